What follows belongs to an exercise in optimizing a design on an open flow for small area, a short achievable clock period and few clock cycles; a production flow would make more cautious choices. Where RTL was checked, it was by simulation tests only, not by an equivalence proof against the original. Order is by start time. A run may have started before the one above it ended, and the first run may already hold edits. The series may have gaps, and a smaller design here may also do less where the tests do not look. The RTL of runs 3, 4 and 7 was laid out without a check of its function. Power figures rest on the tool's default switching activity, not on a simulated workload.

==> flow/design.v <==
module box_blur_engine (
    input  wire        clk,
    input  wire        rst,
    input  wire        reg_wr,
    input  wire [2:0]  reg_addr,
    input  wire [31:0] reg_wdata,
    output reg  [31:0] reg_rdata,
    output reg         mem_req,
    output reg         mem_we,
    output reg  [15:0] mem_addr,
    output reg  [7:0]  mem_wdata,
    input  wire        mem_ack,
    input  wire [7:0]  mem_rdata,
    output reg         snap_req,
    output reg         snap_we,
    output reg  [13:0] snap_addr,
    output reg  [7:0]  snap_wdata,
    input  wire        snap_ack,
    input  wire [7:0]  snap_rdata
);
    localparam [32:0] MEM_BYTES  = 33'd65536;
    localparam [32:0] SNAP_BYTES = 33'd16384;
    localparam [3:0] ERR_NONE   = 4'd0,
                     ERR_CMD    = 4'd1,
                     ERR_DIM    = 4'd2,
                     ERR_RADIUS = 4'd3,
                     ERR_FACTOR = 4'd4,
                     ERR_LEN    = 4'd5,
                     ERR_BUF    = 4'd6,
                     ERR_SNAP   = 4'd7;
    localparam [3:0] S_IDLE  = 4'd0,
                     S_VAL   = 4'd1,
                     S_PRD   = 4'd2,    
                     S_PWR   = 4'd3,    
                     S_GRD   = 4'd4,    
                     S_GWR   = 4'd5,    
                     S_SRD   = 4'd6,    
                     S_SWR   = 4'd7,    
                     S_WIN   = 4'd8,    
                     S_ACC   = 4'd9,    
                     S_DIV   = 4'd10,   
                     S_BWR   = 4'd11;   
    reg [31:0] buf_base, buf_len, width, height, param;
    reg [31:0] cmdw;
    reg        busy, done, ovr;
    reg [3:0]  err;
    reg [3:0]  state;
    wire is_blur     = (cmdw == 32'd1);
    wire is_bright   = (cmdw == 32'd2);
    wire is_contrast = (cmdw == 32'd3);
    wire is_gray     = (cmdw == 32'd4);
    always @* begin
        case (reg_addr)
            3'd1:    reg_rdata = {24'd0, err, 1'b0, ovr, done, busy};
            3'd2:    reg_rdata = buf_base;
            3'd3:    reg_rdata = buf_len;
            3'd4:    reg_rdata = width;
            3'd5:    reg_rdata = height;
            3'd6:    reg_rdata = param;
            default: reg_rdata = 32'd0;
        endcase
    end
    wire [61:0] wh_prod  = width[30:0] * height[30:0];
    wire        len_ok   = (wh_prod[61:30] == 32'd0) && ({wh_prod[29:0], 2'b00} == buf_len);
    wire [32:0] buf_end  = {1'b0, buf_base} + {1'b0, buf_len};
    reg [3:0] val_err;
    always @* begin
        if (!(is_blur || is_bright || is_contrast || is_gray))
            val_err = ERR_CMD;
        else if (width[31] || height[31])
            val_err = ERR_DIM;
        else if (is_blur && (width == 32'd0 || height == 32'd0))
            val_err = ERR_DIM;
        else if (is_blur && param[31])
            val_err = ERR_RADIUS;
        else if ((is_bright || is_contrast) && param[30:23] == 8'hff)
            val_err = ERR_FACTOR;
        else if (!len_ok)
            val_err = ERR_LEN;
        else if (buf_end > MEM_BYTES)
            val_err = ERR_BUF;
        else if (is_blur && {1'b0, buf_len} > SNAP_BYTES)
            val_err = ERR_SNAP;
        else
            val_err = ERR_NONE;
    end
    wire        f_sign = param[31];
    wire [7:0]  f_exp  = param[30:23];
    wire [23:0] f_man  = (f_exp == 8'd0) ? {1'b0, param[22:0]} : {1'b1, param[22:0]};
    wire signed [9:0] f_k = (f_exp == 8'd0) ? -10'sd149 : ($signed({2'b00, f_exp}) - 10'sd150);
    reg  [7:0]  chan;           
    wire [31:0] b_prod = chan * f_man;
    reg  [7:0]  bright_out;
    reg  [39:0] b_shl;
    reg  [31:0] b_shr;
    always @* begin
        b_shl = 40'd0;
        b_shr = 32'd0;
        if (f_sign || b_prod == 32'd0) begin
            bright_out = 8'd0;
        end else if (f_k >= 0) begin
            if (f_k >= 10'sd8) begin
                bright_out = 8'd255;
            end else begin
                b_shl = {8'd0, b_prod} << f_k[2:0];
                bright_out = (b_shl > 40'd255) ? 8'd255 : b_shl[7:0];
            end
        end else begin
            if (-f_k >= 10'sd32) begin
                bright_out = 8'd0;
            end else begin
                b_shr = b_prod >> (-f_k);
                bright_out = (b_shr > 32'd255) ? 8'd255 : b_shr[7:0];
            end
        end
    end
    wire signed [8:0]  c_d    = $signed({1'b0, chan}) - 9'sd128;
    wire signed [33:0] c_mag  = $signed({1'b0, f_man}) * c_d;
    wire signed [33:0] c_t    = f_sign ? -c_mag : c_mag;
    reg  signed [41:0] c_g;
    reg  signed [42:0] c_q;
    reg  [7:0]         contrast_out;
    always @* begin
        c_g = 42'sd0;
        if (c_t == 34'sd0) begin
            c_g = 42'sd0;
        end else if (f_k >= 0) begin
            if (f_k >= 10'sd8)
                c_g = c_t[33] ? -42'sd1024 : 42'sd1024;    
            else
                c_g = $signed({{8{c_t[33]}}, c_t}) <<< f_k[2:0];
        end else begin
            if (-f_k >= 10'sd34)
                c_g = c_t[33] ? -42'sd1 : 42'sd0;
            else
                c_g = $signed({{8{c_t[33]}}, c_t}) >>> (-f_k);
        end
        c_q = $signed({c_g[41], c_g}) + 43'sd128;
        if (c_q < 0)
            contrast_out = 8'd0;
        else if (c_q > 43'sd255)
            contrast_out = 8'd255;
        else
            contrast_out = c_q[7:0];
    end
    reg  [7:0]  g_r, g_g, g_b;
    wire [17:0] g_num  = 18'd299 * g_r + 18'd587 * g_g + 18'd114 * g_b;
    wire [17:0] g_quot = g_num / 18'd1000;
    reg  [7:0]  gray_val;
    reg  [16:0] off;            
    reg  [1:0]  ch;             
    reg  [12:0] bw, bh, rad;
    reg  [12:0] bx, by;         
    reg  [12:0] x0, x1, y0, y1;
    reg  [12:0] u, v;           
    reg  [12:0] cnt;
    reg  [19:0] sum;
    reg  [19:0] dq;             
    reg  [13:0] drem;           
    reg  [4:0]  dcount;
    wire signed [14:0] wx0 = $signed({2'b00, bx}) - $signed({2'b00, rad});
    wire signed [14:0] wy0 = $signed({2'b00, by}) - $signed({2'b00, rad});
    wire        [13:0] wx1 = {1'b0, bx} + {1'b0, rad};
    wire        [13:0] wy1 = {1'b0, by} + {1'b0, rad};
    wire        [12:0] cx0 = (wx0 < 0) ? 13'd0 : wx0[12:0];
    wire        [12:0] cy0 = (wy0 < 0) ? 13'd0 : wy0[12:0];
    wire        [12:0] cx1 = (wx1 > {1'b0, bw} - 14'd1) ? bw - 13'd1 : wx1[12:0];
    wire        [12:0] cy1 = (wy1 > {1'b0, bh} - 14'd1) ? bh - 13'd1 : wy1[12:0];
    wire        [25:0] win_cnt = (cx1 - cx0 + 13'd1) * (cy1 - cy0 + 13'd1);
    wire [25:0] samp_pix = v * bw + u;
    wire [25:0] out_pix  = by * bw + bx;
    wire [14:0] div_trial = {drem, dq[19]} - {2'b00, cnt};
    wire [31:0] rad_full = param;
    task finish(input [3:0] code);
        begin
            busy     <= 1'b0;
            done     <= 1'b1;
            err      <= code;
            state    <= S_IDLE;
            mem_req  <= 1'b0;
            snap_req <= 1'b0;
        end
    endtask
    always @(posedge clk) begin
        if (rst) begin
            buf_base   <= 32'd0;
            buf_len    <= 32'd0;
            width      <= 32'd0;
            height     <= 32'd0;
            param      <= 32'd0;
            cmdw       <= 32'd0;
            busy       <= 1'b0;
            done       <= 1'b0;
            ovr        <= 1'b0;
            err        <= 4'd0;
            state      <= S_IDLE;
            mem_req    <= 1'b0;
            mem_we     <= 1'b0;
            mem_addr   <= 16'd0;
            mem_wdata  <= 8'd0;
            snap_req   <= 1'b0;
            snap_we    <= 1'b0;
            snap_addr  <= 14'd0;
            snap_wdata <= 8'd0;
        end else begin
            if (reg_wr) begin
                if (reg_addr == 3'd1) begin
                    if (reg_wdata[2])
                        ovr <= 1'b0;
                end else if (busy) begin
                    ovr <= 1'b1;
                end else begin
                    case (reg_addr)
                        3'd0: begin
                            cmdw  <= reg_wdata;
                            busy  <= 1'b1;
                            done  <= 1'b0;
                            err   <= 4'd0;
                            state <= S_VAL;
                        end
                        3'd2: buf_base <= reg_wdata;
                        3'd3: buf_len  <= reg_wdata;
                        3'd4: width    <= reg_wdata;
                        3'd5: height   <= reg_wdata;
                        3'd6: param    <= reg_wdata;
                        default: ;
                    endcase
                end
            end
            case (state)
                S_IDLE: ;
                S_VAL: begin
                    off <= 17'd0;
                    ch  <= 2'd0;
                    if (val_err != ERR_NONE) begin
                        finish(val_err);
                    end else if (buf_len == 32'd0) begin
                        finish(ERR_NONE);
                    end else if (is_gray) begin
                        state    <= S_GRD;
                        mem_req  <= 1'b1;
                        mem_we   <= 1'b0;
                        mem_addr <= buf_base[15:0];
                    end else if (is_blur) begin
                        bw  <= width[12:0];
                        bh  <= height[12:0];
                        rad <= (rad_full > 32'd4096) ? 13'd4096 : rad_full[12:0];
                        state    <= S_SRD;
                        mem_req  <= 1'b1;
                        mem_we   <= 1'b0;
                        mem_addr <= buf_base[15:0];
                    end else begin
                        state    <= S_PRD;
                        mem_req  <= 1'b1;
                        mem_we   <= 1'b0;
                        mem_addr <= buf_base[15:0];
                    end
                end
                S_PRD: begin
                    if (mem_ack) begin
                        chan <= mem_rdata;
                        mem_req <= 1'b0;
                        state   <= S_PWR;
                    end
                end
                S_PWR: begin
                    if (!mem_req) begin
                        mem_req   <= 1'b1;
                        mem_we    <= 1'b1;
                        mem_wdata <= is_bright ? bright_out : contrast_out;
                    end else if (mem_ack) begin
                        mem_we <= 1'b0;
                        if (off[1:0] == 2'd2) begin
                            if (off + 17'd2 >= buf_len[16:0]) begin
                                finish(ERR_NONE);
                            end else begin
                                off      <= off + 17'd2;
                                mem_addr <= buf_base[15:0] + off[15:0] + 16'd2;
                                state    <= S_PRD;
                            end
                        end else begin
                            off      <= off + 17'd1;
                            mem_addr <= buf_base[15:0] + off[15:0] + 16'd1;
                            state    <= S_PRD;
                        end
                    end
                end
                S_GRD: begin
                    if (mem_ack) begin
                        case (ch)
                            2'd0: g_r <= mem_rdata;
                            2'd1: g_g <= mem_rdata;
                            default: g_b <= mem_rdata;
                        endcase
                        if (ch == 2'd2) begin
                            mem_req <= 1'b0;
                            ch      <= 2'd0;
                            state   <= S_GWR;
                        end else begin
                            ch       <= ch + 2'd1;
                            mem_addr <= mem_addr + 16'd1;
                        end
                    end
                end
                S_GWR: begin
                    if (!mem_req) begin
                        gray_val  <= g_quot[7:0];
                        mem_req   <= 1'b1;
                        mem_we    <= 1'b1;
                        mem_addr  <= buf_base[15:0] + off[15:0];
                        mem_wdata <= g_quot[7:0];
                    end else if (mem_ack) begin
                        if (ch == 2'd2) begin
                            mem_we <= 1'b0;
                            ch     <= 2'd0;
                            if (off + 17'd4 >= buf_len[16:0]) begin
                                finish(ERR_NONE);
                            end else begin
                                off      <= off + 17'd4;
                                mem_addr <= buf_base[15:0] + off[15:0] + 16'd4;
                                state    <= S_GRD;
                            end
                        end else begin
                            ch        <= ch + 2'd1;
                            mem_addr  <= mem_addr + 16'd1;
                            mem_wdata <= gray_val;
                        end
                    end
                end
                S_SRD: begin
                    if (mem_ack) begin
                        mem_req    <= 1'b0;
                        snap_req   <= 1'b1;
                        snap_we    <= 1'b1;
                        snap_addr  <= off[13:0];
                        snap_wdata <= mem_rdata;
                        state      <= S_SWR;
                    end
                end
                S_SWR: begin
                    if (snap_ack) begin
                        snap_req <= 1'b0;
                        snap_we  <= 1'b0;
                        if (off + 17'd1 >= buf_len[16:0]) begin
                            bx    <= 13'd0;
                            by    <= 13'd0;
                            state <= S_WIN;
                        end else begin
                            off      <= off + 17'd1;
                            mem_req  <= 1'b1;
                            mem_addr <= buf_base[15:0] + off[15:0] + 16'd1;
                            state    <= S_SRD;
                        end
                    end
                end
                S_WIN: begin
                    x0    <= cx0;
                    x1    <= cx1;
                    y0    <= cy0;
                    y1    <= cy1;
                    cnt   <= win_cnt[12:0];
                    u     <= cx0;
                    v     <= cy0;
                    ch    <= 2'd0;
                    sum   <= 20'd0;
                    state <= S_ACC;
                end
                S_ACC: begin
                    if (!snap_req) begin
                        snap_req  <= 1'b1;
                        snap_we   <= 1'b0;
                        snap_addr <= {samp_pix[11:0], ch};
                    end else if (snap_ack) begin
                        snap_req <= 1'b0;
                        sum      <= sum + {12'd0, snap_rdata};
                        if (u == x1) begin
                            u <= x0;
                            if (v == y1) begin
                                v      <= y0;
                                dq     <= sum + {12'd0, snap_rdata};
                                drem   <= 14'd0;
                                dcount <= 5'd0;
                                state  <= S_DIV;
                            end else begin
                                v <= v + 13'd1;
                            end
                        end else begin
                            u <= u + 13'd1;
                        end
                    end
                end
                S_DIV: begin
                    if (!div_trial[14]) begin
                        drem <= div_trial[13:0];
                        dq   <= {dq[18:0], 1'b1};
                    end else begin
                        drem <= {drem[12:0], dq[19]};
                        dq   <= {dq[18:0], 1'b0};
                    end
                    dcount <= dcount + 5'd1;
                    if (dcount == 5'd19)
                        state <= S_BWR;
                end
                S_BWR: begin
                    if (!mem_req) begin
                        mem_req   <= 1'b1;
                        mem_we    <= 1'b1;
                        mem_addr  <= buf_base[15:0] + {out_pix[13:0], ch};
                        mem_wdata <= dq[7:0];
                    end else if (mem_ack) begin
                        mem_req <= 1'b0;
                        mem_we  <= 1'b0;
                        sum     <= 20'd0;
                        if (ch == 2'd2) begin
                            if (bx == bw - 13'd1) begin
                                bx <= 13'd0;
                                if (by == bh - 13'd1)
                                    finish(ERR_NONE);
                                else begin
                                    by    <= by + 13'd1;
                                    state <= S_WIN;
                                end
                            end else begin
                                bx    <= bx + 13'd1;
                                state <= S_WIN;
                            end
                        end else begin
                            ch    <= ch + 2'd1;
                            state <= S_ACC;
                        end
                    end
                end
                default: state <= S_IDLE;
            endcase
        end
    end
endmodule
==> flow/run.sh <==
#!/bin/bash
# synth_recipe.tcl (not shown) runs the flow's synth.tcl, then flattens the netlist and writes it again
# the make line also repeats each setting of config.mk as NAME=value (left out here)
make -C /OpenROAD-flow-scripts/flow DESIGN_CONFIG=/design/flow/config.mk WORK_HOME=/design/flow/orfs CLKGATE_MAP_FILE= SYNTH_SCRIPT=/design/flow/synth_recipe.tcl finish
==> flow/config.mk <==
export PLATFORM = sky130hd
export DESIGN_NAME = box_blur_engine
export DESIGN_NICKNAME = box_blur_engine
export VERILOG_FILES = /design/flow/design.v
export SDC_FILE = /design/flow/constraint.sdc
export NUM_CORES = 4
export LEC_CHECK = 0
export CAP_MARGIN = 20
export CORE_MARGIN = 2
export CORE_UTILIZATION = 40
export SLEW_MARGIN = 20
==> flow/constraint.sdc <==
create_clock -name core_clock -period 13.0 [get_ports {clk}]
set_input_delay 2.6000 -clock core_clock [delete_from_list [all_inputs] [get_ports {clk}]]
set_output_delay 2.6000 -clock core_clock [all_outputs]
set_load 0.01 [all_outputs]
==> reports/qor.yml, run 1 <==
synth:
  syn-cell-area_um2: 104000
  synth_nets: 14900
  ys_warn_count: 1
  synth-seq-cells: 527
  syn_avg_cell_area_um2: 8.28
  syn_inst: 12600
  synth-edff-count: 274
  synth_cell_types: 131
  ys.flop_type: "edfxtp_1"
  async_reset_ff_frac: 0
  yosysSeqAreaShare: 0.128
worst_setup_path:
  cpMaxStageDelayCell: "dfxtp_1"
  max_stage_delay_ps: 960
  startpoint_type: "register"
  crit_type: "reg2reg"
  endpoint_kind: "register"
  crit_fanout: 39
  arrival_ps: 13000
  crit_top_cell: "fa_1"
  crit_required_ps: 13310
sta:
  hold_violations: 0
  max_freq_mhz: 78.9
  tns_ps: 0
  slew_headroom: 0.101
  slew_viol_final: 0
  layout_min_cycle_time_ps: 12680
  worstMarginPinSlew_ps: 1350
  setup_violations: 0
  fin_crit_sh: 0.976
  fin_skew_ps: 32.2
run:
  drv_cap: 0
global_routing:
  grt_pass1_wl_um: 541000
  grt_antenna_before_repair: 14
  grtUsageMet1: 0.364
  grt_util_met3: 0.0420
  busiest_layer: "met2"
  grt_usage: 0.263
  grt_pass1_vias: 88100
  overflow: 0
  grt_max_degree: 79
  use_met2: 0.418
routing:
  vias_per_cell: 5.64
  postRouteAntennaNets: 0
  vias: 89700
  drc: 0
  routedWlPerCell_um: 22.1
  drt-pass1-iter-count: 7
  wl_um: 351000
  drtIter0Drc: 8226
status:
  status: "no timing/DRC/antenna violations"
die:
  start_util: 0.402
  dieArea_um2: 265000
  rows: 187
  dieWidth_um: 514
  design.core.area_um2: 259000
  die_y_um: 514
  ios: 138
final_layout:
  drive_gt1_frac: 0.0566
  final_cell_mix: "1841 x inv_1, 1687 x nand2_1, 1371 x fa_1"
  fin_area_um2: 113000
  layoutNonFillerInstCount: 15900
  layout.nets: 14700
  final_common_cell: "inv_1"
  area_growth_pct: 7.96
place:
  dp_cells: 15800
  dp_hpwl_um: 280000
  port_buffers: 137
  gp_congestion: 0.991
  dpl_cell_area_um2: 110000
clock_tree:
  cts_tree: "done"
  clock_latency_ps: 700
  hold_buffers: 0
  htreeDepth: 3
  clock-sinks: 527
  cts_root_buf: "clkbuf_16"
  cts_buffers: 72
  clk_pin_slew_ps: 60
  max-clock-path-buffers: 3
min_path:
  hp-class: "reg2reg"
pwr:
  ir_worst_vdd_v: 0.0000898
  p_total_mw: 5.22
  leakagePower_nw: 49.9
  powerDensity_nw_per_um2: 46.4
-- where the power goes --
part           internal, mW  total [mW]  switching, mW
combinational         0.457        1.37          0.914
sequential             1.75        1.79         0.0413
clock                  1.17        2.06          0.890
-- repair_timing --
action / 4_1_cts / 5_1_grt
setup buffers: 0 / 14
setup endpoints to repair: 0 / 45
resized for setup: 0 / 29
endpoints found under the hold margin: 0 / 0
-- registers in the layout, indices dropped and copies added, names as in the netlist, 14 cells and up --
register,count
buf_base,32
buf_len,32
cmdw,32
height,32
param,32
width,32
dq,20
sum,20
off,17
mem_addr,16
drem,14
snap_addr,14
-- cell type report --
type                       instances  area, um2
multi-input combinational       9529      81800
fill                           26000     147000
antenna                            4       10.0
inverter                        1847       6930
clock inverter                    36        378
sequential                       527      13300
clock buffer                      95       1980
timing repair buffer             464       3880
tap                             3402       4260
-- cell families (layout without fill, tap and decap cells) --
| family | Yosys count | count (layout) | synth area share |
|---|---|---|---|
| AOI/OAI and AO/OA | 2259 | 2259 | 0.144 |
| DFF | 527 | 527 | 0.128 |
| muxes | 182 | 182 | 0.0187 |
| other | 0 | 4 | 0 |
| adders and majority gates | 2241 | 2241 | 0.368 |
| xor gates and xnor gates | 655 | 655 | 0.0553 |
| buffers and inverters | 2534 | 2442 | 0.0919 |
| and+or+nand+nor | 4192 | 4192 | 0.195 |
-- synth_stat cells, types with 24 or more instances --
master,n,share of area
inv_1,1842,0.066
nand2_1,1690,0.061
fa_1,1371,0.26
ha_1,868,0.10
and2_1,842,0.051
a21oi_1,674,0.032
nor2_1,658,0.024
clkbuf_1,613,0.022
xnor2_1,416,0.035
o21ai_0,411,0.020
edfxtp_1,274,0.079
dfxtp_1,253,0.049
xor2_1,237,0.020
a21o_1,181,0.013
nand3_1,160,0.0077
nor3_1,156,0.0075
mux2i_1,150,0.014
nor4_1,105,0.0063
o21bai_1,88,0.0063
and3_1,87,0.0052
nand2b_1,84,0.0050
a211oi_1,81,0.0058
o211ai_1,79,0.0057
nand4_1,77,0.0046
a31oi_1,74,0.0044
o21a_1,68,0.0049
a22oi_1,62,0.0045
or2_2,62,0.0037
nor2b_1,61,0.0037
or3_1,56,0.0034
o221ai_1,53,0.0045
buf_1,42,0.0015
a221oi_1,37,0.0031
o22ai_1,37,0.0022
o31ai_1,35,0.0025
a311oi_1,28,0.0024
or4_1,28,0.0020
a2111oi_0,26,0.0022
a211o_1,26,0.0022
buf_2,26,0.0012
mux2_2,24,0.0026
o2111ai_1,24,0.0020
-- worst max-delay path, delay by kind of cell (launching register included) --
kind	cells	cell delay [ps]
adders and majority gates	9	4400
buffers and inverters	4	710
DFF	1	960
and+or+nand+nor	17	5100
AOI/OAI and AO/OA	3	1060
-- per-stage QoR --
stage	hold slack, ps	setup slack (ps)	util
after detailed placement	447	388	0.424
after floorplan	406	220	-
after CTS	454	336	0.433
after global routing	472	-18.9	0.434
after global placement	443	514	0.424
final	454	318	0.434
-- routing by layer --
metal,part of all wire,wire [um]
met5,0.00014,48
met4,0.036,12800
met3,0.077,27200
met2,0.45,159000
met1,0.43,152000
-- worst paths after layout --
path / cells after the start / startpoint / slack [ps] / to
setup / recovery: 33 / width[16] / 320 / bh[8]
hold / removal: 2 / snap_wdata[0] / 450 / snap_wdata[0]
setup reg to reg: 33 / width[16] / 320 / bh[8]
hold reg to reg: 2 / snap_wdata[0] / 450 / snap_wdata[0]
Testbench counts, summed over its fixed seeds: cycles 910,265.
==> run 2: changes to the inputs <==
==> flow/design.v (replaced) <==
module box_blur_engine (
    input  wire        clk,
    input  wire        rst,
    input  wire        reg_wr,
    input  wire [2:0]  reg_addr,
    input  wire [31:0] reg_wdata,
    output reg  [31:0] reg_rdata,
    output reg         mem_req,
    output reg         mem_we,
    output reg  [15:0] mem_addr,
    output reg  [7:0]  mem_wdata,
    input  wire        mem_ack,
    input  wire [7:0]  mem_rdata,
    output reg         snap_req,
    output reg         snap_we,
    output reg  [13:0] snap_addr,
    output reg  [7:0]  snap_wdata,
    input  wire        snap_ack,
    input  wire [7:0]  snap_rdata
);
    localparam [2:0] S_IDLE  = 3'd0,
                     S_MUL   = 3'd1,    
                     S_CHK   = 3'd2,    
                     S_PT    = 3'd3,    
                     S_CP    = 3'd4,    
                     S_BSTEP = 3'd5,    
                     S_BCOL  = 3'd6,    
                     S_BFIN  = 3'd7;    
    reg [31:0] buf_base, buf_len, width, height, param;
    reg        busy, done, ovr;
    reg [3:0]  err;
    reg [2:0]  state;
    reg [1:0]  op;              
    wire op_blur = (op == 2'd0);
    wire op_con  = (op == 2'd2);
    wire op_gray = (op == 2'd3);
    always @* begin
        case (reg_addr)
            3'd1:    reg_rdata = {24'd0, err, 1'b0, ovr, done, busy};
            3'd2:    reg_rdata = buf_base;
            3'd3:    reg_rdata = buf_len;
            3'd4:    reg_rdata = width;
            3'd5:    reg_rdata = height;
            3'd6:    reg_rdata = param;
            default: reg_rdata = 32'd0;
        endcase
    end
    wire c_blur   = (reg_wdata == 32'd1);
    wire c_bright = (reg_wdata == 32'd2);
    wire c_con    = (reg_wdata == 32'd3);
    wire c_gray   = (reg_wdata == 32'd4);
    wire [1:0] op_new = c_blur ? 2'd0 : c_bright ? 2'd1 : c_con ? 2'd2 : 2'd3;
    wire [3:0] q_err =
        !(c_blur | c_bright | c_con | c_gray)                            ? 4'd1 :
        (width[31] | height[31] |
         (c_blur & ((width == 32'd0) | (height == 32'd0))))              ? 4'd2 :
        (c_blur & param[31])                                             ? 4'd3 :
        ((c_bright | c_con) & (&param[30:23]))                           ? 4'd4 : 4'd0;
    reg  [29:0] acc;            
    reg  [4:0]  mi;             
    wire [31:0] acc_n = {1'b0, acc, 1'b0} + (height[mi] ? {1'b0, width[30:0]} : 32'd0);
    wire        len_ok   = (buf_len[1:0] == 2'b00) && (acc == buf_len[31:2]);
    wire [17:0] bsum     = {1'b0, buf_base[16:0]} + {1'b0, buf_len[16:0]};
    wire        buf_bad  = (|buf_base[31:17]) | (|buf_len[31:17]) | (bsum > 18'd65536);
    wire        snap_bad = op_blur & (buf_len[16:0] > 17'd16384);
    wire [7:0]  f_exp = param[30:23];
    wire [23:0] f_man = {(f_exp != 8'd0), param[22:0]};
    reg  [8:0]  c_e;            
    reg  [1:0]  mac_ch;
    reg         mac_en;
    reg  signed [33:0] P;
    reg  [4:0]  sh;             
    reg         sat;            
    reg         pcomp;
    reg  [7:0]  res;            
    wire [8:0]  c_pos  = op_con ? {mem_rdata[7], mem_rdata[7], mem_rdata[6:0]} ^ 9'h180
                                : {1'b0, mem_rdata};
    wire [8:0]  c_op   = (param[31] & !op_gray) ? (~c_pos + 9'd1) : c_pos;
    reg  [23:0] m_sel;
    always @* begin
        if (op_gray) begin
            case (mac_ch)
                2'd0:    m_sel = 24'd313525;
                2'd1:    m_sel = 24'd615515;
                default: m_sel = 24'd119538;
            endcase
        end else begin
            m_sel = f_man;
        end
    end
    wire signed [33:0] mac_prod = $signed(c_e) * $signed({1'b0, m_sel});
    wire signed [33:0] mac_base = (op_gray && mac_ch != 2'd0) ? P : 34'sd0;
    wire signed [17:0] y_sh = $signed(P[33:16]) >>> sh;
    wire signed [18:0] y_z  = $signed({y_sh[17], y_sh}) + (op_con ? 19'sd128 : 19'sd0);
    wire               p_nz = (P != 34'sd0);
    reg  [7:0]  post_out;
    always @* begin
        if (sat) begin
            if (P[33])
                post_out = 8'd0;
            else if (p_nz)
                post_out = 8'd255;
            else
                post_out = op_con ? 8'd128 : 8'd0;
        end else if (y_z[18]) begin
            post_out = 8'd0;
        end else if (|y_z[17:8]) begin
            post_out = 8'd255;
        end else begin
            post_out = y_z[7:0];
        end
    end
    reg  [16:0] rd_off;         
    reg  [15:0] wr_off;         
    reg  [1:0]  rd_ch;          
    reg  [2:0]  oc;             
    reg         slot;           
    wire        rd_more = (rd_off < buf_len[16:0]);
    wire [2:0]  oc_n    = oc + {2'd0, (mem_req & mem_ack & !mem_we)} - {2'd0, (mem_req & mem_ack & mem_we)};
    wire [7:0]  wsel    = (op_gray && wr_off[1:0] != 2'd0) ? res : post_out;
    function [16:0] nextoff(input [16:0] o);
        nextoff = o + ((o[1:0] == 2'd2) ? 17'd2 : 17'd1);
    endfunction
    reg  [13:0] cp_wr;          
    reg         hv;             
    reg  [7:0]  hb;
    reg  [11:0] rc;             
    reg         fast;           
    reg  [12:0] bx, by, cu;
    reg  [1:0]  bch;
    reg  [12:0] ba;             
    reg  [12:0] vcnt;
    reg  [13:0] row_y0, row_y;  
    reg  [13:0] rd_addr;
    reg  [19:0] S, C;
    reg  [12:0] N;
    reg  [10:0] dl0, dl1, dl2, dl3, dl4, dl5, dl6;
    reg  [13:0] pend_off;
    reg         pend_valid;
    wire [12:0] wm1 = width[12:0] - 13'd1;
    wire [12:0] hm1 = height[12:0] - 13'd1;
    wire [14:0] w4  = {width[12:0], 2'b00};
    wire [13:0] colbase_cu  = row_y0 + {cu[11:0], bch};
    wire [12:0] x_rc = bx + {1'b0, rc};
    wire [12:0] x0   = (bx > {1'b0, rc}) ? (bx - {1'b0, rc}) : 13'd0;
    wire [13:0] colbase_x0  = row_y0 + {x0[11:0], bch};
    wire [12:0] cu1  = cu + 13'd1;
    wire [13:0] colbase_cu1 = row_y0 + {cu1[11:0], bch};
    wire        more_col = (cu1 <= wm1) && (cu1 <= x_rc);
    wire [10:0] tap = (rc[1:0] == 2'd1) ? dl2 : (rc[1:0] == 2'd2) ? dl4 : dl6;
    wire [19:0] c_sum = C + {12'd0, snap_rdata};
    reg         d_busy, d_done;
    reg  [1:0]  d_cnt;
    reg  [11:0] d_rem;
    reg  [7:0]  d_q;
    reg  [12:0] d_div;
    reg  [13:0] d_off;
    wire        div_free = !d_busy && !d_done;
    reg  [11:0] dr1, dr2;
    reg  [7:0]  dq1, dq2;
    reg  [13:0] dt1, dt2;
    always @* begin
        dt1 = {1'b0, d_rem, d_q[7]} - {1'b0, d_div};
        dr1 = dt1[13] ? {d_rem[10:0], d_q[7]} : dt1[11:0];
        dq1 = {d_q[6:0], ~dt1[13]};
        dt2 = {1'b0, dr1, dq1[7]} - {1'b0, d_div};
        dr2 = dt2[13] ? {dr1[10:0], dq1[7]} : dt2[11:0];
        dq2 = {dq1[6:0], ~dt2[13]};
    end
    task finish(input [3:0] code);
        begin
            busy     <= 1'b0;
            done     <= 1'b1;
            err      <= code;
            state    <= S_IDLE;
            mem_req  <= 1'b0;
            snap_req <= 1'b0;
        end
    endtask
    task start_col(input [13:0] base);
        begin
            C         <= 20'd0;
            vcnt      <= ba;
            snap_req  <= 1'b1;
            snap_we   <= 1'b0;
            snap_addr <= base;
            rd_addr   <= base + w4[13:0];
        end
    endtask
    task dl_push(input [10:0] v);
        begin
            dl0 <= v;   dl1 <= dl0; dl2 <= dl1; dl3 <= dl2;
            dl4 <= dl3; dl5 <= dl4; dl6 <= dl5;
        end
    endtask
    task advance;
        begin
            state <= S_BSTEP;
            if (bx == wm1) begin
                bx <= 13'd0;
                if (bch == 2'd2) begin
                    bch <= 2'd0;
                    if (by == hm1) begin
                        state <= S_BFIN;
                    end else begin
                        by    <= by + 13'd1;
                        row_y <= row_y + w4[13:0];
                        if (by >= {1'b0, rc})
                            row_y0 <= row_y0 + w4[13:0];
                        ba <= ba + (({1'b0, by} + {2'b0, rc} + 14'd2 <= {1'b0, height[12:0]}) ? 13'd1 : 13'd0)
                                 - ((by >= {1'b0, rc}) ? 13'd1 : 13'd0);
                    end
                end else begin
                    bch <= bch + 2'd1;
                end
            end else begin
                bx <= bx + 13'd1;
            end
        end
    endtask
    always @(posedge clk) begin
        mac_en <= 1'b0;
        pcomp  <= mac_en && (mac_ch == 2'd2);
        if (mac_en)
            P <= mac_base + mac_prod;
        if (pcomp)
            res <= post_out;
        if (rst) begin
            buf_base   <= 32'd0;
            buf_len    <= 32'd0;
            width      <= 32'd0;
            height     <= 32'd0;
            param      <= 32'd0;
            busy       <= 1'b0;
            done       <= 1'b0;
            ovr        <= 1'b0;
            err        <= 4'd0;
            state      <= S_IDLE;
            mem_req    <= 1'b0;
            mem_we     <= 1'b0;
            snap_req   <= 1'b0;
            snap_we    <= 1'b0;
            d_busy     <= 1'b0;
            d_done     <= 1'b0;
        end else begin
            if (reg_wr) begin
                if (reg_addr == 3'd1) begin
                    if (reg_wdata[2])
                        ovr <= 1'b0;
                end else if (busy) begin
                    ovr <= 1'b1;
                end else begin
                    case (reg_addr)
                        3'd0: begin
                            op   <= op_new;
                            done <= (q_err != 4'd0);
                            err  <= q_err;
                            if (q_err == 4'd0) begin
                                busy  <= 1'b1;
                                state <= S_MUL;
                                acc   <= 30'd0;
                                mi    <= (height[30:5] == 26'd0) ? 5'd4 : 5'd30;
                            end
                        end
                        3'd2: buf_base <= reg_wdata;
                        3'd3: buf_len  <= reg_wdata;
                        3'd4: width    <= reg_wdata;
                        3'd5: height   <= reg_wdata;
                        3'd6: param    <= reg_wdata;
                        default: ;
                    endcase
                end
            end
            if (d_busy) begin
                d_rem <= dr2;
                d_q   <= dq2;
                d_cnt <= d_cnt + 2'd1;
                if (d_cnt == 2'd3) begin
                    d_busy <= 1'b0;
                    d_done <= 1'b1;
                end
            end
            if (state == S_BSTEP || state == S_BCOL || state == S_BFIN) begin
                if (d_done && (!mem_req || mem_ack)) begin
                    mem_req   <= 1'b1;
                    mem_we    <= 1'b1;
                    mem_addr  <= buf_base[15:0] + {2'b00, d_off};
                    mem_wdata <= d_q;
                    d_done    <= 1'b0;
                end else if (mem_ack) begin
                    mem_req <= 1'b0;
                end
            end
            case (state)
                S_IDLE: ;
                S_MUL: begin
                    acc <= acc_n[29:0];
                    mi  <= mi - 5'd1;
                    if (acc_n[31:30] != 2'b00)
                        finish(4'd5);
                    else if (mi == 5'd0)
                        state <= S_CHK;
                end
                S_CHK: begin
                    rd_off <= 17'd0;
                    wr_off <= 16'd0;
                    cp_wr  <= 14'd0;
                    oc     <= 3'd0;
                    slot   <= 1'b1;
                    hv     <= 1'b0;
                    rc     <= (param[30:12] != 19'd0) ? 12'd4095 : param[11:0];
                    fast   <= (param[30:2] == 29'd0);
                    sat    <= !op_gray && (f_exp >= 8'd135);
                    sh     <= op_gray ? 5'd4 : (f_exp >= 8'd118) ? (5'd6 - f_exp[4:0]) : 5'd16;
                    bx     <= 13'd0;
                    by     <= 13'd0;
                    bch    <= 2'd0;
                    row_y0 <= 14'd0;
                    row_y  <= 14'd0;
                    pend_valid <= 1'b0;
                    if (!len_ok)
                        finish(4'd5);
                    else if (buf_bad)
                        finish(4'd6);
                    else if (snap_bad)
                        finish(4'd7);
                    else if (buf_len[16:0] == 17'd0)
                        finish(4'd0);
                    else if (op_blur) begin
                        if (param[30:0] == 31'd0 || (width[12:0] == 13'd1 && height[12:0] == 13'd1))
                            finish(4'd0);
                        else begin
                            state    <= S_CP;
                            mem_req  <= 1'b1;
                            mem_we   <= 1'b0;
                            mem_addr <= buf_base[15:0];
                            rd_off   <= 17'd1;
                        end
                    end else begin
                        state <= S_PT;
                    end
                end
                S_PT: begin
                    if (!mem_req || mem_ack) begin
                        if (mem_req && !mem_we) begin
                            c_e    <= c_op;
                            mac_ch <= rd_ch;
                            mac_en <= 1'b1;
                        end
                        oc   <= oc_n;
                        slot <= !slot;
                        if (!rd_more && oc_n == 3'd0) begin
                            finish(4'd0);
                        end else if (slot) begin
                            if (rd_more) begin
                                mem_req  <= 1'b1;
                                mem_we   <= 1'b0;
                                mem_addr <= buf_base[15:0] + rd_off[15:0];
                                rd_ch    <= rd_off[1:0];
                                rd_off   <= nextoff(rd_off);
                            end else begin
                                mem_req <= 1'b0;
                            end
                        end else begin
                            if ((op_gray ? (oc_n > 3'd3) : (oc_n > 3'd1)) || (!rd_more && oc_n != 3'd0)) begin
                                mem_req   <= 1'b1;
                                mem_we    <= 1'b1;
                                mem_addr  <= buf_base[15:0] + wr_off;
                                mem_wdata <= wsel;
                                wr_off    <= nextoff({1'b0, wr_off});
                            end else begin
                                mem_req <= 1'b0;
                            end
                        end
                    end
                end
                S_CP: begin
                    if (snap_req && !snap_ack) begin
                        if (mem_req && mem_ack) begin
                            hv <= 1'b1;
                            hb <= mem_rdata;
                        end
                    end else if (hv) begin
                        snap_req   <= 1'b1;
                        snap_we    <= 1'b1;
                        snap_addr  <= cp_wr;
                        snap_wdata <= hb;
                        cp_wr      <= nextoff({3'b0, cp_wr});
                        hv         <= 1'b0;
                    end else if (mem_req && mem_ack) begin
                        snap_req   <= 1'b1;
                        snap_we    <= 1'b1;
                        snap_addr  <= cp_wr;
                        snap_wdata <= mem_rdata;
                        cp_wr      <= nextoff({3'b0, cp_wr});
                    end else begin
                        snap_req <= 1'b0;
                    end
                    if (!mem_req || mem_ack) begin
                        if (rd_more && !(hv || (snap_req && !snap_ack && mem_req && mem_ack))) begin
                            mem_req  <= 1'b1;
                            mem_addr <= buf_base[15:0] + rd_off[15:0];
                            rd_off   <= nextoff(rd_off);
                        end else begin
                            mem_req <= 1'b0;
                        end
                    end
                    if (!mem_req && !rd_more && !hv && !snap_req) begin
                        state <= S_BSTEP;
                        ba    <= (hm1 < {1'b0, rc}) ? height[12:0] : ({1'b0, rc} + 13'd1);
                    end
                end
                S_BSTEP: begin
                    if (!(pend_valid && !div_free)) begin
                        if (pend_valid) begin
                            d_rem  <= S[19:8];
                            d_q    <= S[7:0];
                            d_div  <= N;
                            d_off  <= pend_off;
                            d_cnt  <= 2'd0;
                            d_busy <= 1'b1;
                        end
                        pend_off   <= row_y + {bx[11:0], bch};
                        pend_valid <= 1'b1;
                        if (fast && bx != 13'd0) begin
                            if (bx > {1'b0, rc}) begin
                                S <= S - {9'd0, tap};
                                N <= N - ba;
                            end
                            if (cu <= wm1) begin
                                start_col(colbase_cu);
                                state <= S_BCOL;
                            end else begin
                                dl_push(11'd0);
                                advance;
                            end
                        end else begin
                            S  <= 20'd0;
                            N  <= 13'd0;
                            cu <= x0;
                            start_col(colbase_x0);
                            state <= S_BCOL;
                        end
                    end
                end
                S_BCOL: begin
                    if (snap_ack) begin
                        S <= S + {12'd0, snap_rdata};
                        C <= c_sum;
                        if (vcnt == 13'd1) begin
                            N  <= N + ba;
                            cu <= cu1;
                            if (fast)
                                dl_push(c_sum[10:0]);
                            if (more_col) begin
                                start_col(colbase_cu1);
                            end else begin
                                snap_req <= 1'b0;
                                advance;
                            end
                        end else begin
                            vcnt      <= vcnt - 13'd1;
                            snap_addr <= rd_addr;
                            rd_addr   <= rd_addr + w4[13:0];
                        end
                    end
                end
                S_BFIN: begin
                    if (pend_valid) begin
                        if (div_free) begin
                            d_rem  <= S[19:8];
                            d_q    <= S[7:0];
                            d_div  <= N;
                            d_off  <= pend_off;
                            d_cnt  <= 2'd0;
                            d_busy <= 1'b1;
                            pend_valid <= 1'b0;
                        end
                    end else if (div_free && (!mem_req || mem_ack)) begin
                        finish(4'd0);
                    end
                end
                default: state <= S_IDLE;
            endcase
        end
    end
endmodule
==> run 2 against run 1 <==
Effect of this change:
- still clean on timing, DRC and antenna
- utilization rose by 1.2 points
- synthesized area fell by 45%
- worst hold slack worse by 37 ps
- final area is 43% lower
- sequential share of layout area grew 18 points
- routed wire length is 45% lower
- critical path depth is 23 lower
- maximum frequency is 57% higher
- clock-buffer cell count grew 17
- critical path type is now in2out
- critical endpoint is now reg_rdata[6]
- largest cell class unchanged
==> reports/qor.yml, run 2 <==
status:
  status: "no timing/DRC/antenna violations"
final_layout:
  layout.nets: 7208  # -51%
  fin_area_um2: 64000  # -43%
  drive_gt1_frac: 0.0569  # +0.000283
  area_growth_pct: 11.0
  final_common_cell: "nand2_1"
  largest_reg_flops: 34
  largest-register: "P"
  nFillCells: 13900  # -46%
  final_cell_mix: "751 x nand2_1, 511 x inv_1, 511 x ha_1"
clock_tree:
  htreeDepth: 3  # unchanged
  clock_latency_ps: 720  # +20 ps
  max-clock-path-buffers: 3  # unchanged
  clock-sinks: 685  # +30%
  ctsResizeCount: 0  # unchanged
  hold_buffers: 0  # unchanged
  clk_pin_slew_ps: 60  # about the same
  cts_tree: "done"
  cts_root_buf: "clkbuf_16"
  cts_setup_buffers: 0  # unchanged
  cts_buffers: 85  # +18%
worst_setup_path:
  arrival_ps: 5500  # -7500 ps
  rr_worst_depth: 24  # -27%
  crit_fanout: 26  # -33%
  worstReg2RegEnd: "P[33]"
  crit_type: "in2out"
  reg2reg_from: "op[0]"
  startpoint_type: "input port"
  endpoint_kind: "output pin"
  r2r_slack_ps: 5410  # +5090 ps
  crit_required_ps: 10400  # -2910 ps
  crit_path_start: "reg_addr[1]"
sta:
  setup_ws_ps: 4900  # +4590 ps
  slew_headroom: 0.224  # +0.123
  tns_ps: 0  # unchanged
  fin_skew_ps: 36.8  # +4.59 ps
  layout_min_cycle_time_ps: 8100  # -4590 ps
  setup_violations: 0  # unchanged
  grt_setup_unrepaired: "no"
  worstMarginPinSlew_ps: 1160  # -185 ps
  hold_violations: 0  # unchanged
  slew_viol_final: 0  # unchanged
  max_freq_mhz: 124  # +57%
  fin_crit_sh: 0.623  # -0.353
die:
  design.core.area_um2: 143000  # -45%
  dieArea_um2: 147000  # -44%
  start_util: 0.402  # about the same
  dieWidth_um: 384  # -25%
  die_y_um: 384  # -25%
  rows: 139  # -26%
  ios: 138  # unchanged
synth:
  synth-simple-area-share: 0.179  # -0.0161
  synth_nets: 7173  # -52%
  synth_comb_area_leader: "adder cells"
  ys.flop_type: "edfxtp_1"
  synth-edff-count: 507  # +85%
  synth-seq-cells: 685  # +30%
  ys_warn_count: 1  # unchanged
  synth_compound_area_frac: 0.162  # +0.0180
  syn_inst: 6396  # -49%
  synth_cell_types: 99  # -24%
  async_reset_ff_frac: 0  # unchanged
  yosys.area.top_type: "edfxtp_1"
  yosysSeqAreaShare: 0.326  # +0.198
  synth_xor_area_frac: 0.0638  # +0.00857
  syn-cell-area_um2: 57700  # -45%
  yosysMostFrequentCell: "nand2_1"
  syn_avg_cell_area_um2: 9.02  # +9.0%
  yosys-top-cells-count: "752 x nand2_1, 512 x ha_1, 511 x inv_1"
  synth-adder-area-share: 0.183  # -0.184
  synth_mux_area_frac: 0.0344  # +0.0156
  synth_area_leaders: "edfxtp_1 26%, ha_1 11%, fa_1 7.2%"
  synth.top_cell.area_share: 0.264  # +0.000440
global_routing:
  overflow: 0  # unchanged
  grt_usage: 0.258  # -0.00512
  grt_antenna_before_repair: 14  # unchanged
  grt_pass1_wl_um: 293000  # -46%
  grt_max_degree: 82  # +3.8%
  grt_pass1_vias: 47600  # -46%
min_path:
  hp-start: "dl0[0]"
  hold_end: "dl1[0]"
  hp-class: "reg2reg"
  hold_depth: 0  # -2
run:
  drv_cap: 0  # unchanged
pwr:
  ir_worst_vdd_v: 0.000119  # +33%
  powerDensity_nw_per_um2: 84.0  # +81%
  leakagePower_nw: 25.4  # -49%
routing:
  wl_um: 192000  # -45%
  vias_per_cell: 5.86  # +3.8%
  postRouteAntennaNets: 0  # unchanged
  drtIter0Drc: 4678  # -43%
  drt-pass1-iter-count: 6  # -1
  routedWlPerCell_um: 22.9  # +3.7%
  vias: 49200  # -45%
  drc: 0  # unchanged
place:
  dpl_cell_area_um2: 61200  # -44%
  port_buffers: 137  # unchanged
  dp_hpwl_um: 145000  # -48%
  gp_congestion: 0.973  # -1.8%
  dp_slack_ps: 4970  # +4590 ps
## run 2: cell types whose count changed in the layout (fill, tap and decap cells not counted), moves of 233 or more
cell      previous run  this run
and2_1             842       125
inv_1             1841       511
buf_4              322        89
fa_1              1371       209
nand2_1           1687       751
edfxtp_1           274       507
ha_1               868       511
## run 2: power breakdown
part	total [mW]	internal, mW	switching (mW)
Combinational	0.564	0.223	0.340
Clock	2.43	1.40	1.03
Sequential	2.39	2.35	0.0383
## run 2: logic make-up (layout without fill, tap and decap cells)
kind of cell,count (synthesis),after routing
adder cells (fa/ha/maj),721,721
XOR/XNOR,411,411
multiplexers,166,166
flip-flops,685,685
AND/OR/NAND/NOR,2174,2174
other,0,3
AO/OA/AOI/OAI,1445,1445
buffers and inverters,794,897
## run 2: how the worst max path moves through the flow
stage	endpoint	slack, ps	cells after the start
3_3_place_gp	reg_rdata[8]	4970	6
2_1_floorplan	dl0[0]	2830	4
4_1_cts	reg_rdata[9]	4970	6
3_5_place_dp	reg_rdata[9]	4970	6
5_1_grt	reg_rdata[6]	4790	10
6_report	reg_rdata[6]	4900	10
## run 2: area by class of cell
type,instances,area [um2],area share
clock buffer,112,2360,0.0368
timing repair buffer,227,2040,0.0319
tap,1903,2380,0.0372
antenna,3,7.51,0.000117
inverter,515,1930,0.0302
clock inverter,43,414,0.00647
sequential,685,18800,0.293
multi-input combinational,4917,36100,0.564
## run 2: worst max-delay path: stages
cell and delay, ps:
clkdlybuf4s50_1 450, buf_4 230, inv_1 200, nor2_2 310, buf_4 380, nand2_1 90, nor2_1 130, a31oi_1 50
o21ai_0 350, clkdlybuf4s50_1 680
## run 2: metal layers
metal / global-route usage / vias up / part of all wire
li1: - / 22800 / -
met1: 0.350 / 24100 / 0.43
met2: 0.413 / 1897 / 0.45
met3: 0.0447 / 403 / 0.078
met4: 0.0920 / 18 / 0.038
met5: 0 / - / 0.00060
## run 2: per-stage QoR
step	hold WS [ps]	total power, mW	util	std cells
6_report	417	5.38	0.446	8405
5_1_grt	423	5.56	0.446	8402
4_1_cts	417	5.41	0.446	8401
3_5_place_dp	406	2.99	0.427	8246
3_3_place_gp	401	2.98	0.427	8246
2_1_floorplan	400	2.79	-	6396
Testbench counts for the RTL of run 2, summed over its fixed seeds: cycles 153,162.
==> run 3: changes to the inputs <==
==> flow/design.v (replaced) <==
module box_blur_engine (
    input  wire        clk,
    input  wire        rst,
    input  wire        reg_wr,
    input  wire [2:0]  reg_addr,
    input  wire [31:0] reg_wdata,
    output reg  [31:0] reg_rdata,
    output reg         mem_req,
    output reg         mem_we,
    output reg  [15:0] mem_addr,
    output reg  [7:0]  mem_wdata,
    input  wire        mem_ack,
    input  wire [7:0]  mem_rdata,
    output reg         snap_req,
    output reg         snap_we,
    output reg  [13:0] snap_addr,
    output reg  [7:0]  snap_wdata,
    input  wire        snap_ack,
    input  wire [7:0]  snap_rdata
);
    localparam [2:0] S_IDLE = 3'd0,
                     S_MUL  = 3'd1,    
                     S_CHK  = 3'd2,    
                     S_PT   = 3'd3,    
                     S_CP   = 3'd4,    
                     S_BRD  = 3'd5,    
                     S_BHO  = 3'd6,    
                     S_BFIN = 3'd7;    
    reg [31:0] buf_base, buf_len, width, height, param;
    reg        busy, done, ovr;
    reg [3:0]  err;
    reg [2:0]  state;
    reg [1:0]  op;              
    wire op_blur = (op == 2'd0);
    wire op_con  = (op == 2'd2);
    wire op_gray = (op == 2'd3);
    always @* begin
        case (reg_addr)
            3'd1:    reg_rdata = {24'd0, err, 1'b0, ovr, done, busy};
            3'd2:    reg_rdata = buf_base;
            3'd3:    reg_rdata = buf_len;
            3'd4:    reg_rdata = width;
            3'd5:    reg_rdata = height;
            3'd6:    reg_rdata = param;
            default: reg_rdata = 32'd0;
        endcase
    end
    wire c_blur   = (reg_wdata == 32'd1);
    wire c_bright = (reg_wdata == 32'd2);
    wire c_con    = (reg_wdata == 32'd3);
    wire c_gray   = (reg_wdata == 32'd4);
    wire [1:0] op_new = c_blur ? 2'd0 : c_bright ? 2'd1 : c_con ? 2'd2 : 2'd3;
    wire [3:0] q_err =
        !(c_blur | c_bright | c_con | c_gray)                            ? 4'd1 :
        (width[31] | height[31] |
         (c_blur & ((width == 32'd0) | (height == 32'd0))))              ? 4'd2 :
        (c_blur & param[31])                                             ? 4'd3 :
        ((c_bright | c_con) & (&param[30:23]))                           ? 4'd4 : 4'd0;
    reg  signed [33:0] P;       
    reg  [4:0]  mi;             
    wire [31:0] acc_n = {1'b0, P[29:0], 1'b0} + (height[mi] ? {1'b0, width[30:0]} : 32'd0);
    wire        len_ok   = (buf_len[1:0] == 2'b00) && (P[29:0] == buf_len[31:2]);
    wire [17:0] bsum     = {1'b0, buf_base[16:0]} + {1'b0, buf_len[16:0]};
    wire        buf_bad  = (|buf_base[31:17]) | (|buf_len[31:17]) | (bsum > 18'd65536);
    wire        snap_bad = op_blur & (buf_len[16:0] > 17'd16384);
    reg  [15:0] moff;
    wire [15:0] maddr = buf_base[15:0] + moff;
    wire [7:0]  f_exp = param[30:23];
    wire [23:0] f_man = {(f_exp != 8'd0), param[22:0]};
    wire        sat   = !op_gray && (f_exp >= 8'd135);
    wire [4:0]  sh    = op_gray ? 5'd4 : (f_exp >= 8'd118) ? (5'd6 - f_exp[4:0]) : 5'd16;
    reg  [8:0]  c_e;            
    reg  [1:0]  mac_ch;
    reg         mac_en;
    reg         pcomp;
    reg  [7:0]  res;            
    wire [8:0]  c_pos  = op_con ? {mem_rdata[7], mem_rdata[7], mem_rdata[6:0]} ^ 9'h180
                                : {1'b0, mem_rdata};
    wire [8:0]  c_op   = (param[31] & !op_gray) ? (~c_pos + 9'd1) : c_pos;
    reg  [23:0] m_sel;
    always @* begin
        if (op_gray) begin
            case (mac_ch)
                2'd0:    m_sel = 24'd313525;
                2'd1:    m_sel = 24'd615515;
                default: m_sel = 24'd119538;
            endcase
        end else begin
            m_sel = f_man;
        end
    end
    wire signed [33:0] mac_prod = $signed(c_e) * $signed({1'b0, m_sel});
    wire signed [33:0] mac_base = (op_gray && mac_ch != 2'd0) ? P : 34'sd0;
    wire signed [17:0] y_sh = $signed(P[33:16]) >>> sh;
    wire signed [18:0] y_z  = $signed({y_sh[17], y_sh}) + (op_con ? 19'sd128 : 19'sd0);
    wire               p_nz = (P != 34'sd0);
    reg  [7:0]  post_out;
    always @* begin
        if (sat) begin
            if (P[33])
                post_out = 8'd0;
            else if (p_nz)
                post_out = 8'd255;
            else
                post_out = op_con ? 8'd128 : 8'd0;
        end else if (y_z[18]) begin
            post_out = 8'd0;
        end else if (|y_z[17:8]) begin
            post_out = 8'd255;
        end else begin
            post_out = y_z[7:0];
        end
    end
    reg  [16:0] rd_off;         
    reg  [15:0] wr_off;         
    reg  [1:0]  rd_ch;          
    reg  [2:0]  oc;             
    reg         slot;           
    reg         hv;             
    wire        rd_more = (rd_off < buf_len[16:0]);
    wire [2:0]  oc_n    = oc + {2'd0, (mem_req & mem_ack & !mem_we)} - {2'd0, (mem_req & mem_ack & mem_we)};
    wire [7:0]  wsel    = (op_gray && wr_off[1:0] != 2'd0) ? res : post_out;
    wire [16:0] rd_nxt  = rd_off + ((rd_off[1:0] == 2'd2) ? 17'd2 : 17'd1);
    wire [15:0] wr_nxt  = wr_off + ((wr_off[1:0] == 2'd2) ? 16'd2 : 16'd1);
    wire [11:0] rc   = (|param[30:12]) ? 12'hfff : param[11:0];    
    wire        fast = ~|param[30:2];                               
    reg  [11:0] bx, by;         
    reg  [1:0]  bch;            
    reg  [12:0] cu;             
    reg  [13:0] colp;           
    reg  [15:0] colq;           
    reg  [15:0] prow;           
    reg  [13:0] row_y0;         
    reg  [12:0] ba;             
    reg  [1:0]  ras;            
    reg  [2:0]  rap;            
    reg  [15:0] outp;           
    reg  [19:0] S;
    reg  [10:0] C;
    reg  [12:0] N;
    reg  [10:0] dl0, dl1, dl2, dl3, dl4, dl5, dl6;
    reg         subm;           
    reg         rstart;         
    reg  [2:0]  p_left;         
    reg  [15:0] pix_a;          
    reg         p_first;        
    reg  [12:0] s_left;         
    reg         s_first;        
    reg         sv_left;        
    reg  [7:0]  hb;             
    wire [12:0] wm1  = width[12:0] - 13'd1;
    wire [12:0] hm1  = height[12:0] - 13'd1;
    wire [15:0] w4   = {2'b00, width[11:0], 2'b00};
    wire [12:0] cu1  = cu + 13'd1;
    wire        cu1_in  = (cu1 <= wm1);
    wire        cu1_rs  = (cu1 <= {1'b0, rc});
    wire        bx_ge   = ({1'b0, bx} >= {1'b0, rc});           
    wire        by_ge   = ({1'b0, by} >= {1'b0, rc});
    wire        y_grow  = ({2'b0, by} + {2'b0, rc} + 14'd2 <= {1'b0, height[12:0]});
    wire [12:0] ba_n    = ba + (y_grow ? 13'd1 : 13'd0) - (by_ge ? 13'd1 : 13'd0);
    wire [1:0]  ras_n   = ras + (by_ge ? 2'd0 : 2'd1);
    wire [2:0]  rap_n   = rap - (y_grow ? 3'd0 : 3'd1);
    wire        last_x  = ({1'b0, bx} == wm1);
    wire        last_y  = ({1'b0, by} == hm1);
    wire        last_p  = last_x && last_y && (bch == 2'd2);
    wire [13:0] colp4   = colp + 14'd4;
    wire [15:0] colq4   = colq + 16'd4;
    wire [13:0] colsub  = colp - {rc[10:0], 3'b100};             
    wire        row_chg = (bch == 2'd2);
    wire [13:0] row_y0n = (row_chg && by_ge) ? (row_y0 + w4[13:0]) : row_y0;
    wire [15:0] prow_n  = row_chg ? (prow + w4) : prow;
    wire [1:0]  bch_n   = row_chg ? 2'd0 : (bch + 2'd1);
    wire [15:0] pass_q  = prow_n + {14'd0, bch_n};
    wire [13:0] pass_p  = {row_y0n[13:2], bch_n};
    wire [10:0] tapn    = (rc[1:0] == 2'd1) ? dl1 : (rc[1:0] == 2'd2) ? dl3 : dl5;
    wire        in_bl   = (state == S_BRD);
    wire        p_ack   = mem_req && mem_ack && !mem_we;
    wire        s_ack   = snap_req && snap_ack && !snap_we;
    wire        p_free  = !mem_req || mem_ack;
    wire        s_free  = !snap_req || snap_ack;
    wire        cap     = in_bl && p_ack && p_first;             
    wire [19:0] xp      = (in_bl && p_ack) ? {12'd0, mem_rdata} : 20'd0;
    wire [19:0] xs      = (in_bl && s_ack) ? (subm ? (20'd0 - {12'd0, snap_rdata}) : {12'd0, snap_rdata}) : 20'd0;
    wire [19:0] S_fin   = S + xp + xs;
    wire [19:0] S_tap   = S - ((fast && bx_ge) ? {9'd0, tapn} : 20'd0);
    wire [19:0] S_nxt   = S_tap + xp + xs;
    wire [10:0] C_fin   = C + xp[10:0] + xs[10:0];
    wire        col_done = in_bl && (p_left == 3'd0) && !(mem_req && !mem_we && !mem_ack)
                           && (s_left == 13'd0) && !sv_left && s_free;
    wire [12:0] N_pl    = N + ba;
    wire [12:0] N_mi    = N - ba;
    wire [12:0] N_fin   = col_done ? (subm ? N_mi : N_pl) : N;
    wire        more    = subm ? (cu <= wm1) : (rstart && cu1_rs && cu1_in);
    wire        step_end = (state == S_BHO) || (col_done && !more);
    reg         d_busy, d_done;
    reg  [1:0]  d_cnt;
    reg  [11:0] d_rem;
    reg  [8:0]  d_q;
    reg  [12:0] d_div;
    reg  [15:0] d_off;
    reg  [11:0] dr [0:3];
    reg  [8:0]  dq [0:3];
    reg  [13:0] dt;
    integer k;
    always @* begin
        dr[0] = d_rem;
        dq[0] = d_q;
        for (k = 0; k < 3; k = k + 1) begin
            dt        = {1'b0, dr[k], dq[k][8]} - {1'b0, d_div};
            dr[k + 1] = dt[13] ? {dr[k][10:0], dq[k][8]} : dt[11:0];
            dq[k + 1] = {dq[k][7:0], ~dt[13]};
        end
    end
    wire        d_last   = d_busy && (d_cnt == 2'd2);
    wire        wr_pend  = d_last || d_done;
    wire        div_free = (!d_busy && !d_done) || (wr_pend && p_free);
    wire        handoff  = step_end && div_free;
    reg         nc, nc_sub, adv, pst;
    always @* begin
        adv    = (col_done && more && !subm) || (handoff && !last_x);
        pst    = handoff && last_x && !last_p;
        nc     = col_done && more;
        nc_sub = 1'b0;
        if (handoff) begin
            if (!last_x) begin
                if (fast) begin
                    nc = cu1_in;
                end else if (bx_ge) begin
                    nc     = 1'b1;
                    nc_sub = 1'b1;
                end else begin
                    nc = cu1_in;
                end
            end else begin
                nc = !last_p;
            end
        end
    end
    wire [13:0] colp_n  = pst ? pass_p : adv ? colp4 : colp;
    wire [15:0] colq_n  = pst ? pass_q : adv ? colq4 : colq;
    wire [2:0]  p_cnt   = !fast ? 3'd0 : (pst && row_chg) ? rap_n : rap;
    wire [12:0] s_cnt   = fast ? {11'd0, (pst && row_chg) ? ras_n : ras} : (pst && row_chg) ? ba_n : ba;
    wire [2:0]  p_left_e  = nc ? p_cnt : p_left;
    wire [15:0] pix_e     = nc ? colq_n : pix_a;
    wire [12:0] s_left_e  = nc ? s_cnt : s_left;
    wire        sv_e      = nc ? fast : sv_left;
    wire        s_first_e = nc | s_first;
    wire        hv_e      = hv && !nc;
    wire [13:0] s_base    = nc ? colp_n : (subm ? colsub : colp);
    wire [13:0] s_addr_e  = s_first_e ? s_base : (snap_addr + w4[13:0]);
    wire        s_rd_go   = (s_left_e != 13'd0) && !(nc && nc_sub);
    wire        s_sv_go   = (s_left_e == 13'd0) && sv_e && (hv_e || cap);
    task finish(input [3:0] code);
        begin
            busy     <= 1'b0;
            done     <= 1'b1;
            err      <= code;
            state    <= S_IDLE;
            mem_req  <= 1'b0;
            snap_req <= 1'b0;
        end
    endtask
    always @* begin
        if (state == S_PT && !slot)
            moff = wr_off;
        else
            moff = rd_off[15:0];
    end
    always @(posedge clk) begin
        mac_en <= 1'b0;
        pcomp  <= mac_en && (mac_ch == 2'd2);
        if (mac_en)
            P <= mac_base + mac_prod;
        if (pcomp)
            res <= post_out;
        if (rst) begin
            buf_base   <= 32'd0;
            buf_len    <= 32'd0;
            width      <= 32'd0;
            height     <= 32'd0;
            param      <= 32'd0;
            busy       <= 1'b0;
            done       <= 1'b0;
            ovr        <= 1'b0;
            err        <= 4'd0;
            state      <= S_IDLE;
            mem_req    <= 1'b0;
            mem_we     <= 1'b0;
            snap_req   <= 1'b0;
            snap_we    <= 1'b0;
            d_busy     <= 1'b0;
            d_done     <= 1'b0;
        end else begin
            if (reg_wr) begin
                if (reg_addr == 3'd1) begin
                    if (reg_wdata[2])
                        ovr <= 1'b0;
                end else if (busy) begin
                    ovr <= 1'b1;
                end else begin
                    case (reg_addr)
                        3'd0: begin
                            op   <= op_new;
                            done <= (q_err != 4'd0);
                            err  <= q_err;
                            if (q_err == 4'd0) begin
                                busy  <= 1'b1;
                                state <= S_MUL;
                                P     <= 34'sd0;
                                mi    <= (height[30:5] == 26'd0) ? 5'd4 : 5'd30;
                            end
                        end
                        3'd2: buf_base <= reg_wdata;
                        3'd3: buf_len  <= reg_wdata;
                        3'd4: width    <= reg_wdata;
                        3'd5: height   <= reg_wdata;
                        3'd6: param    <= reg_wdata;
                        default: ;
                    endcase
                end
            end
            if (d_busy) begin
                d_rem <= dr[3];
                d_q   <= dq[3];
                d_cnt <= d_cnt + 2'd1;
                if (d_last) begin
                    d_busy <= 1'b0;
                    d_done <= !p_free;
                end
            end
            if (state == S_BRD || state == S_BHO || state == S_BFIN) begin
                if (p_free) begin
                    if (wr_pend) begin
                        mem_req   <= 1'b1;
                        mem_we    <= 1'b1;
                        mem_addr  <= d_off;
                        mem_wdata <= d_last ? dq[3][7:0] : d_q[7:0];
                        d_done    <= 1'b0;
                    end else begin
                        mem_req <= 1'b0;
                    end
                end
            end
            case (state)
                S_IDLE: ;
                S_MUL: begin
                    P  <= {2'b00, acc_n};
                    mi <= mi - 5'd1;
                    if (acc_n[31:30] != 2'b00)
                        finish(4'd5);
                    else if (mi == 5'd0)
                        state <= S_CHK;
                end
                S_CHK: begin
                    rd_off <= 17'd0;
                    wr_off <= 16'd0;
                    oc     <= 3'd0;
                    slot   <= 1'b1;
                    hv     <= 1'b0;
                    bx     <= 12'd0;
                    by     <= 12'd0;
                    bch    <= 2'd0;
                    cu     <= 13'd0;
                    colp   <= 14'd0;
                    colq   <= buf_base[15:0];
                    prow   <= buf_base[15:0];
                    outp   <= buf_base[15:0];
                    row_y0 <= 14'd0;
                    rstart <= 1'b1;
                    subm   <= 1'b0;
                    S      <= 20'd0;
                    C      <= 11'd0;
                    N      <= 13'd0;
                    ba     <= (hm1 < {1'b0, rc}) ? height[12:0] : ({1'b0, rc} + 13'd1);
                    ras    <= 2'd0;
                    rap    <= (hm1 < {1'b0, rc}) ? height[2:0] : ({1'b0, rc[1:0]} + 3'd1);
                    p_left <= 3'd0;
                    p_first <= 1'b1;
                    s_first <= 1'b1;
                    sv_left <= 1'b0;
                    if (!len_ok)
                        finish(4'd5);
                    else if (buf_bad)
                        finish(4'd6);
                    else if (snap_bad)
                        finish(4'd7);
                    else if (buf_len[16:0] == 17'd0)
                        finish(4'd0);
                    else if (op_blur) begin
                        if (param[30:0] == 31'd0 || (width[12:0] == 13'd1 && height[12:0] == 13'd1))
                            finish(4'd0);
                        else if (fast) begin
                            state   <= S_BRD;
                            p_left  <= (hm1 < {1'b0, rc}) ? height[2:0] : ({1'b0, rc[1:0]} + 3'd1);
                            pix_a   <= buf_base[15:0];
                            s_left  <= 13'd0;
                            sv_left <= 1'b1;
                        end else begin
                            state    <= S_CP;
                            mem_req  <= 1'b1;
                            mem_we   <= 1'b0;
                            mem_addr <= buf_base[15:0];
                            rd_off   <= 17'd1;
                        end
                    end else begin
                        state <= S_PT;
                    end
                end
                S_PT: begin
                    if (p_free) begin
                        if (mem_req && !mem_we) begin
                            c_e    <= c_op;
                            mac_ch <= rd_ch;
                            mac_en <= 1'b1;
                        end
                        oc   <= oc_n;
                        slot <= !slot;
                        if (!rd_more && oc_n == 3'd0) begin
                            finish(4'd0);
                        end else if (slot) begin
                            if (rd_more) begin
                                mem_req  <= 1'b1;
                                mem_we   <= 1'b0;
                                mem_addr <= maddr;
                                rd_ch    <= rd_off[1:0];
                                rd_off   <= rd_nxt;
                            end else begin
                                mem_req <= 1'b0;
                            end
                        end else begin
                            if ((op_gray ? (oc_n > 3'd3) : (oc_n > 3'd1)) || (!rd_more && oc_n != 3'd0)) begin
                                mem_req   <= 1'b1;
                                mem_we    <= 1'b1;
                                mem_addr  <= maddr;
                                mem_wdata <= wsel;
                                wr_off    <= wr_nxt;
                            end else begin
                                mem_req <= 1'b0;
                            end
                        end
                    end
                end
                S_CP: begin
                    if (snap_req && !snap_ack) begin
                        if (mem_req && mem_ack) begin
                            hv <= 1'b1;
                            hb <= mem_rdata;
                        end
                    end else if (hv || (mem_req && mem_ack)) begin
                        snap_req   <= 1'b1;
                        snap_we    <= 1'b1;
                        snap_addr  <= wr_off[13:0];
                        snap_wdata <= hv ? hb : mem_rdata;
                        wr_off     <= wr_nxt;
                        hv         <= 1'b0;
                    end else begin
                        snap_req <= 1'b0;
                    end
                    if (p_free) begin
                        if (rd_more && !(hv || (snap_req && !snap_ack && mem_req && mem_ack))) begin
                            mem_req  <= 1'b1;
                            mem_addr <= maddr;
                            rd_off   <= rd_nxt;
                        end else begin
                            mem_req <= 1'b0;
                        end
                    end
                    if (!mem_req && !rd_more && !hv && !snap_req) begin
                        state  <= S_BRD;
                        s_left <= ba;
                    end
                end
                S_BRD, S_BHO: begin
                    if (in_bl && (p_ack || s_ack)) begin
                        S <= S_fin;
                        C <= C_fin;
                    end
                    N <= N_fin;
                    if (cap) begin
                        hb      <= mem_rdata;
                        hv      <= 1'b1;
                        p_first <= 1'b0;
                    end
                    if (col_done && more && !subm) begin
                        if (fast) begin
                            dl0 <= C_fin;
                            dl1 <= dl0; dl2 <= dl1; dl3 <= dl2;
                            dl4 <= dl3; dl5 <= dl4; dl6 <= dl5;
                        end
                    end
                    if (step_end) begin
                        if (!handoff) begin
                            state <= S_BHO;
                        end else begin
                            d_rem  <= {1'b0, S_fin[19:9]};
                            d_q    <= S_fin[8:0];
                            d_div  <= N_fin;
                            d_off  <= outp;
                            d_cnt  <= 2'd0;
                            d_busy <= 1'b1;
                            d_done <= 1'b0;
                            if (fast) begin
                                dl0 <= in_bl ? C_fin : C;
                                dl1 <= dl0; dl2 <= dl1; dl3 <= dl2;
                                dl4 <= dl3; dl5 <= dl4; dl6 <= dl5;
                            end
                            rstart <= 1'b0;
                            state  <= nc ? S_BRD : S_BHO;
                            if (!last_x) begin
                                bx   <= bx + 12'd1;
                                outp <= outp + 16'd4;
                                if (fast) begin
                                    S <= S_nxt;
                                    N <= !bx_ge ? N_fin : (col_done ? N : N_mi);
                                end else begin
                                    S <= S_fin;
                                end
                            end else if (!last_p) begin
                                bx     <= 12'd0;
                                S      <= 20'd0;
                                N      <= 13'd0;
                                rstart <= 1'b1;
                                bch    <= bch_n;
                                outp   <= pass_q;
                                prow   <= prow_n;
                                row_y0 <= row_y0n;
                                if (row_chg) begin
                                    by  <= by + 12'd1;
                                    ba  <= ba_n;
                                    ras <= ras_n;
                                    rap <= rap_n;
                                end
                            end else begin
                                state <= S_BFIN;
                            end
                        end
                    end
                    if (adv)
                        cu <= cu1;
                    if (pst)
                        cu <= 13'd0;
                    colp <= colp_n;
                    colq <= colq_n;
                    if (nc) begin
                        subm    <= nc_sub;
                        C       <= 11'd0;
                        p_first <= 1'b1;
                        hv      <= 1'b0;
                    end
                    if (p_free && !wr_pend) begin
                        if (p_left_e != 3'd0) begin
                            mem_req  <= 1'b1;
                            mem_we   <= 1'b0;
                            mem_addr <= pix_e;
                            pix_a    <= pix_e + w4;
                            p_left   <= p_left_e - 3'd1;
                        end else begin
                            mem_req <= 1'b0;
                            p_left  <= p_left_e;
                        end
                    end else begin
                        p_left <= p_left_e;
                        pix_a  <= pix_e;
                    end
                    if (s_free) begin
                        if (s_rd_go) begin
                            snap_req  <= 1'b1;
                            snap_we   <= 1'b0;
                            snap_addr <= s_addr_e;
                            s_left    <= s_left_e - 13'd1;
                            s_first   <= 1'b0;
                            sv_left   <= sv_e;
                        end else if (s_sv_go) begin
                            snap_req   <= 1'b1;
                            snap_we    <= 1'b1;
                            snap_addr  <= s_addr_e;
                            snap_wdata <= hv_e ? hb : mem_rdata;
                            s_left     <= s_left_e;
                            s_first    <= 1'b0;
                            sv_left    <= 1'b0;
                        end else begin
                            snap_req <= 1'b0;
                            s_left   <= s_left_e;
                            s_first  <= s_first_e;
                            sv_left  <= sv_e;
                        end
                    end else begin
                        s_left  <= s_left_e;
                        s_first <= s_first_e;
                        sv_left <= sv_e;
                    end
                end
                S_BFIN: begin
                    if (!d_busy && !d_done && p_free)
                        finish(4'd0);
                end
                default: state <= S_IDLE;
            endcase
        end
    end
endmodule
--- a/flow/config.mk
+++ b/flow/config.mk
@@ -10,2 +10,3 @@
 export CORE_UTILIZATION = 40
+export SETUP_SLACK_MARGIN = 5
 export SLEW_MARGIN = 20
==> run 3 against run 2 <==
Effect of this change:
- worst hold slack better by 29 ps
- via count rose by 14%
- power is 11% higher
- maximum frequency down 5.2%
- clock skew grew 38 ps
- combinational power is 110% higher
- final area increased by 8.7%
==> reports/qor.yml, run 3 <==
synth:
  synth_area_leaders: "edfxtp_1 22%, ha_1 11%, fa_1 7.8%"
  synth-seq-cells: 662  # -3.4%
  ys.flop_type: "edfxtp_1"
  synth_nets: 8042  # +12%
  syn-cell-area_um2: 61500  # +6.5%
  syn_inst: 7224  # +13%
  yosys.area.top_type: "edfxtp_1"
  synth.top_cell.area_share: 0.220  # -0.0440
  yosysMostFrequentCell: "nand2_1"
  syn_avg_cell_area_um2: 8.51  # -5.7%
  yosysSeqAreaShare: 0.289  # -0.0367
  synth-edff-count: 450  # -11%
  ys_warn_count: 3  # +2
  async_reset_ff_frac: 0  # unchanged
  synth_cell_types: 105  # +6.1%
  yosys-top-cells-count: "1089 x nand2_1, 622 x nor2_1, 594 x a21oi_1"
worst_setup_path:
  r2r_slack_ps: 4460  # -950 ps
  crit_fanout: 5  # -81%
  reg2reg_from: "param[14]"
  rr_worst_depth: 44  # +83%
  worstReg2RegEnd: "snap_addr[2]"
  crit_required_ps: 13450  # +3050 ps
  cp_num_cells: 44  # +34
  max_stage_delay_ps: 390  # -290 ps
  crit_buf_inv: 10  # +5
  endpoint_kind: "register"
  crit_family: "compound AO/OA/AOI/OAI gates"
  startpoint_type: "register"
  crit_top_cell: "a21o_1"
  cpMaxStageDelayCell: "o31a_1"
  arrival_ps: 8990  # +3490 ps
  crit_type: "reg2reg"
final_layout:
  drive_gt1_frac: 0.0877  # +0.0308
  largest-register: "P"
  nFillCells: 14700  # +6.1%
  final_cell_mix: "1080 x nand2_1, 599 x nor2_1, 572 x a21oi_1"
  layout.nets: 8125  # +13%
  area_growth_pct: 13.3
  layoutNonFillerInstCount: 9417  # +12%
  final_common_cell: "nand2_1"
  largest_reg_flops: 34  # unchanged
routing:
  wl_um: 231000  # +20%
  vias_per_cell: 5.98  # +2.1%
  drt-pass1-iter-count: 8  # +2
  vias: 56300  # +14%
  drtIter0Drc: 6144  # +31%
  drc: 0  # unchanged
  postRouteAntennaNets: 0  # unchanged
  routedWlPerCell_um: 24.5  # +7.0%
sta:
  layout_min_cycle_time_ps: 8540  # +445 ps
  grt_setup_unrepaired: "yes"
  max_freq_mhz: 117  # -5.2%
  setup_violations: 0  # unchanged
  tns_ps: 0  # unchanged
  slew_viol_final: 0  # unchanged
  slew_headroom: 0.221  # -0.00389
  hold_violations: 0  # unchanged
  fin_skew_ps: 75.1  # +38.3 ps
  fin_crit_sh: 0.657  # +0.0343
  worstMarginPinSlew_ps: 1170  # +5.84 ps
min_path:
  hold_depth: 2  # +2
  hp-class: "reg2reg"
  hold_end: "err[3]"
  hp-start: "err[3]"
clock_tree:
  cts_root_buf: "clkbuf_16"
  hold_buffers: 0  # unchanged
  clk_pin_slew_ps: 60  # about the same
  clock-sinks: 662  # -3.4%
  cts_buffers: 85  # unchanged
  max-clock-path-buffers: 3  # unchanged
  clock_latency_ps: 740  # +20 ps
  htreeDepth: 3  # unchanged
  cts_tree: "done"
global_routing:
  grt_util_met3: 0.0601  # +0.0154
  overflow: 0  # unchanged
  use_met2: 0.430  # +0.0176
  grt_antenna_before_repair: 8  # -6
  grt_pass1_vias: 53300  # +12%
  grtUsageMet1: 0.385  # +0.0349
  grt_usage: 0.284  # +0.0264
  busiest_layer: "met2"
  grt_pass1_wl_um: 339000  # +16%
  grt_max_degree: 100  # +22%
place:
  gp_congestion: 0.989  # +1.7%
  dp_hpwl_um: 173000  # +19%
  dp_cells: 9168  # +11%
  port_buffers: 137  # unchanged
pwr:
  ir_worst_vdd_v: 0.000123  # +3.2%
  leakagePower_nw: 28.5  # +13%
  powerDensity_nw_per_um2: 86.0  # +2.4%
run:
  drv_cap: 0  # unchanged
status:
  status: "no timing/DRC/antenna violations"
die:
  dieWidth_um: 396  # +3.2%
  design.core.area_um2: 152000  # +6.1%
  die_y_um: 396  # +3.2%
  ios: 138  # unchanged
  rows: 143  # +2.9%
  start_util: 0.404  # +0.00148
  dieArea_um2: 157000  # +6.4%
run 3: cell type report:
class                      instances  area (um2)  area share
sequential                       662       17800       0.255
clock buffer                     118        2350      0.0338
tap                             2030        2540      0.0365
timing repair buffer             334        2980      0.0428
inverter                         489        1850      0.0265
multi-input combinational       5735       41600       0.598
clock inverter                    39         463     0.00665
antenna                           10        25.0    0.000359
run 3: worst max path at each step:
| stage | startpoint | end | slack, ps |
|---|---|---|---|
| 3_3_place_gp | param[16] | snap_wdata[2] | 3490 |
| 5_1_grt | param[14] | snap_addr[12] | 4230 |
| 2_1_floorplan | param[23] | snap_addr[10] | 5000 |
| 6_report | param[14] | snap_addr[2] | 4460 |
| 4_1_cts | param[16] | snap_addr[2] | 4730 |
| 3_5_place_dp | mem_ack | mem_addr[4] | 3340 |
run 3: per-layer routing:
| layer | vias to the layer above | part of all wire |
|---|---|---|
| met5 | - | 0.000030 |
| met4 | 2 | 0.054 |
| met3 | 529 | 0.10 |
| met2 | 2780 | 0.43 |
| met1 | 27300 | 0.42 |
| li1 | 25700 | - |
run 3: kinds of logic after synthesis:
| family | synth area share |
|---|---|
| AO/OA/AOI/OAI | 0.171 |
| XOR/XNOR | 0.0627 |
| adder cells (fa/ha/maj) | 0.184 |
| buffers and inverters | 0.0520 |
| flip-flops | 0.289 |
| multiplexers | 0.0433 |
| AND/OR/NAND/NOR | 0.197 |
run 3: timing repair:
action                                  in CTS  in global routing
gates cloned                                 5                  2
endpoints found under the hold margin        0                  0
resized for setup                           98                 96
setup buffers                               44                 30
endpoints found under the setup margin      94                 86
pin swaps                                   70                 45
run 3: tightest hold or removal path, delay by kind of cell (launching register included):
kind | cells | cell delay (ps)
flip-flops | 1 | 310
AND/OR/NAND/NOR | 2 | 90
run 3: metrics by stage:
stage | util | area (um2) | setup slack (ps) | power [mW] | hold slack [ps]
3_3_place_gp | 0.428 | 65200 | 3490 | 3.47 | 424
4_1_cts | 0.453 | 68900 | 4730 | 5.95 | 443
6_report | 0.457 | 69600 | 4460 | 5.99 | 446
2_1_floorplan | - | 61600 | 5000 | 3.07 | 400
3_5_place_dp | 0.428 | 65200 | 3340 | 3.48 | 429
5_1_grt | 0.457 | 69600 | 4230 | 6.17 | 443
run 3: power by group:
| part | leakage (nW) | internal, mW | switching (mW) |
|---|---|---|---|
| Sequential | 6.07 | 2.27 | 0.107 |
| Combinational | 21.1 | 0.447 | 0.718 |
| Clock | 1.36 | 1.41 | 1.03 |
| Total | 28.5 | 4.13 | 1.86 |
==> run 4: changes to the inputs <==
==> flow/flow/run.sh (new file) <==
#!/bin/bash
# Standard layout (standard.sh: ORFS synth .. finish, unchanged synthesis),
# with the resizer asked to keep a larger setup margin at the design's clock.
set -o pipefail
bash standard.sh SETUP_SLACK_MARGIN=6.5 finish > flow_make.log 2>&1
==> flow/standard.sh (new file) <==
#!/bin/bash
# synth_recipe.tcl (not shown) runs the flow's synth.tcl, then flattens the netlist and writes it again
# the make line also repeats each setting of config.mk as NAME=value (left out here)
make -C /OpenROAD-flow-scripts/flow DESIGN_CONFIG=/design/flow/config.mk WORK_HOME=/design/flow/orfs CLKGATE_MAP_FILE= SYNTH_SCRIPT=/design/flow/synth_recipe.tcl "${@:-finish}"
--- a/flow/config.mk
+++ b/flow/config.mk
@@ -10,3 +10,2 @@
 export CORE_UTILIZATION = 40
-export SETUP_SLACK_MARGIN = 5
 export SLEW_MARGIN = 20
removed: flow/run.sh
==> run 4 against run 3 <==
Effect of this change:
- clock power about the same
- die area unchanged
- routed wire length rose by 5.1%
- final area increased by 7.0%
- setup slack gained 180 ps
- still clean on timing, DRC and antenna
- maximum frequency rose by 2.2%
- critical endpoint is now snap_addr[8]
- first-iteration DRC count rose by 1.6%
- final cell count grew 2.8%
- clock-buffer cell count fell by 15
- utilization increased by 3.2 points
==> reports/qor.yml, run 4 <==
place:
  dpl_cell_area_um2: 65700  # +0.77%
  dp_cells: 9165  # -0.033%
  dp_hpwl_um: 172000  # -0.34%
  gp_congestion: 0.989  # unchanged
  port_buffers: 137  # unchanged
clock_tree:
  clk_pin_slew_ps: 60  # about the same
  cts_buffers: 84  # -1.2%
  clock-sinks: 662  # unchanged
  cts_tree: "done"
  clock_latency_ps: 760  # +20 ps
  cts_root_buf: "clkbuf_16"
  htreeDepth: 3  # unchanged
  max-clock-path-buffers: 3  # unchanged
  hold_buffers: 0  # unchanged
sta:
  max_freq_mhz: 120  # +2.2%
  fin_crit_sh: 0.643  # -0.0141
  hold_violations: 0  # unchanged
  timing.hold.ws_ps: 421  # -24.7 ps
  setup_violations: 0  # unchanged
  slew_headroom: 0.225  # +0.00440
  grt_setup_unrepaired: "yes"
  worstMarginPinSlew_ps: 1160  # -12.9 ps
  slew_viol_final: 0  # unchanged
  layout_min_cycle_time_ps: 8360  # -184 ps
  tns_ps: 0  # unchanged
  fin_skew_ps: 79.7  # +4.58 ps
global_routing:
  grt_pass1_vias: 55200  # +3.6%
  grt_antenna_before_repair: 13  # +5
  grt_pass1_wl_um: 354000  # +4.3%
  grtUsageMet1: 0.406  # +0.0217
  use_met2: 0.454  # +0.0241
  grt_max_degree: 104  # +4.0%
  busiest_layer: "met2"
  grt_usage: 0.297  # +0.0131
  overflow: 0  # unchanged
  grt_util_met3: 0.0623  # +0.00222
pwr:
  leakagePower_nw: 30.7  # +7.5%
  p_total_mw: 6.17  # +3.0%
  powerDensity_nw_per_um2: 82.8  # -3.8%
  ir_worst_vdd_v: 0.000114  # -7.4%
routing:
  vias_per_cell: 5.99  # +0.13%
  drc: 0  # unchanged
  vias: 58000  # +3.0%
  drt-pass1-iter-count: 7  # -1
  drtIter0Drc: 6243  # +1.6%
  wl_um: 242000  # +5.1%
  routedWlPerCell_um: 25.0  # +2.1%
  postRouteAntennaNets: 0  # unchanged
synth:
  ys_warn_count: 3  # unchanged
  synth-edff-count: 450  # unchanged
  async_reset_ff_frac: 0  # unchanged
  synth.top_cell.area_share: 0.220  # unchanged
  yosysSeqAreaShare: 0.289  # unchanged
  synth_area_leaders: "edfxtp_1 22%, ha_1 11%, fa_1 7.8%"
  yosys.area.top_type: "edfxtp_1"
  syn_avg_cell_area_um2: 8.51  # unchanged
  syn_inst: 7224  # unchanged
  ys.flop_type: "edfxtp_1"
  yosys-top-cells-count: "1089 x nand2_1, 622 x nor2_1, 594 x a21oi_1"
  syn-cell-area_um2: 61500  # unchanged
  synth_cell_types: 105  # unchanged
  yosysMostFrequentCell: "nand2_1"
  synth-seq-cells: 662  # unchanged
  synth_nets: 8042  # unchanged
worst_setup_path:
  crit_fanout: 6  # +1
  crit_type: "reg2reg"
  crit_top_cell: "inv_2"
  crit_family: "compound AO/OA/AOI/OAI gates"
  endpoint_kind: "register"
  arrival_ps: 8820  # -170 ps
  startpoint_type: "register"
  crit_buf_inv: 7  # -3
  cpMaxStageDelayCell: "fa_2"
  max_stage_delay_ps: 400  # about the same
  crit_required_ps: 13460  # about the same
final_layout:
  nFillCells: 14300  # -3.3%
  drive_gt1_frac: 0.168  # +0.0800
  area_growth_pct: 21.2
  final_common_cell: "nand2_1"
  layoutNonFillerInstCount: 9685  # +2.8%
  layout.nets: 8392  # +3.3%
  largest-register: "P"
  fin_area_um2: 74500  # +7.0%
  largest_reg_flops: 34  # unchanged
  final_cell_mix: "1052 x nand2_1, 570 x nor2_1, 521 x a21oi_1"
die:
  die_y_um: 396  # unchanged
  ios: 138  # unchanged
  design.core.area_um2: 152000  # unchanged
  dieArea_um2: 157000  # unchanged
  dieWidth_um: 396  # unchanged
  rows: 143  # unchanged
  start_util: 0.404  # unchanged
min_path:
  hp-class: "reg2reg"
status:
  status: "no timing/DRC/antenna violations"
run:
  drv_cap: 0  # unchanged
## run 4: cell count changes in the layout (fill, tap and decap cells not counted), sizes merged, moves of 2 or more
cell and change:
nand2b +2, clkinvlp +3, clkbuf -11, bufbuf +9
buf +284, and2 +2, clkdlybuf4s50 -37, inv +3
dlygate4sd2 +4, clkinv +9
## run 4: through the flow
stage	worst slack, ps	util
after floorplan	5090	-
final	4640	0.489
after detailed placement	3630	0.432
after CTS	4760	0.476
after global routing	4450	0.489
after global placement	3700	0.432
## run 4: layer usage
metal	vias to the layer above	share of wire	wire [um]
li1	26300	-	-
met1	28200	0.41	100000
met2	2906	0.43	105000
met3	571	0.10	25000
met4	10	0.049	11800
met5	-	0.00028	69
## run 4: cell type report
class                   count  area, um2  area share
diodes                     11       27.5    0.000369
clock buffers             103       2270      0.0304
clock inverters            53        522     0.00700
inverters                 489       1870      0.0251
multi-input cells        5739      43900       0.589
flip-flops and latches    662      17800       0.239
well taps                2030       2540      0.0341
repair buffers            598       5650      0.0758
## run 4: cells by family after synthesis
logic type | share of synthesized area
flops | 0.289
compound gates | 0.171
mux | 0.0433
xor+xnor | 0.0627
simple gates | 0.197
fa+ha+maj | 0.184
buf+inv | 0.0520
## run 4: worst paths after layout
path	cells past startpoint	slack, ps	startpoint	end
worst max-delay path	45	4640	param[13]	snap_addr[8]
worst min-delay path	0	420	outp[0]	d_off[0]
worst max register to register	45	4640	param[13]	snap_addr[8]
worst min register to register	0	420	outp[0]	d_off[0]
## run 4: power breakdown
group	internal, mW	leakage, nW	switching (mW)
clock	1.37	1.35	1.08
sequential	2.27	6.07	0.110
combinational	0.549	23.2	0.785
total	4.19	30.7	1.98
## run 4: what timing repair did
item | 4_1_cts | 5_1_grt
setup buffers | 223 | 102
pin swaps | 243 | 237
endpoints found under the setup margin | 207 | 174
cloned | 24 | 4
gates resized for setup | 577 | 250
hold endpoints to repair | 0 | 0
==> run 5: changes to the inputs <==
--- a/flow/design.v
+++ b/flow/design.v
@@ -124,4 +124,7 @@
     wire [15:0] wr_nxt  = wr_off + ((wr_off[1:0] == 2'd2) ? 16'd2 : 16'd1);
-    wire [11:0] rc   = (|param[30:12]) ? 12'hfff : param[11:0];    
-    wire        fast = ~|param[30:2];                               
+    wire [11:0] rc_c   = (|param[30:12]) ? 12'hfff : param[11:0];  
+    wire [12:0] hm1_c  = height[12:0] - 13'd1;
+    reg  [11:0] rc;             
+    reg         fast;           
+    reg  [12:0] wm1, hm1;
     reg  [11:0] bx, by;         
@@ -150,11 +153,9 @@
     reg  [7:0]  hb;             
-    wire [12:0] wm1  = width[12:0] - 13'd1;
-    wire [12:0] hm1  = height[12:0] - 13'd1;
     wire [15:0] w4   = {2'b00, width[11:0], 2'b00};
     wire [12:0] cu1  = cu + 13'd1;
-    wire        cu1_in  = (cu1 <= wm1);
-    wire        cu1_rs  = (cu1 <= {1'b0, rc});
+    wire        cu1_in  = (cu < wm1);
+    wire        cu1_rs  = (cu < {1'b0, rc});
     wire        bx_ge   = ({1'b0, bx} >= {1'b0, rc});           
     wire        by_ge   = ({1'b0, by} >= {1'b0, rc});
-    wire        y_grow  = ({2'b0, by} + {2'b0, rc} + 14'd2 <= {1'b0, height[12:0]});
+    wire        y_grow  = ({1'b0, by} + {1'b0, rc} < hm1);
     wire [12:0] ba_n    = ba + (y_grow ? 13'd1 : 13'd0) - (by_ge ? 13'd1 : 13'd0);
@@ -373,5 +374,9 @@
                     N      <= 13'd0;
-                    ba     <= (hm1 < {1'b0, rc}) ? height[12:0] : ({1'b0, rc} + 13'd1);
+                    rc     <= rc_c;
+                    fast   <= (param[30:2] == 29'd0);
+                    wm1    <= width[12:0] - 13'd1;
+                    hm1    <= hm1_c;
+                    ba     <= (hm1_c < {1'b0, rc_c}) ? height[12:0] : ({1'b0, rc_c} + 13'd1);
                     ras    <= 2'd0;
-                    rap    <= (hm1 < {1'b0, rc}) ? height[2:0] : ({1'b0, rc[1:0]} + 3'd1);
+                    rap    <= (hm1_c < {1'b0, rc_c}) ? height[2:0] : ({1'b0, rc_c[1:0]} + 3'd1);
                     p_left <= 3'd0;
@@ -391,5 +396,5 @@
                             finish(4'd0);
-                        else if (fast) begin
+                        else if (param[30:2] == 29'd0) begin
                             state   <= S_BRD;
-                            p_left  <= (hm1 < {1'b0, rc}) ? height[2:0] : ({1'b0, rc[1:0]} + 3'd1);
+                            p_left  <= (hm1_c < {1'b0, rc_c}) ? height[2:0] : ({1'b0, rc_c[1:0]} + 3'd1);
                             pix_a   <= buf_base[15:0];
==> flow/run.sh (new file) <==
#!/bin/bash
# synth_recipe.tcl (not shown) runs the flow's synth.tcl, then flattens the netlist and writes it again
# the make line also repeats each setting of config.mk as NAME=value (left out here)
make -C /OpenROAD-flow-scripts/flow DESIGN_CONFIG=/design/flow/config.mk WORK_HOME=/design/flow/orfs CLKGATE_MAP_FILE= SYNTH_SCRIPT=/design/flow/synth_recipe.tcl finish
removed: flow/flow/run.sh
removed: flow/standard.sh
==> run 5 against run 4 <==
Effect of this change:
- still clean
- maximum frequency down 8.2%
- routed wire length shrank 4.4%
- non-clock buffer count decreased by 305
==> reports/qor.yml, run 5 <==
status:
  status: "no timing/DRC/antenna violations"
worst_setup_path:
  reg2reg_from: "d_div[1]"
  arrival_ps: 9580  # +760 ps
  endpoint_kind: "register"
  cpMaxStageDelayCell: "o21a_1"
  crit_top_cell: "o21ai_0"
  rr_worst_depth: 38  # -16%
  max_stage_delay_ps: 600  # +200 ps
  crit_required_ps: 13480  # +20 ps
  crit_type: "reg2reg"
  worstReg2RegEnd: "d_rem[3]"
  startpoint_type: "register"
  crit_fanout: 23  # +17
  r2r_slack_ps: 3900  # -750 ps
final_layout:
  fin_area_um2: 68900  # -7.6%
  largest-register: "P"
  final_cell_mix: "940 x nand2_1, 583 x inv_1, 569 x nor2_1"
  final_common_cell: "nand2_1"
  largest_reg_flops: 34  # unchanged
  area_growth_pct: 11.7
  drive_gt1_frac: 0.0727  # -0.0950
  nFillCells: 15000  # +5.2%
  layout.nets: 7927  # -5.5%
place:
  gp_congestion: 0.974  # -1.6%
  port_buffers: 137  # unchanged
  dp_hpwl_um: 179000  # +4.1%
  dpl_cell_area_um2: 65800  # about the same
sta:
  slew_viol_final: 0  # unchanged
  fin_crit_sh: 0.700  # +0.0574
  max_freq_mhz: 110  # -8.2%
  worstMarginPinSlew_ps: 1110  # -43.7 ps
  grt_setup_unrepaired: "no"
  layout_min_cycle_time_ps: 9100  # +746 ps
  slew_headroom: 0.256  # +0.0306
  setup_violations: 0  # unchanged
  fin_skew_ps: 67.9  # -11.7 ps
  hold_violations: 0  # unchanged
  tns_ps: 0  # unchanged
synth:
  yosysMostFrequentCell: "nand2_1"
  synth.top_cell.area_share: 0.238  # +0.0183
  synth_nets: 7861  # -2.3%
  ys_warn_count: 3  # unchanged
  yosys-top-cells-count: "943 x nand2_1, 584 x inv_1, 581 x nor2_1"
  synth-seq-cells: 701  # +5.9%
  yosys.area.top_type: "edfxtp_1"
  synth_area_leaders: "edfxtp_1 24%, ha_1 10%, fa_1 7.8%"
  ys.flop_type: "edfxtp_1"
  syn_avg_cell_area_um2: 8.73  # +2.6%
  syn_inst: 7067  # -2.2%
  syn-cell-area_um2: 61700  # +0.33%
  synth-edff-count: 489  # +8.7%
  async_reset_ff_frac: 0  # unchanged
  synth_cell_types: 94  # -10%
  yosysSeqAreaShare: 0.307  # +0.0180
clock_tree:
  htreeDepth: 3  # unchanged
  cts_tree: "done"
  clock_latency_ps: 740  # -20 ps
  clock-sinks: 701  # +5.9%
  cts_setup_buffers: 0  # -100%
  cts_buffers: 87  # +3.6%
  cts_root_buf: "clkbuf_16"
  hold_buffers: 0  # unchanged
  ctsResizeCount: 0  # -100%
  clk_pin_slew_ps: 60  # about the same
  max-clock-path-buffers: 3  # unchanged
die:
  design.core.area_um2: 154000  # +0.82%
  dieArea_um2: 157000  # +0.33%
  rows: 144  # +0.70%
  die_y_um: 397  # +0.16%
  start_util: 0.402  # -0.00195
  ios: 138  # unchanged
  dieWidth_um: 397  # +0.16%
global_routing:
  grt_pass1_vias: 52700  # -4.6%
  grt_max_degree: 80  # -23%
  grt_pass1_wl_um: 345000  # -2.6%
  overflow: 0  # unchanged
  grt_usage: 0.289  # -0.00802
  grt_antenna_before_repair: 9  # -4
routing:
  postRouteAntennaNets: 0  # unchanged
  vias: 54900  # -5.4%
  drc: 0  # unchanged
  drtIter0Drc: 5811  # -6.9%
  drt-pass1-iter-count: 6  # -1
  wl_um: 232000  # -4.4%
  routedWlPerCell_um: 25.0  # about the same
  vias_per_cell: 5.93  # -1.0%
run:
  drv_cap: 0  # unchanged
pwr:
  ir_worst_vdd_v: 0.000105  # -8.3%
  powerDensity_nw_per_um2: 84.9  # +2.5%
  leakagePower_nw: 28.2  # -8.1%
min_path:
  hp-class: "reg2reg"
  hold_end: "mac_ch[1]"
  hold_depth: 0  # unchanged
  hp-start: "rd_ch[1]"
[run 5: changes by cell type after synthesis, moves of 28 or more]
cell | previous run | this run
mux2_2 | 76 | 123
nand3_1 | 141 | 113
nor2_1 | 622 | 581
xor2_1 | 157 | 217
a22oi_1 | 14 | 69
a21oi_1 | 594 | 565
nand2_1 | 1089 | 943
edfxtp_1 | 450 | 489
inv_1 | 487 | 584
[run 5: worst max path at each step]
stage	start	endpoint	slack (ps)	depth (start not counted)
finish	d_div[1]	d_rem[3]	3900	38
global route	d_div[1]	d_rem[3]	2930	38
CTS	d_div[1]	d_rem[3]	3920	38
detailed placement	d_div[1]	d_rem[3]	3910	38
global placement	d_div[1]	d_rem[3]	4060	38
floorplan	snap_rdata[0]	S[19]	4630	18
[run 5: final cells by class]
cell class / instances / area (um2) / area share
Clock buffer: 110 / 2370 / 0.0345
Inverter: 589 / 2210 / 0.0321
Clock inverter: 51 / 653 / 0.00948
Sequential cell: 701 / 18900 / 0.275
Tap cell: 2044 / 2560 / 0.0371
Timing Repair Buffer: 293 / 2540 / 0.0369
Multi-Input combinational cell: 5461 / 39600 / 0.575
Antenna cell: 9 / 22.5 / 0.000327
[run 5: kinds of logic (layout without fill, tap and decap cells)]
kind of cell	Yosys count	count (layout)	synth area share
and+or+nand+nor	2337	2337	0.173
AOI/OAI and AO/OA	1617	1617	0.165
DFF	701	701	0.307
other	0	9	0
xor gates and xnor gates	458	458	0.0650
muxes	311	311	0.0556
adders and majority gates	738	738	0.179
buffers and inverters	905	1043	0.0553
[run 5: per-stage QoR]
stage / hold WS [ps] / instances / util / power, mW / worst slack [ps]
4_1_cts: 403 / 9247 / 0.448 / 5.85 / 3920
2_1_floorplan: 400 / 7067 / - / 2.95 / 4630
6_report: 408 / 9258 / 0.449 / 5.85 / 3900
3_3_place_gp: 402 / 9086 / 0.428 / 3.24 / 4060
3_5_place_dp: 409 / 9086 / 0.429 / 3.25 / 3910
5_1_grt: 431 / 9249 / 0.448 / 6.00 / 2930
[run 5: layer usage]
metal | global-route usage | vias up | share of wire
met3 | 0.0508 | 521 | 0.085
met5 | 0 | - | 0.00011
met1 | 0.394 | 26700 | 0.42
met4 | 0.123 | 4 | 0.048
li1 | - | 25000 | -
met2 | 0.452 | 2599 | 0.44
[run 5: power by group]
group	internal (mW)	switching, mW
clock	1.51	1.11
sequential	2.41	0.0830
combinational	0.270	0.457
[run 5: critical path, delay by kind of cell (launching register included)]
family	cells	cell delay, ps
AOI/OAI and AO/OA	23	5470
and+or+nand+nor	8	1270
adders and majority gates	3	830
buffers and inverters	4	820
DFF	1	420
Testbench counts for the RTL of run 5, summed over its fixed seeds: cycles 104,857.
==> run 6: changes to the inputs <==
--- a/flow/config.mk
+++ b/flow/config.mk
@@ -10,2 +10,3 @@
 export CORE_UTILIZATION = 40
+export SETUP_SLACK_MARGIN = 5
 export SLEW_MARGIN = 20
==> run 6 against run 5 <==
Effect of this change:
- final cell count is 0.29% higher
- die area stayed put
- non-clock buffer count increased by 31
- combinational power is 4.4% higher
- clock power about the same
- first-iteration DRC count increased by 1.6%
- sequential share of layout area shrank 0.27 points
- sequential cell count stayed put
- synthesized cell count unchanged
- final area increased by 1.0%
==> reports/qor.yml, run 6 <==
routing:
  routedWlPerCell_um: 25.3  # +1.1%
  wl_um: 235000  # +1.4%
  drtIter0Drc: 5904  # +1.6%
  drc: 0  # unchanged
  vias_per_cell: 5.93  # +0.13%
  drt-pass1-iter-count: 8  # +2
  postRouteAntennaNets: 0  # unchanged
  vias: 55100  # +0.42%
synth:
  synth_cell_types: 94  # unchanged
  synth-edff-count: 489  # unchanged
  yosysMostFrequentCell: "nand2_1"
  yosys-top-cells-count: "943 x nand2_1, 584 x inv_1, 581 x nor2_1"
  ys_warn_count: 3  # unchanged
  synth_nets: 7861  # unchanged
  syn_inst: 7067  # unchanged
  yosys.area.top_type: "edfxtp_1"
  syn_avg_cell_area_um2: 8.73  # unchanged
  synth.top_cell.area_share: 0.238  # unchanged
  ys.flop_type: "edfxtp_1"
  yosysSeqAreaShare: 0.307  # unchanged
  synth_area_leaders: "edfxtp_1 24%, ha_1 10%, fa_1 7.8%"
  async_reset_ff_frac: 0  # unchanged
  synth-seq-cells: 701  # unchanged
  syn-cell-area_um2: 61700  # unchanged
pwr:
  ir_worst_vdd_v: 0.000120  # +15%
  leakagePower_nw: 28.4  # +0.86%
  p_total_mw: 5.85  # about the same
  powerDensity_nw_per_um2: 84.1  # -0.95%
worst_setup_path:
  crit_fanout: 24  # +4.3%
  startpoint_type: "input port"
  endpoint_kind: "output pin"
  rr_worst_depth: 27  # -29%
  arrival_ps: 5240  # -4340 ps
  crit_required_ps: 10400  # -3080 ps
  cpMaxStageDelayCell: "dlygate4sd2_1"
  max_stage_delay_ps: 840  # +240 ps
  worstPathCellList: "dlygate4sd2_1 -> nand2b_1 -> nor2_4 -> nand2_1 -> o221ai_1 -> clkdlybuf4s50_1"
  crit_type: "in2out"
sta:
  timing.hold.ws_ps: 418  # +10.6 ps
  worstMarginPinSlew_ps: 1240  # +130 ps
  slew_viol_final: 0  # unchanged
  fin_skew_ps: 82.6  # +14.7 ps
  max_freq_mhz: 128  # +16%
  grt_setup_unrepaired: "no"
  layout_min_cycle_time_ps: 7840  # -1260 ps
  slew_headroom: 0.164  # -0.0914
  fin_crit_sh: 0.603  # -0.0972
  hold_violations: 0  # unchanged
  setup_violations: 0  # unchanged
  tns_ps: 0  # unchanged
final_layout:
  area_growth_pct: 12.8
  layout.nets: 7962  # +0.44%
  multi_input_area_um2: 39900  # +0.83%
  drive_gt1_frac: 0.0840  # +0.0113
  largest_reg_flops: 34  # unchanged
  regArea_um2: 18900  # unchanged
  largest-register: "P"
  final_cell_mix: "938 x nand2_1, 579 x inv_1, 559 x nor2_1"
  nFillCells: 14900  # -0.83%
  final_common_cell: "nand2_1"
clock_tree:
  cts_buffers: 87  # unchanged
  cts_root_buf: "clkbuf_16"
  clock-sinks: 701  # unchanged
  clk_pin_slew_ps: 60  # about the same
  cts_tree: "done"
  max-clock-path-buffers: 3  # unchanged
  clock_latency_ps: 760  # +20 ps
  htreeDepth: 3  # unchanged
  hold_buffers: 0  # unchanged
place:
  port_buffers: 137  # unchanged
  dp_hpwl_um: 180000  # +0.23%
  gp_congestion: 0.999  # +2.6%
global_routing:
  grt_antenna_before_repair: 10  # +1
  grt_max_degree: 176  # +120%
  grt_pass1_vias: 52700  # -0.032%
  grt_pass1_wl_um: 345000  # about the same
  overflow: 0  # unchanged
  grt_usage: 0.291  # +0.00139
die:
  rows: 144  # unchanged
  dieWidth_um: 397  # unchanged
  die_y_um: 397  # unchanged
  ios: 138  # unchanged
  start_util: 0.402  # unchanged
  design.core.area_um2: 154000  # unchanged
  dieArea_um2: 157000  # unchanged
run:
  drv_cap: 0  # unchanged
min_path:
  hp-class: "reg2reg"
  hold_depth: 0  # unchanged
status:
  status: "no timing/DRC/antenna violations"
==> run 6: cell counts after synthesis <==
Identical to the previous run, type by type.
==> run 6: timing repair <==
item / in CTS / in global routing
hold endpoints to repair: 0 / 0
pin swaps: 2 / 16
setup endpoints to repair: 73 / 67
resized for setup: 34 / 63
setup buffers: 10 / 20
gates cloned: 1 / 5
==> run 6: logic make-up after synthesis <==
logic type	count (synthesis)	share of synthesized area
simple gates	2337	0.173
compound gates	1617	0.165
buf+inv	905	0.0553
fa+ha+maj	738	0.179
flops	701	0.307
xor+xnor	458	0.0650
mux	311	0.0556
==> run 6: path summary, 6_finish.rpt <==
kind / startpoint / endpoint / slack (ps)
min reg2reg: rd_ch[0] / mac_ch[0] / 420
max reg2reg: op[1] / P[33] / 5300
max: reg_addr[2] / reg_rdata[28] / 5160
min: rd_ch[0] / mac_ch[0] / 420
==> run 6: layer usage <==
layer / vias up / track usage / wire length [um]
met5: - / 0 / 23
li1: 25000 / - / -
met1: 26800 / 0.394 / 98200
met3: 572 / 0.0514 / 21100
met4: 4 / 0.158 / 14400
met2: 2706 / 0.440 / 101000
==> run 6: cell type report <==
cell class,instances,share of cell area
multi-input combinational,5464,0.574
sequential,701,0.272
timing repair buffer,324,0.0419
tap,2044,0.0368
clock buffer,104,0.0340
inverter,589,0.0320
clock inverter,56,0.00936
timing repair inverter,1,0.000108
antenna,2,0.0000720
==> run 6: metrics by stage <==
step                std cells  cell area (um2)   util  setup WS [ps]
floorplan                7067            61700      -           5040
global placement         9086            65800  0.429           3770
detailed placement       9086            65800  0.429           3720
CTS                      9257            69000  0.450           5020
global route             9284            69500  0.453           4940
finish                   9285            69500  0.453           5160
==> run 6: report_power, final <==
group	internal, mW	switching (mW)
Clock	1.49	1.12
Combinational	0.279	0.480
Sequential	2.41	0.0718
Total	4.18	1.67
==> run 6: critical path, delay by kind of cell <==
kind / cells / cell delay (ps)
AO/OA/AOI/OAI: 1 / 120
AND/OR/NAND/NOR: 3 / 1080
buffers and inverters: 2 / 1420
==> run 7: changes to the inputs <==
--- a/flow/design.v
+++ b/flow/design.v
@@ -58,5 +58,4 @@
         ((c_bright | c_con) & (&param[30:23]))                           ? 4'd4 : 4'd0;
-    reg  signed [33:0] P;       
-    reg  [4:0]  mi;             
-    wire [31:0] acc_n = {1'b0, P[29:0], 1'b0} + (height[mi] ? {1'b0, width[30:0]} : 32'd0);
+    reg  signed [33:0] P;
+    wire [31:0] acc_n = {1'b0, P[29:0], 1'b0} + (height[bx[4:0]] ? {1'b0, width[30:0]} : 32'd0);
     wire        len_ok   = (buf_len[1:0] == 2'b00) && (P[29:0] == buf_len[31:2]);
@@ -75,3 +74,2 @@
     reg         pcomp;
-    reg  [7:0]  res;            
     wire [8:0]  c_pos  = op_con ? {mem_rdata[7], mem_rdata[7], mem_rdata[6:0]} ^ 9'h180
@@ -121,3 +119,3 @@
     wire [2:0]  oc_n    = oc + {2'd0, (mem_req & mem_ack & !mem_we)} - {2'd0, (mem_req & mem_ack & mem_we)};
-    wire [7:0]  wsel    = (op_gray && wr_off[1:0] != 2'd0) ? res : post_out;
+    wire [7:0]  wsel    = (op_gray && wr_off[1:0] != 2'd0) ? d_q[7:0] : post_out;
     wire [16:0] rd_nxt  = rd_off + ((rd_off[1:0] == 2'd2) ? 17'd2 : 17'd1);
@@ -140,5 +138,3 @@
     reg  [15:0] outp;           
-    reg  [19:0] S;
     reg  [10:0] C;
-    reg  [12:0] N;
     reg  [10:0] dl0, dl1, dl2, dl3, dl4, dl5, dl6;
@@ -147,3 +143,2 @@
     reg  [2:0]  p_left;         
-    reg  [15:0] pix_a;          
     reg         p_first;        
@@ -152,3 +147,2 @@
     reg         sv_left;        
-    reg  [7:0]  hb;             
     wire [15:0] w4   = {2'b00, width[11:0], 2'b00};
@@ -184,4 +178,4 @@
     wire [19:0] xs      = (in_bl && s_ack) ? (subm ? (20'd0 - {12'd0, snap_rdata}) : {12'd0, snap_rdata}) : 20'd0;
-    wire [19:0] S_fin   = S + xp + xs;
-    wire [19:0] S_tap   = S - ((fast && bx_ge) ? {9'd0, tapn} : 20'd0);
+    wire [19:0] S_fin   = P[19:0] + xp + xs;
+    wire [19:0] S_tap   = P[19:0] - ((fast && bx_ge) ? {9'd0, tapn} : 20'd0);
     wire [19:0] S_nxt   = S_tap + xp + xs;
@@ -190,5 +184,5 @@
                            && (s_left == 13'd0) && !sv_left && s_free;
-    wire [12:0] N_pl    = N + ba;
-    wire [12:0] N_mi    = N - ba;
-    wire [12:0] N_fin   = col_done ? (subm ? N_mi : N_pl) : N;
+    wire [12:0] N_pl    = P[32:20] + ba;
+    wire [12:0] N_mi    = P[32:20] - ba;
+    wire [12:0] N_fin   = col_done ? (subm ? N_mi : N_pl) : P[32:20];
     wire        more    = subm ? (cu <= wm1) : (rstart && cu1_rs && cu1_in);
@@ -200,3 +194,2 @@
     reg  [12:0] d_div;
-    reg  [15:0] d_off;
     reg  [11:0] dr [0:3];
@@ -244,3 +237,3 @@
     wire [2:0]  p_left_e  = nc ? p_cnt : p_left;
-    wire [15:0] pix_e     = nc ? colq_n : pix_a;
+    wire [15:0] pix_e     = nc ? colq_n : rd_off[15:0];
     wire [12:0] s_left_e  = nc ? s_cnt : s_left;
@@ -275,3 +268,3 @@
         if (pcomp)
-            res <= post_out;
+            d_q[7:0] <= post_out;
         if (rst) begin
@@ -310,3 +303,3 @@
                                 P     <= 34'sd0;
-                                mi    <= (height[30:5] == 26'd0) ? 5'd4 : 5'd30;
+                                bx[4:0]    <= (height[30:5] == 26'd0) ? 5'd4 : 5'd30;
                             end
@@ -336,3 +329,3 @@
                         mem_we    <= 1'b1;
-                        mem_addr  <= d_off;
+                        mem_addr  <= wr_off;
                         mem_wdata <= d_last ? dq[3][7:0] : d_q[7:0];
@@ -348,6 +341,6 @@
                     P  <= {2'b00, acc_n};
-                    mi <= mi - 5'd1;
+                    bx[4:0] <= bx[4:0] - 5'd1;
                     if (acc_n[31:30] != 2'b00)
                         finish(4'd5);
-                    else if (mi == 5'd0)
+                    else if (bx[4:0] == 5'd0)
                         state <= S_CHK;
@@ -371,5 +364,5 @@
                     subm   <= 1'b0;
-                    S      <= 20'd0;
+                    P[19:0]      <= 20'd0;
                     C      <= 11'd0;
-                    N      <= 13'd0;
+                    P[32:20]      <= 13'd0;
                     rc     <= rc_c;
@@ -399,3 +392,3 @@
                             p_left  <= (hm1_c < {1'b0, rc_c}) ? height[2:0] : ({1'b0, rc_c[1:0]} + 3'd1);
-                            pix_a   <= buf_base[15:0];
+                            rd_off[15:0]   <= buf_base[15:0];
                             s_left  <= 13'd0;
@@ -451,3 +444,3 @@
                             hv <= 1'b1;
-                            hb <= mem_rdata;
+                            c_e[7:0] <= mem_rdata;
                         end
@@ -457,3 +450,3 @@
                         snap_addr  <= wr_off[13:0];
-                        snap_wdata <= hv ? hb : mem_rdata;
+                        snap_wdata <= hv ? c_e[7:0] : mem_rdata;
                         wr_off     <= wr_nxt;
@@ -479,8 +472,8 @@
                     if (in_bl && (p_ack || s_ack)) begin
-                        S <= S_fin;
+                        P[19:0] <= S_fin;
                         C <= C_fin;
                     end
-                    N <= N_fin;
+                    P[32:20] <= N_fin;
                     if (cap) begin
-                        hb      <= mem_rdata;
+                        c_e[7:0]      <= mem_rdata;
                         hv      <= 1'b1;
@@ -502,3 +495,3 @@
                             d_div  <= N_fin;
-                            d_off  <= outp;
+                            wr_off  <= outp;
                             d_cnt  <= 2'd0;
@@ -517,6 +510,6 @@
                                 if (fast) begin
-                                    S <= S_nxt;
-                                    N <= !bx_ge ? N_fin : (col_done ? N : N_mi);
+                                    P[19:0] <= S_nxt;
+                                    P[32:20] <= !bx_ge ? N_fin : (col_done ? P[32:20] : N_mi);
                                 end else begin
-                                    S <= S_fin;
+                                    P[19:0] <= S_fin;
                                 end
@@ -524,4 +517,4 @@
                                 bx     <= 12'd0;
-                                S      <= 20'd0;
-                                N      <= 13'd0;
+                                P[19:0]      <= 20'd0;
+                                P[32:20]      <= 13'd0;
                                 rstart <= 1'b1;
@@ -559,3 +552,3 @@
                             mem_addr <= pix_e;
-                            pix_a    <= pix_e + w4;
+                            rd_off[15:0]    <= pix_e + w4;
                             p_left   <= p_left_e - 3'd1;
@@ -567,3 +560,3 @@
                         p_left <= p_left_e;
-                        pix_a  <= pix_e;
+                        rd_off[15:0]  <= pix_e;
                     end
@@ -581,3 +574,3 @@
                             snap_addr  <= s_addr_e;
-                            snap_wdata <= hv_e ? hb : mem_rdata;
+                            snap_wdata <= hv_e ? c_e[7:0] : mem_rdata;
                             s_left     <= s_left_e;
==> flow/flow/run.sh (new file) <==
#!/bin/bash
# Standard layout (standard.sh: ORFS synth .. finish, unchanged synthesis),
# with the resizer asked to keep a larger setup margin at the design's clock.
set -o pipefail
bash standard.sh SETUP_SLACK_MARGIN=6.2 finish > flow_make.log 2>&1
==> flow/standard.sh (new file) <==
#!/bin/bash
# synth_recipe.tcl (not shown) runs the flow's synth.tcl, then flattens the netlist and writes it again
# the make line also repeats each setting of config.mk as NAME=value (left out here)
make -C /OpenROAD-flow-scripts/flow DESIGN_CONFIG=/design/flow/config.mk WORK_HOME=/design/flow/orfs CLKGATE_MAP_FILE= SYNTH_SCRIPT=/design/flow/synth_recipe.tcl "${@:-finish}"
--- a/flow/config.mk
+++ b/flow/config.mk
@@ -10,3 +10,2 @@
 export CORE_UTILIZATION = 40
-export SETUP_SLACK_MARGIN = 5
 export SLEW_MARGIN = 20
removed: flow/run.sh
==> run 7 against run 6 <==
Effect of this change:
- setup slack gained 950 ps
- non-clock buffer count grew 155
- maximum frequency grew 14%
- clock-buffer cell count grew 7
- critical path type is now reg2reg
- critical endpoint is now P[31]
==> reports/qor.yml, run 7 <==
status:
  status: "no timing/DRC/antenna violations"
min_path:
  hp-class: "reg2reg"
die:
  ios: 138  # unchanged
  dieArea_um2: 153000  # -2.6%
  rows: 142  # -1.4%
  design.core.area_um2: 149000  # -2.7%
  die_y_um: 391  # -1.3%
  dieWidth_um: 391  # -1.3%
  start_util: 0.402  # about the same
run:
  drv_cap: 0  # unchanged
sta:
  fin_skew_ps: 33.5  # -49.1 ps
  slew_viol_final: 0  # unchanged
  layout_min_cycle_time_ps: 6890  # -954 ps
  hold_violations: 0  # unchanged
  timing.hold.ws_ps: 417  # -0.996 ps
  grt_setup_unrepaired: "yes"
  tns_ps: 0  # unchanged
  fin_crit_sh: 0.530  # -0.0734
  max_freq_mhz: 145  # +14%
  worstMarginPinSlew_ps: 1160  # -78.9 ps
  setup_violations: 0  # unchanged
  slew_headroom: 0.217  # +0.0531
clock_tree:
  hold_buffers: 0  # unchanged
  max-clock-path-buffers: 3  # unchanged
  cts_buffers: 74  # -15%
  clock-sinks: 615  # -12%
  clk_pin_slew_ps: 60  # about the same
  htreeDepth: 3  # unchanged
  clock_latency_ps: 690  # -70 ps
  cts_tree: "done"
  cts_root_buf: "clkbuf_16"
synth:
  synth_cell_types: 103  # +9.6%
  ys_warn_count: 3  # unchanged
  syn_inst: 7180  # +1.6%
  syn-cell-area_um2: 60000  # -2.7%
  syn_avg_cell_area_um2: 8.36  # -4.2%
  ys.flop_type: "edfxtp_1"
  yosys.area.top_type: "edfxtp_1"
  yosysMostFrequentCell: "nand2_1"
  synth-edff-count: 408  # -17%
  synth-seq-cells: 615  # -12%
  synth_nets: 7974  # +1.4%
  async_reset_ff_frac: 0  # unchanged
  yosys-top-cells-count: "1097 x nand2_1, 573 x nor2_1, 559 x a21oi_1"
  yosysSeqAreaShare: 0.273  # -0.0338
  synth.top_cell.area_share: 0.204  # -0.0340
  synth_area_leaders: "edfxtp_1 20%, ha_1 10%, fa_1 8.0%"
routing:
  drc: 0  # unchanged
  routedWlPerCell_um: 26.7  # +5.6%
  postRouteAntennaNets: 0  # unchanged
  vias_per_cell: 6.10  # +2.7%
  drt-pass1-iter-count: 7  # -1
  drtIter0Drc: 7095  # +20%
  vias: 57800  # +4.9%
  wl_um: 253000  # +7.8%
final_layout:
  final_cell_mix: "1078 x nand2_1, 545 x nor2_1, 532 x a21oi_1"
  regArea_um2: 16400  # -13%
  drive_gt1_frac: 0.119  # +0.0346
  layoutNonFillerInstCount: 9482  # +2.1%
  layout.nets: 8191  # +2.9%
  multi_input_area_um2: 42300  # +6.0%
  final_common_cell: "nand2_1"
  area_growth_pct: 17.0
  largest-register: "P"
  largest_reg_flops: 34  # unchanged
  nFillCells: 14400  # -3.4%
worst_setup_path:
  crit_required_ps: 13400  # +3000 ps
  crit_type: "reg2reg"
  arrival_ps: 7280  # +2040 ps
  r2r_slack_ps: 6110  # +810 ps
  cp_num_cells: 27  # +21
  reg2reg_from: "op[1]"
  rr_worst_depth: 27  # unchanged
  max_stage_delay_ps: 550  # -290 ps
  cpMaxStageDelayCell: "fa_1"
  crit_fanout: 8  # -67%
  crit_path_start: "op[1]"
  crit_family: "adder cells"
  crit_buf_inv: 7  # +5
  endpoint_kind: "register"
  crit_top_cell: "fa_1"
  startpoint_type: "register"
  worstReg2RegEnd: "P[31]"
  crit_end: "P[31]"
place:
  dp_hpwl_um: 187000  # +3.8%
  gp_congestion: 1.03  # +3.2%
  port_buffers: 137  # unchanged
  dp_cells: 9122  # +0.40%
global_routing:
  grt_usage: 0.320  # +0.0293
  grt_antenna_before_repair: 17  # +7
  grt_pass1_vias: 54500  # +3.5%
  grt_pass1_wl_um: 366000  # +5.9%
  grt_max_degree: 75  # -57%
  overflow: 0  # unchanged
pwr:
  powerDensity_nw_per_um2: 80.2  # -4.7%
  ir_worst_vdd_v: 0.0000800  # -33%
  p_total_mw: 5.63  # -3.8%
  leakagePower_nw: 29.2  # +2.7%
[run 7: timing repair]
item | 4_1_cts | 5_1_grt
setup buffers | 122 | 67
setup endpoints to repair | 162 | 115
pin swaps | 97 | 66
gates resized for setup | 212 | 195
cloned | 19 | 7
[run 7: per-layer routing]
metal / up-vias / GRT usage / share of wire
met5: - / 0 / 0.00020
met4: 8 / 0.183 / 0.064
met3: 692 / 0.0575 / 0.094
met2: 3078 / 0.493 / 0.44
met1: 28100 / 0.422 / 0.40
li1: 25900 / - / -
[run 7: final cells by class]
class | instances | share of cell area
timing repair buffer | 479 | 0.0674
antenna | 11 | 0.000392
clock inverter | 23 | 0.00294
multi-input combinational | 5729 | 0.602
clock buffer | 111 | 0.0307
tap | 2016 | 0.0359
sequential | 615 | 0.234
inverter | 498 | 0.0267
[run 7: how the worst min path moves through the flow]
stage                         from         to  slack [ps]  cells past startpoint
final                     rd_ch[1]  mac_ch[1]         420                      0
after global routing      rd_ch[1]  mac_ch[1]         440                      0
after CTS                 rd_ch[1]  mac_ch[1]         420                      0
after detailed placement  rd_ch[1]  mac_ch[1]         400                      0
after global placement    rd_ch[1]  mac_ch[1]         410                      0
after floorplan           rd_ch[0]  mac_ch[0]         400                      0
[run 7: kinds of logic (layout without fill, tap and decap cells)]
family / count (synthesis) / in the layout / share of synthesized area
buffers and inverters: 845 / 1111 / 0.0531
AND/OR/NAND/NOR: 2576 / 2582 / 0.197
multiplexers: 235 / 235 / 0.0428
flip-flops: 615 / 615 / 0.273
AO/OA/AOI/OAI: 1730 / 1733 / 0.186
XOR/XNOR: 441 / 441 / 0.0643
other: 0 / 11 / 0
adder cells (fa/ha/maj): 738 / 738 / 0.184
[run 7: where the power goes]
part           total [mW]  internal (mW)  switching [mW]
Combinational        1.31          0.521           0.790
Sequential           2.20           2.12          0.0888
Clock                2.11           1.21           0.906
Total                5.63           3.84            1.78
[run 7: per-stage QoR]
| stage | cell area (um2) | util | setup slack, ps |
|---|---|---|---|
| 3_3_place_gp | 64000 | 0.428 | 4300 |
| 2_1_floorplan | 60400 | - | 6200 |
| 4_1_cts | 68700 | 0.460 | 6150 |
| 3_5_place_dp | 64000 | 0.428 | 4210 |
| 5_1_grt | 70200 | 0.470 | 5900 |
| 6_report | 70200 | 0.470 | 6110 |
==> run 8: changes to the inputs <==
--- a/flow/design.v
+++ b/flow/design.v
@@ -59,2 +59,5 @@
     reg  signed [33:0] P;
+    reg         mul_init, mul_run, mul_ovf;    
+    wire [4:0]  mi_start = (height[30:5] == 26'd0) ? 5'd4 : 5'd30;
+    wire [4:0]  mi_wr    = (reg_wdata[30:5] == 26'd0) ? 5'd4 : 5'd30;
     wire [31:0] acc_n = {1'b0, P[29:0], 1'b0} + (height[bx[4:0]] ? {1'b0, width[30:0]} : 32'd0);
@@ -250,2 +253,3 @@
             done     <= 1'b1;
+            mul_init <= 1'b1;
             err      <= code;
@@ -280,2 +284,4 @@
             state      <= S_IDLE;
+            mul_init   <= 1'b1;
+            mul_run    <= 1'b0;
             mem_req    <= 1'b0;
@@ -287,2 +293,18 @@
         end else begin
+            if (mul_init) begin
+                P        <= 34'sd0;
+                bx[4:0]  <= mi_start;
+                mul_run  <= 1'b1;
+                mul_ovf  <= 1'b0;
+                mul_init <= 1'b0;
+            end else if (mul_run && (state == S_IDLE || state == S_MUL)) begin
+                P       <= {2'b00, acc_n};
+                bx[4:0] <= bx[4:0] - 5'd1;
+                if (acc_n[31:30] != 2'b00) begin
+                    mul_ovf <= 1'b1;
+                    mul_run <= 1'b0;
+                end else if (bx[4:0] == 5'd0) begin
+                    mul_run <= 1'b0;
+                end
+            end
             if (reg_wr) begin
@@ -301,5 +323,3 @@
                                 busy  <= 1'b1;
-                                state <= S_MUL;
-                                P     <= 34'sd0;
-                                bx[4:0]    <= (height[30:5] == 26'd0) ? 5'd4 : 5'd30;
+                                state <= (mul_run || mul_init) ? S_MUL : S_CHK;
                             end
@@ -310,2 +330,12 @@
                         3'd5: height   <= reg_wdata;
+                        default: ;
+                    endcase
+                    if (reg_addr == 3'd4 || reg_addr == 3'd5) begin
+                        P        <= 34'sd0;
+                        bx[4:0]  <= (reg_addr == 3'd5) ? mi_wr : mi_start;
+                        mul_run  <= 1'b1;
+                        mul_ovf  <= 1'b0;
+                        mul_init <= 1'b0;
+                    end
+                    case (reg_addr)
                         3'd6: param    <= reg_wdata;
@@ -340,7 +370,3 @@
                 S_MUL: begin
-                    P  <= {2'b00, acc_n};
-                    bx[4:0] <= bx[4:0] - 5'd1;
-                    if (acc_n[31:30] != 2'b00)
-                        finish(4'd5);
-                    else if (bx[4:0] == 5'd0)
+                    if (!mul_run && !mul_init)
                         state <= S_CHK;
@@ -378,3 +404,3 @@
                     sv_left <= 1'b0;
-                    if (!len_ok)
+                    if (mul_ovf || !len_ok)
                         finish(4'd5);
@@ -428,3 +454,3 @@
                         end else begin
-                            if ((op_gray ? (oc_n > 3'd3) : (oc_n > 3'd1)) || (!rd_more && oc_n != 3'd0)) begin
+                            if ((op_gray ? (oc_n > 3'd3) : (oc_n > 3'd1)) || (!rd_more && oc_n != 3'd0 && !(mem_req && !mem_we) && !mac_en)) begin
                                 mem_req   <= 1'b1;
==> flow/run.sh (new file) <==
#!/bin/bash
# synth_recipe.tcl (not shown) runs the flow's synth.tcl, then flattens the netlist and writes it again
# the make line also repeats each setting of config.mk as NAME=value (left out here)
make -C /OpenROAD-flow-scripts/flow DESIGN_CONFIG=/design/flow/config.mk WORK_HOME=/design/flow/orfs CLKGATE_MAP_FILE= SYNTH_SCRIPT=/design/flow/synth_recipe.tcl finish
--- a/flow/config.mk
+++ b/flow/config.mk
@@ -10,2 +10,3 @@
 export CORE_UTILIZATION = 40
+export SETUP_SLACK_MARGIN = 5
 export SLEW_MARGIN = 20
removed: flow/flow/run.sh
removed: flow/standard.sh
==> run 8 against run 7 <==
Effect of this change:
- still clean
- first-iteration DRC count decreased by 12%
- synthesized area grew 1.9%
- combinational power up about 20%
- routed wire length decreased by 0.35%
- clock-buffer cell count fell by 5
- maximum frequency fell by 13%
- clock skew increased by 11 ps
- register-to-register slack worse by 860 ps
- synthesized cell count increased by 1.2%
- critical endpoint is now reg_rdata[3]
==> reports/qor.yml, run 8 <==
min_path:
  hold_depth: 0  # unchanged
  hp-class: "reg2reg"
  hp-start: "rd_ch[1]"
  hold_end: "mac_ch[1]"
final_layout:
  final_cell_mix: "934 x nand2_1, 601 x a21oi_1, 587 x nor2_1"
  largest-register: "P"
  layout.nets: 8110  # -0.99%
  largest_reg_flops: 34  # unchanged
  area_growth_pct: 11.7
  drive_gt1_frac: 0.0795  # -0.0391
  final_common_cell: "nand2_1"
  fin_area_um2: 68300  # -2.7%
  nFillCells: 14900  # +4.1%
worst_setup_path:
  endpoint_kind: "output pin"
  rr_worst_depth: 23  # -15%
  crit_required_ps: 10400  # -3000 ps
  startpoint_type: "input port"
  arrival_ps: 5300  # -1980 ps
  crit_type: "in2out"
  crit_fanout: 44  # +36
  worstReg2RegEnd: "P[31]"
  reg2reg_from: "op[1]"
  r2r_slack_ps: 5250  # -860 ps
global_routing:
  grt_usage: 0.315  # -0.00547
  overflow: 0  # unchanged
  grt_antenna_before_repair: 8  # -9
  grt_max_degree: 172  # +130%
  grt_pass1_wl_um: 370000  # +1.1%
  grt_pass1_vias: 55300  # +1.5%
synth:
  yosys.area.top_type: "edfxtp_1"
  yosysSeqAreaShare: 0.269  # -0.00401
  synth_mux_area_frac: 0.0544  # +0.0116
  synth-seq-cells: 618  # +0.49%
  synth-simple-area-share: 0.187  # -0.00919
  synth_xor_area_frac: 0.0631  # -0.00122
  ys_warn_count: 3  # unchanged
  synth_compound_area_frac: 0.192  # +0.00550
  syn_inst: 7267  # +1.2%
  async_reset_ff_frac: 0  # unchanged
  syn_avg_cell_area_um2: 8.42  # +0.71%
  yosys-top-cells-count: "939 x nand2_1, 610 x a21oi_1, 599 x nor2_1"
  synth-adder-area-share: 0.181  # -0.00286
  syn-cell-area_um2: 61200  # +1.9%
  ys.flop_type: "edfxtp_1"
  yosysMostFrequentCell: "nand2_1"
  synth-edff-count: 409  # +0.25%
  synth_cell_types: 100  # -2.9%
  synth_nets: 8064  # +1.1%
  synth.top_cell.area_share: 0.201  # -0.00336
  synth_comb_area_leader: "compound AO/OA/AOI/OAI gates"
  synth_area_leaders: "edfxtp_1 20%, ha_1 10%, fa_1 7.8%"
die:
  dieWidth_um: 395  # +0.95%
  start_util: 0.403  # +0.00104
  die_y_um: 395  # +0.95%
  dieArea_um2: 156000  # +1.9%
  design.core.area_um2: 152000  # +1.7%
  rows: 143  # +0.70%
  ios: 138  # unchanged
sta:
  grt_setup_unrepaired: "no"
  fin_skew_ps: 44.9  # +11.4 ps
  tns_ps: 0  # unchanged
  slew_headroom: 0.181  # -0.0366
  layout_min_cycle_time_ps: 7900  # +1010 ps
  max_freq_mhz: 127  # -13%
  setup_violations: 0  # unchanged
  worstMarginPinSlew_ps: 1220  # +52.8 ps
  hold_violations: 0  # unchanged
  slew_viol_final: 0  # unchanged
  fin_crit_sh: 0.607  # +0.0777
place:
  gp_congestion: 1.01  # -2.3%
  dp_hpwl_um: 194000  # +3.7%
  port_buffers: 137  # unchanged
  dpl_cell_area_um2: 65200  # +1.8%
routing:
  wl_um: 252000  # -0.35%
  vias: 57900  # +0.19%
  vias_per_cell: 6.15  # +0.95%
  drt-pass1-iter-count: 6  # -1
  postRouteAntennaNets: 0  # unchanged
  drc: 0  # unchanged
  routedWlPerCell_um: 26.8  # +0.40%
  drtIter0Drc: 6277  # -12%
pwr:
  leakagePower_nw: 27.9  # -4.4%
  powerDensity_nw_per_um2: 90.4  # +13%
  ir_worst_vdd_v: 0.000105  # +31%
  p_total_mw: 6.18  # +9.8%
clock_tree:
  clock-sinks: 618  # +0.49%
  cts_tree: "done"
  hold_buffers: 0  # unchanged
  cts_buffers: 80  # +8.1%
  cts_root_buf: "clkbuf_16"
  htreeDepth: 3  # unchanged
  clock_latency_ps: 720  # +30 ps
  max-clock-path-buffers: 3  # unchanged
  clk_pin_slew_ps: 60  # about the same
status:
  status: "no timing/DRC/antenna violations"
run:
  drv_cap: 0  # unchanged
-- run 8: report_power, final --
| part | total [mW] | internal, mW | switching [mW] |
|---|---|---|---|
| Clock | 2.32 | 1.31 | 1.00 |
| Sequential | 2.29 | 2.17 | 0.120 |
| Combinational | 1.57 | 0.576 | 0.992 |
| Total | 6.18 | 4.06 | 2.11 |
-- run 8: worst max-delay path by stage --
| stage | from | cells after the start | slack [ps] | end |
|---|---|---|---|---|
| after floorplan | d_div[1] | 37 | 5010 | d_rem[7] |
| after global routing | d_div[1] | 35 | 4990 | mem_wdata[0] |
| after CTS | d_div[1] | 35 | 4940 | mem_wdata[0] |
| final | reg_addr[1] | 7 | 5100 | reg_rdata[3] |
| after detailed placement | d_div[1] | 35 | 3550 | mem_wdata[0] |
| after global placement | d_div[1] | 37 | 3520 | mem_wdata[0] |
-- run 8: logic make-up (layout without fill, tap and decap cells) --
family,Yosys count,count (layout)
muxes,301,301
AOI/OAI and AO/OA,1827,1828
DFF,618,618
buffers and inverters,862,969
xor gates and xnor gates,441,441
and+or+nand+nor,2477,2477
other,0,6
adders and majority gates,741,741
-- run 8: final cells by class --
class	instances	area (um2)	share of cell area
antenna	6	15.0	0.000220
clock buffer	106	2220	0.0325
tap	2030	2540	0.0372
timing repair buffer	316	2800	0.0410
clock inverter	38	434	0.00635
sequential	618	16500	0.241
multi-input combinational	5788	41900	0.614
inverter	509	1920	0.0280
-- run 8: repair_timing --
| item | CTS | global route |
|---|---|---|
| resized for setup | 25 | 53 |
| setup endpoints to repair | 106 | 87 |
| gates cloned | 0 | 1 |
| setup buffers | 13 | 9 |
| pin swaps | 7 | 4 |
-- run 8: per-stage QoR --
step                      setup slack [ps]  hold WS, ps  utilization  cells
after global placement                3520          452        0.429   9237
after CTS                             4940          442        0.448   9394
final                                 5100          454        0.450   9411
after global routing                  4990          479        0.450   9405
after floorplan                       5010          400            -   7267
after detailed placement              3550          437        0.429   9237
-- run 8: critical path, stage by stage --
cell and delay (ps):
clkdlybuf4s50_1 450, buf_4 410, nand2_1 160, nor2_2 470
buf_4 330, a221o_1 260, clkdlybuf4s50_1 570
-- run 8: routing by layer --
metal,global-route usage,up-vias,part of all wire
li1,-,26000,-
met1,0.403,28200,0.40
met3,0.0659,758,0.092
met2,0.493,2936,0.44
met4,0.176,12,0.067
met5,0,-,0.0011
Testbench counts for the RTL of run 8, summed over its fixed seeds: cycles 104,281.
==> run 9: changes to the inputs <==
==> flow/flow/run.sh (new file) <==
#!/bin/bash
# Standard layout (standard.sh: ORFS synth .. finish, unchanged synthesis),
# with the resizer asked to keep a larger setup margin at the design's clock.
set -o pipefail
bash standard.sh SETUP_SLACK_MARGIN=7.0 finish > flow_make.log 2>&1
==> flow/standard.sh (new file) <==
#!/bin/bash
# synth_recipe.tcl (not shown) runs the flow's synth.tcl, then flattens the netlist and writes it again
# the make line also repeats each setting of config.mk as NAME=value (left out here)
make -C /OpenROAD-flow-scripts/flow DESIGN_CONFIG=/design/flow/config.mk WORK_HOME=/design/flow/orfs CLKGATE_MAP_FILE= SYNTH_SCRIPT=/design/flow/synth_recipe.tcl "${@:-finish}"
--- a/flow/config.mk
+++ b/flow/config.mk
@@ -10,3 +10,2 @@
 export CORE_UTILIZATION = 40
-export SETUP_SLACK_MARGIN = 5
 export SLEW_MARGIN = 20
removed: flow/run.sh
==> run 9 against run 8 <==
Effect of this change:
- first-iteration DRC count is 1.1% higher
- register-to-register slack better by 800 ps
- largest cell class unchanged
- utilization rose by 4.3 points
- power up 5.2%
- combinational power is 17% higher
- final area rose by 9.6%
- sequential cell count is the same
- routed wire length grew 6.6%
- synthesized cell count stayed put
- non-clock buffer count grew 285
- largest power group unchanged
==> reports/qor.yml, run 9 <==
global_routing:
  grt_usage: 0.331  # +0.0159
  grt_pass1_wl_um: 386000  # +4.5%
  grt_antenna_before_repair: 18  # +10
  overflow: 0  # unchanged
  grt_max_degree: 170  # -1.2%
  grt_pass1_vias: 57200  # +3.4%
clock_tree:
  clock_latency_ps: 740  # +20 ps
  cts_root_buf: "clkbuf_16"
  max-clock-path-buffers: 3  # unchanged
  clock-sinks: 618  # unchanged
  cts_tree: "done"
  htreeDepth: 3  # unchanged
  hold_buffers: 0  # unchanged
  clk_pin_slew_ps: 60  # about the same
  cts_buffers: 79  # -1.3%
run:
  drv_cap: 0  # unchanged
worst_setup_path:
  startpoint_type: "register"
  worstReg2RegEnd: "P[31]"
  max_stage_delay_ps: 560  # about the same
  crit_fanout: 5  # -89%
  rr_worst_depth: 33  # +43%
  endpoint_kind: "register"
  crit_family: "buffers and inverters"
  crit_type: "reg2reg"
  cpMaxStageDelayCell: "fa_1"
  crit_required_ps: 13430  # +3030 ps
  crit_buf_inv: 18  # +14
  crit_top_cell: "buf_4"
  reg2reg_from: "op[1]"
  arrival_ps: 7370  # +2070 ps
  r2r_slack_ps: 6050  # +800 ps
sta:
  worstMarginPinSlew_ps: 1170  # -45.8 ps
  layout_min_cycle_time_ps: 6950  # -950 ps
  slew_viol_final: 0  # unchanged
  tns_ps: 0  # unchanged
  slew_headroom: 0.220  # +0.0391
  fin_crit_sh: 0.534  # -0.0731
  max_freq_mhz: 144  # +14%
  hold_violations: 0  # unchanged
  grt_setup_unrepaired: "yes"
  setup_ws_ps: 6050  # +950 ps
  fin_skew_ps: 70.7  # +25.8 ps
  timing.hold.ws_ps: 466  # +11.9 ps
  setup_violations: 0  # unchanged
die:
  rows: 143  # unchanged
  dieArea_um2: 156000  # unchanged
  start_util: 0.403  # unchanged
  die_y_um: 395  # unchanged
  dieWidth_um: 395  # unchanged
  design.core.area_um2: 152000  # unchanged
  ios: 138  # unchanged
synth:
  syn_inst: 7267  # unchanged
  async_reset_ff_frac: 0  # unchanged
  syn_avg_cell_area_um2: 8.42  # unchanged
  synth_cell_types: 100  # unchanged
  synth_area_leaders: "edfxtp_1 20%, ha_1 10%, fa_1 7.8%"
  yosys.area.top_type: "edfxtp_1"
  yosysMostFrequentCell: "nand2_1"
  synth-seq-cells: 618  # unchanged
  synth.top_cell.area_share: 0.201  # unchanged
  ys_warn_count: 3  # unchanged
  ys.flop_type: "edfxtp_1"
  yosysSeqAreaShare: 0.269  # unchanged
  yosys-top-cells-count: "939 x nand2_1, 610 x a21oi_1, 599 x nor2_1"
  syn-cell-area_um2: 61200  # unchanged
  synth_nets: 8064  # unchanged
  synth-edff-count: 409  # unchanged
final_layout:
  drive_gt1_frac: 0.186  # +0.107
  layout.nets: 8406  # +3.6%
  final_cell_mix: "901 x nand2_1, 560 x nor2_1, 539 x a21oi_1"
  largest_reg_flops: 34  # unchanged
  final_common_cell: "nand2_1"
  largest-register: "P"
  area_growth_pct: 22.4
routing:
  drt-pass1-iter-count: 6  # unchanged
  wl_um: 269000  # +6.6%
  vias: 60200  # +3.9%
  drtIter0Drc: 6344  # +1.1%
  routedWlPerCell_um: 27.7  # +3.3%
  postRouteAntennaNets: 0  # unchanged
  drc: 0  # unchanged
  vias_per_cell: 6.20  # +0.75%
status:
  status: "no timing/DRC/antenna violations"
min_path:
  hold_depth: 2  # +2
  hp-start: "param[8]"
  hp-class: "reg2reg"
  hold_end: "param[8]"
place:
  dp_slack_ps: 4470  # +917 ps
  dp_hpwl_um: 198000  # +2.1%
  gp_congestion: 0.994  # -1.4%
  port_buffers: 137  # unchanged
pwr:
  p_sw_mw: 2.24  # +6.1%
  switching_share: 0.345  # +0.00305
  ir_worst_vdd_v: 0.0000875  # -17%
  powerDensity_nw_per_um2: 86.7  # -4.0%
  seqPwrFrac: 0.355  # -0.016
  internal-power_mw: 4.25  # +4.7%
  pwr-share-clk: 0.363  # -0.012
  combPwrFrac: 0.282  # +0.028
  leakagePower_nw: 30.4  # +9.1%
-- run 9: cell families (layout without fill, tap and decap cells) --
| family | count (synthesis) | in the layout | share of synthesized area |
|---|---|---|---|
| buffers and inverters | 862 | 1256 | 0.0533 |
| other | 0 | 4 | 0 |
| muxes | 301 | 301 | 0.0544 |
| AOI/OAI and AO/OA | 1827 | 1832 | 0.192 |
| adders and majority gates | 741 | 741 | 0.181 |
| xor gates and xnor gates | 441 | 441 | 0.0631 |
| and+or+nand+nor | 2477 | 2485 | 0.187 |
| DFF | 618 | 618 | 0.269 |
-- run 9: worst max-delay path by stage --
stage / end / slack [ps] / depth (start not counted) / startpoint
after floorplan: snap_addr[10] / 6200 / 18 / snap_ack
after global placement: snap_addr[10] / 4580 / 17 / snap_ack
after detailed placement: snap_addr[9] / 4470 / 17 / snap_ack
after CTS: d_rem[5] / 6180 / 35 / d_div[1]
after global routing: s_left[7] / 5920 / 35 / rc[1]
final: P[31] / 6050 / 33 / op[1]
-- run 9: power by group through the flow --
stage          Combinational [mW]  Sequential [mW]  Clock, mW
5_1_grt                      1.96             2.31       2.44
3_3_place_gp                 1.53             2.34          0
3_5_place_dp                 1.54             2.34          0
6_report                     1.83             2.31       2.36
2_1_floorplan                1.08             2.27          0
4_1_cts                      1.69             2.30       2.37
-- run 9: stage by stage --
| step | power [mW] | std cells | utilization | instance area [um2] |
|---|---|---|---|---|
| floorplan | 3.35 | 7267 | - | 62800 |
| global placement | 3.88 | 9224 | 0.436 | 66200 |
| detailed placement | 3.89 | 9225 | 0.436 | 66200 |
| CTS | 6.36 | 9598 | 0.479 | 72700 |
| global route | 6.70 | 9704 | 0.493 | 74900 |
| finish | 6.50 | 9708 | 0.493 | 74900 |
-- run 9: worst min-delay path, cell delays in order, from the launching register on --
cell and delay [ps]:
dfxtp_1 310, nand2_1 50, a21oi_1 50
-- run 9: area by class of cell --
type	instances	area, um2
fill	14400	77000
multi-input combinational	5800	45500
sequential	618	16500
timing repair buffer	601	5740
tap	2030	2540
clock buffer	99	2180
inverter	509	1960
clock inverter	47	543
antenna	4	10.0
-- run 9: per-layer routing --
metal,GRT usage,part of all wire
met1,0.422,0.39
met4,0.202,0.073
met3,0.0687,0.096
met5,0,0.00064
met2,0.511,0.44
-- run 9: timing repair --
action / CTS / global route
resized for setup: 561 / 282
endpoints found under the setup margin: 377 / 181
setup buffers: 206 / 101
gates cloned: 21 / 5
pin swaps: 213 / 219
endpoints found under the hold margin: 0 / 0
==> run 10: changes to the inputs <==
--- a/flow/flow/run.sh
+++ b/flow/flow/run.sh
@@ -4,2 +4,2 @@
 set -o pipefail
-bash standard.sh SETUP_SLACK_MARGIN=7.0 finish > flow_make.log 2>&1
+bash standard.sh SETUP_SLACK_MARGIN=6.2 finish > flow_make.log 2>&1
==> run 10 against run 9 <==
Effect of this change:
- still clean
- clock power down 3%
- die area is the same
- global-route usage fell by 0.59 points
- synthesized area unchanged
- first-iteration DRC count is 10% higher
- maximum frequency hardly changed
- critical endpoint unchanged
==> reports/qor.yml, run 10 <==
sta:
  fin_crit_sh: 0.534  # about the same
  hold_violations: 0  # unchanged
  worstMarginPinSlew_ps: 1170  # -5.26 ps
  slew_headroom: 0.219  # -0.00117
  tns_ps: 0  # unchanged
  fin_skew_ps: 63.7  # -6.94 ps
  setup_violations: 0  # unchanged
  grt_setup_unrepaired: "yes"
  max_freq_mhz: 144  # about the same
  slew_viol_final: 0  # unchanged
  layout_min_cycle_time_ps: 6950  # +1.49 ps
  setup_ws_ps: 6050  # -1.49 ps
worst_setup_path:
  cpMaxStageDelayCell: "fa_2"
  crit_type: "reg2reg"
  crit_buf_inv: 7  # -11
  cp_num_cells: 25  # -24%
  startpoint_type: "register"
  crit_family: "adder cells"
  crit_required_ps: 13470  # +40 ps
  crit_top_cell: "fa_1"
  crit_fanout: 7  # +2
  rr_worst_depth: 25  # -24%
  arrival_ps: 7420  # +50 ps
  max_stage_delay_ps: 560  # about the same
  endpoint_kind: "register"
clock_tree:
  clk_pin_slew_ps: 60  # about the same
  max-clock-path-buffers: 3  # unchanged
  cts_buffers: 79  # unchanged
  clock-sinks: 618  # unchanged
  cts_tree: "done"
  clock_latency_ps: 740  # about the same
  hold_buffers: 0  # unchanged
  htreeDepth: 3  # unchanged
  cts_root_buf: "clkbuf_16"
global_routing:
  grt_pass1_vias: 56900  # -0.51%
  grt_usage: 0.325  # -0.00591
  grt_pass1_wl_um: 380000  # -1.6%
  grt_antenna_before_repair: 15  # -3
  grt_max_degree: 75  # -56%
  overflow: 0  # unchanged
pwr:
  pwr-share-clk: 0.362  # about the same
  p_total_mw: 6.30  # -2.9%
  ir_worst_vdd_v: 0.000119  # +36%
  switching_share: 0.344  # -0.00104
  leakagePower_nw: 29.7  # -2.4%
  combPwrFrac: 0.272  # -0.010
  p_sw_mw: 2.17  # -3.2%
  seqPwrFrac: 0.366  # +0.011
  internal-power_mw: 4.13  # -2.8%
  powerDensity_nw_per_um2: 87.3  # +0.70%
synth:
  synth_cell_types: 100  # unchanged
  ys_warn_count: 3  # unchanged
  synth-edff-count: 409  # unchanged
  synth-seq-cells: 618  # unchanged
  async_reset_ff_frac: 0  # unchanged
  synth_area_leaders: "edfxtp_1 20%, ha_1 10%, fa_1 7.8%"
  yosysSeqAreaShare: 0.269  # unchanged
  syn_inst: 7267  # unchanged
  yosys.area.top_type: "edfxtp_1"
  syn-cell-area_um2: 61200  # unchanged
  syn_avg_cell_area_um2: 8.42  # unchanged
  yosysMostFrequentCell: "nand2_1"
  synth_nets: 8064  # unchanged
  synth.top_cell.area_share: 0.201  # unchanged
  ys.flop_type: "edfxtp_1"
  yosys-top-cells-count: "939 x nand2_1, 610 x a21oi_1, 599 x nor2_1"
min_path:
  hp-class: "reg2reg"
  hold_depth: 0  # -2
die:
  start_util: 0.403  # unchanged
  rows: 143  # unchanged
  dieWidth_um: 395  # unchanged
  die_y_um: 395  # unchanged
  ios: 138  # unchanged
  dieArea_um2: 156000  # unchanged
  design.core.area_um2: 152000  # unchanged
routing:
  drtIter0Drc: 6981  # +10%
  routedWlPerCell_um: 27.3  # -1.6%
  postRouteAntennaNets: 0  # unchanged
  vias: 59800  # -0.57%
  drt-pass1-iter-count: 7  # +1
  vias_per_cell: 6.21  # +0.15%
  wl_um: 263000  # -2.3%
  drc: 0  # unchanged
place:
  dp_cells: 9233  # +0.087%
  gp_congestion: 1.03  # +3.9%
  port_buffers: 137  # unchanged
  dp_hpwl_um: 195000  # -1.3%
  dp_slack_ps: 4390  # -74.8 ps
final_layout:
  regArea_um2: 16500  # about the same
  drive_gt1_frac: 0.142  # -0.0440
  nFillCells: 14600  # +1.4%
  layout.nets: 8333  # -0.87%
  final_core_util: 0.475  # -0.0178
  multi_input_area_um2: 43600  # -4.0%
  largest-register: "P"
  final_common_cell: "nand2_1"
  largest_reg_flops: 34  # unchanged
  layoutNonFillerInstCount: 9638  # -0.72%
  area_growth_pct: 18.0
  final_cell_mix: "917 x nand2_1, 571 x nor2_1, 569 x a21oi_1"
status:
  status: "no timing/DRC/antenna violations"
run:
  drv_cap: 0  # unchanged
run 10: cell counts after synthesis:
No cell type changed its count.
run 10: kinds of logic after synthesis:
logic type | share of synthesized area
XOR/XNOR | 0.0631
multiplexers | 0.0544
adder cells (fa/ha/maj) | 0.181
AND/OR/NAND/NOR | 0.187
buffers and inverters | 0.0533
AO/OA/AOI/OAI | 0.192
flip-flops | 0.269
run 10: power by group through the flow:
| stage | logic (mW) | clock network, mW | registers [mW] |
|---|---|---|---|
| global route | 1.83 | 2.36 | 2.31 |
| detailed placement | 1.47 | 0 | 2.34 |
| CTS | 1.59 | 2.29 | 2.30 |
| global placement | 1.46 | 0 | 2.34 |
| finish | 1.71 | 2.28 | 2.31 |
| floorplan | 1.01 | 0 | 2.27 |
run 10: per-layer routing:
metal	wire (um)	vias up	GRT usage
met2	115000	3368	0.507
li1	-	26500	-
met4	18600	12	0.189
met5	66	-	0
met3	26500	869	0.0665
met1	102000	29100	0.415
run 10: repair_timing:
| action | in CTS | in global routing |
|---|---|---|
| endpoints found under the hold margin | 0 | 0 |
| pin swaps | 107 | 175 |
| setup buffers | 163 | 68 |
| setup endpoints to repair | 228 | 98 |
| gates resized for setup | 303 | 222 |
| cloned | 19 | 0 |
run 10: path summary, 6_finish.rpt:
| kind | startpoint | end | slack, ps |
|---|---|---|---|
| hold reg to reg | rd_ch[0] | mac_ch[0] | 460 |
| setup reg to reg | mac_ch[0] | P[31] | 6050 |
| hold / removal | rd_ch[0] | mac_ch[0] | 460 |
| setup / recovery | mac_ch[0] | P[31] | 6050 |
run 10: layout make-up:
| type | instances | area share |
|---|---|---|
| Clock inverter | 41 | 0.00549 |
| Sequential cell | 618 | 0.228 |
| Tap cell | 2030 | 0.0352 |
| Timing Repair Buffer | 532 | 0.0689 |
| Antenna cell | 7 | 0.000243 |
| Multi-Input combinational cell | 5796 | 0.604 |
| Inverter | 509 | 0.0267 |
| Clock buffer | 105 | 0.0309 |
run 10: per-stage QoR:
step	hold slack [ps]	area, um2
2_1_floorplan	400	61500
3_3_place_gp	441	65300
3_5_place_dp	434	65300
4_1_cts	452	70700
5_1_grt	457	72200
6_report	456	72200
run 10: worst register-to-register path: stages, from the launching register on:
cell and delay (ps):
edfxtp_1 410, buf_12 170, buf_8 120, nor3b_4 170, buf_4 140, nor2_4 270
buf_6 160, nand2_4 50, fa_2 560, inv_2 40, fa_1 490, inv_2 40
fa_1 510, inv_2 50, fa_1 460, fa_1 530, ha_4 210, or3_4 340
o211a_4 290, o31ai_4 230, mux2_4 370, a22oi_2 200, a21oi_2 90, nand2_2 170
a211oi_2 70, or4_1 550
==> run 11: changes to the inputs <==
--- a/flow/config.mk
+++ b/flow/config.mk
@@ -9,3 +9,3 @@
 export CORE_MARGIN = 2
-export CORE_UTILIZATION = 40
+export CORE_UTILIZATION = 65
 export SLEW_MARGIN = 20
==> run 11 against run 10 <==
Effect of this change:
- still clean
- clock-buffer cell count is 15 lower
- clock skew is 19 ps lower
- clock power is 4% lower
- non-clock buffer count is 12 lower
- utilization is 29 points higher
- largest power group unchanged
==> reports/qor.yml, run 11 <==
status:
  status: "no timing/DRC/antenna violations"
die:
  dieWidth_um: 311  # -21%
  start_util: 0.656  # +0.253
  design.core.area_um2: 93300  # -39%
  ios: 138  # unchanged
  die_y_um: 311  # -21%
  dieArea_um2: 96600  # -38%
  rows: 112  # -22%
final_layout:
  layout.nets: 8314  # -0.23%
  fin_area_um2: 71000  # -1.6%
  largest_reg_flops: 34  # unchanged
  final_cell_mix: "915 x nand2_1, 567 x nor2_1, 565 x a21oi_1"
  drive_gt1_frac: 0.139  # -0.00272
  final_common_cell: "nand2_1"
  area_growth_pct: 16.1
  largest-register: "P"
  nFillCells: 6712  # -54%
sta:
  setup_violations: 0  # unchanged
  tns_ps: 0  # unchanged
  hold_violations: 0  # unchanged
  layout_min_cycle_time_ps: 7170  # +217 ps
  slew_viol_final: 0  # unchanged
  slew_headroom: 0.177  # -0.0420
  worstMarginPinSlew_ps: 1230  # +65.5 ps
  fin_crit_sh: 0.551  # +0.0167
  max_freq_mhz: 140  # -3.0%
  fin_skew_ps: 44.8  # -19.0 ps
  grt_setup_unrepaired: "yes"
run:
  drv_cap: 0  # unchanged
synth:
  yosysSeqAreaShare: 0.269  # unchanged
  synth_cell_types: 100  # unchanged
  yosys-top-cells-count: "939 x nand2_1, 610 x a21oi_1, 599 x nor2_1"
  synth-seq-cells: 618  # unchanged
  syn-cell-area_um2: 61200  # unchanged
  async_reset_ff_frac: 0  # unchanged
  synth_nets: 8064  # unchanged
  syn_avg_cell_area_um2: 8.42  # unchanged
  synth-edff-count: 409  # unchanged
  ys_warn_count: 3  # unchanged
  ys.flop_type: "edfxtp_1"
  yosysMostFrequentCell: "nand2_1"
  synth.top_cell.area_share: 0.201  # unchanged
  yosys.area.top_type: "edfxtp_1"
  synth_area_leaders: "edfxtp_1 20%, ha_1 10%, fa_1 7.8%"
  syn_inst: 7267  # unchanged
worst_setup_path:
  crit_type: "reg2reg"
  max_stage_delay_ps: 560  # about the same
  startpoint_type: "register"
  crit_fanout: 3  # -4
  crit_top_cell: "o21a_1"
  arrival_ps: 7540  # +120 ps
  endpoint_kind: "register"
  crit_required_ps: 13380  # -90 ps
  cpMaxStageDelayCell: "fa_2"
routing:
  vias_per_cell: 7.08  # +14%
  drt-pass1-iter-count: 10  # +3
  drc: 0  # unchanged
  wl_um: 257000  # -2.2%
  routedWlPerCell_um: 29.1  # +6.7%
  postRouteAntennaNets: 0  # unchanged
  drtIter0Drc: 9742  # +40%
  vias: 62500  # +4.5%
clock_tree:
  clk_pin_slew_ps: 60  # about the same
  cts_tree: "done"
  cts_root_buf: "clkbuf_16"
  max-clock-path-buffers: 3  # unchanged
  hold_buffers: 0  # unchanged
  clock_latency_ps: 690  # -50 ps
  cts_buffers: 73  # -7.6%
  clock-sinks: 618  # unchanged
  htreeDepth: 3  # unchanged
global_routing:
  grt_pass1_wl_um: 365000  # -4.0%
  grt_max_degree: 104  # +39%
  overflow: 0  # unchanged
  grt_antenna_before_repair: 10  # -5
  grt_usage: 0.499  # +0.175
  grt_pass1_vias: 58200  # +2.3%
pwr:
  p_sw_mw: 2.16  # -0.39%
  ir_worst_vdd_v: 0.0000876  # -27%
  internal-power_mw: 4.10  # -0.76%
  leakagePower_nw: 29.6  # -0.30%
  pwr-share-clk: 0.350  # -0.012
  combPwrFrac: 0.284  # +0.012
  seqPwrFrac: 0.367  # about the same
  powerDensity_nw_per_um2: 88.2  # +1.0%
  switching_share: 0.345  # +0.000839
place:
  port_buffers: 137  # unchanged
  dpl_cell_area_um2: 64300  # -1.5%
  gp_congestion: 1.07  # +4.0%
  dp_hpwl_um: 182000  # -6.9%
min_path:
  hp-class: "reg2reg"
run 11: cell counts after synthesis:
Identical to the previous run, type by type.
run 11: per-stage QoR:
step	util	power, mW	setup slack, ps	cells	hold WS [ps]
5_1_grt	0.761	6.40	5740	8824	487
2_1_floorplan	-	3.29	6160	7267	400
6_report	0.761	6.26	5830	8830	472
3_3_place_gp	0.689	3.77	4550	8463	445
4_1_cts	0.738	6.01	6120	8725	464
3_5_place_dp	0.689	3.80	4430	8464	455
run 11: timing repair:
action                                  CTS  global route
hold endpoints to repair                  0             0
gates cloned                             14             5
pin swaps                                78           198
gates resized for setup                 264           296
endpoints found under the setup margin  174            96
setup buffers                           119            93
run 11: final cells by class:
class                      count  area (um2)  area share
antenna                        6        15.0    0.000211
clock buffer                  90        2020      0.0284
clock inverter                38         424     0.00597
inverter                     509        1940      0.0273
multi-input combinational   5795       43700       0.616
sequential                   618       16500       0.232
tap                         1254        1570      0.0221
timing repair buffer         520        4870      0.0686
run 11: worst max-delay path, delay by kind of cell (launching register included):
kind,cells,cell delay [ps]
AOI/OAI and AO/OA,15,2600
adders and majority gates,6,1930
buffers and inverters,4,450
DFF,1,430
muxes,3,560
and+or+nand+nor,5,880
run 11: cells by family after synthesis:
kind of cell / count (synthesis) / share of synthesized area
fa+ha+maj: 741 / 0.181
flops: 618 / 0.269
buf+inv: 862 / 0.0533
simple gates: 2477 / 0.187
xor+xnor: 441 / 0.0631
compound gates: 1827 / 0.192
mux: 301 / 0.0544
run 11: metal layers:
layer | routed length (um) | part of all wire | GRT usage | vias up
met5 | 95 | 0.00037 | 0 | -
met4 | 28100 | 0.11 | 0.417 | 14
met3 | 36700 | 0.14 | 0.151 | 1611
met2 | 105000 | 0.41 | 0.722 | 5134
met1 | 86800 | 0.34 | 0.612 | 29400
li1 | - | - | - | 26400
run 11: power groups by stage:
stage          registers, mW  logic [mW]  clock network (mW)
2_1_floorplan           2.27        1.01                   0
3_3_place_gp            2.33        1.45                   0
3_5_place_dp            2.33        1.48                   0
4_1_cts                 2.28        1.56                2.16
5_1_grt                 2.29        1.87                2.24
6_report                2.30        1.78                2.19
run 11: path summary, 6_finish.rpt:
path | cells past startpoint | endpoint | slack, ps | startpoint
min | 2 | width[6] | 470 | width[6]
max | 33 | snap_addr[0] | 5830 | rc[0]
min reg2reg | 2 | width[6] | 470 | width[6]
max reg2reg | 33 | snap_addr[0] | 5830 | rc[0]

port drivers added, routing unchanged:
No port has a modelled driver above. Below, the same layouts with a new extraction and two added sets of constraints. Step 1 assumes that a clkbuf_16 drives the clock port and a buf_2 every other input. Step 2 moves the port delays by t, midway between the first and last clock arrival at a register: inputs arrive t later, outputs are due t later. That takes back most of the time a late clock gives input paths. Three values: ideal, step 1, step 2; two values: the first two.
run | shift t [ns] | slack for setup (ns) | worst slew at a driven data input, ns
run 1 | 0.778 | 0.318 / 0.318 / 0.318 | 0.24
run 2 | 0.782 | 4.905 / 4.813 / 4.813 | 0.13
run 3 | 0.786 | 4.459 / 4.459 / 4.459 | 0.11
run 4 | 0.805 | 4.643 / 4.643 / 4.643 | 0.10
run 5 | 0.782 | 3.896 / 3.896 / 3.749 | 0.11
run 6 | 0.807 | 5.160 / 5.136 / 4.391 | 0.12
run 7 | 0.752 | 6.114 / 6.114 / 5.566 | 0.14
run 8 | 0.782 | 5.103 / 5.074 / 4.438 | 0.11
run 9 | 0.786 | 6.053 / 6.053 / 5.724 | 0.17
run 10 | 0.787 | 6.052 / 6.052 / 5.579 | 0.10
run 11 | 0.750 | 5.835 / 5.835 / 5.630 | 0.11
After both steps every run listed still meets setup and hold. The setup slack of run 6, which loses most, moves by -0.024 ns with the drivers and by -0.769 ns with both steps.
